Source: an optimization exercise on an open RTL-to-GDS flow (aim: small area, a short achievable clock period and few clock cycles per item). Production flows keep margins and buffers that such runs may drop.
At most, simulation tests tie the RTL to the original design; equivalence was not proved.
The runs stand in the order in which they began. Some may have run side by side, so a run need not build on the results above it, and the first need not be the original design.
The series may have gaps, and a smaller design here may also do less where the tests do not look.
Function not checked in runs 4 and 5: the RTL went through the layout flow alone.

### flow/config.mk
export PLATFORM = sky130hd
export DESIGN_NAME = aes256_core
export DESIGN_NICKNAME = aes256_core
export VERILOG_FILES = /design/flow/design.v
export SDC_FILE = /design/flow/constraint.sdc
export NUM_CORES = 4
export LEC_CHECK = 0
export CAP_MARGIN = 20
export CELL_PAD_IN_SITES_DETAIL_PLACEMENT = 1
export CELL_PAD_IN_SITES_GLOBAL_PLACEMENT = 2
export CORE_MARGIN = 2
export CORE_UTILIZATION = 20
export PLACE_DENSITY = 0.4
export SLEW_MARGIN = 20
### flow/constraint.sdc
create_clock -name core_clock -period 8.0 [get_ports {clk}]
set_input_delay 1.6000 -clock core_clock [delete_from_list [all_inputs] [get_ports {clk}]]
set_output_delay 1.6000 -clock core_clock [all_outputs]
set_load 0.01 [all_outputs]
### flow/design.v
module aes_sbox (
    input  wire [7:0] a,
    output reg  [7:0] y
);
    always @(*) begin
        case (a)
            8'h00: y = 8'h63;
            8'h01: y = 8'h7c;
            8'h02: y = 8'h77;
            8'h03: y = 8'h7b;
            8'h04: y = 8'hf2;
            8'h05: y = 8'h6b;
            8'h06: y = 8'h6f;
            8'h07: y = 8'hc5;
            8'h08: y = 8'h30;
            8'h09: y = 8'h01;
            8'h0a: y = 8'h67;
            8'h0b: y = 8'h2b;
            8'h0c: y = 8'hfe;
            8'h0d: y = 8'hd7;
            8'h0e: y = 8'hab;
            8'h0f: y = 8'h76;
            8'h10: y = 8'hca;
            8'h11: y = 8'h82;
            8'h12: y = 8'hc9;
            8'h13: y = 8'h7d;
            8'h14: y = 8'hfa;
            8'h15: y = 8'h59;
            8'h16: y = 8'h47;
            8'h17: y = 8'hf0;
            8'h18: y = 8'had;
            8'h19: y = 8'hd4;
            8'h1a: y = 8'ha2;
            8'h1b: y = 8'haf;
            8'h1c: y = 8'h9c;
            8'h1d: y = 8'ha4;
            8'h1e: y = 8'h72;
            8'h1f: y = 8'hc0;
            8'h20: y = 8'hb7;
            8'h21: y = 8'hfd;
            8'h22: y = 8'h93;
            8'h23: y = 8'h26;
            8'h24: y = 8'h36;
            8'h25: y = 8'h3f;
            8'h26: y = 8'hf7;
            8'h27: y = 8'hcc;
            8'h28: y = 8'h34;
            8'h29: y = 8'ha5;
            8'h2a: y = 8'he5;
            8'h2b: y = 8'hf1;
            8'h2c: y = 8'h71;
            8'h2d: y = 8'hd8;
            8'h2e: y = 8'h31;
            8'h2f: y = 8'h15;
            8'h30: y = 8'h04;
            8'h31: y = 8'hc7;
            8'h32: y = 8'h23;
            8'h33: y = 8'hc3;
            8'h34: y = 8'h18;
            8'h35: y = 8'h96;
            8'h36: y = 8'h05;
            8'h37: y = 8'h9a;
            8'h38: y = 8'h07;
            8'h39: y = 8'h12;
            8'h3a: y = 8'h80;
            8'h3b: y = 8'he2;
            8'h3c: y = 8'heb;
            8'h3d: y = 8'h27;
            8'h3e: y = 8'hb2;
            8'h3f: y = 8'h75;
            8'h40: y = 8'h09;
            8'h41: y = 8'h83;
            8'h42: y = 8'h2c;
            8'h43: y = 8'h1a;
            8'h44: y = 8'h1b;
            8'h45: y = 8'h6e;
            8'h46: y = 8'h5a;
            8'h47: y = 8'ha0;
            8'h48: y = 8'h52;
            8'h49: y = 8'h3b;
            8'h4a: y = 8'hd6;
            8'h4b: y = 8'hb3;
            8'h4c: y = 8'h29;
            8'h4d: y = 8'he3;
            8'h4e: y = 8'h2f;
            8'h4f: y = 8'h84;
            8'h50: y = 8'h53;
            8'h51: y = 8'hd1;
            8'h52: y = 8'h00;
            8'h53: y = 8'hed;
            8'h54: y = 8'h20;
            8'h55: y = 8'hfc;
            8'h56: y = 8'hb1;
            8'h57: y = 8'h5b;
            8'h58: y = 8'h6a;
            8'h59: y = 8'hcb;
            8'h5a: y = 8'hbe;
            8'h5b: y = 8'h39;
            8'h5c: y = 8'h4a;
            8'h5d: y = 8'h4c;
            8'h5e: y = 8'h58;
            8'h5f: y = 8'hcf;
            8'h60: y = 8'hd0;
            8'h61: y = 8'hef;
            8'h62: y = 8'haa;
            8'h63: y = 8'hfb;
            8'h64: y = 8'h43;
            8'h65: y = 8'h4d;
            8'h66: y = 8'h33;
            8'h67: y = 8'h85;
            8'h68: y = 8'h45;
            8'h69: y = 8'hf9;
            8'h6a: y = 8'h02;
            8'h6b: y = 8'h7f;
            8'h6c: y = 8'h50;
            8'h6d: y = 8'h3c;
            8'h6e: y = 8'h9f;
            8'h6f: y = 8'ha8;
            8'h70: y = 8'h51;
            8'h71: y = 8'ha3;
            8'h72: y = 8'h40;
            8'h73: y = 8'h8f;
            8'h74: y = 8'h92;
            8'h75: y = 8'h9d;
            8'h76: y = 8'h38;
            8'h77: y = 8'hf5;
            8'h78: y = 8'hbc;
            8'h79: y = 8'hb6;
            8'h7a: y = 8'hda;
            8'h7b: y = 8'h21;
            8'h7c: y = 8'h10;
            8'h7d: y = 8'hff;
            8'h7e: y = 8'hf3;
            8'h7f: y = 8'hd2;
            8'h80: y = 8'hcd;
            8'h81: y = 8'h0c;
            8'h82: y = 8'h13;
            8'h83: y = 8'hec;
            8'h84: y = 8'h5f;
            8'h85: y = 8'h97;
            8'h86: y = 8'h44;
            8'h87: y = 8'h17;
            8'h88: y = 8'hc4;
            8'h89: y = 8'ha7;
            8'h8a: y = 8'h7e;
            8'h8b: y = 8'h3d;
            8'h8c: y = 8'h64;
            8'h8d: y = 8'h5d;
            8'h8e: y = 8'h19;
            8'h8f: y = 8'h73;
            8'h90: y = 8'h60;
            8'h91: y = 8'h81;
            8'h92: y = 8'h4f;
            8'h93: y = 8'hdc;
            8'h94: y = 8'h22;
            8'h95: y = 8'h2a;
            8'h96: y = 8'h90;
            8'h97: y = 8'h88;
            8'h98: y = 8'h46;
            8'h99: y = 8'hee;
            8'h9a: y = 8'hb8;
            8'h9b: y = 8'h14;
            8'h9c: y = 8'hde;
            8'h9d: y = 8'h5e;
            8'h9e: y = 8'h0b;
            8'h9f: y = 8'hdb;
            8'ha0: y = 8'he0;
            8'ha1: y = 8'h32;
            8'ha2: y = 8'h3a;
            8'ha3: y = 8'h0a;
            8'ha4: y = 8'h49;
            8'ha5: y = 8'h06;
            8'ha6: y = 8'h24;
            8'ha7: y = 8'h5c;
            8'ha8: y = 8'hc2;
            8'ha9: y = 8'hd3;
            8'haa: y = 8'hac;
            8'hab: y = 8'h62;
            8'hac: y = 8'h91;
            8'had: y = 8'h95;
            8'hae: y = 8'he4;
            8'haf: y = 8'h79;
            8'hb0: y = 8'he7;
            8'hb1: y = 8'hc8;
            8'hb2: y = 8'h37;
            8'hb3: y = 8'h6d;
            8'hb4: y = 8'h8d;
            8'hb5: y = 8'hd5;
            8'hb6: y = 8'h4e;
            8'hb7: y = 8'ha9;
            8'hb8: y = 8'h6c;
            8'hb9: y = 8'h56;
            8'hba: y = 8'hf4;
            8'hbb: y = 8'hea;
            8'hbc: y = 8'h65;
            8'hbd: y = 8'h7a;
            8'hbe: y = 8'hae;
            8'hbf: y = 8'h08;
            8'hc0: y = 8'hba;
            8'hc1: y = 8'h78;
            8'hc2: y = 8'h25;
            8'hc3: y = 8'h2e;
            8'hc4: y = 8'h1c;
            8'hc5: y = 8'ha6;
            8'hc6: y = 8'hb4;
            8'hc7: y = 8'hc6;
            8'hc8: y = 8'he8;
            8'hc9: y = 8'hdd;
            8'hca: y = 8'h74;
            8'hcb: y = 8'h1f;
            8'hcc: y = 8'h4b;
            8'hcd: y = 8'hbd;
            8'hce: y = 8'h8b;
            8'hcf: y = 8'h8a;
            8'hd0: y = 8'h70;
            8'hd1: y = 8'h3e;
            8'hd2: y = 8'hb5;
            8'hd3: y = 8'h66;
            8'hd4: y = 8'h48;
            8'hd5: y = 8'h03;
            8'hd6: y = 8'hf6;
            8'hd7: y = 8'h0e;
            8'hd8: y = 8'h61;
            8'hd9: y = 8'h35;
            8'hda: y = 8'h57;
            8'hdb: y = 8'hb9;
            8'hdc: y = 8'h86;
            8'hdd: y = 8'hc1;
            8'hde: y = 8'h1d;
            8'hdf: y = 8'h9e;
            8'he0: y = 8'he1;
            8'he1: y = 8'hf8;
            8'he2: y = 8'h98;
            8'he3: y = 8'h11;
            8'he4: y = 8'h69;
            8'he5: y = 8'hd9;
            8'he6: y = 8'h8e;
            8'he7: y = 8'h94;
            8'he8: y = 8'h9b;
            8'he9: y = 8'h1e;
            8'hea: y = 8'h87;
            8'heb: y = 8'he9;
            8'hec: y = 8'hce;
            8'hed: y = 8'h55;
            8'hee: y = 8'h28;
            8'hef: y = 8'hdf;
            8'hf0: y = 8'h8c;
            8'hf1: y = 8'ha1;
            8'hf2: y = 8'h89;
            8'hf3: y = 8'h0d;
            8'hf4: y = 8'hbf;
            8'hf5: y = 8'he6;
            8'hf6: y = 8'h42;
            8'hf7: y = 8'h68;
            8'hf8: y = 8'h41;
            8'hf9: y = 8'h99;
            8'hfa: y = 8'h2d;
            8'hfb: y = 8'h0f;
            8'hfc: y = 8'hb0;
            8'hfd: y = 8'h54;
            8'hfe: y = 8'hbb;
            8'hff: y = 8'h16;
            default: y = 8'h00;
        endcase
    end
endmodule
module aes256_core (
    input  wire         clk,
    input  wire         rst,         
    input  wire         in_valid,
    output wire         in_ready,
    input  wire [255:0] key,
    input  wire [127:0] block_in,
    output reg          out_valid,
    output wire [127:0] block_out
);
    function [7:0] xtime;
        input [7:0] b;
        xtime = {b[6:0], 1'b0} ^ (b[7] ? 8'h1b : 8'h00);
    endfunction
    function [31:0] mix_column;
        input [31:0] col;   
        reg [7:0] a0, a1, a2, a3;
        begin
            a0 = col[31:24];
            a1 = col[23:16];
            a2 = col[15:8];
            a3 = col[7:0];
            mix_column[31:24] = xtime(a0) ^ (xtime(a1) ^ a1) ^ a2 ^ a3;
            mix_column[23:16] = a0 ^ xtime(a1) ^ (xtime(a2) ^ a2) ^ a3;
            mix_column[15:8]  = a0 ^ a1 ^ xtime(a2) ^ (xtime(a3) ^ a3);
            mix_column[7:0]   = (xtime(a0) ^ a0) ^ a1 ^ a2 ^ xtime(a3);
        end
    endfunction
    reg  [127:0] state;      
    reg  [255:0] kwin;       
    reg  [3:0]   round;      
    reg  [7:0]   rcon;       
    reg          busy;
    assign in_ready  = !busy;
    assign block_out = state;
    wire [127:0] sub;
    genvar gi;
    generate
        for (gi = 0; gi < 16; gi = gi + 1) begin : g_sbox
            aes_sbox u_sbox (.a(state[127-8*gi -: 8]), .y(sub[127-8*gi -: 8]));
        end
    endgenerate
    wire [127:0] shifted;
    generate
        for (gi = 0; gi < 16; gi = gi + 1) begin : g_shift
            localparam integer R = gi % 4;
            localparam integer C = gi / 4;
            localparam integer SRC = R + 4 * ((C + R) % 4);
            assign shifted[127-8*gi -: 8] = sub[127-8*SRC -: 8];
        end
    endgenerate
    wire [127:0] mixed;
    generate
        for (gi = 0; gi < 4; gi = gi + 1) begin : g_mix
            assign mixed[127-32*gi -: 32] = mix_column(shifted[127-32*gi -: 32]);
        end
    endgenerate
    wire         last_round = (round == 4'd14);
    wire [127:0] round_key  = kwin[127:0];    
    wire [127:0] next_state = (last_round ? shifted : mixed) ^ round_key;
    wire [31:0] last_word = kwin[31:0];
    wire [31:0] sw_in     = round[0] ? {last_word[23:0], last_word[31:24]} : last_word;
    wire [31:0] sw_out;
    generate
        for (gi = 0; gi < 4; gi = gi + 1) begin : g_ksbox
            aes_sbox u_sbox (.a(sw_in[31-8*gi -: 8]), .y(sw_out[31-8*gi -: 8]));
        end
    endgenerate
    wire [31:0] t    = sw_out ^ (round[0] ? {rcon, 24'h0} : 32'h0);
    wire [31:0] nw0  = kwin[255:224] ^ t;
    wire [31:0] nw1  = kwin[223:192] ^ nw0;
    wire [31:0] nw2  = kwin[191:160] ^ nw1;
    wire [31:0] nw3  = kwin[159:128] ^ nw2;
    always @(posedge clk) begin
        if (rst) begin
            busy      <= 1'b0;
            out_valid <= 1'b0;
            round     <= 4'd1;
            rcon      <= 8'h01;
        end else begin
            out_valid <= 1'b0;
            if (!busy) begin
                if (in_valid) begin
                    busy  <= 1'b1;
                    round <= 4'd1;
                    rcon  <= 8'h01;
                end
            end else begin
                round <= round + 4'd1;
                if (round[0])
                    rcon <= xtime(rcon);
                if (last_round) begin
                    busy      <= 1'b0;
                    out_valid <= 1'b1;
                end
            end
        end
    end
    always @(posedge clk) begin
        if (!busy) begin
            if (in_valid) begin
                state <= block_in ^ key[255:128];
                kwin  <= key;
            end
        end else begin
            state <= next_state;
            kwin  <= {kwin[127:0], nw0, nw1, nw2, nw3};
        end
    end
endmodule
### flow/run.sh
#!/bin/bash
# synth_recipe.tcl (not shown) runs the flow's synth.tcl, then flattens the netlist and writes it again
# the make line also repeats each setting of config.mk as NAME=value (left out here)
make -C /OpenROAD-flow-scripts/flow DESIGN_CONFIG=/design/flow/config.mk WORK_HOME=/design/flow/orfs CLKGATE_MAP_FILE= SYNTH_SCRIPT=/design/flow/synth_recipe.tcl finish
==> results of run 1 <==
-- registers in the layout (all words and copies together) (netlist names) --
register	count
busy	1
kwin	256
out_valid	1
g_sbox.u_sbox.y	128
state	128
rcon	8
round	4
-- cell usage after synthesis (153+ instances only) --
cell      number
mux2_2       184
clkbuf_1     786
a211oi_1     343
nor3_1       515
buf_2        615
o211ai_1     357
o21ai_0     1284
o311ai_0     201
o22ai_1      165
nand2_1     1604
a31oi_1      330
xnor2_1      416
a221oi_1     187
mux2i_1      252
ha_1         261
xor2_1       174
a21oi_1     1267
nor2_1      1491
edfxtp_1     384
inv_1        153
a311oi_1     200
nand3_1      494
-- worst max-delay path: cells and delay by family, from the launching register on --
kind / cells / cell delay, ns
buf+inv: 2 / 0.51
simple gates: 5 / 2.83
fa+ha+maj: 2 / 1.34
flops: 1 / 0.79
compound gates: 5 / 1.26
-- cells by family after synthesis --
| kind of cell | after synthesis | share of synthesized area |
|---|---|---|
| adder cells (fa/ha/maj) | 261 | 0.0320 |
| AND/OR/NAND/NOR | 4968 | 0.222 |
| XOR/XNOR | 768 | 0.0896 |
| buffers and inverters | 1842 | 0.0806 |
| flip-flops | 526 | 0.141 |
| AO/OA/AOI/OAI | 5752 | 0.379 |
| multiplexers | 487 | 0.0558 |
-- layout make-up --
type                            instances  share of cell area
Inverter                              190             0.00622
Antenna cell                           86             0.00181
Sequential cell                       526               0.121
Multi-Input combinational cell      12236               0.677
Timing Repair Buffer                 1277              0.0950
Clock inverter                         61             0.00631
Clock buffer                          114              0.0213
Tap cell                             6732              0.0710
-- path summary, 6_finish.rpt --
kind                                                  endpoint  cells past startpoint  slack [ns]                   from
worst min-delay path                      rcon[5]$_SDFFE_PP0P_                      2        0.56   rcon[5]$_SDFFE_PP0P_
worst max register to register  g_sbox[12].u_sbox.y[3]$_DFF_P_                     14        0.97  round[0]$_SDFFE_PP1N_
worst max-delay path            g_sbox[12].u_sbox.y[3]$_DFF_P_                     14        0.97  round[0]$_SDFFE_PP1N_
worst min register to register            rcon[5]$_SDFFE_PP0P_                      2        0.56   rcon[5]$_SDFFE_PP0P_
-- through the flow --
| step | cells | worst slack (ns) | hold WS [ns] | area (µm²) | util |
|---|---|---|---|---|---|
| after floorplan | 14604 | 0.462 | 0.488 | 102000 | - |
| after global placement | 20959 | 0.190 | 0.537 | 115000 | 0.226 |
| after detailed placement | 20961 | 0.758 | 0.543 | 115000 | 0.226 |
| after CTS | 21136 | 1.00 | 0.559 | 118000 | 0.233 |
| after global routing | 21193 | 0.846 | 0.604 | 119000 | 0.233 |
| final | 21222 | 0.968 | 0.563 | 119000 | 0.233 |
-- layer usage --
metal	track usage	up-vias	wire length (µm)
met5	0	-	166
met3	0.0471	1081	58000
met4	0.143	30	44800
met2	0.490	6333	377000
li1	-	55336	-
met1	0.432	68784	380000
==> notes.md, run 1 <==
* DR vias/cell at 6.20
* Commonest non-fill, non-tap cell in the layout: nand2_1
* Dominant synthesized flop cell: edfxtp_1
* Fill cells at 61092
* RSZ-0062 raised after global routing: false
* Commonest non-fill, non-tap cells in the layout: nand2_1, nor2_1, o21ai_0, a21oi_1, buf_4
* Num CTS Buffers at 96
* Max-cap violations at 0
* Final slew viol count at 0
* Area of the placeable core at 508000 µm²
* Net count, final at 14975
* Routed length per instance at 40.5 µm
* Remaining Overflow, GRT at 0
* I/O pin count at 517
* HP Class: reg -> reg
* Final period util at 0.879
* Post-CTS setup-driven buffer insertion count at 0
* Number of antenna violations at the first check in global routing at 96
* Global routing usage summed across all routing layers at 0.316
* Number of gates resized after cts at 0
* Floorplan row count at 262
* Data arrival time of the critical path at 7.73 ns
* Yosys warns at 2
* Async set-or-reset flop fraction in the synthesized netlist at 0
* Total Negative Setup Slacks at 0 ns
* Wirelength, routed at 860000 µm
* Initial Util at 0.200
* Area Growth Syn to Fin at 16.3%
* Worst skew pair latency at 0.93 ns
* Die area at 515000 µm²
* Endpoints failing setup at 0
* Max Fanout on Critical Path at 28
* Largest stage delay on the critical path at 1.01 ns
* Number of hold buffers added after cts at 0
* Cell types occupying the most area after synthesis: edfxtp_1, o21ai_0, a21oi_1
* Worst setup path class: reg -> reg
* Achievable clock frequency at 142 MHz
* Post-synthesis area per instance at 6.98 µm²
* Seq cells post-synth at 526
* Number of design rule violations left after detail routing at 0
* H-Tree Depth at 3
* Unique masters post-synth at 129
* Multi-input combinational cell area at 80300 µm²
* Clock Sink Count at 526
* Hold violation count in the final report at 0
* Worst Max-Slew Pin Slew at 1.28 ns
* Crit start category: flip-flop
* Width of the chip at 718 µm
* Type of destination of the critical path: flip-flop
* Rel. slew slack at 0.141
* Number of enable flip-flop cells after synthesis at 384
* Share of final-layout standard cells stronger than drive strength 1 at 0.103
* Register area at 14400 µm²
* Post-Route Skew at 0.0633 ns
* Fraction of post-synthesis cell area in the top cell type by area at 0.113
* Outcome: finished clean
* Data required time at the worst endpoint at 8.70 ns
* Violation count after the first detailed-route iteration at 16151
* Vias in the first global route at 128778
* DP HPWL at 651000 µm
* Sequential fraction of the synthesis area at 0.141
* Number of input and output port buffers inserted at 516
* Net count after synthesis at 15252
* Worst-path cell chain: inv_1 -> ha_1 -> nand3_4 -> buf_4 -> nand2_1 -> o21ai_0 -> a21oi_2 -> ha_1 -> and2_1 -> o21ai_0 -> nand3_1 -> a21oi_1 -> nor4_1 -> a211oi_1
* Root buffer selected by CTS: clkbuf_16
* First drt pass iteration count at 7
* Post-synthesis instance total at 14604
* CP max-delay cell: ha_1
* Tmin final at 7.03 ns
* Remaining number of nets flagged by the antenna check after routing at 0
* Routability congestion estimate at 0.970
* Netlist area before placement at 102000 µm²
* TritonCTS clock tree: done
* Yosys top cell by area: edfxtp_1
* Maximum number of pins on one net before global-route repair at 135
* Clock-pin transition on the worst setup and hold timing paths at 0.06 ns
* Height of the chip at 718 µm
* Overall via count from detail_route at 131564
* Maximum clock insertion buffer count at 4
* First-pass GRT wire length at 1170000 µm
Testbench counts, summed over its fixed seeds: cycles 28,808, blocks 1,920.
Power of run 1 is left out: the tool's default activity adds up to more than one toggle a clock period on the data nets, which glitch-free logic cannot reach.
==> run 2: changes to the inputs <==
==> flow/design.v (replaced) <==
module aes_sbox_p1 (input wire [7:0] a, output wire [11:0] m);
    function [3:0] gm4; input [3:0] x, y; reg [3:0] r, t; integer i;
        begin r = 4'h0; t = x; for (i = 0; i < 4; i = i + 1) begin if (y[i]) r = r ^ t; t = {t[2:0], 1'b0} ^ (t[3] ? 4'h3 : 4'h0); end gm4 = r; end
    endfunction
    function [3:0] ginv4; input [3:0] d;
        case (d)
            4'h0: ginv4 = 4'h0;
            4'h1: ginv4 = 4'h1;
            4'h2: ginv4 = 4'h9;
            4'h3: ginv4 = 4'he;
            4'h4: ginv4 = 4'hd;
            4'h5: ginv4 = 4'hb;
            4'h6: ginv4 = 4'h7;
            4'h7: ginv4 = 4'h6;
            4'h8: ginv4 = 4'hf;
            4'h9: ginv4 = 4'h2;
            4'ha: ginv4 = 4'hc;
            4'hb: ginv4 = 4'h5;
            4'hc: ginv4 = 4'ha;
            4'hd: ginv4 = 4'h4;
            4'he: ginv4 = 4'h3;
            4'hf: ginv4 = 4'h8;
            default: ginv4 = 4'h0;
        endcase
    endfunction
    wire [7:0] c;
    assign c[0] = a[0] ^ a[1];
    assign c[1] = a[3] ^ a[5] ^ a[7];
    assign c[2] = a[2] ^ a[3] ^ a[4] ^ a[6];
    assign c[3] = a[3] ^ a[5] ^ a[6];
    assign c[4] = a[4] ^ a[5] ^ a[6];
    assign c[5] = a[1] ^ a[4] ^ a[6] ^ a[7];
    assign c[6] = a[2] ^ a[3] ^ a[5] ^ a[7];
    assign c[7] = a[5] ^ a[7];
    wire [3:0] h = c[7:4], l = c[3:0];
    wire [3:0] d = gm4(gm4(h, h), 4'hc) ^ gm4(h, l) ^ gm4(l, l);
    assign m = {h, l, ginv4(d)};
endmodule
module aes_sbox_p2 (input wire [11:0] m, output wire [7:0] y);
    function [3:0] gm4; input [3:0] x, y; reg [3:0] r, t; integer i;
        begin r = 4'h0; t = x; for (i = 0; i < 4; i = i + 1) begin if (y[i]) r = r ^ t; t = {t[2:0], 1'b0} ^ (t[3] ? 4'h3 : 4'h0); end gm4 = r; end
    endfunction
    wire [3:0] h = m[11:8], l = m[7:4], di = m[3:0];
    wire [7:0] ci = {gm4(h, di), gm4(h ^ l, di)};
    assign y[0] = ~(ci[0] ^ ci[2] ^ ci[4] ^ ci[5] ^ ci[6] ^ ci[7]);
    assign y[1] = ~(ci[0] ^ ci[1] ^ ci[2] ^ ci[3] ^ ci[4] ^ ci[6] ^ ci[7]);
    assign y[2] = ci[0] ^ ci[3] ^ ci[6];
    assign y[3] = ci[0] ^ ci[2] ^ ci[4] ^ ci[7];
    assign y[4] = ci[0] ^ ci[1] ^ ci[3] ^ ci[4] ^ ci[6];
    assign y[5] = ~(ci[1] ^ ci[2] ^ ci[3] ^ ci[4] ^ ci[5]);
    assign y[6] = ~(ci[4] ^ ci[6] ^ ci[7]);
    assign y[7] = ci[1] ^ ci[2] ^ ci[6] ^ ci[7];
endmodule
module aes256_core (
    input  wire         clk,
    input  wire         rst,         
    input  wire         in_valid,
    output wire         in_ready,
    input  wire [255:0] key,
    input  wire [127:0] block_in,
    output wire         out_valid,
    output wire [127:0] block_out
);
    function [7:0] xtime;
        input [7:0] b;
        xtime = {b[6:0], 1'b0} ^ (b[7] ? 8'h1b : 8'h00);
    endfunction
    function [31:0] mix_column;
        input [31:0] col;
        reg [7:0] a0, a1, a2, a3, t;
        begin
            a0 = col[31:24];
            a1 = col[23:16];
            a2 = col[15:8];
            a3 = col[7:0];
            t  = a0 ^ a1 ^ a2 ^ a3;
            mix_column[31:24] = a0 ^ t ^ xtime(a0 ^ a1);
            mix_column[23:16] = a1 ^ t ^ xtime(a1 ^ a2);
            mix_column[15:8]  = a2 ^ t ^ xtime(a2 ^ a3);
            mix_column[7:0]   = a3 ^ t ^ xtime(a3 ^ a0);
        end
    endfunction
    function [7:0] rcon_of;
        input [3:0] r;
        case (r)
            4'd1:    rcon_of = 8'h01;
            4'd3:    rcon_of = 8'h02;
            4'd5:    rcon_of = 8'h04;
            4'd7:    rcon_of = 8'h08;
            4'd9:    rcon_of = 8'h10;
            4'd11:   rcon_of = 8'h20;
            4'd13:   rcon_of = 8'h40;
            default: rcon_of = 8'h00;
        endcase
    endfunction
    reg          b1, b2, b3;
    reg  [3:0]   r1, r2, r3;
    reg  [127:0] s1;           
    reg  [191:0] s2;           
    reg  [127:0] s3;           
    reg  [255:0] k1, k2, k3;   
    reg  [47:0]  km2;          
    reg  [31:0]  kt3;          
    wire last3 = (r3 == 4'd14);
    assign out_valid = b3 & last3;
    assign in_ready  = !b3 | last3;
    wire [191:0] s2_d;
    wire [47:0]  km2_d;
    wire [31:0]  sw_in = k1[31:0];
    genvar gi;
    generate
        for (gi = 0; gi < 16; gi = gi + 1) begin : g_sa
            aes_sbox_p1 u_p1 (.a(s1[127-8*gi -: 8]), .m(s2_d[191-12*gi -: 12]));
        end
        for (gi = 0; gi < 4; gi = gi + 1) begin : g_ka
            aes_sbox_p1 u_p1 (.a(sw_in[31-8*gi -: 8]), .m(km2_d[47-12*gi -: 12]));
        end
    endgenerate
    wire [127:0] s3_d;
    wire [31:0]  sw_out;
    generate
        for (gi = 0; gi < 16; gi = gi + 1) begin : g_sb
            aes_sbox_p2 u_p2 (.m(s2[191-12*gi -: 12]), .y(s3_d[127-8*gi -: 8]));
        end
        for (gi = 0; gi < 4; gi = gi + 1) begin : g_kb
            aes_sbox_p2 u_p2 (.m(km2[47-12*gi -: 12]), .y(sw_out[31-8*gi -: 8]));
        end
    endgenerate
    wire [31:0] kt3_d = r2[0] ? {sw_out[23:0], sw_out[31:24]} ^ {rcon_of(r2), 24'h0}
                              : sw_out;
    wire [127:0] shifted;
    generate
        for (gi = 0; gi < 16; gi = gi + 1) begin : g_shift
            localparam integer R = gi % 4;
            localparam integer C = gi / 4;
            localparam integer SRC = R + 4 * ((C + R) % 4);
            assign shifted[127-8*gi -: 8] = s3[127-8*SRC -: 8];
        end
    endgenerate
    wire [127:0] mixed;
    generate
        for (gi = 0; gi < 4; gi = gi + 1) begin : g_mix
            assign mixed[127-32*gi -: 32] = mix_column(shifted[127-32*gi -: 32]);
        end
    endgenerate
    wire [127:0] round_key = k3[127:0];         
    wire [127:0] round_out = mixed ^ round_key;
    assign block_out = shifted ^ round_key;     
    wire [31:0] nw0 = k3[255:224] ^ kt3;
    wire [31:0] nw1 = k3[223:192] ^ nw0;
    wire [31:0] nw2 = k3[191:160] ^ nw1;
    wire [31:0] nw3 = k3[159:128] ^ nw2;
    always @(posedge clk) begin
        if (rst) begin
            b1 <= 1'b0;
            b2 <= 1'b0;
            b3 <= 1'b0;
        end else begin
            b1 <= in_ready ? in_valid : b3;
            b2 <= b1;
            b3 <= b2;
        end
    end
    always @(posedge clk) begin
        if (in_ready) begin
            r1 <= 4'd1;
            s1 <= block_in ^ key[255:128];
            k1 <= key;
        end else begin
            r1 <= r3 + 4'd1;
            s1 <= round_out;
            k1 <= {k3[127:0], nw0, nw1, nw2, nw3};
        end
        r2  <= r1;
        s2  <= s2_d;
        k2  <= k1;
        km2 <= km2_d;
        r3  <= r2;
        s3  <= s3_d;
        k3  <= k2;
        kt3 <= kt3_d;
    end
endmodule
==> run 2 against run 1 <==
Effect of this change:
- still clean on timing, DRC and antenna
- hold slack got worse by 0.27 ns
- first-iteration DRC count decreased by 87%
- clock skew increased by 0.014 ns
- count of clock-buffer cells in the layout increased by 119
- area after synthesis decreased by 29%
- sequential share of layout area increased by 17 points
- synthesized cell count decreased by 45%
- maximum frequency increased by 42%
- cell area decreased by 25%
- final cell count decreased by 37%
- critical path depth unchanged
- largest cell class unchanged
==> notes.md, run 2 <==
* Outcome: finished clean
* Num CTS Buffers at 175
* Worst-path cell chain: xor2_2 -> inv_1 -> xnor2_1 -> inv_1 -> ha_1 -> mux2i_1 -> xnor2_1 -> xnor2_1 -> xnor2_1 -> xnor2_1 -> inv_1 -> ha_1 -> inv_1 -> mux4_2
* Net count after synthesis at 8538
* Global routing usage summed across all routing layers at 0.168
* Yosys warns at 3
* Number of antenna violations at the first check in global routing at 29
* Commonest non-fill, non-tap cells in the layout: xnor2_1, dfxtp_1, nand2_1, xor2_1, clkdlybuf4s50_1
* Max Fanout on Critical Path at 13
* Tmin final at 4.96 ns
* HP Class: reg -> reg
* XOR/XNOR share of the synthesized area at 0.325
* Number of gates resized after cts at 0
* Routed length per instance at 23.9 µm
* Number of hold buffers added after cts at 0
* Overall via count from detail_route at 53469
* Wirelength, routed at 317000 µm
* Remaining number of nets flagged by the antenna check after routing at 0
* DP HPWL at 259000 µm
* Main combinational cell family by area after synthesis: XOR/XNOR gates
* CP max-delay cell: dfxtp_1
* Seq cells post-synth at 1311
* TritonCTS clock tree: done
* Net count, final at 8897
* Compound-Gate Fraction of Synth Area at 0.0829
* RSZ-0062 raised after global routing: false
* Area of the placeable core at 363000 µm²
* Number of input and output port buffers inserted at 516
* Share of cell area taken by muxes after synthesis at 0.0491
* DR vias/cell at 4.02
* Final slew viol count at 0
* Clock-pin transition on the worst setup and hold timing paths at 0.06 ns
* Post-synthesis share of cell area spent on and, or, nand and nor gates at 0.113
* Worst setup path class: reg -> reg
* Root buffer selected by CTS: clkbuf_16
* Register area at 26200 µm²
* Max-cap violations at 0
* Netlist area before placement at 72800 µm²
* Area Growth Syn to Fin at 22.4%
* Commonest cells post-synth: xnor2_1, dfxtp_1, nand2_1, xor2_1, o21ai_0
* First drt pass iteration count at 5
* Number of design rule violations left after detail routing at 0
* Vias in the first global route at 57187
* Data arrival time of the critical path at 5.70 ns
* Unique masters post-synth at 89
* Post-synthesis area per instance at 9.14 µm²
* Height of the chip at 607 µm
* Endpoints failing setup at 0
* Die area at 369000 µm²
* Achievable clock frequency at 202 MHz
* Commonest non-fill, non-tap cell in the layout: xnor2_1
* Hold path cells at 0
* Post-synthesis instance total at 7967
* Worst skew pair latency at 0.88 ns
* Data required time at the worst endpoint at 8.74 ns
* Post-CTS setup-driven buffer insertion count at 0
* Width of the chip at 607 µm
* Largest stage delay on the critical path at 0.65 ns
* Initial Util at 0.201
* Post-synthesis adder-cell area fraction at 0.0333
* Type of destination of the critical path: flip-flop
* Final Hold Slack at 0.294 ns
* Share of final-layout standard cells stronger than drive strength 1 at 0.0706
* Crit-path most repeated cell: xnor2_1
* Clock Sink Count at 1311
* Floorplan row count at 221
* Hold violation count in the final report at 0
* Most numerous cell in the Yosys netlist: xnor2_1
* Fraction of post-synthesis cell area in the top cell type by area at 0.360
* Yosys top cell by area: dfxtp_1
* Total Negative Setup Slacks at 0 ns
* Violation count after the first detailed-route iteration at 2103
* Remaining Overflow, GRT at 0
* Final period util at 0.620
* Maximum clock insertion buffer count at 4
* Crit start category: flip-flop
* Async set-or-reset flop fraction in the synthesized netlist at 0
* First-pass GRT wire length at 445000 µm
* Maximum number of pins on one net before global-route repair at 177
* Dominant synthesized flop cell: dfxtp_1
* Rel. slew slack at 0.246
* Worst Reg-to-Reg Cells at 14
* Cell types occupying the most area after synthesis: dfxtp_1, xnor2_1, xor2_1
* Post-Route Skew at 0.0768 ns
* H-Tree Depth at 4
* Number of enable flip-flop cells after synthesis at 0
* Sequential fraction of the synthesis area at 0.360
* Worst Max-Slew Pin Slew at 1.13 ns
* Final core utilization at 0.246
* I/O pin count at 517
* Fill cells at 41344
* Multi-input combinational cell area at 44000 µm²
* Routability congestion estimate at 0.780
[run 2: cell count changes in the layout (fill, tap and decap cells not counted), sizes merged, moves of 350 or more]
cell,previous run,this run
nor2,1514,260
xnor2,425,1597
dfxtp,142,1311
a21oi,1269,179
o21ai,1310,431
xor2,179,906
buf,762,61
nor3,518,96
nand3,495,85
edfxtp,384,0
nand2,1611,1261
[run 2: stage by stage]
stage	area [µm²]	setup WS (ns)	cells
floorplan	72800	3.91	7967
global placement	82900	2.87	12943
detailed placement	82900	2.64	12943
CTS	89000	2.60	13252
global route	89100	2.65	13289
finish	89100	3.04	13293
[run 2: logic make-up (layout without fill, tap and decap cells)]
kind of cell               count (synthesis)  after routing
adders and majority gates                196            196
xor gates and xnor gates                2551           2551
muxes                                    308            308
AOI/OAI and AO/OA                        991            991
and+or+nand+nor                         1944           1944
other                                      0             41
DFF                                     1311           1311
buffers and inverters                    666           1157
[run 2: final timing paths]
check | slack (ns) | to | start
worst max-delay path | 3.04 | s2[48]$_DFF_P_ | s1[39]$_DFF_P_
worst min-delay path | 0.29 | k2[122]$_DFF_P_ | k1[122]$_DFF_P_
worst min register to register | 0.29 | k2[122]$_DFF_P_ | k1[122]$_DFF_P_
worst max register to register | 3.04 | s2[48]$_DFF_P_ | s1[39]$_DFF_P_
[run 2: final cells by class]
| class | count | area share |
|---|---|---|
| tap | 4794 | 0.0673 |
| multi-input combinational | 5990 | 0.494 |
| timing repair buffer | 577 | 0.0635 |
| antenna | 41 | 0.00115 |
| sequential | 1311 | 0.295 |
| clock buffer | 233 | 0.0547 |
| clock inverter | 76 | 0.0133 |
| inverter | 271 | 0.0115 |
[run 2: worst max-delay path, delay by kind of cell (launching register included)]
kind	cells	cell delay, ns
buf+inv	4	0.77
xor+xnor	6	2.05
flops	1	0.65
mux	2	0.68
fa+ha+maj	2	0.69
[run 2: routing by layer]
metal / routed length (µm) / track usage / up-vias
met5: 13 / 0 / -
met4: 7080 / 0.0375 / 2
met3: 7750 / 0.0180 / 245
met2: 158000 / 0.299 / 597
met1: 145000 / 0.216 / 26126
li1: - / - / 26499
Testbench counts for the RTL of run 2, summed over its fixed seeds: cycles 26,904, blocks 1,920.
Power of run 2 is left out for the same reason.
==> run 3: changes to the inputs <==
--- a/flow/design.v
+++ b/flow/design.v
@@ -34,13 +34,34 @@
     assign c[7] = a[5] ^ a[7];
     wire [3:0] h = c[7:4], l = c[3:0];
     wire [3:0] d = gm4(gm4(h, h), 4'hc) ^ gm4(h, l) ^ gm4(l, l);
-    assign m = {h, l, ginv4(d)};
+    assign m = {h, l, d};
 endmodule
 module aes_sbox_p2 (input wire [11:0] m, output wire [7:0] y);
     function [3:0] gm4; input [3:0] x, y; reg [3:0] r, t; integer i;
         begin r = 4'h0; t = x; for (i = 0; i < 4; i = i + 1) begin if (y[i]) r = r ^ t; t = {t[2:0], 1'b0} ^ (t[3] ? 4'h3 : 4'h0); end gm4 = r; end
     endfunction
-    wire [3:0] h = m[11:8], l = m[7:4], di = m[3:0];
+    function [3:0] ginv4; input [3:0] d;
+        case (d)
+            4'h0: ginv4 = 4'h0;
+            4'h1: ginv4 = 4'h1;
+            4'h2: ginv4 = 4'h9;
+            4'h3: ginv4 = 4'he;
+            4'h4: ginv4 = 4'hd;
+            4'h5: ginv4 = 4'hb;
+            4'h6: ginv4 = 4'h7;
+            4'h7: ginv4 = 4'h6;
+            4'h8: ginv4 = 4'hf;
+            4'h9: ginv4 = 4'h2;
+            4'ha: ginv4 = 4'hc;
+            4'hb: ginv4 = 4'h5;
+            4'hc: ginv4 = 4'ha;
+            4'hd: ginv4 = 4'h4;
+            4'he: ginv4 = 4'h3;
+            4'hf: ginv4 = 4'h8;
+            default: ginv4 = 4'h0;
+        endcase
+    endfunction
+    wire [3:0] h = m[11:8], l = m[7:4], di = ginv4(m[3:0]);
     wire [7:0] ci = {gm4(h, di), gm4(h ^ l, di)};
     assign y[0] = ~(ci[0] ^ ci[2] ^ ci[4] ^ ci[5] ^ ci[6] ^ ci[7]);
     assign y[1] = ~(ci[0] ^ ci[1] ^ ci[2] ^ ci[3] ^ ci[4] ^ ci[6] ^ ci[7]);
@@ -101,16 +122,19 @@
     reg  [255:0] k1, k2, k3;   
     reg  [47:0]  km2;          
     reg  [31:0]  kt3;          
+    reg          rdy;          
     wire last3 = (r3 == 4'd14);
+    wire load  = !b3 | last3;   
     assign out_valid = b3 & last3;
-    assign in_ready  = !b3 | last3;
+    assign in_ready  = rdy;
+    wire [127:0] ark = s1 ^ k1[255:128];
     wire [191:0] s2_d;
     wire [47:0]  km2_d;
     wire [31:0]  sw_in = k1[31:0];
     genvar gi;
     generate
         for (gi = 0; gi < 16; gi = gi + 1) begin : g_sa
-            aes_sbox_p1 u_p1 (.a(s1[127-8*gi -: 8]), .m(s2_d[191-12*gi -: 12]));
+            aes_sbox_p1 u_p1 (.a(ark[127-8*gi -: 8]), .m(s2_d[191-12*gi -: 12]));
         end
         for (gi = 0; gi < 4; gi = gi + 1) begin : g_ka
             aes_sbox_p1 u_p1 (.a(sw_in[31-8*gi -: 8]), .m(km2_d[47-12*gi -: 12]));
@@ -143,32 +167,32 @@
             assign mixed[127-32*gi -: 32] = mix_column(shifted[127-32*gi -: 32]);
         end
     endgenerate
-    wire [127:0] round_key = k3[127:0];         
-    wire [127:0] round_out = mixed ^ round_key;
-    assign block_out = shifted ^ round_key;     
+    assign block_out = shifted ^ k3[127:0];
     wire [31:0] nw0 = k3[255:224] ^ kt3;
     wire [31:0] nw1 = k3[223:192] ^ nw0;
     wire [31:0] nw2 = k3[191:160] ^ nw1;
     wire [31:0] nw3 = k3[159:128] ^ nw2;
     always @(posedge clk) begin
         if (rst) begin
-            b1 <= 1'b0;
-            b2 <= 1'b0;
-            b3 <= 1'b0;
+            b1  <= 1'b0;
+            b2  <= 1'b0;
+            b3  <= 1'b0;
+            rdy <= 1'b1;
         end else begin
-            b1 <= in_ready ? in_valid : b3;
+            rdy <= !b2 | (r2 == 4'd14);
+            b1 <= load ? in_valid : b3;
             b2 <= b1;
             b3 <= b2;
         end
     end
     always @(posedge clk) begin
-        if (in_ready) begin
+        if (load) begin
             r1 <= 4'd1;
-            s1 <= block_in ^ key[255:128];
+            s1 <= block_in;
             k1 <= key;
         end else begin
             r1 <= r3 + 4'd1;
-            s1 <= round_out;
+            s1 <= mixed;
             k1 <= {k3[127:0], nw0, nw1, nw2, nw3};
         end
         r2  <= r1;
--- a/flow/config.mk
+++ b/flow/config.mk
@@ -5,10 +5,12 @@
 export SDC_FILE = /design/flow/constraint.sdc
 export NUM_CORES = 4
 export LEC_CHECK = 0
+export ABC_AREA = 1
 export CAP_MARGIN = 20
 export CELL_PAD_IN_SITES_DETAIL_PLACEMENT = 1
 export CELL_PAD_IN_SITES_GLOBAL_PLACEMENT = 2
 export CORE_MARGIN = 2
-export CORE_UTILIZATION = 20
-export PLACE_DENSITY = 0.4
+export CORE_UTILIZATION = 45
+export PLACE_DENSITY = 0.6
+export SETUP_SLACK_MARGIN = 1.5
 export SLEW_MARGIN = 20
==> run 3 against run 2 <==
Effect of this change:
- still clean on timing, DRC and antenna
- flip-flop and latch count up 1
- setup slack better by 0.74 ns
- synthesized cell count up 22%
- area after synthesis up 0.24%
- maximum frequency up 17%
- non-clock buffer count down 38
- sequential share of layout area up 1.3 points
- cell area down 4.0%
- final cell count down 5.7%
- routed wire length down 17%
==> notes.md, run 3 <==
* Outcome: finished clean
* XOR/XNOR share of the synthesized area at 0.258
* Max Fanout on Critical Path at 5
* Worst Max-Slew Pin Slew at 1.37 ns
* Maximum number of pins on one net before global-route repair at 228
* Endpoints failing setup at 0
* Wirelength, routed at 262000 µm
* Floorplan row count at 147
* Violation count after the first detailed-route iteration at 3639
* Num CTS Buffers at 146
* Initial Util at 0.454
* Area of the placeable core at 161000 µm²
* Sequential fraction of the synthesis area at 0.360
* Overall via count from detail_route at 62699
* Die area at 165000 µm²
* Number of hold buffers added after cts at 0
* Main combinational cell family by area after synthesis: simple AND/OR/NAND/NOR gates
* Share of final-layout standard cells stronger than drive strength 1 at 0.0511
* Clock-pin transition on the worst setup and hold timing paths at 0.06 ns
* RSZ-0062 raised after global routing: false
* Number of gates resized after cts at 0
* Type of destination of the critical path: output pin
* Async set-or-reset flop fraction in the synthesized netlist at 0
* First drt pass iteration count at 5
* Data required time at the worst endpoint at 6.40 ns
* Width of the chip at 407 µm
* Yosys warns at 3
* Dominant synthesized flop cell: dfxtp_1
* Commonest cells post-synth: nand2_1, dfxtp_1, xor2_1, xnor2_1, inv_1
* Commonest non-fill, non-tap cell in the layout: nand2_1
* Hold violation count in the final report at 0
* Most numerous cell in the Yosys netlist: nand2_1
* Fraction of post-synthesis cell area in the top cell type by area at 0.360
* First-pass GRT wire length at 392000 µm
* Worst skew pair latency at 0.81 ns
* Net count, final at 10826
* Number of antenna violations at the first check in global routing at 16
* Post-synthesis instance total at 9731
* H-Tree Depth at 4
* Seq cells post-synth at 1312
* Commonest non-fill, non-tap cells in the layout: nand2_1, dfxtp_1, xor2_1, xnor2_1, inv_1
* TritonCTS clock tree: done
* Final period util at 0.528
* Number of enable flip-flop cells after synthesis at 0
* Final Hold Slack at 0.310 ns
* Achievable clock frequency at 237 MHz
* Height of the chip at 407 µm
* Routability congestion estimate at 0.939
* Remaining Overflow, GRT at 0
* Data arrival time of the critical path at 2.62 ns
* Compound-Gate Fraction of Synth Area at 0.0331
* Cell types occupying the most area after synthesis: dfxtp_1, nand2_1, xor2_1
* Crit start category: flip-flop
* Area Growth Syn to Fin at 17.2%
* I/O pin count at 517
* Worst setup path class: reg -> out
* Global routing usage summed across all routing layers at 0.313
* Number of input and output port buffers inserted at 516
* Post-Route Skew at 0.0365 ns
* Max-cap violations at 0
* Remaining number of nets flagged by the antenna check after routing at 0
* Share of cell area taken by muxes after synthesis at 0.000137
* Root buffer selected by CTS: clkbuf_16
* Post-synthesis area per instance at 7.50 µm²
* Clock Sink Count at 1312
* Tmin final at 4.22 ns
* Post-synthesis share of cell area spent on and, or, nand and nor gates at 0.264
* Net count after synthesis at 10306
* Netlist area before placement at 73000 µm²
* Total Negative Setup Slacks at 0 ns
* HP Class: reg -> reg
* Post-synthesis adder-cell area fraction at 0.0322
* Register-to-register setup slack at 4.37 ns
* Routed length per instance at 20.9 µm
* Rel. slew slack at 0.0895
* Unique masters post-synth at 47
* Maximum clock insertion buffer count at 3
* DR vias/cell at 5.00
* Post-CTS setup-driven buffer insertion count at 0
* Vias in the first global route at 65166
* Yosys top cell by area: dfxtp_1
* DP HPWL at 213000 µm
* Number of design rule violations left after detail routing at 0
* Final slew viol count at 0
[run 3: cell types whose count changed in the layout (fill, tap and decap cells not counted), moves of 106 or more]
cell | before | now
xor2_1 | 880 | 1090
mux2_2 | 106 | 0
nand2_1 | 1261 | 3339
xnor2_1 | 1541 | 919
nand3_1 | 85 | 539
inv_1 | 261 | 784
a21oi_1 | 179 | 50
mux2i_1 | 173 | 1
nor2_1 | 260 | 523
[run 3: metal layers]
metal	global-route usage	wire (µm)	vias up	part of all wire
met5	0	66	-	0.00025
met4	0.129	11600	10	0.044
met3	0.0417	11000	391	0.042
met2	0.531	124000	1255	0.47
met1	0.398	116000	30284	0.44
li1	-	-	30759	-
[run 3: cells by family after synthesis]
logic type,count (synthesis)
simple gates,4693
xor+xnor,2082
fa+ha+maj,188
mux,1
compound gates,469
flops,1312
buf+inv,986
[run 3: path summary, 6_finish.rpt]
| path | from | to | depth (start not counted) |
|---|---|---|---|
| max | s3[119]$_DFF_P_ | block_out[23] | 2 |
| min reg2reg | k2[222]$_DFF_P_ | k3[222]$_DFF_P_ | 0 |
| min | k2[222]$_DFF_P_ | k3[222]$_DFF_P_ | 0 |
| max reg2reg | k1[11]$_DFF_P_ | g_kb[2].u_p2.di[0]$_DFF_P_ | 17 |
[run 3: area by class of cell]
cell class / count / area, µm²
flip-flops and latches: 1312 / 26300
clock buffers: 195 / 4150
well taps: 2160 / 2700
multi-input cells: 7433 / 42900
diodes: 6 / 15.0
fillers: 20070 / 75200
inverters: 819 / 3080
repair buffers: 539 / 5360
clock inverters: 71 / 1010
[run 3: through the flow]
stage           util  area [µm²]  std cells  worst slack (ns)
3_5_place_dp   0.500       80300      12263              4.50
5_1_grt        0.532       85500      12529              3.77
3_3_place_gp   0.500       80300      12263              4.58
6_report       0.532       85500      12535              3.78
2_1_floorplan      -       73000       9731              5.05
4_1_cts        0.532       85500      12529              3.66
[run 3: critical path: stages, from the launching register on]
cell and delay (ns):
dfxtp_1 0.51, xor2_1 0.63, clkdlybuf4s50_1 0.67
Testbench counts for the RTL of run 3, summed over its fixed seeds: cycles 26,904, blocks 1,920.
Power of run 3 is left out for the same reason.
==> run 4: changes to the inputs <==
--- a/flow/design.v
+++ b/flow/design.v
@@ -1,76 +1,76 @@
 module aes_sbox_p1 (input wire [7:0] a, output wire [11:0] m);
     function [3:0] gm4; input [3:0] x, y; reg [3:0] r, t; integer i;
-        begin r = 4'h0; t = x; for (i = 0; i < 4; i = i + 1) begin if (y[i]) r = r ^ t; t = {t[2:0], 1'b0} ^ (t[3] ? 4'h3 : 4'h0); end gm4 = r; end
+        begin r = 4'h0; t = x; for (i = 0; i < 4; i = i + 1) begin if (y[i]) r = r ^ t; t = {t[2:0], 1'b0} ^ (t[3] ? 4'h9 : 4'h0); end gm4 = r; end
     endfunction
     function [3:0] ginv4; input [3:0] d;
         case (d)
             4'h0: ginv4 = 4'h0;
             4'h1: ginv4 = 4'h1;
-            4'h2: ginv4 = 4'h9;
-            4'h3: ginv4 = 4'he;
-            4'h4: ginv4 = 4'hd;
-            4'h5: ginv4 = 4'hb;
-            4'h6: ginv4 = 4'h7;
-            4'h7: ginv4 = 4'h6;
-            4'h8: ginv4 = 4'hf;
-            4'h9: ginv4 = 4'h2;
-            4'ha: ginv4 = 4'hc;
-            4'hb: ginv4 = 4'h5;
-            4'hc: ginv4 = 4'ha;
-            4'hd: ginv4 = 4'h4;
-            4'he: ginv4 = 4'h3;
-            4'hf: ginv4 = 4'h8;
+            4'h2: ginv4 = 4'hc;
+            4'h3: ginv4 = 4'h8;
+            4'h4: ginv4 = 4'h6;
+            4'h5: ginv4 = 4'hf;
+            4'h6: ginv4 = 4'h4;
+            4'h7: ginv4 = 4'he;
+            4'h8: ginv4 = 4'h3;
+            4'h9: ginv4 = 4'hd;
+            4'ha: ginv4 = 4'hb;
+            4'hb: ginv4 = 4'ha;
+            4'hc: ginv4 = 4'h2;
+            4'hd: ginv4 = 4'h9;
+            4'he: ginv4 = 4'h7;
+            4'hf: ginv4 = 4'h5;
             default: ginv4 = 4'h0;
         endcase
     endfunction
     wire [7:0] c;
-    assign c[0] = a[0] ^ a[1];
-    assign c[1] = a[3] ^ a[5] ^ a[7];
-    assign c[2] = a[2] ^ a[3] ^ a[4] ^ a[6];
-    assign c[3] = a[3] ^ a[5] ^ a[6];
-    assign c[4] = a[4] ^ a[5] ^ a[6];
-    assign c[5] = a[1] ^ a[4] ^ a[6] ^ a[7];
-    assign c[6] = a[2] ^ a[3] ^ a[5] ^ a[7];
-    assign c[7] = a[5] ^ a[7];
+    assign c[0] = a[0] ^ a[1] ^ a[2] ^ a[6] ^ a[7];
+    assign c[1] = a[1] ^ a[2] ^ a[5] ^ a[6] ^ a[7];
+    assign c[2] = a[2] ^ a[5];
+    assign c[3] = a[3];
+    assign c[4] = a[4] ^ a[6] ^ a[7];
+    assign c[5] = a[2] ^ a[3];
+    assign c[6] = a[1] ^ a[2] ^ a[3] ^ a[4] ^ a[5] ^ a[6];
+    assign c[7] = a[1] ^ a[4] ^ a[6] ^ a[7];
     wire [3:0] h = c[7:4], l = c[3:0];
-    wire [3:0] d = gm4(gm4(h, h), 4'hc) ^ gm4(h, l) ^ gm4(l, l);
+    wire [3:0] d = gm4(gm4(h, h), 4'h8) ^ gm4(h, l) ^ gm4(l, l);
     assign m = {h, l, d};
 endmodule
 module aes_sbox_p2 (input wire [11:0] m, output wire [7:0] y);
     function [3:0] gm4; input [3:0] x, y; reg [3:0] r, t; integer i;
-        begin r = 4'h0; t = x; for (i = 0; i < 4; i = i + 1) begin if (y[i]) r = r ^ t; t = {t[2:0], 1'b0} ^ (t[3] ? 4'h3 : 4'h0); end gm4 = r; end
+        begin r = 4'h0; t = x; for (i = 0; i < 4; i = i + 1) begin if (y[i]) r = r ^ t; t = {t[2:0], 1'b0} ^ (t[3] ? 4'h9 : 4'h0); end gm4 = r; end
     endfunction
     function [3:0] ginv4; input [3:0] d;
         case (d)
             4'h0: ginv4 = 4'h0;
             4'h1: ginv4 = 4'h1;
-            4'h2: ginv4 = 4'h9;
-            4'h3: ginv4 = 4'he;
-            4'h4: ginv4 = 4'hd;
-            4'h5: ginv4 = 4'hb;
-            4'h6: ginv4 = 4'h7;
-            4'h7: ginv4 = 4'h6;
-            4'h8: ginv4 = 4'hf;
-            4'h9: ginv4 = 4'h2;
-            4'ha: ginv4 = 4'hc;
-            4'hb: ginv4 = 4'h5;
-            4'hc: ginv4 = 4'ha;
-            4'hd: ginv4 = 4'h4;
-            4'he: ginv4 = 4'h3;
-            4'hf: ginv4 = 4'h8;
+            4'h2: ginv4 = 4'hc;
+            4'h3: ginv4 = 4'h8;
+            4'h4: ginv4 = 4'h6;
+            4'h5: ginv4 = 4'hf;
+            4'h6: ginv4 = 4'h4;
+            4'h7: ginv4 = 4'he;
+            4'h8: ginv4 = 4'h3;
+            4'h9: ginv4 = 4'hd;
+            4'ha: ginv4 = 4'hb;
+            4'hb: ginv4 = 4'ha;
+            4'hc: ginv4 = 4'h2;
+            4'hd: ginv4 = 4'h9;
+            4'he: ginv4 = 4'h7;
+            4'hf: ginv4 = 4'h5;
             default: ginv4 = 4'h0;
         endcase
     endfunction
     wire [3:0] h = m[11:8], l = m[7:4], di = ginv4(m[3:0]);
     wire [7:0] ci = {gm4(h, di), gm4(h ^ l, di)};
-    assign y[0] = ~(ci[0] ^ ci[2] ^ ci[4] ^ ci[5] ^ ci[6] ^ ci[7]);
-    assign y[1] = ~(ci[0] ^ ci[1] ^ ci[2] ^ ci[3] ^ ci[4] ^ ci[6] ^ ci[7]);
-    assign y[2] = ci[0] ^ ci[3] ^ ci[6];
-    assign y[3] = ci[0] ^ ci[2] ^ ci[4] ^ ci[7];
-    assign y[4] = ci[0] ^ ci[1] ^ ci[3] ^ ci[4] ^ ci[6];
-    assign y[5] = ~(ci[1] ^ ci[2] ^ ci[3] ^ ci[4] ^ ci[5]);
+    assign y[0] = ~(ci[0] ^ ci[1] ^ ci[4]);
+    assign y[1] = ~(ci[0] ^ ci[2]);
+    assign y[2] = ci[0];
+    assign y[3] = ci[0] ^ ci[1] ^ ci[4] ^ ci[6];
+    assign y[4] = ci[0] ^ ci[3] ^ ci[4];
+    assign y[5] = ~(ci[1] ^ ci[3] ^ ci[4]);
     assign y[6] = ~(ci[4] ^ ci[6] ^ ci[7]);
-    assign y[7] = ci[1] ^ ci[2] ^ ci[6] ^ ci[7];
+    assign y[7] = ci[2] ^ ci[4] ^ ci[5];
 endmodule
 module aes256_core (
     input  wire         clk,
--- a/flow/config.mk
+++ b/flow/config.mk
@@ -12,5 +12,5 @@
 export CORE_MARGIN = 2
 export CORE_UTILIZATION = 45
 export PLACE_DENSITY = 0.6
-export SETUP_SLACK_MARGIN = 1.5
+export SETUP_SLACK_MARGIN = 4.0
 export SLEW_MARGIN = 20
==> run 4 against run 3 <==
Effect of this change:
- clock skew shrank 0.014 ns
- critical endpoint is now block_out[46]
- critical path depth stayed put
- cell area is 7.6% lower
==> notes.md, run 4 <==
* Outcome: finished clean
* Net count after synthesis at 9084
* Worst skew pair latency at 0.80 ns
* DR vias/cell at 5.06
* Post-synthesis area per instance at 7.65 µm²
* Async set-or-reset flop fraction in the synthesized netlist at 0
* Register area at 26200 µm²
* Routed length per instance at 21.4 µm
* Yosys top cell by area: dfxtp_1
* Worst Max-Slew Pin Slew at 1.16 ns
* HP Class: reg -> reg
* Number of enable flip-flop cells after synthesis at 0
* Fraction of post-synthesis cell area in the top cell type by area at 0.394
* Maximum number of pins on one net before global-route repair at 117
* Total Negative Setup Slacks at 0 ns
* Unique masters post-synth at 46
* Commonest non-fill, non-tap cell in the layout: nand2_1
* Multi-input combinational cell area at 37600 µm²
* Vias in the first global route at 58739
* Area Growth Syn to Fin at 18.9%
* Max-cap violations at 0
* Crit start category: flip-flop
* Clock Sink Count at 1308
* Overall via count from detail_route at 57052
* Dominant synthesized flop cell: dfxtp_1
* DP HPWL at 195000 µm
* Placed Instance Area at 73600 µm²
* TritonCTS clock tree: done
* First drt pass iteration count at 5
* Max Fanout on Critical Path at 5
* Clock-pin transition on the worst setup and hold timing paths at 0.06 ns
* Remaining Overflow, GRT at 0
* Commonest non-fill, non-tap cells in the layout: nand2_1, dfxtp_1, xor2_1, xnor2_1, inv_1
* Endpoints failing setup at 0
* Yosys warns at 3
* Most numerous cell in the Yosys netlist: nand2_1
* Post-CTS setup-driven buffer insertion count at 0
* Violation count after the first detailed-route iteration at 3116
* Rel. slew slack at 0.221
* Number of antenna violations at the first check in global routing at 23
* Die area at 151000 µm²
* Floorplan row count at 140
* CP max-delay cell: dfxtp_1
* Sequential fraction of the synthesis area at 0.394
* Largest stage delay on the critical path at 0.68 ns
* Height of the chip at 388 µm
* Root buffer selected by CTS: clkbuf_16
* Tmin final at 4.01 ns
* Initial Util at 0.455
* Number of input and output port buffers inserted at 516
* Hold violation count in the final report at 0
* Global routing usage summed across all routing layers at 0.315
* Wirelength, routed at 241000 µm
* Maximum clock insertion buffer count at 3
* Number of design rule violations left after detail routing at 0
* Data arrival time of the critical path at 2.41 ns
* Top Family by Delay on Critical Path: flip-flops
* Netlist area before placement at 66400 µm²
* Type of destination of the critical path: output pin
* Routability congestion estimate at 0.960
* Worst-path cell chain: xor2_4 -> clkdlybuf4s50_1
* I/O pin count at 517
* Seq cells post-synth at 1308
* H-Tree Depth at 4
* Final slew viol count at 0
* Final period util at 0.502
* Cell types occupying the most area after synthesis: dfxtp_1, nand2_1, xor2_1
* Num CTS Buffers at 145
* Fill cells at 17848
* Final cell area excluding filler cells at 79000 µm²
* Post-Route Skew at 0.0226 ns
* Area of the placeable core at 146000 µm²
* Width of the chip at 388 µm
* Remaining number of nets flagged by the antenna check after routing at 0
* Commonest cells post-synth: nand2_1, dfxtp_1, xor2_1, xnor2_1, inv_1
* RSZ-0062 raised after global routing: true
* Post-synthesis instance total at 8682
* Net count, final at 9644
* First-pass GRT wire length at 361000 µm
* Worst setup path class: reg -> out
* Achievable clock frequency at 249 MHz
* Share of final-layout standard cells stronger than drive strength 1 at 0.0541
* Data required time at the worst endpoint at 6.40 ns
* Buffers and inverters on the worst path at 1
-- run 4: layer usage --
| layer | GRT usage | vias up | part of all wire |
|---|---|---|---|
| met2 | 0.515 | 1301 | 0.46 |
| met1 | 0.416 | 27550 | 0.45 |
| met4 | 0.129 | 20 | 0.044 |
| met3 | 0.0466 | 365 | 0.047 |
| li1 | - | 27816 | - |
| met5 | 0 | - | 0.00053 |
-- run 4: worst register-to-register path, cell delays in order (launching register included) --
cell and delay [ns]:
dfxtp_1 0.35, inv_1 0.07, ha_1 0.17, nand3_2 0.14
nand2_4 0.62, buf_4 0.72, buf_4 1.07, o21ai_0 0.33
-- run 4: cell families after synthesis --
kind of cell	count (synthesis)	synth area share
flip-flops	1308	0.394
adder cells (fa/ha/maj)	16	0.00298
multiplexers	4	0.000603
XOR/XNOR	1946	0.266
buffers and inverters	729	0.0414
AND/OR/NAND/NOR	4268	0.263
AO/OA/AOI/OAI	411	0.0316
-- run 4: worst paths after layout --
kind | start | end | slack [ns] | cells past startpoint
setup / recovery | s3[110]$_DFF_P_ | block_out[46] | 3.99 | 2
hold / removal | k2[138]$_DFF_P_ | k3[138]$_DFF_P_ | 0.31 | 0
setup reg to reg | r3[0]$_DFF_P_ | s1[31]$_DFF_P_ | 4.36 | 7
hold reg to reg | k2[138]$_DFF_P_ | k3[138]$_DFF_P_ | 0.31 | 0
-- run 4: through the flow --
stage / setup WS (ns) / std cells / hold slack, ns / utilization
after floorplan: 5.43 / 8682 / 0.310 / -
after detailed placement: 4.48 / 11012 / 0.313 / 0.504
after global placement: 4.54 / 11012 / 0.310 / 0.504
after CTS: 3.88 / 11276 / 0.312 / 0.540
final: 3.99 / 11283 / 0.313 / 0.541
after global routing: 3.96 / 11276 / 0.322 / 0.540
-- run 4: final cells by class --
class	count	area share
inverters	613	0.0292
flip-flops and latches	1308	0.332
multi-input cells	6645	0.477
repair buffers	529	0.0666
diodes	7	0.000222
well taps	1917	0.0304
clock inverters	79	0.0149
clock buffers	185	0.0503
-- run 4: what timing repair did --
action,4_1_cts,5_1_grt
resized for setup,23,5
hold buffers,0,0
pin swaps,0,1
setup endpoints to repair,20,6
Power of run 4 is left out for the same reason.
==> run 5: changes to the inputs <==
--- a/flow/config.mk
+++ b/flow/config.mk
@@ -12,5 +12,5 @@
 export CORE_MARGIN = 2
 export CORE_UTILIZATION = 45
 export PLACE_DENSITY = 0.6
-export SETUP_SLACK_MARGIN = 4.0
+export SETUP_SLACK_MARGIN = 5.0
 export SLEW_MARGIN = 20
==> run 5 against run 4 <==
Effect of this change:
- still clean on timing, DRC and antenna
- sequential share of layout area down 0.75 points
- via count up 2.6%
- synthesized cell count unchanged
- largest cell class unchanged
==> notes.md, run 5 <==
* Outcome: finished clean
* Initial Util at 0.455
* Overall via count from detail_route at 58510
* Total Negative Setup Slacks at 0 ns
* Worst Max-Slew Pin Slew at 1.30 ns
* Final period util at 0.415
* Maximum clock insertion buffer count at 3
* Data arrival time of the critical path at 1.72 ns
* Netlist area before placement at 66400 µm²
* Most numerous cell in the Yosys netlist: nand2_1
* Root buffer selected by CTS: clkbuf_16
* Share of final-layout standard cells stronger than drive strength 1 at 0.139
* Tmin final at 3.32 ns
* Routability congestion estimate at 0.960
* Unique masters post-synth at 46
* Num CTS Buffers at 145
* Dominant synthesized flop cell: dfxtp_1
* Post-synthesis instance total at 8682
* Post-Route Skew at 0.0305 ns
* Wirelength, routed at 256000 µm
* Number of antenna violations at the first check in global routing at 25
* Endpoints failing setup at 0
* Fraction of post-synthesis cell area in the top cell type by area at 0.394
* Commonest non-fill, non-tap cells in the layout: nand2_1, dfxtp_1, xor2_1, xnor2_1, inv_1
* Yosys warns at 3
* Rel. slew slack at 0.132
* Number of input and output port buffers inserted at 516
* Number of enable flip-flop cells after synthesis at 0
* Type of destination of the critical path: output pin
* Clock Sink Count at 1308
* H-Tree Depth at 4
* Commonest non-fill, non-tap cell in the layout: nand2_1
* Routed length per instance at 22.3 µm
* Yosys top cell by area: dfxtp_1
* Violation count after the first detailed-route iteration at 3631
* Compound-Gate Fraction of Synth Area at 0.0316
* Post-synthesis adder-cell area fraction at 0.00298
* DR vias/cell at 5.11
* DP HPWL at 195000 µm
* Vias in the first global route at 60641
* Sequential fraction of the synthesis area at 0.394
* Area Growth Syn to Fin at 25.6%
* I/O pin count at 517
* Net count after synthesis at 9084
* Remaining number of nets flagged by the antenna check after routing at 0
* Die area at 151000 µm²
* Crit start category: flip-flop
* Hold violation count in the final report at 0
* Worst setup path class: reg -> out
* Max-cap violations at 0
* First-pass GRT wire length at 375000 µm
* Area of the placeable core at 146000 µm²
* Number of design rule violations left after detail routing at 0
* Async set-or-reset flop fraction in the synthesized netlist at 0
* Post-synthesis share of cell area spent on and, or, nand and nor gates at 0.263
* Max Fanout on Critical Path at 3
* XOR/XNOR share of the synthesized area at 0.266
* Commonest cells post-synth: nand2_1, dfxtp_1, xor2_1, xnor2_1, inv_1
* HP Class: reg -> reg
* Seq cells post-synth at 1308
* Global routing usage summed across all routing layers at 0.329
* Fill cells at 17469
* Maximum number of pins on one net before global-route repair at 117
* Width of the chip at 388 µm
* Floorplan row count at 140
* TritonCTS clock tree: done
* Worst skew pair latency at 0.80 ns
* Final slew viol count at 0
* Remaining Overflow, GRT at 0
* Post-synthesis area per instance at 7.65 µm²
* Achievable clock frequency at 302 MHz
* Main combinational cell family by area after synthesis: XOR/XNOR gates
* Cell types occupying the most area after synthesis: dfxtp_1, nand2_1, xor2_1
* Share of cell area taken by muxes after synthesis at 0.000603
* Data required time at the worst endpoint at 6.40 ns
* Number of hold buffers added after cts at 0
* RSZ-0062 raised after global routing: true
* Clock-pin transition on the worst setup and hold timing paths at 0.06 ns
* Net count, final at 9811
* Height of the chip at 388 µm
* First drt pass iteration count at 8
## run 5: metrics by stage
step	area (µm²)	cells	hold slack (ns)	utilization	setup slack, ns
finish	83400	11449	0.315	0.571	4.68
global route	83400	11443	0.325	0.571	4.63
CTS	81500	11406	0.312	0.558	4.64
detailed placement	73600	11012	0.313	0.504	4.48
global placement	73600	11012	0.310	0.504	4.54
floorplan	66400	8682	0.310	-	5.43
## run 5: final cells by class
class | instances | area [µm²] | share of cell area
multi-input cells | 6645 | 40300 | 0.483
flip-flops and latches | 1308 | 27000 | 0.324
repair buffers | 696 | 6180 | 0.0741
clock buffers | 185 | 3970 | 0.0476
well taps | 1917 | 2400 | 0.0288
inverters | 613 | 2320 | 0.0278
clock inverters | 79 | 1180 | 0.0141
diodes | 6 | 15.0 | 0.000180
## run 5: path summary, 6_finish.rpt
path	start	to	slack (ns)	cells after the start
max	r3[1]$_DFF_P_	out_valid	4.68	4
min	k2[98]$_DFF_P_	k3[98]$_DFF_P_	0.31	0
max reg2reg	r3[1]$_DFF_P_	s1[66]$_DFF_P_	4.91	6
min reg2reg	k2[98]$_DFF_P_	k3[98]$_DFF_P_	0.31	0
## run 5: logic make-up after synthesis
logic type / count (synthesis)
compound gates: 411
xor+xnor: 1946
fa+ha+maj: 16
buf+inv: 729
flops: 1308
mux: 4
simple gates: 4268
## run 5: layer usage
metal / vias up / wire length (µm) / global-route usage
met5: - / 127 / 0
met4: 20 / 14400 / 0.169
met3: 439 / 14400 / 0.0504
met2: 1563 / 117000 / 0.534
met1: 28442 / 109000 / 0.424
li1: 28046 / - / -
## run 5: timing repair
item	4_1_cts	5_1_grt
gates resized for setup	1146	277
setup buffers	130	37
pin swaps	100	69
endpoints found under the setup margin	360	409
## run 5: worst max-delay path, stage by stage, from the launching register on
cell,delay (ns)
dfxtp_2,0.37
ha_4,0.15
nand3_4,0.08
nor2_4,0.19
buf_6,0.13
Power of run 5 is left out for the same reason.
==> run 6: changes to the inputs <==
--- a/flow/design.v
+++ b/flow/design.v
@@ -101,6 +101,14 @@
             mix_column[7:0]   = a3 ^ t ^ xtime(a3 ^ a0);
         end
     endfunction
+    function [127:0] shift_rows;
+        input [127:0] s;
+        integer i;
+        begin
+            for (i = 0; i < 16; i = i + 1)
+                shift_rows[127-8*i -: 8] = s[127-8*((i % 4) + 4 * (((i / 4) + (i % 4)) % 4)) -: 8];
+        end
+    endfunction
     function [7:0] rcon_of;
         input [3:0] r;
         case (r)
@@ -122,11 +130,13 @@
     reg  [255:0] k1, k2, k3;   
     reg  [47:0]  km2;          
     reg  [31:0]  kt3;          
-    reg          rdy;          
-    wire last3 = (r3 == 4'd14);
-    wire load  = !b3 | last3;   
-    assign out_valid = b3 & last3;
+    reg  [127:0] res;          
+    reg          l1, l2;       
+    reg          load, loadk, rdy, done;
+    wire         last2 = (r2 == 4'd14);
     assign in_ready  = rdy;
+    assign out_valid = done;
+    assign block_out = res;
     wire [127:0] ark = s1 ^ k1[255:128];
     wire [191:0] s2_d;
     wire [47:0]  km2_d;
@@ -152,50 +162,53 @@
     endgenerate
     wire [31:0] kt3_d = r2[0] ? {sw_out[23:0], sw_out[31:24]} ^ {rcon_of(r2), 24'h0}
                               : sw_out;
-    wire [127:0] shifted;
-    generate
-        for (gi = 0; gi < 16; gi = gi + 1) begin : g_shift
-            localparam integer R = gi % 4;
-            localparam integer C = gi / 4;
-            localparam integer SRC = R + 4 * ((C + R) % 4);
-            assign shifted[127-8*gi -: 8] = s3[127-8*SRC -: 8];
-        end
-    endgenerate
+    wire [127:0] res_d = shift_rows(s3_d) ^ k2[127:0];
+    wire [127:0] shifted = shift_rows(s3);
     wire [127:0] mixed;
     generate
         for (gi = 0; gi < 4; gi = gi + 1) begin : g_mix
             assign mixed[127-32*gi -: 32] = mix_column(shifted[127-32*gi -: 32]);
         end
     endgenerate
-    assign block_out = shifted ^ k3[127:0];
     wire [31:0] nw0 = k3[255:224] ^ kt3;
     wire [31:0] nw1 = k3[223:192] ^ nw0;
     wire [31:0] nw2 = k3[191:160] ^ nw1;
     wire [31:0] nw3 = k3[159:128] ^ nw2;
     always @(posedge clk) begin
         if (rst) begin
-            b1  <= 1'b0;
-            b2  <= 1'b0;
-            b3  <= 1'b0;
-            rdy <= 1'b1;
+            b1   <= 1'b0;
+            b2   <= 1'b0;
+            b3   <= 1'b0;
+            load  <= 1'b1;
+            loadk <= 1'b1;
+            rdy   <= 1'b1;
+            done <= 1'b0;
         end else begin
-            rdy <= !b2 | (r2 == 4'd14);
-            b1 <= load ? in_valid : b3;
-            b2 <= b1;
-            b3 <= b2;
+            b1   <= load ? in_valid : b3;
+            b2   <= b1;
+            b3   <= b2;
+            load  <= !b2 | last2;
+            loadk <= !b2 | l2;
+            rdy   <= !b2 | (r2[3:1] == 3'b111);
+            done <= b2 & last2;
         end
     end
     always @(posedge clk) begin
         if (load) begin
             r1 <= 4'd1;
+            l1 <= 1'b0;
             s1 <= block_in;
-            k1 <= key;
         end else begin
             r1 <= r3 + 4'd1;
+            l1 <= (r3 == 4'd13);
             s1 <= mixed;
+        end
+        if (loadk)
+            k1 <= key;
+        else
             k1 <= {k3[127:0], nw0, nw1, nw2, nw3};
-        end
         r2  <= r1;
+        l2  <= l1;
         s2  <= s2_d;
         k2  <= k1;
         km2 <= km2_d;
@@ -203,5 +216,6 @@
         s3  <= s3_d;
         k3  <= k2;
         kt3 <= kt3_d;
+        res <= res_d;
     end
 endmodule
==> run 6 against run 5 <==
Effect of this change:
- area after synthesis is 7.5% higher
- sequential share of layout area grew 1.5 points
- via count up 6.8%
- synthesized cell count increased by 10%
- hold slack got worse by 0.0036 ns
- non-clock buffer count shrank 140
- final cell count increased by 7.9%
- die area rose by 7.4%
- critical path depth decreased by 3
- critical path type unchanged
- critical endpoint unchanged
==> notes.md, run 6 <==
* Number of hold buffers added after cts at 0
* Violation count after the first detailed-route iteration at 3653
* Area of the placeable core at 158000 µm²
* Num CTS Buffers at 155
* Post-synthesis share of cell area spent on and, or, nand and nor gates at 0.290
* First drt pass iteration count at 7
* Area Growth Syn to Fin at 19.8%
* Data required time at the worst endpoint at 6.40 ns
* Net count, final at 10550
* Routed length per instance at 21.0 µm
* Worst setup path class: reg -> out
* Remaining number of nets flagged by the antenna check after routing at 0
* Compound-Gate Fraction of Synth Area at 0.0285
* XOR/XNOR share of the synthesized area at 0.227
* Rel. slew slack at 0.160
* Final slew viol count at 0
* Global routing usage summed across all routing layers at 0.312
* Floorplan row count at 146
* Worst-path cell chain: clkdlybuf4s15_2
* Net count after synthesis at 9953
* Largest stage delay on the critical path at 0.35 ns
* Routability congestion estimate at 0.943
* Commonest cells post-synth: nand2_1, dfxtp_1, xnor2_1, xor2_1, inv_1
* Post-synthesis adder-cell area fraction at 0.00280
* Fill cells at 19521
* Hold violation count in the final report at 0
* Outcome: finished clean
* Critical path depth in cells at 1
* Met1 usage at 0.401
* Max Fanout on Critical Path at 1
* I/O pin count at 517
* Cell types occupying the most area after synthesis: dfxtp_1, nand2_1, xnor2_1
* Number of input and output port buffers inserted at 516
* Max-cap violations at 0
* Worst Reg-to-Reg Cells at 9
* Most numerous cell in the Yosys netlist: nand2_1
* Post-synthesis area per instance at 7.48 µm²
* Data arrival time of the critical path at 1.36 ns
* Unique masters post-synth at 50
* Commonest non-fill, non-tap cells in the layout: nand2_1, dfxtp_1, xnor2_1, xor2_1, inv_1
* Commonest non-fill, non-tap cell in the layout: nand2_1
* H-Tree Depth at 4
* Die area at 162000 µm²
* Total Negative Setup Slacks at 0 ns
* Worst Max-Slew Pin Slew at 1.26 ns
* DR vias/cell at 5.06
* Remaining Overflow, GRT at 0
* Seq cells post-synth at 1441
* Yosys warns at 3
* Routing usage on met3 at 0.0336
* Endpoints failing setup at 0
* Initial Util at 0.452
* Fraction of post-synthesis cell area in the top cell type by area at 0.404
* Number of enable flip-flop cells after synthesis at 0
* Main combinational cell family by area after synthesis: simple AND/OR/NAND/NOR gates
* RSZ-0062 raised after global routing: true
* HP Class: reg -> reg
* Type of destination of the critical path: output pin
* Clock-pin transition on the worst setup and hold timing paths at 0.06 ns
* Buffers and inverters on the worst path at 1
* First-pass GRT wire length at 387000 µm
* Async set-or-reset flop fraction in the synthesized netlist at 0
* Overall via count from detail_route at 62506
* Dominant synthesized flop cell: dfxtp_1
* Yosys top cell by area: dfxtp_1
* Height of the chip at 402 µm
* Clock Sink Count at 1441
* Share of cell area taken by muxes after synthesis at 0.000421
* Root buffer selected by CTS: clkbuf_16
* Global route hottest layer: met2
* Tmin final at 2.96 ns
* Hold path cells at 0
* Share of final-layout standard cells stronger than drive strength 1 at 0.0809
* Worst skew pair latency at 0.80 ns
* Maximum clock insertion buffer count at 3
* CP max-delay cell: dfxtp_1
* Post-Route Skew at 0.0326 ns
* Met2 demand-to-capacity share in global routing at 0.521
* Maximum number of pins on one net before global-route repair at 168
* TritonCTS clock tree: done
* Achievable clock frequency at 338 MHz
* DP HPWL at 205000 µm
* Width of the chip at 402 µm
* Netlist area before placement at 71400 µm²
* Vias in the first global route at 64788
* Wirelength, routed at 259000 µm
* Top Family by Delay on Critical Path: flip-flops
* Sequential fraction of the synthesis area at 0.404
* Post-synthesis instance total at 9550
* Number of antenna violations at the first check in global routing at 16
* Crit start category: flip-flop
* Final period util at 0.370
* Number of design rule violations left after detail routing at 0
## run 6: changes by cell type after synthesis, moves of 37 or more
cell	delta
nand2_1	+595
xor2_1	-155
inv_1	+148
dfxtp_1	+133
nand3_1	+124
nand2_2	+45
o21ai_0	-37
## run 6: logic make-up (layout without fill, tap and decap cells)
family                     after synthesis  in the layout
muxes                                    3              3
DFF                                   1441           1441
AOI/OAI and AO/OA                      394            394
xor gates and xnor gates              1776           1776
and+or+nand+nor                       5040           5040
buffers and inverters                  880           1605
adders and majority gates               16             16
other                                    0             10
## run 6: repair_timing
item	CTS	global route
gates resized for setup	418	211
setup endpoints to repair	146	90
pin swaps	0	13
cloned	0	0
setup buffers	0	24
## run 6: path summary, 6_finish.rpt
check / start / end / slack [ns]
max: done$_SDFF_PP0_ / out_valid / 5.04
min: k1[49]$_DFF_P_ / k2[49]$_DFF_P_ / 0.31
max reg2reg: s2[155]$_DFF_P_ / res[70]$_DFF_P_ / 5.11
min reg2reg: k1[49]$_DFF_P_ / k2[49]$_DFF_P_ / 0.31
## run 6: area by class of cell
class	instances	area (µm²)	share of cell area
multi-input combinational	7229	40300	0.471
sequential	1441	29000	0.339
timing repair buffer	556	5290	0.0618
clock buffer	212	4480	0.0524
inverter	764	2880	0.0337
tap	2072	2590	0.0303
clock inverter	73	986	0.0115
antenna	10	25.0	0.000293
## run 6: routing by layer
| metal | vias up | part of all wire |
|---|---|---|
| met1 | 30234 | 0.44 |
| met3 | 439 | 0.039 |
| met2 | 1328 | 0.47 |
| li1 | 30497 | - |
| met4 | 8 | 0.054 |
| met5 | - | 0.00021 |
## run 6: metrics by stage
stage               area, µm²  utilization  setup slack, ns  cells  hold WS (ns)
floorplan               71400            -             5.60   9550         0.310
global placement        78800        0.499             4.76  12038         0.310
detailed placement      78800        0.499             4.79  12038         0.313
CTS                     84300        0.533             4.90  12323         0.306
global route            85500        0.541             4.93  12350         0.315
finish                  85500        0.541             5.04  12357         0.311
Testbench counts for the RTL of run 6, summed over its fixed seeds: cycles 26,904, blocks 1,920.
Power of run 6 is left out for the same reason.
==> run 7: changes to the inputs <==
==> flow/config.mk (replaced) <==
export PLATFORM = sky130hd
export DESIGN_NAME = aes256_core
export DESIGN_NICKNAME = aes256_core
export VERILOG_FILES = /design/flow/design.v
export SDC_FILE = /design/flow/constraint.sdc
export NUM_CORES = 4
export LEC_CHECK = 0
export ABC_AREA = 1
export CAP_MARGIN = 20
export CELL_PAD_IN_SITES_DETAIL_PLACEMENT = 0
export CELL_PAD_IN_SITES_GLOBAL_PLACEMENT = 1
export CORE_MARGIN = 2
export CORE_UTILIZATION = 60
export PLACE_DENSITY = 0.72
export SETUP_SLACK_MARGIN = 5.0
export SLEW_MARGIN = 20
==> run 7 against run 6 <==
Effect of this change:
- still clean on timing, DRC and antenna
- first-iteration DRC count up 25%
- critical endpoint is now k1[47]$_DFF_P_
- core utilization up 17 points
- die area decreased by 25%
- largest cell class unchanged
- register-to-register slack got worse by 0.08 ns
==> notes.md, run 7 <==
* Routability congestion estimate at 0.996
* Floorplan row count at 126
* Number of antenna violations at the first check in global routing at 11
* Type of destination of the critical path: flip-flop
* Remaining number of nets flagged by the antenna check after routing at 0
* Net count, final at 10521
* Hold violation count in the final report at 0
* Post-synthesis area per instance at 7.48 µm²
* HP Class: reg -> reg
* Fraction of post-synthesis cell area in the top cell type by area at 0.404
* Yosys top cell by area: dfxtp_1
* Maximum number of pins on one net before global-route repair at 97
* Number of hold buffers added after cts at 0
* Total Negative Setup Slacks at 0 ns
* Yosys warns at 3
* Area Growth Syn to Fin at 17.3%
* Wirelength, routed at 216000 µm
* Area of the placeable core at 118000 µm²
* Maximum clock insertion buffer count at 3
* Most numerous cell in the Yosys netlist: nand2_1
* Remaining Overflow, GRT at 0
* Max Fanout on Critical Path at 2
* Die area at 122000 µm²
* Rel. slew slack at 0.164
* Final period util at 0.371
* Outcome: finished clean
* Endpoints failing setup at 0
* Data arrival time of the critical path at 3.66 ns
* Fin worst setup slack at 5.03 ns
* Register-to-register setup slack at 5.03 ns
* Initial Util at 0.605
* Max-cap violations at 0
* TritonCTS clock tree: done
* Destination of the worst register-to-register timing path: k1[47]$_DFF_P_
* I/O pin count at 517
* Worst-path cell chain: xnor2_1 -> xor2_1 -> xnor2_1 -> nand2_1 -> nand2_1
* Post-Route Skew at 0.0300 ns
* Worst Max-Slew Pin Slew at 1.25 ns
* Num CTS Buffers at 147
* Final cell area excluding filler cells at 83800 µm²
* Root buffer selected by CTS: clkbuf_16
* Number of design rule violations left after detail routing at 0
* Destination of the critical timing path: k1[47]$_DFF_P_
* Number of enable flip-flop cells after synthesis at 0
* Async set-or-reset flop fraction in the synthesized netlist at 0
* First-pass GRT wire length at 325000 µm
* DR vias/cell at 5.16
* Unique masters post-synth at 50
* Fill cells at 9546
* Commonest non-fill, non-tap cell in the layout: nand2_1
* Data required time at the worst endpoint at 8.70 ns
* Final core utilization at 0.710
* Height of the chip at 349 µm
* First drt pass iteration count at 7
* Sequential fraction of the synthesis area at 0.404
* Commonest non-fill, non-tap cells in the layout: nand2_1, dfxtp_1, xnor2_1, xor2_1, inv_1
* Global routing usage summed across all routing layers at 0.347
* Share of final-layout standard cells stronger than drive strength 1 at 0.0612
* Largest stage delay on the critical path at 0.95 ns
* Worst skew pair latency at 0.78 ns
* CP max-delay cell: xnor2_1
* Final slew viol count at 0
* Critical R2R Launch: kt3[15]$_DFF_P_
* Vias in the first global route at 57712
* Seq cells post-synth at 1441
* Worst Reg-to-Reg Cells at 5
* Number of input and output port buffers inserted at 516
* Width of the chip at 349 µm
* Worst slack at placement at 4.96 ns
* Overall via count from detail_route at 60774
* RSZ-0062 raised after global routing: true
* Worst setup path class: reg -> reg
* Net count after synthesis at 9953
* Top Family by Delay on Critical Path: XOR/XNOR gates
* Crit start category: flip-flop
* Post-synthesis instance total at 9550
* Violation count after the first detailed-route iteration at 4560
* Critical path depth in cells at 5
* Dominant synthesized flop cell: dfxtp_1
* H-Tree Depth at 4
* Commonest cells post-synth: nand2_1, dfxtp_1, xnor2_1, xor2_1, inv_1
* DP HPWL at 170000 µm
* Clock Sink Count at 1441
* Clock-pin transition on the worst setup and hold timing paths at 0.07 ns
* Routed length per instance at 18.3 µm
* Placed Instance Area at 78100 µm²
* Netlist area before placement at 71400 µm²
* Achievable clock frequency at 337 MHz
* Cell types occupying the most area after synthesis: dfxtp_1, nand2_1, xnor2_1
* Tmin final at 2.97 ns
* Critical path launch point: kt3[15]$_DFF_P_
* Buffers and inverters on the worst path at 0
[run 7: routing by layer]
layer | wire, µm | global-route usage | vias to the layer above
met4 | 13100 | 0.193 | 6
met3 | 15100 | 0.0621 | 461
met5 | 45 | 0 | -
li1 | - | - | 30441
met1 | 90300 | 0.437 | 27806
met2 | 97100 | 0.561 | 2060
[run 7: kinds of logic (layout without fill, tap and decap cells)]
logic type                 after synthesis  in the layout  share of synthesized area
DFF                                   1441           1441                      0.404
AOI/OAI and AO/OA                      394            394                     0.0285
buffers and inverters                  880           1567                     0.0470
other                                    0              1                          0
and+or+nand+nor                       5040           5040                      0.290
adders and majority gates               16             16                    0.00280
xor gates and xnor gates              1776           1776                      0.227
muxes                                    3              3                   0.000421
[run 7: worst reg2reg max path: cells and delay by family, from the launching register on]
kind / cells / cell delay (ns)
xor+xnor: 3 / 2.10
simple gates: 2 / 0.48
flops: 1 / 0.32
[run 7: metrics by stage]
| stage | hold WS [ns] | std cells |
|---|---|---|
| 2_1_floorplan | 0.310 | 9550 |
| 3_3_place_gp | 0.310 | 11501 |
| 3_5_place_dp | 0.312 | 11502 |
| 4_1_cts | 0.320 | 11770 |
| 5_1_grt | 0.329 | 11774 |
| 6_report | 0.321 | 11774 |
[run 7: how the worst min path moves through the flow]
stage | end | cells past startpoint | slack [ns] | from
after global routing | k2[54]$_DFF_P_ | 0 | 0.33 | k1[54]$_DFF_P_
after floorplan | k2[100]$_DFF_P_ | 0 | 0.31 | k1[100]$_DFF_P_
after CTS | k2[32]$_DFF_P_ | 0 | 0.32 | k1[32]$_DFF_P_
final | k2[55]$_DFF_P_ | 0 | 0.32 | k1[55]$_DFF_P_
after detailed placement | k2[105]$_DFF_P_ | 0 | 0.31 | k1[105]$_DFF_P_
after global placement | k2[108]$_DFF_P_ | 0 | 0.31 | k1[108]$_DFF_P_
[run 7: cell type report]
| cell class | instances | area, µm² | share of cell area |
|---|---|---|---|
| tap | 1536 | 1920 | 0.0229 |
| clock inverter | 68 | 1070 | 0.0128 |
| clock buffer | 200 | 4200 | 0.0501 |
| sequential | 1441 | 28900 | 0.345 |
| antenna | 1 | 2.50 | 0.0000299 |
| timing repair buffer | 535 | 5200 | 0.0620 |
| multi-input combinational | 7229 | 39600 | 0.473 |
| inverter | 764 | 2880 | 0.0343 |
[run 7: what timing repair did]
action,CTS,global route
gates resized for setup,195,92
pin swaps,0,3
setup endpoints to repair,133,63
setup buffers,0,3
Power of run 7 is left out for the same reason.
==> run 8: changes to the inputs <==
==> flow/flow/run.sh (new file) <==
#!/bin/bash
# Standard layout flow with a higher setup repair target and plain buffers on
# the ports; each tool's output is logged by ORFS under orfs/logs.
export BUFFER_PORTS_ARGS="-buffer_cell sky130_fd_sc_hd__buf_2"
bash standard.sh SETUP_SLACK_MARGIN=5.6 finish > standard.log 2>&1
==> flow/standard.sh (new file) <==
#!/bin/bash
# synth_recipe.tcl (not shown) runs the flow's synth.tcl, then flattens the netlist and writes it again
# the make line also repeats each setting of config.mk as NAME=value (left out here)
make -C /OpenROAD-flow-scripts/flow DESIGN_CONFIG=/design/flow/config.mk WORK_HOME=/design/flow/orfs CLKGATE_MAP_FILE= SYNTH_SCRIPT=/design/flow/synth_recipe.tcl "${@:-finish}"
removed: flow/run.sh
==> run 8 against run 7 <==
Effect of this change:
- maximum frequency up 2.4%
- first-iteration DRC count up 27%
- via count rose by 9.5%
- cell area rose by 15%
- non-clock buffer count grew 520
- area after synthesis is the same
- global-route usage increased by 1.1 points
- critical path type is now reg -> out
==> notes.md, run 8 <==
* Number of antenna violations at the first check in global routing at 9
* Commonest cells post-synth: nand2_1, dfxtp_1, xnor2_1, xor2_1, inv_1
* Achievable clock frequency at 345 MHz
* Worst-case hold path end point: k3[192]$_DFF_P_
* Remaining number of nets flagged by the antenna check after routing at 0
* Fraction of post-synthesis cell area in the top cell type by area at 0.404
* Commonest non-fill, non-tap cells in the layout: nand2_1, dfxtp_1, xnor2_1, xor2_1, nand2_2
* Endpoints failing setup at 0
* Final slew viol count at 0
* Maximum clock insertion buffer count at 3
* Root buffer selected by CTS: clkbuf_16
* HP Class: reg -> reg
* Largest stage delay on the critical path at 0.36 ns
* Top Family by Delay on Critical Path: flip-flops
* Data arrival time of the critical path at 1.30 ns
* H-Tree Depth at 4
* Maximum number of pins on one net before global-route repair at 162
* Most numerous cell in the Yosys netlist: nand2_1
* Routed length per instance at 20.0 µm
* Net count, final at 11041
* Hold path cells at 0
* Initial Util at 0.605
* Post-Route Skew at 0.0377 ns
* Fin worst setup slack at 5.10 ns
* DR vias/cell at 5.41
* Dominant synthesized flop cell: dfxtp_1
* Worst slack at placement at 5.10 ns
* First-pass GRT wire length at 335000 µm
* Clock Sink Count at 1441
* Remaining Overflow, GRT at 0
* Die area at 122000 µm²
* Area of the placeable core at 118000 µm²
* Max-cap violations at 0
* Worst-path cell chain: buf_6
* Commonest non-fill, non-tap cell in the layout: nand2_1
* Async set-or-reset flop fraction in the synthesized netlist at 0
* I/O pin count at 517
* Number of input and output port buffers inserted at 516
* Number of enable flip-flop cells after synthesis at 0
* Data required time at the worst endpoint at 6.40 ns
* Worst Max-Slew Pin Slew at 1.17 ns
* Clock-pin transition on the worst setup and hold timing paths at 0.07 ns
* Violation count after the first detailed-route iteration at 5810
* Number of design rule violations left after detail routing at 0
* Yosys top cell by area: dfxtp_1
* Unique masters post-synth at 50
* Routability congestion estimate at 0.966
* Worst setup path class: reg -> out
* Global routing usage summed across all routing layers at 0.358
* Height of the chip at 349 µm
* Rel. slew slack at 0.219
* Final period util at 0.362
* Wirelength, routed at 246000 µm
* Type of destination of the critical path: output pin
* TritonCTS clock tree: done
* Outcome: finished clean
* Post-synthesis instance total at 9550
* Max Fanout on Critical Path at 1
* Fill cells at 7428
* Number of hold buffers added after cts at 0
* Netlist area before placement at 71400 µm²
* DP HPWL at 169000 µm
* Vias in the first global route at 58793
* Cell types occupying the most area after synthesis: dfxtp_1, nand2_1, xnor2_1
* Worst Reg-to-Reg Cells at 5
* Post-synthesis area per instance at 7.48 µm²
* Yosys warns at 3
* Crit start category: flip-flop
* Final core utilization at 0.815
* Destination of the worst register-to-register timing path: k1[23]$_DFF_P_
* Hold violation count in the final report at 0
* Share of final-layout standard cells stronger than drive strength 1 at 0.323
* RSZ-0062 raised after global routing: true
* Tmin final at 2.90 ns
* Buffers and inverters on the worst path at 1
* Critical path depth in cells at 1
* Num CTS Buffers at 146
* Net count after synthesis at 9953
* Floorplan row count at 126
* Critical R2R Launch: kt3[23]$_DFF_P_
* Area Growth Syn to Fin at 34.9%
* Total Negative Setup Slacks at 0 ns
* Worst skew pair latency at 0.82 ns
* First drt pass iteration count at 7
* Overall via count from detail_route at 66537
* Width of the chip at 349 µm
* Min-delay src: k2[192]$_DFF_P_
* Sequential fraction of the synthesis area at 0.404
* CP max-delay cell: dfxtp_4
* Seq cells post-synth at 1441
* Register-to-register setup slack at 5.41 ns
-- run 8: changes by cell type in the layout (fill, tap and decap cells not counted), moves of 167 or more --
cell / change
nand2_1: -716
xnor2_1: -174
dfxtp_1: -333
dfxtp_2: +173
nand3_1: -195
clkdlybuf4s50_1: -386
nand2_4: +197
buf_2: +430
nand2_2: +508
nand3_2: +167
xor2_1: -173
buf_4: +452
-- run 8: cell type report --
cell class              count  area (µm²)  area share
clock inverters            75        1110      0.0116
flip-flops and latches   1441       29700       0.309
inverters                 764        2940      0.0305
repair buffers           1055        7560      0.0785
well taps                1536        1920      0.0200
clock buffers             194        4150      0.0431
multi-input cells        7230       48900       0.508
diodes                      3        7.51   0.0000780
-- run 8: worst max path at each step --
stage / start / to / slack, ns
after detailed placement: k1[129]$_DFF_P_ / g_sb[15].u_p2.di[3]$_DFF_P_ / 5.10
final: res[67]$_DFF_P_ / block_out[67] / 5.10
after global routing: res[67]$_DFF_P_ / block_out[67] / 5.09
after global placement: km2[35]$_DFF_P_ / kt3[29]$_DFF_P_ / 5.12
after floorplan: k1[214]$_DFF_P_ / g_sb[5].u_p2.di[3]$_DFF_P_ / 5.61
after CTS: res[22]$_DFF_P_ / block_out[22] / 5.08
-- run 8: per-stage QoR --
step                hold WS [ns]  area (µm²)  std cells
floorplan                  0.310       71400       9550
global placement           0.310       75600      11500
detailed placement         0.312       75600      11502
CTS                        0.314       85400      11896
global route               0.320       96300      12296
finish                     0.315       96300      12298
-- run 8: kinds of logic after synthesis --
kind of cell / after synthesis / synth area share
and+or+nand+nor: 5040 / 0.290
DFF: 1441 / 0.404
adders and majority gates: 16 / 0.00280
AOI/OAI and AO/OA: 394 / 0.0285
muxes: 3 / 0.000421
buffers and inverters: 880 / 0.0470
xor gates and xnor gates: 1776 / 0.227
-- run 8: timing repair --
item / CTS / global route
setup buffers: 125 / 398
cloned: 0 / 1
pin swaps: 134 / 786
gates resized for setup: 774 / 1982
endpoints found under the setup margin: 347 / 386
-- run 8: metal layers --
layer / track usage / share of wire
met2: 0.582 / 0.47
met4: 0.197 / 0.071
met5: 0 / 0.000045
met1: 0.459 / 0.39
met3: 0.0514 / 0.069
Power of run 8 is left out for the same reason.
==> run 9: changes to the inputs <==
--- a/flow/design.v
+++ b/flow/design.v
@@ -101,6 +101,14 @@
             mix_column[7:0]   = a3 ^ t ^ xtime(a3 ^ a0);
         end
     endfunction
+    function [127:0] inv_shift_rows;
+        input [127:0] s;
+        integer i;
+        begin
+            for (i = 0; i < 16; i = i + 1)
+                inv_shift_rows[127-8*((i % 4) + 4 * (((i / 4) + (i % 4)) % 4)) -: 8] = s[127-8*i -: 8];
+        end
+    endfunction
     function [127:0] shift_rows;
         input [127:0] s;
         integer i;
@@ -130,13 +138,12 @@
     reg  [255:0] k1, k2, k3;   
     reg  [47:0]  km2;          
     reg  [31:0]  kt3;          
-    reg  [127:0] res;          
     reg          l1, l2;       
     reg          load, loadk, rdy, done;
     wire         last2 = (r2 == 4'd14);
     assign in_ready  = rdy;
     assign out_valid = done;
-    assign block_out = res;
+    assign block_out = shift_rows(s3);
     wire [127:0] ark = s1 ^ k1[255:128];
     wire [191:0] s2_d;
     wire [47:0]  km2_d;
@@ -162,7 +169,7 @@
     endgenerate
     wire [31:0] kt3_d = r2[0] ? {sw_out[23:0], sw_out[31:24]} ^ {rcon_of(r2), 24'h0}
                               : sw_out;
-    wire [127:0] res_d = shift_rows(s3_d) ^ k2[127:0];
+    wire [127:0] s3_k = s3_d ^ (inv_shift_rows(k2[127:0]) & {128{l2}});
     wire [127:0] shifted = shift_rows(s3);
     wire [127:0] mixed;
     generate
@@ -213,9 +220,8 @@
         k2  <= k1;
         km2 <= km2_d;
         r3  <= r2;
-        s3  <= s3_d;
+        s3  <= s3_k;
         k3  <= k2;
         kt3 <= kt3_d;
-        res <= res_d;
     end
 endmodule
==> flow/run.sh (new file) <==
#!/bin/bash
# synth_recipe.tcl (not shown) runs the flow's synth.tcl, then flattens the netlist and writes it again
# the make line also repeats each setting of config.mk as NAME=value (left out here)
make -C /OpenROAD-flow-scripts/flow DESIGN_CONFIG=/design/flow/config.mk WORK_HOME=/design/flow/orfs CLKGATE_MAP_FILE= SYNTH_SCRIPT=/design/flow/synth_recipe.tcl finish
removed: flow/flow/run.sh
removed: flow/standard.sh
==> run 9 against run 8 <==
Effect of this change:
- critical endpoint is now block_out[92]
- core utilization fell by 9.3 points
- global-route usage up 0.68 points
- area after synthesis decreased by 4.6%
- register-to-register slack got worse by 0.24 ns
- setup slack lost 0.075 ns
- first-iteration DRC count is 7.3% lower
- largest cell class unchanged
- clock skew decreased by 0.014 ns
- flip-flop and latch count shrank 128
- die area is 4.6% lower
- via count fell by 10%
==> notes.md, run 9 <==
* Outcome: finished clean
* Die area at 116000 µm²
* Tmin final at 2.97 ns
* Vias in the first global route at 55831
* Number of design rule violations left after detail routing at 0
* Seq cells post-synth at 1313
* Max Fanout on Critical Path at 4
* Rel. slew slack at 0.185
* Hold violation count in the final report at 0
* Netlist area before placement at 68100 µm²
* Initial Util at 0.605
* Worst-path cell chain: clkdlybuf4s15_2
* Most numerous cell in the Yosys netlist: nand2_1
* First drt pass iteration count at 6
* Number of hold buffers added after cts at 0
* Crit start category: flip-flop
* Number of antenna violations at the first check in global routing at 29
* Area of the placeable core at 112000 µm²
* Data arrival time of the critical path at 1.37 ns
* Dominant synthesized flop cell: dfxtp_1
* Share of final-layout standard cells stronger than drive strength 1 at 0.0981
* Worst Reg-to-Reg Cells at 4
* Remaining number of nets flagged by the antenna check after routing at 0
* RSZ-0062 raised after global routing: true
* Critical path launch point: s3[92]$_DFF_P_
* Height of the chip at 341 µm
* Yosys top cell by area: dfxtp_1
* Multi-input combinational cell area at 39900 µm²
* Buffers and inverters on the worst path at 1
* Yosys warns at 3
* Destination of the worst register-to-register timing path: s3[7]$_DFF_P_
* Root buffer selected by CTS: clkbuf_16
* Area Growth Syn to Fin at 19.3%
* Maximum number of pins on one net before global-route repair at 103
* Violation count after the first detailed-route iteration at 5384
* Sequential fraction of the synthesis area at 0.386
* Critical path depth in cells at 1
* Overall via count from detail_route at 59865
* Worst setup path class: reg -> out
* DP HPWL at 170000 µm
* Clock-pin transition on the worst setup and hold timing paths at 0.07 ns
* CP max-delay cell: dfxtp_4
* Global routing usage summed across all routing layers at 0.365
* HP Class: reg -> reg
* Register-to-register setup slack at 5.17 ns
* Number of enable flip-flop cells after synthesis at 0
* Post-synthesis area per instance at 7.48 µm²
* DR vias/cell at 5.28
* I/O pin count at 517
* Floorplan row count at 123
* H-Tree Depth at 4
* Clock Sink Count at 1313
* Maximum clock insertion buffer count at 3
* Endpoints failing setup at 0
* Routability congestion estimate at 1.00
* TritonCTS clock tree: done
* Width of the chip at 341 µm
* Total Negative Setup Slacks at 0 ns
* Final Hold Slack at 0.316 ns
* Wirelength, routed at 218000 µm
* Fraction of post-synthesis cell area in the top cell type by area at 0.386
* Achievable clock frequency at 336 MHz
* Cell types occupying the most area after synthesis: dfxtp_1, nand2_1, xnor2_1
* Fill cells at 8898
* First-pass GRT wire length at 325000 µm
* Worst skew pair latency at 0.76 ns
* Final period util at 0.372
* Net count, final at 10117
* Async set-or-reset flop fraction in the synthesized netlist at 0
* Commonest cells post-synth: nand2_1, dfxtp_1, xnor2_1, xor2_1, inv_1
* Num CTS Buffers at 135
* Max-cap violations at 0
* Commonest non-fill, non-tap cells in the layout: nand2_1, dfxtp_1, xnor2_1, xor2_1, inv_1
* Critical R2R Launch: l2$_DFF_P_
* Remaining Overflow, GRT at 0
* Routed length per instance at 19.2 µm
* Number of input and output port buffers inserted at 516
* Unique masters post-synth at 45
* Destination of the critical timing path: block_out[92]
* Data required time at the worst endpoint at 6.40 ns
* Post-Route Skew at 0.0241 ns
* Worst Max-Slew Pin Slew at 1.21 ns
* Type of destination of the critical path: output pin
* Post-synthesis instance total at 9105
* Top Family by Delay on Critical Path: flip-flops
* Commonest non-fill, non-tap cell in the layout: nand2_1
* Register area at 26800 µm²
* Net count after synthesis at 9508
* Final slew viol count at 0
* Largest stage delay on the critical path at 0.39 ns
-- run 9: cell types whose count changed after synthesis, moves of 24 or more --
cell     delta
nand3_1    -82
dfxtp_1   -128
inv_1     -168
nor2_1     -65
xnor2_1   +158
nand2_1   -118
nand2_2    -24
xor2_1     -90
-- run 9: metrics by stage --
| stage | setup slack [ns] | utilization | std cells | instance area [µm²] |
|---|---|---|---|---|
| 2_1_floorplan | 5.62 | - | 9105 | 68100 |
| 3_3_place_gp | 4.84 | 0.665 | 11010 | 74800 |
| 3_5_place_dp | 4.77 | 0.665 | 11010 | 74800 |
| 4_1_cts | 4.87 | 0.714 | 11316 | 80400 |
| 5_1_grt | 4.91 | 0.722 | 11335 | 81300 |
| 6_report | 5.03 | 0.722 | 11341 | 81300 |
-- run 9: logic make-up (layout without fill, tap and decap cells) --
| kind of cell | Yosys count | in the layout | share of synthesized area |
|---|---|---|---|
| XOR/XNOR | 1870 | 1870 | 0.252 |
| AND/OR/NAND/NOR | 4775 | 4775 | 0.288 |
| flip-flops | 1313 | 1313 | 0.386 |
| adder cells (fa/ha/maj) | 16 | 16 | 0.00294 |
| other | 0 | 18 | 0 |
| buffers and inverters | 727 | 1445 | 0.0403 |
| multiplexers | 3 | 3 | 0.000441 |
| AO/OA/AOI/OAI | 401 | 401 | 0.0305 |
-- run 9: area by class of cell --
class	instances	share of cell area
multi-input cells	7065	0.490
flip-flops and latches	1313	0.329
repair buffers	593	0.0698
clock buffers	185	0.0481
inverters	606	0.0281
well taps	1500	0.0231
clock inverters	61	0.0106
diodes	18	0.000554
-- run 9: worst min-delay path by stage --
stage	startpoint	endpoint	slack, ns	cells after the start
after CTS	k1[102]$_DFF_P_	k2[102]$_DFF_P_	0.32	0
final	k1[102]$_DFF_P_	k2[102]$_DFF_P_	0.32	0
after global routing	k1[110]$_DFF_P_	k2[110]$_DFF_P_	0.33	0
after global placement	k1[114]$_DFF_P_	k2[114]$_DFF_P_	0.31	0
after floorplan	k1[100]$_DFF_P_	k2[100]$_DFF_P_	0.31	0
after detailed placement	k1[109]$_DFF_P_	k2[109]$_DFF_P_	0.31	0
-- run 9: repair_timing --
item	CTS	global route
setup buffers	60	7
resized for setup	666	124
setup endpoints to repair	204	67
pin swaps	0	13
-- run 9: per-layer routing --
| layer | vias to the layer above | routed length (µm) | GRT usage | part of all wire |
|---|---|---|---|---|
| met5 | - | 106 | 0 | 0.00049 |
| met4 | 16 | 13100 | 0.200 | 0.060 |
| met2 | 2475 | 95600 | 0.568 | 0.44 |
| li1 | 29274 | - | - | - |
| met1 | 27583 | 91100 | 0.483 | 0.42 |
| met3 | 517 | 18000 | 0.0609 | 0.083 |
Testbench counts for the RTL of run 9, summed over its fixed seeds: cycles 26,904, blocks 1,920.
Power of run 9 is left out for the same reason.
==> run 10: changes to the inputs <==
--- a/flow/design.v
+++ b/flow/design.v
@@ -101,14 +101,6 @@
             mix_column[7:0]   = a3 ^ t ^ xtime(a3 ^ a0);
         end
     endfunction
-    function [127:0] inv_shift_rows;
-        input [127:0] s;
-        integer i;
-        begin
-            for (i = 0; i < 16; i = i + 1)
-                inv_shift_rows[127-8*((i % 4) + 4 * (((i / 4) + (i % 4)) % 4)) -: 8] = s[127-8*i -: 8];
-        end
-    endfunction
     function [127:0] shift_rows;
         input [127:0] s;
         integer i;
@@ -138,12 +130,13 @@
     reg  [255:0] k1, k2, k3;   
     reg  [47:0]  km2;          
     reg  [31:0]  kt3;          
+    reg  [127:0] res;          
     reg          l1, l2;       
     reg          load, loadk, rdy, done;
     wire         last2 = (r2 == 4'd14);
     assign in_ready  = rdy;
     assign out_valid = done;
-    assign block_out = shift_rows(s3);
+    assign block_out = res;
     wire [127:0] ark = s1 ^ k1[255:128];
     wire [191:0] s2_d;
     wire [47:0]  km2_d;
@@ -169,7 +162,7 @@
     endgenerate
     wire [31:0] kt3_d = r2[0] ? {sw_out[23:0], sw_out[31:24]} ^ {rcon_of(r2), 24'h0}
                               : sw_out;
-    wire [127:0] s3_k = s3_d ^ (inv_shift_rows(k2[127:0]) & {128{l2}});
+    wire [127:0] res_d = shift_rows(s3_d) ^ k2[127:0];
     wire [127:0] shifted = shift_rows(s3);
     wire [127:0] mixed;
     generate
@@ -220,8 +213,9 @@
         k2  <= k1;
         km2 <= km2_d;
         r3  <= r2;
-        s3  <= s3_k;
+        s3  <= s3_d;
         k3  <= k2;
         kt3 <= kt3_d;
+        res <= res_d;
     end
 endmodule
==> flow/flow/run.sh (new file) <==
#!/bin/bash
# The standard layout flow (standard.sh, ORFS), with the smallest plain
# buffer on the ports in place of ORFS's default port buffer. ORFS writes each
# tool's log under orfs/logs; standard.log holds the whole run's output.
export BUFFER_PORTS_ARGS="-buffer_cell sky130_fd_sc_hd__buf_1"
bash standard.sh finish > standard.log 2>&1
==> flow/standard.sh (new file) <==
#!/bin/bash
# synth_recipe.tcl (not shown) runs the flow's synth.tcl, then flattens the netlist and writes it again
# the make line also repeats each setting of config.mk as NAME=value (left out here)
make -C /OpenROAD-flow-scripts/flow DESIGN_CONFIG=/design/flow/config.mk WORK_HOME=/design/flow/orfs CLKGATE_MAP_FILE= SYNTH_SCRIPT=/design/flow/synth_recipe.tcl "${@:-finish}"
removed: flow/run.sh
==> run 10 against run 9 <==
Effect of this change:
- sequential share of layout area is 2.9 points higher
- maximum frequency is 0.14% lower
- hold slack worse by 0.0029 ns
- via count is 1.5% higher
- synthesized cell count is 4.9% higher
- non-clock buffer count is 54 lower
- setup slack worse by 0.0042 ns
- critical path depth stayed put
- clock skew is 0.0022 ns higher
- first-iteration DRC count is 13% lower
- global-route usage is 2.1 points lower
==> notes.md, run 10 <==
* Final period util at 0.372
* Post-synthesis instance total at 9550
* Share of final-layout standard cells stronger than drive strength 1 at 0.0591
* DR vias/cell at 5.16
* Maximum number of pins on one net before global-route repair at 186
* Number of enable flip-flop cells after synthesis at 0
* Fraction of post-synthesis cell area in the top cell type by area at 0.404
* Remaining number of nets flagged by the antenna check after routing at 0
* Yosys warns at 3
* Maximum clock insertion buffer count at 3
* Achievable clock frequency at 336 MHz
* Post-Route Skew at 0.0264 ns
* Initial Util at 0.605
* TritonCTS clock tree: done
* Final slew viol count at 0
* Number of antenna violations at the first check in global routing at 4
* Post-synthesis area per instance at 7.48 µm²
* Dominant synthesized flop cell: dfxtp_1
* Fin worst setup slack at 5.02 ns
* Main combinational cell family by area after synthesis: simple AND/OR/NAND/NOR gates
* Placed cell count at 11499
* Overall via count from detail_route at 60779
* H-Tree Depth at 4
* Area Growth Syn to Fin at 13.0%
* Floorplan row count at 126
* Worst skew pair latency at 0.77 ns
* Number of standard cells in the final layout excluding fillers at 11771
* Wirelength, routed at 214000 µm
* Height of the chip at 349 µm
* Seq cells post-synth at 1441
* DP HPWL at 169000 µm
* Violation count after the first detailed-route iteration at 4693
* Data arrival time of the critical path at 1.38 ns
* Worst setup path class: reg -> out
* Outcome: finished clean
* Compound-Gate Fraction of Synth Area at 0.0285
* Crit start category: flip-flop
* Type of destination of the critical path: output pin
* Area of the placeable core at 118000 µm²
* XOR/XNOR share of the synthesized area at 0.227
* Rel. slew slack at 0.126
* Share of cell area taken by muxes after synthesis at 0.000421
* Unique masters post-synth at 50
* Commonest cells post-synth: nand2_1, dfxtp_1, xnor2_1, xor2_1, inv_1
* Vias in the first global route at 56803
* Max Fanout on Critical Path at 1
* Final cell area excluding filler cells at 80700 µm²
* Worst-path cell chain: buf_2
* Width of the chip at 349 µm
* Most numerous cell in the Yosys netlist: nand2_1
* Post-synthesis share of cell area spent on and, or, nand and nor gates at 0.290
* Worst Max-Slew Pin Slew at 1.31 ns
* Worst slack at placement at 4.86 ns
* Commonest non-fill, non-tap cells in the layout: nand2_1, dfxtp_1, xnor2_1, xor2_1, inv_1
* RSZ-0062 raised after global routing: true
* Buffers and inverters on the worst path at 1
* First drt pass iteration count at 6
* Async set-or-reset flop fraction in the synthesized netlist at 0
* Number of design rule violations left after detail routing at 0
* HP Class: reg -> reg
* Largest stage delay on the critical path at 0.43 ns
* Post-synthesis adder-cell area fraction at 0.00280
* Hold violation count in the final report at 0
* Data required time at the worst endpoint at 6.40 ns
* Die area at 122000 µm²
* Tmin final at 2.98 ns
* Net count, final at 10522
* Commonest non-fill, non-tap cell in the layout: nand2_1
* CP max-delay cell: dfxtp_1
* Clock Sink Count at 1441
* Top Family by Delay on Critical Path: flip-flops
* First-pass GRT wire length at 323000 µm
* Number of input and output port buffers inserted at 516
* Sequential fraction of the synthesis area at 0.404
* Root buffer selected by CTS: clkbuf_16
* Cell types occupying the most area after synthesis: dfxtp_1, nand2_1, xnor2_1
* Endpoints failing setup at 0
* Routed length per instance at 18.2 µm
* Routability congestion estimate at 0.999
* Netlist area before placement at 71400 µm²
* Net count after synthesis at 9953
* Yosys top cell by area: dfxtp_1
* Max-cap violations at 0
* Clock-pin transition on the worst setup and hold timing paths at 0.06 ns
* Num CTS Buffers at 144
* I/O pin count at 517
* Fill cells at 9966
* Global routing usage summed across all routing layers at 0.344
* Remaining Overflow, GRT at 0
* Total Negative Setup Slacks at 0 ns
* Placed Instance Area at 74900 µm²
==> run 10: cell count changes in the layout (fill, tap and decap cells not counted), sizes merged, moves of 91 or more <==
cell	change
buf	+425
nand2	+138
dfxtp	+128
xnor2	-176
inv	+159
clkdlybuf4s15	-91
clkdlybuf4s50	-386
==> run 10: final timing paths <==
kind,start,end,slack [ns],cells after the start
hold reg to reg,k2[131]$_DFF_P_,k3[131]$_DFF_P_,0.31,0
hold / removal,k2[131]$_DFF_P_,k3[131]$_DFF_P_,0.31,0
setup / recovery,res[65]$_DFF_P_,block_out[65],5.02,1
setup reg to reg,loadk$_SDFF_PP1_,k1[47]$_DFF_P_,5.16,4
==> run 10: kinds of logic (layout without fill, tap and decap cells) <==
| group | after synthesis | count (layout) |
|---|---|---|
| simple gates | 5040 | 5040 |
| xor+xnor | 1776 | 1776 |
| flops | 1441 | 1441 |
| buf+inv | 880 | 1562 |
| compound gates | 394 | 394 |
| fa+ha+maj | 16 | 16 |
| mux | 3 | 3 |
| other cells | 0 | 3 |
==> run 10: through the flow <==
stage / hold slack, ns / utilization
detailed placement: 0.312 / 0.634
finish: 0.313 / 0.683
CTS: 0.308 / 0.678
global route: 0.314 / 0.683
global placement: 0.310 / 0.634
floorplan: 0.310 / -
==> run 10: repair_timing <==
action                                  in CTS  in global routing
resized for setup                            8                 97
pin swaps                                    0                  9
hold buffers                                 0                  0
setup buffers                                3                  7
endpoints found under the setup margin       7                 50
==> run 10: area by class of cell <==
| cell class | instances | area [µm²] | share of cell area |
|---|---|---|---|
| timing repair buffer | 539 | 2130 | 0.0265 |
| multi-input combinational | 7229 | 39700 | 0.492 |
| antenna | 3 | 7.51 | 0.0000931 |
| tap | 1536 | 1920 | 0.0238 |
| clock inverter | 68 | 1050 | 0.0131 |
| clock buffer | 191 | 4080 | 0.0506 |
| inverter | 764 | 2880 | 0.0358 |
| sequential | 1441 | 28900 | 0.358 |
==> run 10: per-layer routing <==
layer / routed length [µm] / track usage / up-vias
met5: 11 / 0 / -
met4: 12400 / 0.178 / 2
met3: 13000 / 0.0423 / 440
met2: 96600 / 0.555 / 1935
met1: 92300 / 0.453 / 27951
li1: - / - / 30451
Testbench counts for the RTL of run 10, summed over its fixed seeds: cycles 26,904, blocks 1,920.
Power of run 10 is left out for the same reason.
==> run 11: changes to the inputs <==
--- a/flow/design.v
+++ b/flow/design.v
@@ -101,6 +101,14 @@
             mix_column[7:0]   = a3 ^ t ^ xtime(a3 ^ a0);
         end
     endfunction
+    function [127:0] inv_shift_rows;
+        input [127:0] s;
+        integer i;
+        begin
+            for (i = 0; i < 16; i = i + 1)
+                inv_shift_rows[127-8*((i % 4) + 4 * (((i / 4) + (i % 4)) % 4)) -: 8] = s[127-8*i -: 8];
+        end
+    endfunction
     function [127:0] shift_rows;
         input [127:0] s;
         integer i;
@@ -130,13 +138,12 @@
     reg  [255:0] k1, k2, k3;   
     reg  [47:0]  km2;          
     reg  [31:0]  kt3;          
-    reg  [127:0] res;          
     reg          l1, l2;       
     reg          load, loadk, rdy, done;
     wire         last2 = (r2 == 4'd14);
     assign in_ready  = rdy;
     assign out_valid = done;
-    assign block_out = res;
+    assign block_out = shift_rows(s3);
     wire [127:0] ark = s1 ^ k1[255:128];
     wire [191:0] s2_d;
     wire [47:0]  km2_d;
@@ -162,7 +169,7 @@
     endgenerate
     wire [31:0] kt3_d = r2[0] ? {sw_out[23:0], sw_out[31:24]} ^ {rcon_of(r2), 24'h0}
                               : sw_out;
-    wire [127:0] res_d = shift_rows(s3_d) ^ k2[127:0];
+    wire [127:0] s3_k = s3_d ^ (inv_shift_rows(k2[127:0]) & {128{l2}});
     wire [127:0] shifted = shift_rows(s3);
     wire [127:0] mixed;
     generate
@@ -213,9 +220,8 @@
         k2  <= k1;
         km2 <= km2_d;
         r3  <= r2;
-        s3  <= s3_d;
+        s3  <= s3_k;
         k3  <= k2;
         kt3 <= kt3_d;
-        res <= res_d;
     end
 endmodule
==> flow/run.sh (new file) <==
#!/bin/bash
# synth_recipe.tcl (not shown) runs the flow's synth.tcl, then flattens the netlist and writes it again
# the make line also repeats each setting of config.mk as NAME=value (left out here)
make -C /OpenROAD-flow-scripts/flow DESIGN_CONFIG=/design/flow/config.mk WORK_HOME=/design/flow/orfs CLKGATE_MAP_FILE= SYNTH_SCRIPT=/design/flow/synth_recipe.tcl finish
--- a/flow/config.mk
+++ b/flow/config.mk
@@ -11,6 +11,7 @@
 export CELL_PAD_IN_SITES_GLOBAL_PLACEMENT = 1
 export CORE_MARGIN = 2
 export CORE_UTILIZATION = 60
+export CTS_BUF_LIST = sky130_fd_sc_hd__clkbuf_4 sky130_fd_sc_hd__clkbuf_8
 export PLACE_DENSITY = 0.72
 export SETUP_SLACK_MARGIN = 5.0
 export SLEW_MARGIN = 20
removed: flow/flow/run.sh
removed: flow/standard.sh
==> run 11 against run 10 <==
Effect of this change:
- non-clock buffer count is 121 higher
- maximum frequency down 4.2%
- count of clock-buffer cells in the layout up 120
- cell area rose by 1.6%
- still clean on timing, DRC and antenna
- global-route usage increased by 2.5 points
==> notes.md, run 11 <==
* Critical R2R Launch: loadk$_SDFF_PP1_
* Worst setup path class: reg -> out
* Routed length per instance at 19.1 µm
* Wirelength, routed at 220000 µm
* Yosys top cell by area: dfxtp_1
* Type of destination of the critical path: output pin
* Maximum number of pins on one net before global-route repair at 103
* Net count, final at 10254
* Largest stage delay on the critical path at 0.43 ns
* Destination of the worst register-to-register timing path: k1[69]$_DFF_P_
* I/O pin count at 517
* Final slew viol count at 0
* Data required time at the worst endpoint at 6.40 ns
* RSZ-0062 raised after global routing: true
* Post-synthesis area per instance at 7.48 µm²
* Rel. slew slack at 0.117
* Area Growth Syn to Fin at 20.3%
* Worst-case hold path end point: k2[112]$_DFF_P_
* Yosys warns at 3
* HP Class: reg -> reg
* Fraction of post-synthesis cell area in the top cell type by area at 0.386
* Global routing usage summed across all routing layers at 0.369
* Height of the chip at 341 µm
* CP max-delay cell: dfxtp_4
* Root buffer selected by CTS: clkbuf_8
* Commonest cells post-synth: nand2_1, dfxtp_1, xnor2_1, xor2_1, inv_1
* Hold violation count in the final report at 0
* Violation count after the first detailed-route iteration at 5168
* Unique masters post-synth at 45
* Floorplan row count at 123
* Number of design rule violations left after detail routing at 0
* Final period util at 0.388
* Tmin final at 3.11 ns
* First drt pass iteration count at 6
* Crit start category: flip-flop
* Area of the placeable core at 112000 µm²
* Net count after synthesis at 9508
* Achievable clock frequency at 322 MHz
* Most numerous cell in the Yosys netlist: nand2_1
* Clock Sink Count at 1313
* Worst Reg-to-Reg Cells at 4
* TritonCTS clock tree: done
* Worst Max-Slew Pin Slew at 1.31 ns
* Die area at 116000 µm²
* Hold path cells at 0
* Cell types occupying the most area after synthesis: dfxtp_1, nand2_1, xnor2_1
* Netlist area before placement at 68100 µm²
* Total Negative Setup Slacks at 0 ns
* Overall via count from detail_route at 60430
* Clock-pin transition on the worst setup and hold timing paths at 0.06 ns
* Top Family by Delay on Critical Path: flip-flops
* Share of final-layout standard cells stronger than drive strength 1 at 0.118
* Routability congestion estimate at 1.00
* Worst-path cell chain: buf_6
* Max Fanout on Critical Path at 5
* Vias in the first global route at 56922
* Commonest non-fill, non-tap cells in the layout: nand2_1, dfxtp_1, xnor2_1, xor2_1, inv_1
* Remaining Overflow, GRT at 0
* Initial Util at 0.605
* DR vias/cell at 5.24
* DP HPWL at 170000 µm
* First-pass GRT wire length at 329000 µm
* Data arrival time of the critical path at 1.51 ns
* Min-delay src: k1[112]$_DFF_P_
* Num CTS Buffers at 205
* Post-synthesis instance total at 9105
* Remaining number of nets flagged by the antenna check after routing at 0
* Dominant synthesized flop cell: dfxtp_1
* Number of hold buffers added after cts at 0
* Register-to-register setup slack at 5.15 ns
* H-Tree Depth at 4
* Outcome: finished clean
* Max-cap violations at 0
* Number of antenna violations at the first check in global routing at 26
* Endpoints failing setup at 0
* Width of the chip at 341 µm
* Buffers and inverters on the worst path at 1
* Commonest non-fill, non-tap cell in the layout: nand2_1
* Number of enable flip-flop cells after synthesis at 0
* Worst skew pair latency at 0.94 ns
* Post-Route Skew at 0.0774 ns
* Seq cells post-synth at 1313
* Async set-or-reset flop fraction in the synthesized netlist at 0
* Sequential fraction of the synthesis area at 0.386
* Maximum clock insertion buffer count at 3
* Number of input and output port buffers inserted at 516
==> run 11: cell count changes after synthesis, sizes merged, moves of 17 or more <==
cell	delta
or2	+17
nand2	-138
xnor2	+176
inv	-158
dfxtp	-128
nor2	-63
nand3	-81
xor2	-76
==> run 11: layout make-up <==
type | count | area [µm²]
Timing Repair Buffer | 660 | 6410
Clock buffer | 311 | 3890
Sequential cell | 1313 | 26800
Tap cell | 1500 | 1880
Inverter | 606 | 2280
Fill cell | 8849 | 30600
Antenna cell | 23 | 57.6
Clock inverter | 64 | 808
Multi-Input combinational cell | 7065 | 39800
==> run 11: how the worst max path moves through the flow <==
stage	from	endpoint	depth (start not counted)
after floorplan	k1[217]$_DFF_P_	g_sb[4].u_p2.di[3]$_DFF_P_	20
after global placement	block_in[67]	s1[67]$_DFF_P_	3
after detailed placement	loadk$_SDFF_PP1_	k1[69]$_DFF_P_	4
after CTS	s3[54]$_DFF_P_	block_out[86]	1
after global routing	s3[54]$_DFF_P_	block_out[86]	1
final	s3[54]$_DFF_P_	block_out[86]	1
==> run 11: cell families after synthesis <==
logic type	Yosys count	synth area share
multiplexers	3	0.000441
AO/OA/AOI/OAI	401	0.0305
XOR/XNOR	1870	0.252
AND/OR/NAND/NOR	4775	0.288
buffers and inverters	727	0.0403
adder cells (fa/ha/maj)	16	0.00294
flip-flops	1313	0.386
==> run 11: metal layers <==
metal,vias to the layer above,share of wire,global-route usage
met2,2500,0.44,0.571
li1,29598,-,-
met5,-,0.00041,0
met4,14,0.062,0.208
met1,27801,0.41,0.483
met3,517,0.086,0.0706
==> run 11: repair_timing <==
| action | in CTS | in global routing |
|---|---|---|
| pin swaps | 0 | 13 |
| setup buffers | 124 | 10 |
| gates resized for setup | 933 | 119 |
| setup endpoints to repair | 204 | 247 |
==> run 11: through the flow <==
step	util	instance area [µm²]	setup slack, ns	hold slack (ns)	std cells
2_1_floorplan	-	68100	5.62	0.310	9105
4_1_cts	0.720	81000	4.82	0.304	11509
3_3_place_gp	0.665	74800	4.84	0.310	11010
3_5_place_dp	0.665	74800	4.77	0.312	11010
5_1_grt	0.728	81900	4.88	0.309	11533
6_report	0.728	81900	4.89	0.300	11542
Testbench counts for the RTL of run 11, summed over its fixed seeds: cycles 26,904, blocks 1,920.
Power of run 11 is left out for the same reason.
==> run 12: changes to the inputs <==
==> flow/flow/run.sh (new file) <==
#!/bin/bash
# The standard layout flow (standard.sh, ORFS), with the smallest plain
# buffer on the ports in place of ORFS's default port buffer. ORFS writes each
# tool's log under orfs/logs; standard.log holds the whole run's output.
export BUFFER_PORTS_ARGS="-buffer_cell sky130_fd_sc_hd__buf_1"
bash standard.sh finish > standard.log 2>&1
==> flow/standard.sh (new file) <==
#!/bin/bash
# synth_recipe.tcl (not shown) runs the flow's synth.tcl, then flattens the netlist and writes it again
# the make line also repeats each setting of config.mk as NAME=value (left out here)
make -C /OpenROAD-flow-scripts/flow DESIGN_CONFIG=/design/flow/config.mk WORK_HOME=/design/flow/orfs CLKGATE_MAP_FILE= SYNTH_SCRIPT=/design/flow/synth_recipe.tcl "${@:-finish}"
--- a/flow/config.mk
+++ b/flow/config.mk
@@ -11,7 +11,6 @@
 export CELL_PAD_IN_SITES_GLOBAL_PLACEMENT = 1
 export CORE_MARGIN = 2
 export CORE_UTILIZATION = 60
-export CTS_BUF_LIST = sky130_fd_sc_hd__clkbuf_4 sky130_fd_sc_hd__clkbuf_8
 export PLACE_DENSITY = 0.72
 export SETUP_SLACK_MARGIN = 5.0
 export SLEW_MARGIN = 20
removed: flow/run.sh
==> run 12 against run 11 <==
Effect of this change:
- still clean on timing, DRC and antenna
- sequential share of layout area is 1.6 points higher
- cell area is 5.6% lower
- critical path type unchanged
- via count is 2.1% lower
==> notes.md, run 12 <==
* Outcome: finished clean
* Netlist area before placement at 68100 µm²
* DP HPWL at 171000 µm
* Destination of the worst register-to-register timing path: k1[8]$_DFF_P_
* Largest stage delay on the critical path at 0.43 ns
* Global routing usage summed across all routing layers at 0.361
* Number of antenna violations at the first check in global routing at 23
* Total Negative Setup Slacks at 0 ns
* Fraction of post-synthesis cell area in the top cell type by area at 0.386
* Unique masters post-synth at 45
* Net count, final at 10060
* Commonest non-fill, non-tap cell in the layout: nand2_1
* Final slew viol count at 0
* Routability congestion estimate at 1.01
* H-Tree Depth at 4
* Share of final-layout standard cells stronger than drive strength 1 at 0.0787
* Async set-or-reset flop fraction in the synthesized netlist at 0
* Critical path launch point: s3[73]$_DFF_P_
* Max Fanout on Critical Path at 5
* Root buffer selected by CTS: clkbuf_16
* Crit start category: flip-flop
* Achievable clock frequency at 335 MHz
* Maximum number of pins on one net before global-route repair at 185
* Height of the chip at 341 µm
* I/O pin count at 517
* Multi-input combinational cell area at 39800 µm²
* Width of the chip at 341 µm
* Commonest cells post-synth: nand2_1, dfxtp_1, xnor2_1, xor2_1, inv_1
* Cell types occupying the most area after synthesis: dfxtp_1, nand2_1, xnor2_1
* First drt pass iteration count at 7
* Post-Route Skew at 0.0235 ns
* Num CTS Buffers at 136
* HP Class: reg -> reg
* Worst setup path class: reg -> out
* Final cell area excluding filler cells at 77400 µm²
* Overall via count from detail_route at 59154
* Placed Instance Area at 71600 µm²
* Fill cells at 9476
* CP max-delay cell: dfxtp_2
* Data required time at the worst endpoint at 6.40 ns
* Data arrival time of the critical path at 1.38 ns
* Max-cap violations at 0
* Critical path depth in cells at 1
* Number of input and output port buffers inserted at 516
* Yosys top cell by area: dfxtp_1
* Endpoints failing setup at 0
* Hold violation count in the final report at 0
* Die area at 116000 µm²
* Clock-pin transition on the worst setup and hold timing paths at 0.07 ns
* Area of the placeable core at 112000 µm²
* Rel. slew slack at 0.183
* Seq cells post-synth at 1313
* Register-to-register setup slack at 5.08 ns
* Post-synthesis area per instance at 7.48 µm²
* Tmin final at 2.98 ns
* Dominant synthesized flop cell: dfxtp_1
* First-pass GRT wire length at 322000 µm
* Initial Util at 0.605
* Top Family by Delay on Critical Path: flip-flops
* Sequential fraction of the synthesis area at 0.386
* Net count after synthesis at 9508
* Final period util at 0.373
* Post-synthesis instance total at 9105
* Floorplan row count at 123
* Worst skew pair latency at 0.75 ns
* Worst Max-Slew Pin Slew at 1.22 ns
* Routed length per instance at 19.2 µm
* Yosys warns at 3
* Commonest non-fill, non-tap cells in the layout: nand2_1, dfxtp_1, xnor2_1, xor2_1
* Maximum clock insertion buffer count at 3
* Number of enable flip-flop cells after synthesis at 0
* Violation count after the first detailed-route iteration at 5088
* Clock Sink Count at 1313
* Worst-path cell chain: buf_2
* Wirelength, routed at 216000 µm
* RSZ-0062 raised after global routing: false
* Register area at 26500 µm²
* Remaining number of nets flagged by the antenna check after routing at 0
* DR vias/cell at 5.24
* Number of design rule violations left after detail routing at 0
* Vias in the first global route at 54936
* Destination of the critical timing path: block_out[9]
* Buffers and inverters on the worst path at 1
* Worst Reg-to-Reg Cells at 3
* Critical R2R Launch: loadk$_SDFF_PP1_
* Area Growth Syn to Fin at 13.6%
* Most numerous cell in the Yosys netlist: nand2_1
* Type of destination of the critical path: output pin
* TritonCTS clock tree: done
* Remaining Overflow, GRT at 0
run 12: cell types whose count changed in the layout (fill, tap and decap cells not counted), sizes merged:
cell           previous run  this run
inv                     613       617
clkdlybuf4s50           386         0
buf                     274       531
bufinv                   14        15
clkinv                   36        32
clkbuf                  311       180
diode                    23        22
clkinvlp                  7        10
run 12: logic make-up after synthesis:
logic type               count (synthesis)  synth area share
buffers and inverters                  727            0.0403
AND/OR/NAND/NOR                       4775             0.288
adder cells (fa/ha/maj)                 16           0.00294
AO/OA/AOI/OAI                          401            0.0305
XOR/XNOR                              1870             0.252
flip-flops                            1313             0.386
multiplexers                             3          0.000441
run 12: metal layers:
layer	vias up	global-route usage	wire, µm
met5	-	0	107
met4	16	0.203	14100
met3	463	0.0537	16500
met2	2288	0.553	92900
met1	27243	0.490	92800
li1	29144	-	-
run 12: area by class of cell:
cell class / instances / area share
Timing Repair Buffer: 535 / 0.0275
Clock buffer: 176 / 0.0502
Tap cell: 1500 / 0.0243
Inverter: 606 / 0.0295
Antenna cell: 22 / 0.000712
Multi-Input combinational cell: 7065 / 0.514
Clock inverter: 68 / 0.0112
Sequential cell: 1313 / 0.343
run 12: stage by stage:
stage	instances	hold slack, ns	util	worst slack, ns
floorplan	9105	0.310	-	5.62
global placement	11011	0.310	0.636	5.17
detailed placement	11011	0.312	0.636	5.19
CTS	11255	0.310	0.680	4.90
global route	11279	0.318	0.688	4.99
finish	11285	0.310	0.688	5.02
run 12: worst min path at each step:
stage / from / end / slack [ns] / cells after the start
after detailed placement: k2[194]$_DFF_P_ / k3[194]$_DFF_P_ / 0.31 / 0
after global routing: k1[63]$_DFF_P_ / k2[63]$_DFF_P_ / 0.32 / 0
after global placement: k2[153]$_DFF_P_ / k3[153]$_DFF_P_ / 0.31 / 0
final: k2[179]$_DFF_P_ / k3[179]$_DFF_P_ / 0.31 / 0
after CTS: k1[63]$_DFF_P_ / k2[63]$_DFF_P_ / 0.31 / 0
after floorplan: k1[100]$_DFF_P_ / k2[100]$_DFF_P_ / 0.31 / 0
run 12: what timing repair did:
action / 4_1_cts / 5_1_grt
hold buffers: 0 / 0
gates resized for setup: 147 / 109
gates cloned: 0 / 0
endpoints found under the setup margin: 116 / 69
setup buffers: 0 / 8
pin swaps: 0 / 10
Power of run 12 is left out for the same reason.
==> run 13: changes to the inputs <==
==> flow/run.sh (new file) <==
#!/bin/bash
# synth_recipe.tcl (not shown) runs the flow's synth.tcl, then flattens the netlist and writes it again
# the make line also repeats each setting of config.mk as NAME=value (left out here)
make -C /OpenROAD-flow-scripts/flow DESIGN_CONFIG=/design/flow/config.mk WORK_HOME=/design/flow/orfs CLKGATE_MAP_FILE= SYNTH_SCRIPT=/design/flow/synth_recipe.tcl finish
--- a/flow/config.mk
+++ b/flow/config.mk
@@ -10,7 +10,7 @@
 export CELL_PAD_IN_SITES_DETAIL_PLACEMENT = 0
 export CELL_PAD_IN_SITES_GLOBAL_PLACEMENT = 1
 export CORE_MARGIN = 2
-export CORE_UTILIZATION = 60
-export PLACE_DENSITY = 0.72
+export CORE_UTILIZATION = 70
+export PLACE_DENSITY = 0.8
 export SETUP_SLACK_MARGIN = 5.0
 export SLEW_MARGIN = 20
removed: flow/flow/run.sh
removed: flow/standard.sh
==> run 13 against run 12 <==
Effect of this change:
- the flow now stops in global placement without I/O
- synthesized cell count is the same
- area after synthesis is the same
==> notes.md, run 13 <==
* Outcome: stopped before the end
* Exit stage: global placement without I/O
* First error in the log: [ERROR GPL-0301] Utilization 105.667 % exceeds 100%.
* Commonest cells post-synth: nand2_1, dfxtp_1, xnor2_1, xor2_1, inv_1
* Net count after synthesis at 9508
* Most numerous cell in the Yosys netlist: nand2_1
* Height of the chip at 316 µm
* Dominant synthesized flop cell: dfxtp_1
* Number of enable flip-flop cells after synthesis at 0
* Initial Util at 0.705
* Yosys warns at 3
* Post-synthesis instance total at 9105
* Yosys top cell by area: dfxtp_1
* Async set-or-reset flop fraction in the synthesized netlist at 0
* Fraction of post-synthesis cell area in the top cell type by area at 0.386
* Cell types occupying the most area after synthesis: dfxtp_1, nand2_1, xnor2_1
* Post-synthesis area per instance at 7.48 µm²
* Floorplan row count at 114
* Netlist area before placement at 68100 µm²
* Width of the chip at 316 µm
* Seq cells post-synth at 1313
* Sequential fraction of the synthesis area at 0.386
* Unique masters post-synth at 45
-- run 13: cell counts after synthesis --
Identical to the previous run, type by type.
-- run 13: cells by family after synthesis --
kind of cell             Yosys count  synth area share
AO/OA/AOI/OAI                    401            0.0305
XOR/XNOR                        1870             0.252
adder cells (fa/ha/maj)           16           0.00294
buffers and inverters            727            0.0403
flip-flops                      1313             0.386
multiplexers                       3          0.000441
AND/OR/NAND/NOR                 4775             0.288
==> run 14: changes to the inputs <==
--- a/flow/design.v
+++ b/flow/design.v
@@ -88,17 +88,16 @@
     endfunction
     function [31:0] mix_column;
         input [31:0] col;
-        reg [7:0] a0, a1, a2, a3, t;
+        reg [7:0] a0, a1, a2, a3;
         begin
             a0 = col[31:24];
             a1 = col[23:16];
             a2 = col[15:8];
             a3 = col[7:0];
-            t  = a0 ^ a1 ^ a2 ^ a3;
-            mix_column[31:24] = a0 ^ t ^ xtime(a0 ^ a1);
-            mix_column[23:16] = a1 ^ t ^ xtime(a1 ^ a2);
-            mix_column[15:8]  = a2 ^ t ^ xtime(a2 ^ a3);
-            mix_column[7:0]   = a3 ^ t ^ xtime(a3 ^ a0);
+            mix_column[31:24] = xtime(a0 ^ a1) ^ a1 ^ (a2 ^ a3);
+            mix_column[23:16] = xtime(a1 ^ a2) ^ a2 ^ (a3 ^ a0);
+            mix_column[15:8]  = xtime(a2 ^ a3) ^ a3 ^ (a0 ^ a1);
+            mix_column[7:0]   = xtime(a3 ^ a0) ^ a0 ^ (a1 ^ a2);
         end
     endfunction
     function [127:0] inv_shift_rows;
==> flow/flow/run.sh (new file) <==
#!/bin/bash
# The standard layout flow (standard.sh, ORFS), with the smallest plain
# buffer on the ports in place of ORFS's default port buffer. ORFS writes each
# tool's log under orfs/logs; standard.log holds the whole run's output.
export BUFFER_PORTS_ARGS="-buffer_cell sky130_fd_sc_hd__buf_1"
bash standard.sh finish > standard.log 2>&1
==> flow/standard.sh (new file) <==
#!/bin/bash
# synth_recipe.tcl (not shown) runs the flow's synth.tcl, then flattens the netlist and writes it again
# the make line also repeats each setting of config.mk as NAME=value (left out here)
make -C /OpenROAD-flow-scripts/flow DESIGN_CONFIG=/design/flow/config.mk WORK_HOME=/design/flow/orfs CLKGATE_MAP_FILE= SYNTH_SCRIPT=/design/flow/synth_recipe.tcl "${@:-finish}"
--- a/flow/config.mk
+++ b/flow/config.mk
@@ -10,7 +10,7 @@
 export CELL_PAD_IN_SITES_DETAIL_PLACEMENT = 0
 export CELL_PAD_IN_SITES_GLOBAL_PLACEMENT = 1
 export CORE_MARGIN = 2
-export CORE_UTILIZATION = 70
-export PLACE_DENSITY = 0.8
+export CORE_UTILIZATION = 60
+export PLACE_DENSITY = 0.72
 export SETUP_SLACK_MARGIN = 5.0
 export SLEW_MARGIN = 20
removed: flow/run.sh
==> run 14 against run 13 <==
Effect of this change:
- the run now finishes clean
- area after synthesis increased by 0.44%
- synthesized cell count up 3.8%
==> notes.md, run 14 <==
* Critical path launch point: s3[11]$_DFF_P_
* Yosys top cell by area: dfxtp_1
* Async set-or-reset flop fraction in the synthesized netlist at 0
* First drt pass iteration count at 6
* Remaining Overflow, GRT at 0
* I/O pin count at 517
* Tmin final at 2.98 ns
* Number of enable flip-flop cells after synthesis at 0
* Clock-pin transition on the worst setup and hold timing paths at 0.06 ns
* DR vias/cell at 5.24
* Register-to-register setup slack at 5.15 ns
* Overall via count from detail_route at 60989
* Worst skew pair latency at 0.78 ns
* Outcome: finished clean
* Die area at 117000 µm²
* Hold violation count in the final report at 0
* Worst Max-Slew Pin Slew at 1.27 ns
* Net count, final at 10419
* Yosys warns at 3
* Dominant synthesized flop cell: dfxtp_1
* Remaining number of nets flagged by the antenna check after routing at 0
* Maximum clock insertion buffer count at 3
* Total Negative Setup Slacks at 0 ns
* Post-Route Skew at 0.0451 ns
* Cell types occupying the most area after synthesis: dfxtp_1, nand2_1, xnor2_1
* Commonest non-fill, non-tap cells in the layout: nand2_1, dfxtp_1, xnor2_1, xor2_1, inv_1
* Maximum number of pins on one net before global-route repair at 116
* Post-synthesis instance total at 9453
* Data arrival time of the critical path at 1.38 ns
* Netlist area before placement at 68400 µm²
* Number of design rule violations left after detail routing at 0
* Global routing usage summed across all routing layers at 0.362
* Worst setup path class: reg -> out
* Number of input and output port buffers inserted at 516
* Sequential fraction of the synthesis area at 0.384
* Seq cells post-synth at 1313
* Destination of the worst register-to-register timing path: kt3[16]$_DFF_P_
* CP max-delay cell: dfxtp_4
* H-Tree Depth at 4
* Violation count after the first detailed-route iteration at 4889
* Commonest non-fill, non-tap cell in the layout: nand2_1
* Clock Sink Count at 1313
* Unique masters post-synth at 40
* Initial Util at 0.606
* Width of the chip at 342 µm
* Commonest cells post-synth: nand2_1, dfxtp_1, xnor2_1, xor2_1, inv_1
* Data required time at the worst endpoint at 6.40 ns
* Post-synthesis area per instance at 7.24 µm²
* Routed length per instance at 18.8 µm
* First-pass GRT wire length at 324000 µm
* TritonCTS clock tree: done
* Worst-path cell chain: buf_4
* Most numerous cell in the Yosys netlist: nand2_1
* Net count after synthesis at 9856
* Largest stage delay on the critical path at 0.44 ns
* Area of the placeable core at 113000 µm²
* Final slew viol count at 0
* Worst Reg-to-Reg Cells at 12
* Height of the chip at 342 µm
* Max-cap violations at 0
* DP HPWL at 172000 µm
* Routability congestion estimate at 1.02
* Critical R2R Launch: km2[19]$_DFF_P_
* HP Class: reg -> reg
* Max Fanout on Critical Path at 5
* Floorplan row count at 123
* Fill cells at 9650
* Vias in the first global route at 56138
* Type of destination of the critical path: output pin
* Destination of the critical timing path: block_out[75]
* Share of final-layout standard cells stronger than drive strength 1 at 0.0702
* Top Family by Delay on Critical Path: flip-flops
* Final period util at 0.373
* Area Growth Syn to Fin at 14.0%
* Number of antenna violations at the first check in global routing at 18
* RSZ-0062 raised after global routing: true
* Buffers and inverters on the worst path at 1
* Fraction of post-synthesis cell area in the top cell type by area at 0.384
* Crit start category: flip-flop
* Critical path depth in cells at 1
* Rel. slew slack at 0.146
* Root buffer selected by CTS: clkbuf_16
* Achievable clock frequency at 335 MHz
* Endpoints failing setup at 0
* Wirelength, routed at 218000 µm
* Num CTS Buffers at 138
## run 14: cell types whose count changed after synthesis, moves of 26 or more
| cell | change |
|---|---|
| nand3_1 | +31 |
| xnor2_1 | -48 |
| inv_1 | +94 |
| nor2_1 | +50 |
| xnor2_2 | -26 |
| nand2_2 | -36 |
| xor2_2 | -27 |
| nand2_1 | +339 |
## run 14: layer usage
metal / vias up / wire length (µm) / track usage
met5: - / 63 / 0
met4: 10 / 12700 / 0.198
met3: 478 / 16200 / 0.0587
met2: 2225 / 96700 / 0.572
met1: 28093 / 92500 / 0.473
li1: 30183 / - / -
## run 14: layout make-up
type | instances | area [µm²] | area share
Sequential cell | 1313 | 26600 | 0.342
Clock inverter | 60 | 867 | 0.0111
Clock buffer | 188 | 3960 | 0.0508
Timing Repair Buffer | 545 | 2230 | 0.0286
Inverter | 682 | 2570 | 0.0329
Tap cell | 1500 | 1880 | 0.0241
Multi-Input combinational cell | 7336 | 39800 | 0.511
Antenna cell | 6 | 15.0 | 0.000193
## run 14: stage by stage
step | area [µm²] | hold WS, ns | utilization | setup slack, ns | cells
CTS | 77100 | 0.302 | 0.683 | 4.79 | 11613
detailed placement | 71800 | 0.312 | 0.637 | 4.76 | 11358
finish | 78000 | 0.301 | 0.691 | 5.02 | 11630
global route | 78000 | 0.310 | 0.691 | 4.94 | 11625
floorplan | 68400 | 0.310 | - | 5.63 | 9453
global placement | 71800 | 0.310 | 0.637 | 4.88 | 11358
## run 14: worst min path at each step
stage,end,slack [ns],depth (start not counted),from
floorplan,k2[100]$_DFF_P_,0.31,0,k1[100]$_DFF_P_
global placement,k2[126]$_DFF_P_,0.31,0,k1[126]$_DFF_P_
detailed placement,k2[104]$_DFF_P_,0.31,0,k1[104]$_DFF_P_
CTS,k3[195]$_DFF_P_,0.30,0,k2[195]$_DFF_P_
global route,k3[195]$_DFF_P_,0.31,0,k2[195]$_DFF_P_
finish,r2[1]$_DFF_P_,0.30,0,r1[1]$_SDFF_PP0_
## run 14: timing repair
| action | CTS | global route |
|---|---|---|
| setup endpoints to repair | 205 | 163 |
| hold buffers | 0 | 0 |
| setup buffers | 7 | 10 |
| pin swaps | 0 | 9 |
| gates resized for setup | 216 | 145 |
| hold endpoints to repair | 0 | 0 |
| cloned | 0 | 0 |
## run 14: cell families after synthesis
logic type	share of synthesized area
AND/OR/NAND/NOR	0.305
XOR/XNOR	0.233
flip-flops	0.384
buffers and inverters	0.0445
AO/OA/AOI/OAI	0.0306
adder cells (fa/ha/maj)	0.00293
multiplexers	0.000293
Testbench counts for the RTL of run 14, summed over its fixed seeds: cycles 26,904, blocks 1,920.
Power of run 14 is left out for the same reason.
==> run 15: changes to the inputs <==
--- a/flow/config.mk
+++ b/flow/config.mk
@@ -11,6 +11,7 @@
 export CELL_PAD_IN_SITES_GLOBAL_PLACEMENT = 1
 export CORE_MARGIN = 2
 export CORE_UTILIZATION = 60
+export CTS_CLUSTER_SIZE = 30
 export PLACE_DENSITY = 0.72
 export SETUP_SLACK_MARGIN = 5.0
 export SLEW_MARGIN = 20
==> run 15 against run 14 <==
Effect of this change:
- clock skew did not move
- via count did not move
- core utilization did not move
- setup slack did not move
- non-clock buffer count did not move
- cell area did not move
- sequential share of layout area did not move
- synthesized cell count did not move
- maximum frequency did not move
- count of clock-buffer cells in the layout did not move
- critical path type unchanged
- largest cell class unchanged
- highest routed layer unchanged
==> notes.md, run 15 <==
* Routed length per instance at 18.8 µm
* Share of final-layout standard cells stronger than drive strength 1 at 0.0702
* Number of standard cells in the final layout excluding fillers at 11630
* Number of hold buffers added after cts at 0
* Dominant synthesized flop cell: dfxtp_1
* Post-synthesis instance total at 9453
* Max-cap violations at 0
* Die area at 117000 µm²
* CP max-delay cell: dfxtp_4
* Yosys top cell by area: dfxtp_1
* Top Family by Delay on Critical Path: flip-flops
* Total Negative Setup Slacks at 0 ns
* Area Growth Syn to Fin at 14.0%
* Initial Util at 0.606
* HP Class: reg -> reg
* Routability congestion estimate at 1.02
* Post-synthesis area per instance at 7.24 µm²
* Outcome: finished clean
* Remaining number of nets flagged by the antenna check after routing at 0
* Data arrival time of the critical path at 1.38 ns
* Remaining Overflow, GRT at 0
* RSZ-0062 raised after global routing: true
* Fraction of post-synthesis cell area in the top cell type by area at 0.384
* Area of the placeable core at 113000 µm²
* Commonest non-fill, non-tap cell in the layout: nand2_1
* Data required time at the worst endpoint at 6.40 ns
* Number of design rule violations left after detail routing at 0
* Buffers and inverters on the worst path at 1
* Net count after synthesis at 9856
* DP HPWL at 172000 µm
* Seq cells post-synth at 1313
* Yosys warns at 3
* Crit start category: flip-flop
* H-Tree Depth at 4
* Floorplan row count at 123
* Tmin final at 2.98 ns
* Async set-or-reset flop fraction in the synthesized netlist at 0
* Unique masters post-synth at 40
* Commonest cells post-synth: nand2_1, dfxtp_1, xnor2_1, xor2_1, inv_1
* Commonest non-fill, non-tap cells in the layout: nand2_1, dfxtp_1, xnor2_1, xor2_1, inv_1
* Sequential fraction of the synthesis area at 0.384
* Max Fanout on Critical Path at 5
* Fin worst setup slack at 5.02 ns
* Width of the chip at 342 µm
* Final slew viol count at 0
* Maximum clock insertion buffer count at 3
* Hold path cells at 0
* Height of the chip at 342 µm
* Netlist area before placement at 68400 µm²
* Hold violation count in the final report at 0
* Worst-path cell chain: buf_4
* Number of input and output port buffers inserted at 516
* Endpoints failing setup at 0
* Wirelength, routed at 218000 µm
* Root buffer selected by CTS: clkbuf_16
* Rel. slew slack at 0.146
* Min-delay src: r1[1]$_SDFF_PP0_
* Final Hold Slack at 0.301 ns
* Clock Sink Count at 1313
* Overall via count from detail_route at 60989
* Worst Max-Slew Pin Slew at 1.27 ns
* Worst setup path class: reg -> out
* Violation count after the first detailed-route iteration at 4889
* Worst slack at placement at 4.76 ns
* Cell types occupying the most area after synthesis: dfxtp_1, nand2_1, xnor2_1
* Number of antenna violations at the first check in global routing at 18
* Critical path depth in cells at 1
* Critical path launch point: s3[11]$_DFF_P_
* I/O pin count at 517
* Post-Route Skew at 0.0451 ns
* Global routing usage summed across all routing layers at 0.362
* TritonCTS clock tree: done
* First drt pass iteration count at 6
* Achievable clock frequency at 335 MHz
* Vias in the first global route at 56138
* Largest stage delay on the critical path at 0.44 ns
* Maximum number of pins on one net before global-route repair at 116
* Fill cells at 9650
* Net count, final at 10419
* Num CTS Buffers at 138
* Worst skew pair latency at 0.78 ns
* Type of destination of the critical path: output pin
* First-pass GRT wire length at 324000 µm
* Number of enable flip-flop cells after synthesis at 0
* Most numerous cell in the Yosys netlist: nand2_1
* Final period util at 0.373
* DR vias/cell at 5.24
* Worst Reg-to-Reg Cells at 12
* Placed cell count at 11358
* Critical R2R Launch: km2[19]$_DFF_P_
* Clock-pin transition on the worst setup and hold timing paths at 0.06 ns
==> run 15: cell counts after synthesis <==
No cell type changed its count.
==> run 15: cell type report <==
cell class / instances / area, µm² / share of cell area
clock buffer: 188 / 3960 / 0.0508
timing repair buffer: 545 / 2230 / 0.0286
multi-input combinational: 7336 / 39800 / 0.511
tap: 1500 / 1880 / 0.0241
clock inverter: 60 / 867 / 0.0111
sequential: 1313 / 26600 / 0.342
antenna: 6 / 15.0 / 0.000193
inverter: 682 / 2570 / 0.0329
==> run 15: through the flow <==
stage / instance area (µm²) / util
final: 78000 / 0.691
after global routing: 78000 / 0.691
after CTS: 77100 / 0.683
after detailed placement: 71800 / 0.637
after global placement: 71800 / 0.637
after floorplan: 68400 / -
==> run 15: kinds of logic after synthesis <==
group / after synthesis / share of synthesized area
buf+inv: 804 / 0.0445
compound gates: 406 / 0.0306
fa+ha+maj: 16 / 0.00293
flops: 1313 / 0.384
xor+xnor: 1773 / 0.233
simple gates: 5139 / 0.305
mux: 2 / 0.000293
==> run 15: final timing paths <==
| path | to | slack (ns) |
|---|---|---|
| worst min-delay path | r2[1]$_DFF_P_ | 0.30 |
| worst max register to register | kt3[16]$_DFF_P_ | 5.15 |
| worst max-delay path | block_out[75] | 5.02 |
| worst min register to register | r2[1]$_DFF_P_ | 0.30 |
==> run 15: metal layers <==
| metal | GRT usage | vias to the layer above | routed length, µm |
|---|---|---|---|
| met5 | 0 | - | 63 |
| met4 | 0.198 | 10 | 12700 |
| li1 | - | 30183 | - |
| met1 | 0.473 | 28093 | 92500 |
| met2 | 0.572 | 2225 | 96700 |
| met3 | 0.0587 | 478 | 16200 |
==> run 15: what timing repair did <==
action	CTS	global route
endpoints found under the setup margin	205	163
gates resized for setup	216	145
pin swaps	0	9
setup buffers	7	10
gates cloned	0	0
Power of run 15 is left out for the same reason.
==> run 16: changes to the inputs <==
--- a/flow/design.v
+++ b/flow/design.v
@@ -134,9 +134,9 @@
     reg  [127:0] s1;           
     reg  [191:0] s2;           
     reg  [127:0] s3;           
-    reg  [255:0] k1, k2, k3;   
+    reg  [255:0] k1, k2;       
+    reg  [255:0] k3;           
     reg  [47:0]  km2;          
-    reg  [31:0]  kt3;          
     reg          l1, l2;       
     reg          load, loadk, rdy, done;
     wire         last2 = (r2 == 4'd14);
@@ -166,8 +166,12 @@
             aes_sbox_p2 u_p2 (.m(km2[47-12*gi -: 12]), .y(sw_out[31-8*gi -: 8]));
         end
     endgenerate
-    wire [31:0] kt3_d = r2[0] ? {sw_out[23:0], sw_out[31:24]} ^ {rcon_of(r2), 24'h0}
+    wire [31:0] kt = r2[0] ? {sw_out[23:0], sw_out[31:24]} ^ {rcon_of(r2), 24'h0}
                               : sw_out;
+    wire [31:0] nw0 = k2[255:224] ^ kt;
+    wire [31:0] nw1 = k2[223:192] ^ nw0;
+    wire [31:0] nw2 = k2[191:160] ^ nw1;
+    wire [31:0] nw3 = k2[159:128] ^ nw2;
     wire [127:0] s3_k = s3_d ^ (inv_shift_rows(k2[127:0]) & {128{l2}});
     wire [127:0] shifted = shift_rows(s3);
     wire [127:0] mixed;
@@ -176,10 +180,6 @@
             assign mixed[127-32*gi -: 32] = mix_column(shifted[127-32*gi -: 32]);
         end
     endgenerate
-    wire [31:0] nw0 = k3[255:224] ^ kt3;
-    wire [31:0] nw1 = k3[223:192] ^ nw0;
-    wire [31:0] nw2 = k3[191:160] ^ nw1;
-    wire [31:0] nw3 = k3[159:128] ^ nw2;
     always @(posedge clk) begin
         if (rst) begin
             b1   <= 1'b0;
@@ -212,7 +212,7 @@
         if (loadk)
             k1 <= key;
         else
-            k1 <= {k3[127:0], nw0, nw1, nw2, nw3};
+            k1 <= k3;
         r2  <= r1;
         l2  <= l1;
         s2  <= s2_d;
@@ -220,7 +220,6 @@
         km2 <= km2_d;
         r3  <= r2;
         s3  <= s3_k;
-        k3  <= k2;
-        kt3 <= kt3_d;
+        k3  <= {k2[127:0], nw0, nw1, nw2, nw3};
     end
 endmodule
--- a/flow/config.mk
+++ b/flow/config.mk
@@ -11,7 +11,6 @@
 export CELL_PAD_IN_SITES_GLOBAL_PLACEMENT = 1
 export CORE_MARGIN = 2
 export CORE_UTILIZATION = 60
-export CTS_CLUSTER_SIZE = 30
 export PLACE_DENSITY = 0.72
 export SETUP_SLACK_MARGIN = 5.0
 export SLEW_MARGIN = 20
==> run 16 against run 15 <==
Effect of this change:
- still clean on timing, DRC and antenna
- final cell count is 11% lower
- die area down 3.5%
- global-route usage up 0.16 points
- sequential share of layout area fell by 0.63 points
- via count down 11%
- register-to-register slack lost 0.06 ns
- non-clock buffer count up 53
- critical path type unchanged
- critical endpoint is now block_out[15]
- largest cell class unchanged
- highest routed layer unchanged
==> notes.md, run 16 <==
* Crit start category: flip-flop
* Clock Sink Count at 1281
* Number of design rule violations left after detail routing at 0
* Number of input and output port buffers inserted at 516
* Hold violation count in the final report at 0
* Global routing usage summed across all routing layers at 0.363
* Clock-pin transition on the worst setup and hold timing paths at 0.06 ns
* Num CTS Buffers at 135
* Worst-path cell chain: buf_2
* Commonest non-fill, non-tap cells in the layout: nand2_1, dfxtp_1, xnor2_1, xor2_1, inv_1
* Cell types occupying the most area after synthesis: dfxtp_1, nand2_1, xnor2_1
* Most numerous cell in the Yosys netlist: nand2_1
* Worst skew pair latency at 0.76 ns
* Placed Instance Area at 69500 µm²
* Maximum number of pins on one net before global-route repair at 181
* Tmin final at 2.98 ns
* Area of the placeable core at 109000 µm²
* Net count after synthesis at 8571
* Fraction of post-synthesis cell area in the top cell type by area at 0.389
* Total Negative Setup Slacks at 0 ns
* Outcome: finished clean
* Dominant synthesized flop cell: dfxtp_1
* Maximum clock insertion buffer count at 3
* Post-Route Skew at 0.0235 ns
* First drt pass iteration count at 6
* Endpoints failing setup at 0
* DP HPWL at 166000 µm
* Overall via count from detail_route at 54148
* Share of final-layout standard cells stronger than drive strength 1 at 0.140
* Post-synthesis instance total at 8168
* Max-cap violations at 0
* Async set-or-reset flop fraction in the synthesized netlist at 0
* I/O pin count at 517
* Floorplan row count at 121
* Netlist area before placement at 66000 µm²
* RSZ-0062 raised after global routing: true
* Achievable clock frequency at 336 MHz
* Commonest non-fill, non-tap cell in the layout: nand2_1
* Multi-input combinational cell area at 39900 µm²
* Net count, final at 9213
* Final period util at 0.372
* TritonCTS clock tree: done
* Routed length per instance at 20.5 µm
* Max Fanout on Critical Path at 3
* Number of enable flip-flop cells after synthesis at 0
* Register area at 26000 µm²
* Die area at 113000 µm²
* Buffers and inverters on the worst path at 1
* Worst setup path class: reg -> out
* Final Hold Slack at 0.315 ns
* Initial Util at 0.606
* Final slew viol count at 0
* CP max-delay cell: dfxtp_2
* Top Family by Delay on Critical Path: flip-flops
* Unique masters post-synth at 40
* HP Class: reg -> reg
* Commonest cells post-synth: nand2_1, dfxtp_1, xnor2_1, xor2_1, inv_1
* Width of the chip at 336 µm
* Routability congestion estimate at 0.968
* Type of destination of the critical path: output pin
* Largest stage delay on the critical path at 0.44 ns
* Seq cells post-synth at 1281
* Final core utilization at 0.711
* Vias in the first global route at 50360
* Sequential fraction of the synthesis area at 0.389
* Violation count after the first detailed-route iteration at 4271
* First-pass GRT wire length at 306000 µm
* Height of the chip at 336 µm
* H-Tree Depth at 4
* Rel. slew slack at 0.275
* DR vias/cell at 5.24
* Remaining number of nets flagged by the antenna check after routing at 0
* Yosys top cell by area: dfxtp_1
* Fill cells at 8774
* Yosys warns at 3
* Worst Max-Slew Pin Slew at 1.09 ns
* Area Growth Syn to Fin at 17.4%
* Number of antenna violations at the first check in global routing at 15
* Wirelength, routed at 212000 µm
* Remaining Overflow, GRT at 0
* Data arrival time of the critical path at 1.38 ns
* Root buffer selected by CTS: clkbuf_16
* Final cell area excluding filler cells at 77500 µm²
* Post-synthesis area per instance at 8.08 µm²
* Data required time at the worst endpoint at 6.40 ns
[run 16: cell types whose count changed in the layout (fill, tap and decap cells not counted), sizes merged, moves of 32 or more]
cell,delta
mux2,+256
o21ai,-110
buf,+58
nand3,-170
dfxtp,-32
nand2,-1382
xor2,+177
xnor2,+33
[run 16: logic make-up after synthesis]
kind of cell    share of synthesized area
simple gates                        0.222
xor+xnor                            0.277
flops                               0.389
buf+inv                            0.0441
compound gates                     0.0220
mux                                0.0440
fa+ha+maj                         0.00303
[run 16: worst register-to-register path, delay by kind of cell (launching register included)]
kind	cells	cell delay (ns)
xor+xnor	5	2.17
buf+inv	1	0.10
simple gates	1	0.11
flops	1	0.40
[run 16: worst paths after layout]
path / from / endpoint / slack, ns / cells past startpoint
min reg2reg: k1[113]$_DFF_P_ / k2[113]$_DFF_P_ / 0.31 / 0
max reg2reg: s2[179]$_DFF_P_ / s3[118]$_DFF_P_ / 5.09 / 7
max: s3[79]$_DFF_P_ / block_out[15] / 5.02 / 1
min: k1[113]$_DFF_P_ / k2[113]$_DFF_P_ / 0.31 / 0
[run 16: stage by stage]
stage	cells	worst slack (ns)
after floorplan	8168	5.24
after global placement	10014	4.21
after detailed placement	10014	4.28
after CTS	10267	5.00
after global routing	10339	4.89
final	10343	5.02
[run 16: what timing repair did]
action | CTS | global route
pin swaps | 4 | 50
setup endpoints to repair | 198 | 188
cloned | 0 | 0
setup buffers | 4 | 69
hold buffers | 0 | 0
gates resized for setup | 187 | 383
hold endpoints to repair | 0 | 0
[run 16: layout make-up]
class,count,area share
Tap cell,1414,0.0228
Timing Repair Buffer,598,0.0337
Clock inverter,70,0.0120
Clock buffer,179,0.0483
Sequential cell,1281,0.335
Antenna cell,7,0.000226
Multi-Input combinational cell,6115,0.515
Inverter,679,0.0329
[run 16: layer usage]
layer	global-route usage	wire length [µm]
met1	0.488	90200
met2	0.577	95700
met3	0.0571	15700
met4	0.162	10500
met5	0	60
Testbench counts for the RTL of run 16, summed over its fixed seeds: cycles 26,904, blocks 1,920.
Power of run 16 is left out for the same reason.
==> run 17: changes to the inputs <==
--- a/flow/design.v
+++ b/flow/design.v
@@ -134,9 +134,9 @@
     reg  [127:0] s1;           
     reg  [191:0] s2;           
     reg  [127:0] s3;           
-    reg  [255:0] k1, k2;       
-    reg  [255:0] k3;           
+    reg  [255:0] k1, k2, k3;   
     reg  [47:0]  km2;          
+    reg  [31:0]  kt3;          
     reg          l1, l2;       
     reg          load, loadk, rdy, done;
     wire         last2 = (r2 == 4'd14);
@@ -166,12 +166,8 @@
             aes_sbox_p2 u_p2 (.m(km2[47-12*gi -: 12]), .y(sw_out[31-8*gi -: 8]));
         end
     endgenerate
-    wire [31:0] kt = r2[0] ? {sw_out[23:0], sw_out[31:24]} ^ {rcon_of(r2), 24'h0}
+    wire [31:0] kt3_d = r2[0] ? {sw_out[23:0], sw_out[31:24]} ^ {rcon_of(r2), 24'h0}
                               : sw_out;
-    wire [31:0] nw0 = k2[255:224] ^ kt;
-    wire [31:0] nw1 = k2[223:192] ^ nw0;
-    wire [31:0] nw2 = k2[191:160] ^ nw1;
-    wire [31:0] nw3 = k2[159:128] ^ nw2;
     wire [127:0] s3_k = s3_d ^ (inv_shift_rows(k2[127:0]) & {128{l2}});
     wire [127:0] shifted = shift_rows(s3);
     wire [127:0] mixed;
@@ -180,6 +176,10 @@
             assign mixed[127-32*gi -: 32] = mix_column(shifted[127-32*gi -: 32]);
         end
     endgenerate
+    wire [31:0] nw0 = k3[255:224] ^ kt3;
+    wire [31:0] nw1 = k3[223:192] ^ nw0;
+    wire [31:0] nw2 = k3[191:160] ^ nw1;
+    wire [31:0] nw3 = k3[159:128] ^ nw2;
     always @(posedge clk) begin
         if (rst) begin
             b1   <= 1'b0;
@@ -212,7 +212,7 @@
         if (loadk)
             k1 <= key;
         else
-            k1 <= k3;
+            k1 <= {k3[127:0], nw0, nw1, nw2, nw3};
         r2  <= r1;
         l2  <= l1;
         s2  <= s2_d;
@@ -220,6 +220,7 @@
         km2 <= km2_d;
         r3  <= r2;
         s3  <= s3_k;
-        k3  <= {k2[127:0], nw0, nw1, nw2, nw3};
+        k3  <= k2;
+        kt3 <= kt3_d;
     end
 endmodule
--- a/flow/config.mk
+++ b/flow/config.mk
@@ -10,7 +10,7 @@
 export CELL_PAD_IN_SITES_DETAIL_PLACEMENT = 0
 export CELL_PAD_IN_SITES_GLOBAL_PLACEMENT = 1
 export CORE_MARGIN = 2
-export CORE_UTILIZATION = 60
-export PLACE_DENSITY = 0.72
+export CORE_UTILIZATION = 65
+export PLACE_DENSITY = 0.76
 export SETUP_SLACK_MARGIN = 5.0
 export SLEW_MARGIN = 20
==> run 17 against run 16 <==
Effect of this change:
- the flow now stops in global placement
- synthesized cell count rose by 16%
- area after synthesis grew 3.6%
==> notes.md, run 17 <==
* Outcome: stopped before the end
* Exit stage: global placement
* First error in the log: [ERROR GPL-0301] Utilization 102.076 % exceeds 100%.
* Floorplan row count at 119
* Fraction of post-synthesis cell area in the top cell type by area at 0.384
* Unique masters post-synth at 40
* Width of the chip at 328 µm
* Post-synthesis area per instance at 7.24 µm²
* Netlist area before placement at 68400 µm²
* Dominant synthesized flop cell: dfxtp_1
* Initial Util at 0.653
* Yosys top cell by area: dfxtp_1
* I/O pin count at 517
* Most numerous cell in the Yosys netlist: nand2_1
* Seq cells post-synth at 1313
* Cell types occupying the most area after synthesis: dfxtp_1, nand2_1, xnor2_1
* Number of input and output port buffers inserted at 516
* Yosys warns at 3
* Height of the chip at 328 µm
* Number of enable flip-flop cells after synthesis at 0
* Net count after synthesis at 9856
* Async set-or-reset flop fraction in the synthesized netlist at 0
* Post-synthesis instance total at 9453
* Sequential fraction of the synthesis area at 0.384
* Commonest cells post-synth: nand2_1, dfxtp_1, xnor2_1, xor2_1, inv_1
## run 17: logic make-up after synthesis
kind of cell	share of synthesized area
AO/OA/AOI/OAI	0.0306
multiplexers	0.000293
buffers and inverters	0.0445
AND/OR/NAND/NOR	0.305
XOR/XNOR	0.233
adder cells (fa/ha/maj)	0.00293
flip-flops	0.384
Testbench counts for the RTL of run 17, summed over its fixed seeds: cycles 26,904, blocks 1,920.
==> run 18: changes to the inputs <==
--- a/flow/config.mk
+++ b/flow/config.mk
@@ -10,7 +10,7 @@
 export CELL_PAD_IN_SITES_DETAIL_PLACEMENT = 0
 export CELL_PAD_IN_SITES_GLOBAL_PLACEMENT = 1
 export CORE_MARGIN = 2
-export CORE_UTILIZATION = 65
-export PLACE_DENSITY = 0.76
-export SETUP_SLACK_MARGIN = 5.0
+export CORE_UTILIZATION = 60
+export PLACE_DENSITY = 0.72
+export SETUP_SLACK_MARGIN = 4.8
 export SLEW_MARGIN = 20
==> run 18 against run 17 <==
Effect of this change:
- area after synthesis stayed put
- the run now finishes clean
- synthesized cell count is the same
==> notes.md, run 18 <==
* Number of antenna violations at the first check in global routing at 14
* Placed Instance Area at 71800 µm²
* DP HPWL at 172000 µm
* Sequential fraction of the synthesis area at 0.384
* Clock-pin transition on the worst setup and hold timing paths at 0.06 ns
* Wirelength, routed at 216000 µm
* Post-Route Skew at 0.0452 ns
* Cell types occupying the most area after synthesis: dfxtp_1, nand2_1, xnor2_1
* Dominant synthesized flop cell: dfxtp_1
* Commonest non-fill, non-tap cells in the layout: nand2_1, dfxtp_1, xnor2_1, xor2_1, inv_1
* Commonest cells post-synth: nand2_1, dfxtp_1, xnor2_1, xor2_1, inv_1
* Final period util at 0.396
* HP Class: reg -> reg
* Maximum clock insertion buffer count at 3
* DR vias/cell at 5.23
* Total Negative Setup Slacks at 0 ns
* Buffers and inverters on the worst path at 1
* Endpoints failing setup at 0
* Type of destination of the critical path: output pin
* Yosys top cell by area: dfxtp_1
* Number of hold buffers added after cts at 0
* I/O pin count at 517
* Commonest non-fill, non-tap cell in the layout: nand2_1
* Outcome: finished clean
* Routability congestion estimate at 1.02
* RSZ-0062 raised after global routing: false
* Worst skew pair latency at 0.78 ns
* Largest stage delay on the critical path at 0.51 ns
* Post-synthesis instance total at 9453
* Worst-path cell chain: buf_1
* H-Tree Depth at 4
* Final cell area excluding filler cells at 76800 µm²
* Crit start category: flip-flop
* Data arrival time of the critical path at 1.57 ns
* Seq cells post-synth at 1313
* Number of design rule violations left after detail routing at 0
* Hold violation count in the final report at 0
* Floorplan row count at 123
* Tmin final at 3.17 ns
* Top Family by Delay on Critical Path: flip-flops
* TritonCTS clock tree: done
* Worst Max-Slew Pin Slew at 1.24 ns
* Die area at 117000 µm²
* Initial Util at 0.606
* Overall via count from detail_route at 60777
* Share of final-layout standard cells stronger than drive strength 1 at 0.0442
* Net count after synthesis at 9856
* Unique masters post-synth at 40
* Most numerous cell in the Yosys netlist: nand2_1
* Vias in the first global route at 55901
* Achievable clock frequency at 316 MHz
* Width of the chip at 342 µm
* Yosys warns at 3
* Height of the chip at 342 µm
* Area of the placeable core at 113000 µm²
* First drt pass iteration count at 8
* Routed length per instance at 18.6 µm
* Number of input and output port buffers inserted at 516
* Num CTS Buffers at 138
* First-pass GRT wire length at 322000 µm
* Area Growth Syn to Fin at 12.2%
* Remaining Overflow, GRT at 0
* CP max-delay cell: dfxtp_2
* Rel. slew slack at 0.166
* Global routing usage summed across all routing layers at 0.360
* Clock Sink Count at 1313
* Number of enable flip-flop cells after synthesis at 0
* Violation count after the first detailed-route iteration at 5418
* Post-CTS setup-driven buffer insertion count at 0
* Net count, final at 10402
* Post-synthesis area per instance at 7.24 µm²
* Max-cap violations at 0
* Maximum number of pins on one net before global-route repair at 116
* Remaining number of nets flagged by the antenna check after routing at 0
* Root buffer selected by CTS: clkbuf_16
* Worst setup path class: reg -> out
* Data required time at the worst endpoint at 6.40 ns
* Final slew viol count at 0
* Async set-or-reset flop fraction in the synthesized netlist at 0
* Max Fanout on Critical Path at 5
* Netlist area before placement at 68400 µm²
* Fraction of post-synthesis cell area in the top cell type by area at 0.384
==> run 18: cell type report <==
| class | instances | area [µm²] |
|---|---|---|
| repair buffers | 528 | 2030 |
| multi-input cells | 7336 | 39100 |
| flip-flops and latches | 1313 | 26300 |
| fillers | 9825 | 36000 |
| inverters | 682 | 2560 |
| diodes | 3 | 7.51 |
| clock inverters | 60 | 867 |
| well taps | 1500 | 1880 |
| clock buffers | 188 | 3960 |
==> run 18: what timing repair did <==
| item | 4_1_cts | 5_1_grt |
|---|---|---|
| endpoints found under the setup margin | 32 | 24 |
| pin swaps | 0 | 0 |
| resized for setup | 18 | 12 |
==> run 18: final timing paths <==
check	start	end	slack, ns	depth (start not counted)
max	s3[12]$_DFF_P_	block_out[76]	4.83	1
max reg2reg	s2[179]$_DFF_P_	s3[115]$_DFF_P_	5.06	13
min	r1[1]$_SDFF_PP0_	r2[1]$_DFF_P_	0.29	0
min reg2reg	r1[1]$_SDFF_PP0_	r2[1]$_DFF_P_	0.29	0
==> run 18: cell families (layout without fill, tap and decap cells) <==
family / Yosys count / in the layout / share of synthesized area
xor+xnor: 1773 / 1773 / 0.233
mux: 2 / 2 / 0.000293
flops: 1313 / 1313 / 0.384
other cells: 0 / 3 / 0
buf+inv: 804 / 1458 / 0.0445
simple gates: 5139 / 5139 / 0.305
fa+ha+maj: 16 / 16 / 0.00293
compound gates: 406 / 406 / 0.0306
==> run 18: through the flow <==
stage	cells	hold WS (ns)	utilization	setup slack, ns
3_5_place_dp	11358	0.312	0.637	4.76
3_3_place_gp	11358	0.310	0.637	4.88
4_1_cts	11606	0.302	0.680	4.79
5_1_grt	11607	0.310	0.680	4.80
6_report	11610	0.293	0.681	4.83
2_1_floorplan	9453	0.310	-	5.63
==> run 18: metal layers <==
metal / GRT usage / vias up / share of wire
met2: 0.570 / 2227 / 0.44
met1: 0.474 / 27881 / 0.43
met3: 0.0548 / 496 / 0.076
li1: - / 30165 / -
met5: 0 / - / 0.00027
met4: 0.194 / 8 / 0.059
Power of run 18 is left out for the same reason.

[separate check: timing with driven ports]
The flow's constraints put no driver on any port. The routed layouts listed below were extracted and timed again, unchanged, in two steps.
Step 1, drivers: a clkbuf_16 drives clk and a buf_2 each remaining input, both assumed.
Step 2 moves the port delays by t, midway between the first and last clock arrival at a register: inputs arrive t later, outputs are due t later. That takes back most of the time a late clock gives input paths.
Three values: ideal, step 1, step 2; two values: the first two.
run	t (ns)	setup slack, ns	worst setup path after step 2
run 1	1.006	0.968 / 0.968 / 0.797	input to register
run 2	0.951	3.039 / 3.039 / 3.039	register to register
run 3	0.881	3.776 / 3.691 / 4.365	register to register
run 4	0.871	3.986 / 3.901 / 4.364	register to register
run 5	0.875	4.684 / 4.594 / 4.906	register to register
run 6	0.871	5.039 / 4.949 / 4.890	input to register
run 7	0.839	5.034 / 4.955 / 5.034	register to register
run 8	0.880	5.103 / 5.019 / 5.413	register to register
run 9	0.833	5.028 / 4.946 / 5.094	input to register
run 10	0.833	5.023 / 4.943 / 5.158	register to register
run 11	0.978	4.893 / 4.813 / 5.080	input to register
run 12	0.819	5.019 / 4.942 / 5.083	register to register
run 14	0.833	5.015 / 4.942 / 5.146	register to register
run 15	0.833	5.015 / 4.942 / 5.146	register to register
run 16	0.827	5.022 / 4.942 / 5.085	register to register
run 18	0.827	4.831 / 4.759 / 5.062	register to register
After both steps setup and hold are still met in every run listed. The setup slack of run 1, which loses most, moves by 0.000 ns with the drivers and by -0.171 ns with both steps.
